Context: an optimization exercise on an open-source flow, tuned for small area, a short achievable clock period and few clock cycles per item. The choices shown serve that exercise and are no tape-out recipe. The RTL was checked by simulation tests, not by an equivalence proof against the original design. The runs stand in the order in which they began. Some may have run side by side, so a run need not build on the results above it, and the first need not be the original design. The series may have gaps, and a smaller design here may also do less where the tests do not look. Power and IR drop assume default switching activity.

--- run.sh ---
#!/bin/bash
# synth_recipe.tcl (not shown) runs the flow's synth.tcl, then flattens the netlist and writes it again
# the make line also repeats each setting of config.mk as NAME=value (left out here)
make -C /OpenROAD-flow-scripts/flow DESIGN_CONFIG=/design/flow/config.mk WORK_HOME=/design/flow/orfs CLKGATE_MAP_FILE= SYNTH_SCRIPT=/design/flow/synth_recipe.tcl finish
--- config.mk ---
export PLATFORM = sky130hd
export DESIGN_NAME = tilt_eq
export DESIGN_NICKNAME = tilt_eq
export VERILOG_FILES = /design/flow/design.v
export SDC_FILE = /design/flow/constraint.sdc
export NUM_CORES = 4
export LEC_CHECK = 0
export CAP_MARGIN = 20
export CORE_MARGIN = 2
export CORE_UTILIZATION = 40
export SLEW_MARGIN = 20
--- constraint.sdc ---
create_clock -name core_clock -period 22.0 [get_ports {clk}]
set_input_delay 4.4000 -clock core_clock [delete_from_list [all_inputs] [get_ports {clk}]]
set_output_delay 4.4000 -clock core_clock [all_outputs]
set_load 0.01 [all_outputs]
--- design.v ---
module fp_round #(
    parameter W = 48
) (
    input  wire               sign,
    input  wire signed [11:0] exp,
    input  wire [W-1:0]       sig,
    output reg  [31:0]        result
);
    integer           i;
    reg [11:0]        lz;
    reg [W-1:0]       norm;
    reg signed [11:0] e_n;
    reg [11:0]        rshift;
    reg [W-1:0]       den;
    reg               sticky_sh;
    reg [7:0]         efield;
    reg [22:0]        mant;
    reg               guard;
    reg               sticky;
    reg [30:0]        pk;
    reg [30:0]        rounded;
    always @* begin
        lz = 12'd0;
        for (i = 0; i < W; i = i + 1)
            if (sig[i]) lz = W - 1 - i;
        norm = sig << lz;
        e_n  = exp - $signed(lz);
        if (e_n < 12'sd1) begin
            rshift = 12'sd1 - e_n;
            if (rshift >= W) begin
                den       = {W{1'b0}};
                sticky_sh = |norm;
            end else begin
                den       = norm >> rshift;
                sticky_sh = ((den << rshift) != norm);
            end
            efield = 8'd0;
        end else begin
            rshift    = 12'd0;
            den       = norm;
            sticky_sh = 1'b0;
            efield    = e_n[7:0];
        end
        mant    = den[W-2:W-24];
        guard   = den[W-25];
        sticky  = (|den[W-26:0]) | sticky_sh;
        pk  = {efield, mant};
        rounded = pk + {30'd0, guard & (sticky | mant[0])};
        if (sig == {W{1'b0}})
            result = {sign, 31'd0};
        else if (e_n > 12'sd254)
            result = {sign, 8'hFF, 23'd0};
        else
            result = {sign, rounded};
    end
endmodule
module fp_mul (
    input  wire [31:0] a,
    input  wire [31:0] b,
    output reg  [31:0] y
);
    wire        sa = a[31];
    wire        sb = b[31];
    wire [7:0]  ea = a[30:23];
    wire [7:0]  eb = b[30:23];
    wire [22:0] fa = a[22:0];
    wire [22:0] fb = b[22:0];
    wire a_nan  = (ea == 8'hFF) && (fa != 23'd0);
    wire b_nan  = (eb == 8'hFF) && (fb != 23'd0);
    wire a_inf  = (ea == 8'hFF) && (fa == 23'd0);
    wire b_inf  = (eb == 8'hFF) && (fb == 23'd0);
    wire a_zero = (ea == 8'h00) && (fa == 23'd0);
    wire b_zero = (eb == 8'h00) && (fb == 23'd0);
    wire        s  = sa ^ sb;
    wire [23:0] ma = {ea != 8'h00, fa};
    wire [23:0] mb = {eb != 8'h00, fb};
    wire [7:0]  ea_eff = (ea == 8'h00) ? 8'd1 : ea;
    wire [7:0]  eb_eff = (eb == 8'h00) ? 8'd1 : eb;
    wire [47:0]        prod = ma * mb;
    wire signed [11:0] pexp = $signed({4'd0, ea_eff}) + $signed({4'd0, eb_eff}) - 12'sd126;
    wire [31:0]        rounded;
    fp_round #(.W(48)) u_round (
        .sign  (s),
        .exp   (pexp),
        .sig   (prod),
        .result(rounded)
    );
    always @* begin
        if (a_nan || b_nan || (a_inf && b_zero) || (a_zero && b_inf))
            y = 32'h7FC00000;
        else if (a_inf || b_inf)
            y = {s, 8'hFF, 23'd0};
        else if (a_zero || b_zero)
            y = {s, 31'd0};
        else
            y = rounded;
    end
endmodule
module fp_add (
    input  wire [31:0] a,
    input  wire [31:0] b,
    output reg  [31:0] y
);
    wire a_nan = (a[30:23] == 8'hFF) && (a[22:0] != 23'd0);
    wire b_nan = (b[30:23] == 8'hFF) && (b[22:0] != 23'd0);
    wire a_inf = (a[30:23] == 8'hFF) && (a[22:0] == 23'd0);
    wire b_inf = (b[30:23] == 8'hFF) && (b[22:0] == 23'd0);
    wire        swap = (b[30:0] > a[30:0]);
    wire [31:0] opl  = swap ? b : a;
    wire [31:0] ops  = swap ? a : b;
    wire        sl = opl[31];
    wire        ss = ops[31];
    wire [7:0]  el = (opl[30:23] == 8'h00) ? 8'd1 : opl[30:23];
    wire [7:0]  es = (ops[30:23] == 8'h00) ? 8'd1 : ops[30:23];
    wire [23:0] ml = {opl[30:23] != 8'h00, opl[22:0]};
    wire [23:0] ms = {ops[30:23] != 8'h00, ops[22:0]};
    wire [7:0]  d = el - es;
    wire [27:0] ml_ext   = {1'b0, ml, 3'b000};
    wire [27:0] ms_full  = {1'b0, ms, 3'b000};
    wire [27:0] ms_shift = (d >= 8'd28) ? 28'd0 : (ms_full >> d);
    wire        ms_lost  = (d >= 8'd28) ? (ms != 24'd0) : ((ms_shift << d) != ms_full);
    wire [27:0] ms_ext   = ms_shift | {27'd0, ms_lost};
    wire [27:0] sum = (sl == ss) ? (ml_ext + ms_ext) : (ml_ext - ms_ext);
    wire signed [11:0] sexp = $signed({4'd0, el}) + 12'sd1;
    wire [31:0]        rounded;
    fp_round #(.W(28)) u_round (
        .sign  (sl),
        .exp   (sexp),
        .sig   (sum),
        .result(rounded)
    );
    always @* begin
        if (a_nan || b_nan || (a_inf && b_inf && (a[31] != b[31])))
            y = 32'h7FC00000;
        else if (a_inf)
            y = a;
        else if (b_inf)
            y = b;
        else if (sum == 28'd0)
            y = {a[31] & b[31], 31'd0};
        else
            y = rounded;
    end
endmodule
module tilt_eq (
    input  wire        clk,
    input  wire        rst,           
    input  wire        cfg_we,
    input  wire [3:0]  cfg_addr,
    input  wire [31:0] cfg_wdata,
    input  wire        prep,          
    input  wire        in_valid,
    output wire        in_ready,
    input  wire        in_ch,
    input  wire [31:0] in_data,
    output reg         out_valid,
    output reg         out_ch,
    output reg  [31:0] out_data,
    output wire        idle
);
    localparam [31:0] ONE  = 32'h3F800000;
    localparam [31:0] ZERO = 32'h00000000;
    localparam [3:0] S_IDLE = 4'd0,
                     S_M0   = 4'd1,    
                     S_A0   = 4'd2,    
                     S_M1   = 4'd3,    
                     S_M2   = 4'd4,    
                     S_A1   = 4'd5,    
                     S_A2   = 4'd6,    
                     S_M3   = 4'd7,    
                     S_M4   = 4'd8,    
                     S_A3   = 4'd9;    
    reg [31:0] coef [0:9];
    reg [31:0] hist [0:7];
    reg [3:0]  state;
    reg        stage;       
    reg        ch;
    reg [31:0] x;
    reg [31:0] y;
    reg [31:0] ta;
    reg [31:0] tb;
    integer i;
    wire [3:0] cbase = stage ? 4'd5 : 4'd0;
    wire [2:0] hbase = {ch, stage, 1'b0};
    wire [31:0] b0 = coef[cbase];
    wire [31:0] b1 = coef[cbase + 4'd1];
    wire [31:0] b2 = coef[cbase + 4'd2];
    wire [31:0] a1 = coef[cbase + 4'd3];
    wire [31:0] a2 = coef[cbase + 4'd4];
    wire [31:0] s1 = hist[hbase];
    wire [31:0] s2 = hist[hbase + 3'd1];
    reg  [31:0] mul_a, mul_b, add_a, add_b;
    wire [31:0] mul_y, add_y;
    fp_mul u_mul (.a(mul_a), .b(mul_b), .y(mul_y));
    fp_add u_add (.a(add_a), .b(add_b), .y(add_y));
    always @* begin
        mul_a = x;
        mul_b = b0;
        add_a = ta;
        add_b = s1;
        case (state)
            S_M0: begin mul_a = x; mul_b = b0; end
            S_M1: begin mul_a = x; mul_b = b1; end
            S_M2: begin mul_a = y; mul_b = a1; end
            S_M3: begin mul_a = x; mul_b = b2; end
            S_M4: begin mul_a = y; mul_b = a2; end
            default: ;
        endcase
        case (state)
            S_A0: begin add_a = ta; add_b = s1; end
            S_A1: begin add_a = ta; add_b = {~tb[31], tb[30:0]}; end
            S_A2: begin add_a = ta; add_b = s2; end
            S_A3: begin add_a = ta; add_b = {~tb[31], tb[30:0]}; end
            default: ;
        endcase
    end
    assign in_ready = (state == S_IDLE);
    assign idle     = (state == S_IDLE);
    always @(posedge clk) begin
        if (rst) begin
            state     <= S_IDLE;
            stage     <= 1'b0;
            ch        <= 1'b0;
            out_valid <= 1'b0;
            out_ch    <= 1'b0;
            out_data  <= ZERO;
            x         <= ZERO;
            y         <= ZERO;
            ta        <= ZERO;
            tb        <= ZERO;
            for (i = 0; i < 10; i = i + 1)
                coef[i] <= (i == 0 || i == 5) ? ONE : ZERO;
            for (i = 0; i < 8; i = i + 1)
                hist[i] <= ZERO;
        end else begin
            out_valid <= 1'b0;
            if (prep) begin
                for (i = 0; i < 10; i = i + 1)
                    coef[i] <= (i == 0 || i == 5) ? ONE : ZERO;
                for (i = 0; i < 8; i = i + 1)
                    hist[i] <= ZERO;
            end else if (cfg_we && cfg_addr < 4'd10) begin
                coef[cfg_addr] <= cfg_wdata;
            end
            case (state)
                S_IDLE: begin
                    if (in_valid) begin
                        x     <= in_data;
                        ch    <= in_ch;
                        stage <= 1'b0;
                        state <= S_M0;
                    end
                end
                S_M0: begin ta <= mul_y; state <= S_A0; end
                S_A0: begin y  <= add_y; state <= S_M1; end
                S_M1: begin ta <= mul_y; state <= S_M2; end
                S_M2: begin tb <= mul_y; state <= S_A1; end
                S_A1: begin ta <= add_y; state <= S_A2; end
                S_A2: begin hist[hbase] <= add_y; state <= S_M3; end
                S_M3: begin ta <= mul_y; state <= S_M4; end
                S_M4: begin tb <= mul_y; state <= S_A3; end
                S_A3: begin
                    hist[hbase + 3'd1] <= add_y;
                    if (stage == 1'b0) begin
                        x     <= y;
                        stage <= 1'b1;
                        state <= S_M0;
                    end else begin
                        out_valid <= 1'b1;
                        out_ch    <= ch;
                        out_data  <= y;
                        state     <= S_IDLE;
                    end
                end
                default: state <= S_IDLE;
            endcase
        end
    end
endmodule
==> run summary, run 1 <==
The total of warnings raised by yosys is 5. The total die area came out at 0.214 mm². The number of buffer and inverter stages on the critical path is 15. After detailed routing, the average wire length per cell comes to about 33 µm.

The fraction of the yosys area taken by sequential cells is 24.5%. The length of the first detailed-routing pass in iterations came out at 9. The ratio of routed vias to standard cells is 6.73.

The routed design could run at a clock period as short as ~21 ns. The overflow left after global routing is 0. Pin placement for this block handled 110 I/O pins. At the worst endpoint, the required time is 22.36 ns. In the post-synthesis netlist, the cell with the most instances is sky130_fd_sc_hd__nand2_1. The hold buffer count at cts is 0. The total number of placement rows came out at 168.

The class of the worst hold path is register to register. In the synthesized netlist, the cells that appear most often are sky130_fd_sc_hd__nand2_1 (1384), sky130_fd_sc_hd__nor2_1 (1009), sky130_fd_sc_hd__edfxtp_1 (576). The length in cells of the worst reg-to-reg path came out at 86. The placed instance area came out at 0.0935 mm². The later-pin clock latency in the skew report is 0.65 ns. No sink is reached through more buffers than the 3 on the longest clock path. The number of clock buffers inserted by TritonCTS is 78.

The mean instance size in the synthesized netlist came out at between 8 and 9 µm². Adding up every negative setup slack in the final design gives 0 ns. The post-route netlist has between 10% and 20% of its cells at a drive strength greater than 1. The number of antenna-violating nets in the routed design is 0. The horizontal die dimension came out at 463 µm. The number of nets in the layout came out at about 11k. Setup slack on the worst reg-to-reg path comes out at approximately 0.69 ns.

The worst reg2reg path startpoint is state[1]. The final period utilization is 96.9%. The mapped netlist covers 0.0843 mm². Across every metal layer, demand over resource in global routing totals 39.8%. The final non-filler cell total is 13.5k.

The count of cells along the worst hold path came out at 2. The slew at the pin closest to its max-slew limit came out at 1.21 ns. CTS built an H-tree with a depth of 3. The run finished with no timing, DRC or antenna violations. The number of design rule violations left after detail routing came out at 0. For this block, the routed nets add up to 445000 µm of wire.

The number of instances in the synthesized netlist is 10.2k. The critical path start-end classification is register to register. After floorplanning, the core was sized to cover 0.210 mm². After synthesis, the cell types taking the most area are sky130_fd_sc_hd__edfxtp_1 (21%), sky130_fd_sc_hd__fa_1 (12%), sky130_fd_sc_hd__nand2_1 (6.2%). On the worst path, the slowest cell contributes a delay of 1.02 ns. The area growth from synthesis to layout is 14.7%. The worst hold path begins at tb[4].

At the worst endpoint, the arrival time is 21.67 ns. The cell sitting at the root of the clock tree is a sky130_fd_sc_hd__clkbuf_16. The cell family contributing the most delay on the critical path is compound AO/OA/AOI/OAI gates. Summing over every cut layer, the via total after detailed routing is 90.9k. The share of flip-flops with an asynchronous set or reset came out at 0%. STA classifies the critical path startpoint as a register.

The path with the worst hold slack has its endpoint at tb[4]. Derived from the worst setup path, the maximum achievable clock frequency is 46.9 MHz. STA classifies the critical path endpoint as a register.

Counting the fill cells in the layout gives just over 20k. Setup repair after global routing left no endpoint under its margin. The area of all placed cells without fillers is approximately 0.097 mm².

At the end of routability-driven placement, the weighted congestion stood at 1.08. The starting density of the core is about two fifths. Synthesis produced a netlist with a net count of 11.1k. The clock tree from TritonCTS is done. Counting flops with a built-in enable in the synthesized netlist gives approximately 580. The number of antenna violations at the first check in global routing came out at 20. The endpoint identified for the worst register-to-register timing path is hist[4][0]. The pin count of the biggest net entering global routing is 85. Among all flip-flop cells after synthesis, the most frequent one is sky130_fd_sc_hd__edfxtp_1.

The headroom to the max-slew limit came out at a little under a fifth. The clock drives between 700 and 800 sinks. The worst clock skew on the final layout is 0.0290 ns. Counting buffers and inverters, the worst setup path is 86 cells deep. The first global-routing pass estimated approximately 640000 µm of wire.

The worst hold slack came out at 0.459 ns. For this design, the slowest cell found on the critical path is sky130_fd_sc_hd__fa_4. In this run the biggest area consumer among cell types represents 20.5% of the synthesized area. The number of flip-flops and latches in the synthesized netlist came out at 744. The peak fanout along the critical path came out at 15. The post-CTS clock slew at the launch and capture registers of the worst setup and hold paths came out at 0.06 ns. The number of hold violations in the final report is 0. The count of max-cap constraint violations is 0. The number of port buffers is 109. The via count of the first global-routing pass was 88.4k. Once detailed placement completed, the half-perimeter wirelength came to 340000 µm. Setup violations remaining at the end of the flow were counted as 0. The violation count after the first detailed-routing iteration is ~12k. The count of final max-slew check failures is 0. The distinct cell type count after synthesis is 142. The synthesized design spends more area on one cell type than any other, namely sky130_fd_sc_hd__edfxtp_1. The post-placement cell count came out at 13.3k.

The die height came out at approximately 460 µm.
[worst reg2reg max path, delay by kind of cell, from the launching register on]
family / cells / cell delay, ns
xor+xnor: 1 / 0.16
fa+ha+maj: 6 / 2.45
compound gates: 37 / 9.48
flops: 1 / 0.50
simple gates: 27 / 5.74
buf+inv: 15 / 2.71
[kinds of logic after synthesis]
family	after synthesis	synth area share, %
compound gates	2885	24.0
buf+inv	1228	5.92
fa+ha+maj	783	16.0
xor+xnor	172	1.81
mux	302	4.84
flops	744	24.5
simple gates	4107	22.9
[flip-flops by register name, summed over array words and instances, names as in the netlist]
register / cells
ta: 32
stage: 1
hist: 256
out_valid: 1
state: 4
out_ch: 1
ch: 1
tb: 32
coef: 320
y: 32
out_data: 32
x: 32
[worst max-delay path by stage]
stage	from	to	slack, ns
3_5_place_dp	stage	hist[4][0]	0.39
5_1_grt	state[0]	ta[28]	0.03
2_1_floorplan	stage	hist[1][26]	1.21
6_report	state[1]	hist[4][0]	0.69
3_3_place_gp	stage	hist[3][0]	-0.28
4_1_cts	stage	hist[5][26]	0.32
[repair_timing]
| action | in CTS | in global routing |
|---|---|---|
| setup buffers | 0 | 23 |
| endpoints found under the hold margin | 0 | 0 |
| setup endpoints to repair | 0 | 308 |
| resized for setup | 0 | 47 |
[cell usage in the layout (no fill, tap or decap), types with 98 or more instances in the layout]
master,count
sky130_fd_sc_hd__nor2_1,984
sky130_fd_sc_hd__o22ai_1,125
sky130_fd_sc_hd__clkdlybuf4s50_1,108
sky130_fd_sc_hd__buf_4,855
sky130_fd_sc_hd__nand4_1,102
sky130_fd_sc_hd__dfxtp_1,164
sky130_fd_sc_hd__ha_1,293
sky130_fd_sc_hd__o21ai_0,484
sky130_fd_sc_hd__nor3_1,284
sky130_fd_sc_hd__a21oi_1,541
sky130_fd_sc_hd__inv_1,520
sky130_fd_sc_hd__edfxtp_1,576
sky130_fd_sc_hd__a31oi_1,98
sky130_fd_sc_hd__xnor2_1,110
sky130_fd_sc_hd__nor4_1,113
sky130_fd_sc_hd__fa_1,485
sky130_fd_sc_hd__nand2_1,1377
sky130_fd_sc_hd__and2_1,456
sky130_fd_sc_hd__nand3_1,304
sky130_fd_sc_hd__mux2i_1,174
sky130_fd_sc_hd__o211ai_1,146
sky130_fd_sc_hd__a211oi_1,165
[per-stage QoR]
step                worst slack (ns)  util [%]
floorplan                       1.21         -
global placement              -0.284      44.6
detailed placement             0.393      44.6
CTS                            0.322      45.9
global route                  0.0288      46.1
finish                         0.692      46.1
[routing by layer]
layer	global-route usage (%)	vias up	part of all wire (%)	wire length (µm)
met1	50.3	45070	38	170000
met5	0.156	-	0.018	80
met4	23.7	14	7.4	32800
met2	62.4	5935	44	197000
met3	8.72	1475	10	45600
li1	-	38370	-	-
[cell type report]
cell class	count	area (µm²)	share of cell area, %
Inverter	536	2010	2.08
Multi-Input combinational cell	8251	59500	61.5
Tap cell	2805	3510	3.63
Clock buffer	102	2100	2.18
Sequential cell	744	20700	21.4
Antenna cell	9	22.5	0.0233
Timing Repair Buffer	1005	8310	8.60
Clock inverter	40	576	0.595
Testbench counts, summed over its fixed seeds: cycles 125,747, items 6,601.
Power of run 1 is not shown: default switching activity piles up to over one toggle a cycle in this logic, so the estimate is an artifact.
==> run 2, diff against run 1 <==
==> design.v (replaced) <==
module fp_mul_pp (
    input  wire [31:0] a,
    input  wire [31:0] b,
    output wire [47:0] prod,
    output wire [26:0] ctl
);
    wire        sa = a[31];
    wire        sb = b[31];
    wire [7:0]  ea = a[30:23];
    wire [7:0]  eb = b[30:23];
    wire [22:0] fa = a[22:0];
    wire [22:0] fb = b[22:0];
    wire a_e0 = (ea == 8'h00);
    wire b_e0 = (eb == 8'h00);
    wire a_e1 = (ea == 8'hFF);
    wire b_e1 = (eb == 8'hFF);
    wire a_f0 = (fa == 23'd0);
    wire b_f0 = (fb == 23'd0);
    wire a_nan  = a_e1 & ~a_f0;
    wire b_nan  = b_e1 & ~b_f0;
    wire a_inf  = a_e1 & a_f0;
    wire b_inf  = b_e1 & b_f0;
    wire a_zero = a_e0 & a_f0;
    wire b_zero = b_e0 & b_f0;
    wire s = sa ^ sb;
    wire [23:0] ma = {~a_e0, fa};
    wire [23:0] mb = {~b_e0, fb};
    assign prod = ma * mb;
    wire sp_nan  = a_nan | b_nan | (a_inf & b_zero) | (a_zero & b_inf);
    wire sp_inf  = a_inf | b_inf;
    wire sp_zero = a_zero | b_zero | (a_e0 & b_e0);
    wire sp      = sp_nan | sp_inf | sp_zero;
    wire [1:0] sp_kind = sp_nan ? 2'd2 : sp_inf ? 2'd1 : 2'd0;
    wire [22:0] fsub = a_e0 ? fa : fb;
    reg  [4:0]  lz;
    integer i;
    always @* begin
        lz = 5'd23;
        for (i = 0; i < 23; i = i + 1)
            if (fsub[i]) lz = 5'd22 - i[4:0];
        lz = lz + 5'd1;
        if (!(a_e0 | b_e0)) lz = 5'd0;
    end
    wire signed [9:0] e0 = $signed({2'b0, a_e0 ? 8'd1 : ea}) + $signed({2'b0, b_e0 ? 8'd1 : eb}) - 10'sd127;
    wire signed [9:0] eb_n = e0 - $signed({5'd0, lz});
    wire nrm   = (eb_n >= 10'sd1);             
    wire rmode = ~nrm & (e0 < 10'sd1);         
    wire [9:0] rsh_full = 10'sd1 - e0;
    wire [5:0] rsh = (rsh_full > 10'd48) ? 6'd48 : rsh_full[5:0];
    wire [4:0] lsh = nrm ? lz : (rmode ? 5'd0 : e0[4:0] - 5'd1);
    wire ovf_hi  = nrm & (eb_n > 10'sd254);
    wire ovf_254 = nrm & (eb_n == 10'sd254);
    assign ctl = {s, sp, sp_kind, nrm, rmode, rsh, lsh, ovf_hi, ovf_254, eb_n[7:0]};
endmodule
module fp_mul_rnd (
    input  wire [47:0] prod,
    input  wire [26:0] ctl,
    output wire [31:0] y
);
    wire       s       = ctl[26];
    wire       sp      = ctl[25];
    wire [1:0] sp_kind = ctl[24:23];
    wire       nrm     = ctl[22];
    wire       rmode   = ctl[21];
    wire [5:0] rsh     = ctl[20:15];
    wire [4:0] lsh     = ctl[14:10];
    wire       ovf_hi  = ctl[9];
    wire       ovf_254 = ctl[8];
    wire [7:0] ebn     = ctl[7:0];
    wire [47:0] ql = prod << lsh;
    wire [47:0] qr = prod >> rsh;
    wire        rst_bits = rmode & ((qr << rsh) != prod);
    wire [47:0] q  = rmode ? qr : ql;
    wire        top   = q[47];
    wire [22:0] mant  = top ? q[46:24] : q[45:23];
    wire        guard = top ? q[23] : q[22];
    wire        stk   = (top ? (|q[22:0]) : (|q[21:0])) | rst_bits;
    wire [7:0]  ef    = nrm ? (ebn + {7'd0, top}) : {7'd0, q[46]};
    wire [30:0] pk    = {ef, mant} + {30'd0, guard & (stk | mant[0])};
    wire        ovf   = ovf_hi | (ovf_254 & top);
    assign y = sp ? (sp_kind == 2'd2 ? 32'h7FC00000 : sp_kind == 2'd1 ? {s, 8'hFF, 23'd0} : {s, 31'd0})
             : ovf ? {s, 8'hFF, 23'd0} : {s, pk};
endmodule
module fp_add_al (
    input  wire [31:0] a,
    input  wire [31:0] b,
    output wire [40:0] mid
);
    wire a_e1 = (a[30:23] == 8'hFF);
    wire b_e1 = (b[30:23] == 8'hFF);
    wire a_nan = a_e1 & (a[22:0] != 23'd0);
    wire b_nan = b_e1 & (b[22:0] != 23'd0);
    wire a_inf = a_e1 & (a[22:0] == 23'd0);
    wire b_inf = b_e1 & (b[22:0] == 23'd0);
    wire        swap = (b[30:0] > a[30:0]);
    wire [31:0] opl  = swap ? b : a;
    wire [31:0] ops  = swap ? a : b;
    wire        sl  = opl[31];
    wire        sub = opl[31] ^ ops[31];
    wire        l_e0 = (opl[30:23] == 8'h00);
    wire        s_e0 = (ops[30:23] == 8'h00);
    wire [7:0]  el = {opl[30:24], opl[23] | l_e0};
    wire [7:0]  es = {ops[30:24], ops[23] | s_e0};
    wire [23:0] ml = {~l_e0, opl[22:0]};
    wire [23:0] ms = {~s_e0, ops[22:0]};
    wire [7:0]  d = el - es;
    wire [26:0] ms_full  = {ms, 3'b000};
    wire [26:0] ms_shift = (d >= 8'd27) ? 27'd0 : (ms_full >> d[4:0]);
    wire        ms_lost  = (d >= 8'd27) ? (ms != 24'd0) : ((ms_shift << d[4:0]) != ms_full);
    wire [26:0] ms_ext   = {ms_shift[26:1], ms_shift[0] | ms_lost};
    wire [26:0] ml_ext   = {ml, 3'b000};
    wire [27:0] sum = sub ? ({1'b0, ml_ext} - {1'b0, ms_ext}) : ({1'b0, ml_ext} + {1'b0, ms_ext});
    wire sp_nan = a_nan | b_nan | (a_inf & b_inf & (a[31] ^ b[31]));
    wire sp_inf = a_inf | b_inf;
    wire sp_sgn = a_inf ? a[31] : b[31];
    assign mid = {sp_nan, sp_inf, sp_sgn, a[31] & b[31], sl, el, sum};
endmodule
module fp_add_nr (
    input  wire [40:0] mid,
    output wire [31:0] y
);
    wire        sp_nan = mid[40];
    wire        sp_inf = mid[39];
    wire        sp_sgn = mid[38];
    wire        zsgn   = mid[37];
    wire        sl     = mid[36];
    wire [7:0]  el     = mid[35:28];
    wire [27:0] sum    = mid[27:0];
    reg  [4:0]  lz;
    integer i;
    always @* begin
        lz = 5'd27;
        for (i = 0; i < 27; i = i + 1)
            if (sum[i]) lz = 5'd26 - i[4:0];
    end
    wire [7:0]  elm1 = el - 8'd1;
    wire        lim  = ({3'd0, lz} > elm1);
    wire [4:0]  lsh  = lim ? elm1[4:0] : lz;
    wire [26:0] nl   = sum[26:0] << lsh;
    wire        co    = sum[27];
    wire [22:0] mant  = co ? sum[26:4] : nl[25:3];
    wire        guard = co ? sum[3] : nl[2];
    wire        stk   = co ? (|sum[2:0]) : (|nl[1:0]);
    wire [7:0]  ef    = co ? el + 8'd1 : (lim ? 8'd0 : el - {3'd0, lsh});
    wire [30:0] pk    = {ef, mant} + {30'd0, guard & (stk | mant[0])};
    assign y = sp_nan ? 32'h7FC00000 :
               sp_inf ? {sp_sgn, 8'hFF, 23'd0} :
               (sum == 28'd0) ? {zsgn, 31'd0} :
               (co && el == 8'd254) ? {sl, 8'hFF, 23'd0} :
               {sl, pk};
endmodule
module tilt_eq (
    input  wire        clk,
    input  wire        rst,           
    input  wire        cfg_we,
    input  wire [3:0]  cfg_addr,
    input  wire [31:0] cfg_wdata,
    input  wire        prep,          
    input  wire        in_valid,
    output wire        in_ready,
    input  wire        in_ch,
    input  wire [31:0] in_data,
    output reg         out_valid,
    output reg         out_ch,
    output reg  [31:0] out_data,
    output reg         idle
);
    localparam [31:0] ONE = 32'h3F800000;
    function automatic [3:0] corder(input integer p);
        case (p % 10)
            0: corder = 4'd9;  1: corder = 4'd1;  2: corder = 4'd3;  3: corder = 4'd5;
            4: corder = 4'd2;  5: corder = 4'd4;  6: corder = 4'd6;  7: corder = 4'd8;
            8: corder = 4'd0;  default: corder = 4'd7;
        endcase
    endfunction
    integer i, j;
    reg  [9:0]  ph;
    reg         cfg_we_r, prep_r, clr_r;
    reg  [3:0]  cfg_addr_r;
    reg  [31:0] cfg_wdata_r;
    always @(posedge clk) begin
        if (rst) ph <= 10'b0001000000;        
        else     ph <= {ph[8:0], ph[9]};
        cfg_we_r    <= cfg_we & ~rst & (cfg_addr < 4'd10);
        cfg_addr_r  <= cfg_addr;
        cfg_wdata_r <= cfg_wdata;
        prep_r      <= prep & ~rst;
        clr_r       <= rst | prep;
    end
    assign in_ready = ph[6];
    reg [31:0] cr [0:9];
    reg [9:0]  cwe;       
    reg [9:0]  cone;      
    always @* begin
        for (j = 0; j < 10; j = j + 1) begin
            cwe[j]  = 1'b0;
            cone[j] = 1'b0;
            for (i = 0; i < 10; i = i + 1) begin
                if (ph[i] && corder(i + 1 + j) == cfg_addr_r) cwe[j] = 1'b1;
                if (ph[i] && (corder(i + 1 + j) == 4'd0 || corder(i + 1 + j) == 4'd5)) cone[j] = 1'b1;
            end
        end
    end
    always @(posedge clk) begin
        for (j = 0; j < 10; j = j + 1) begin
            if (clr_r)
                cr[j] <= cone[j] ? ONE : 32'd0;
            else if (cfg_we_r && cwe[j])
                cr[j] <= cfg_wdata_r;
            else
                cr[j] <= cr[(j + 1) % 10];
        end
    end
    reg  [31:0] x0;
    reg         vin, chin;        
    reg         va, cha;          
    reg         vb, chb;          
    reg  [1:0]  cnt;              
    wire acc  = in_valid & ph[6] & ~rst;
    wire outn = vb & ph[2];       
    always @(posedge clk) begin
        if (ph[6]) x0 <= in_data;
        if (rst) begin
            vin <= 1'b0; va <= 1'b0; vb <= 1'b0;
            out_valid <= 1'b0;
            cnt  <= 2'd0;
            idle <= 1'b1;
        end else begin
            if (ph[6]) begin vin <= in_valid; chin <= in_ch; end
            if (ph[7]) begin va <= vin; cha <= chin; end
            if (ph[2]) begin vb <= va; chb <= cha; end
            out_valid <= outn;
            cnt  <= cnt + {1'b0, acc} - {1'b0, outn};
            idle <= ~acc & (cnt == {1'b0, outn});
        end
    end
    reg  [31:0] y0, y1;
    wire [31:0] mdat = (ph[1] | ph[4] | ph[8]) ? x0 :
                       (ph[0] | ph[7])         ? y1 : y0;
    wire [47:0] m_prod;
    wire [26:0] m_ctl;
    reg  [47:0] m_prod_r;
    reg  [26:0] m_ctl_r;
    wire [31:0] m_y;
    reg  [31:0] mr, mr1;
    fp_mul_pp u_mpp (.a(mdat), .b(cr[0]), .prod(m_prod), .ctl(m_ctl));
    fp_mul_rnd u_mrn (.prod(m_prod_r), .ctl(m_ctl_r), .y(m_y));
    always @(posedge clk) begin
        m_prod_r <= m_prod;
        m_ctl_r  <= m_ctl;
        mr       <= m_y;
        mr1      <= mr;
    end
    reg [31:0] hist [0:7];
    reg  [31:0] ar;
    reg  [31:0] ax, ay;
    always @* begin
        case (1'b1)
            ph[0]:   begin ax = hist[{cha, 2'b00}]; ay = mr; end
            ph[1]:   begin ax = ar;                 ay = hist[{chb, 2'b11}]; end
            ph[5]:   begin ax = hist[{chb, 2'b10}]; ay = mr; end
            ph[6]:   begin ax = ar;                 ay = hist[{cha, 2'b01}]; end
            default: begin ax = mr1;                ay = {~mr[31], mr[30:0]}; end
        endcase
    end
    wire [40:0] a_mid;
    reg  [40:0] a_mid_r;
    wire [31:0] a_y;
    reg  [7:0]  a_wh;         
    reg         a_wy0, a_wy1;
    fp_add_al u_aal (.a(ax), .b(ay), .mid(a_mid));
    fp_add_nr u_anr (.mid(a_mid_r), .y(a_y));
    always @(posedge clk) begin
        a_mid_r <= a_mid;
        a_wy0   <= ph[0];
        a_wy1   <= ph[5];
        for (i = 0; i < 8; i = i + 1)
            a_wh[i] <= ~rst & (
                (ph[1] & vb & (i == {chb, 2'b10})) |
                (ph[2] & vb & (i == {chb, 2'b11})) |
                (ph[6] & va & (i == {cha, 2'b00})) |
                (ph[7] & va & (i == {cha, 2'b01})));
        ar <= a_y;
        if (a_wy0) y0 <= a_y;
        if (a_wy1) y1 <= a_y;
        for (i = 0; i < 8; i = i + 1)
            if (clr_r)        hist[i] <= 32'd0;
            else if (a_wh[i]) hist[i] <= a_y;
    end
    always @(posedge clk) begin
        if (ph[2]) begin
            out_data <= y1;
            out_ch   <= chb;
        end
    end
endmodule
==> run summary, run 2 <==
The flow ran to the end and the layout has no timing, DRC or antenna violations. The met1 track demand over resource in global routing is 34.7%. The total of warnings raised by yosys is 7. Adding up every negative setup slack in the final design gives 0 ns. The overflow left after global routing came out at 0. The global-route total usage across every layer came out at 27.7%. The setup slack of the most critical reg-to-reg path is 6.62 ns. Among all flip-flop cells after synthesis, the most frequent one is sky130_fd_sc_hd__dfxtp_1. The die height came out at 439 µm. The starting density of the core came out at between 40 and 50%. The share of total power in the clock network is 18.2%. The floorplan has 159 rows. The register area came out at ~0.021 mm². Across the run, the number of max-cap violations was 0. TritonCTS created 105 clock buffers. The via count of the first global-routing pass came out at 64.5k.

The dominant cell type by area after synthesis is sky130_fd_sc_hd__dfxtp_1. The total routed wirelength is 272000 µm. The areal power density over the cells is about 130 mW/mm². The reported leakage power came out at 35.1 nW. In the synthesized netlist the async set-or-reset flop fraction comes to 0%. Counting instances in the post-synthesis netlist gives the leading cell types as sky130_fd_sc_hd__nand2_1 (926), sky130_fd_sc_hd__nor2_1 (909), sky130_fd_sc_hd__dfxtp_1 (853).

The start point of the critical path is ph[6]. The net count of the finished layout is around 9.2k. Ranked by flip-flop count, first place goes to cr.

The share of total power dissipated in combinational logic is 60.0%. The library cell used most frequently in the layout, excluding fill and tap cells, is sky130_fd_sc_hd__nand2_1. In the post-synthesis netlist, the cell with the most instances is sky130_fd_sc_hd__nand2_1. The cell count after synthesis came out at 8637. After layout, the worst setup slack is about 6.6 ns. In this run the cell area of the synthesized design comes to roughly 0.076 mm². Post-CTS repair changed the size of 0 cells. The ratio of routed vias to standard cells is 5.89.

The number of flip-flops and latches in the synthesized netlist came out at 985. The later-pin clock latency in the skew report came out at 0.83 ns. The capture instance of the worst register-to-register path is a_mid_r[24]. The slew at the pin closest to its max-slew limit came out at 1.29 ns. VDD sags by at most 0.127 mV. The number of port buffers is 109. The global routing met3 resource utilization came out at around 3.3%.

The number of antenna-violating nets in the routed design came out at 0. The area of combinational cells with multiple inputs is approximately 0.050 mm². The number of design rule violations left after detail routing came out at 0.

The total vias in the final route came out at roughly 65k. The count of flip-flops with a built-in enable after synthesis is roughly 130. The hold buffer count at cts is 0. After detailed routing, the average wire length per cell comes to 24.8 µm.

The first routing iteration left 6265 violations. The distinct cell type count after synthesis is approximately 120. Of the total power, the share spent switching nets is between 50 and 60%. The horizontal die dimension came out at 439 µm. The length of the first detailed-routing pass in iterations is 8. The share of total power dissipated in sequential elements is 21.8%. The sink count of the clock tree is 985. The number of fill cells came out at 18.4k. The total die area came out at just under 0.2 mm².

The busiest metal layer after global routing is met2. Cells fill 44.1% of the core in the end. The net count of the mapped netlist is ~9.5k.

The flip-flop count of the largest register, all copies and words added came out at 320. The length in cells of the worst reg-to-reg path is 50. The worst register-to-register path begins at ph[6]. The count of endpoints failing setup in the final report is 0. The number of buffers between clock root and the deepest sink came out at 3. The top cell types in the final layout, fill and taps aside, are sky130_fd_sc_hd__nand2_1 (916), sky130_fd_sc_hd__nor2_1 (898), sky130_fd_sc_hd__dfxtp_1 (827). The placeable core region came out at 0.188 mm².

The fraction of the yosys area taken by sequential cells is 27.8%. The met2 capacity usage during global routing came out at around 48%. The first global-routing pass estimated 410000 µm of wire. Hold is met by 0.374 ns. The kind of capture point of the worst setup path is a register. The mean instance size in the synthesized netlist is 8.76 µm². The HPWL after detailed placement came out at a little under 200000 µm.

Of the cells placed in the final design, the portion with a size suffix greater than 1 is 8.51%. The cell sitting at the root of the clock tree is a sky130_fd_sc_hd__clkbuf_16. The arrival time of data at the critical path endpoint is ~16 ns.

The required time at the worst-slack endpoint came out at 22.62 ns. The number of antenna violations at the first check in global routing was 4. The top cell type's share of synthesized area came out at 22.6%. In the final layout, the registers with the most flip-flops are cr x320, hist x256, m_prod_r x48. The internal power is just over 5 mW. The post-placement cell count is 10.8k.

The highest cell delay on the worst timing path is 0.75 ns. The count of final max-slew check failures is 0. The largest individual stage delay along the critical path comes from the cell sky130_fd_sc_hd__o21ai_1. Setup repair after global routing left no endpoint under its margin. Headroom to the max-slew limit came out at 13.3%. The critical path in this run is classified as register to register. The clock tree synthesis step divided the H-tree into 3 levels. The capture point of the critical path is a_mid_r[24]. The switching power total came out at 5.38 mW. The pin count of the biggest net entering global routing is 248. The final period utilization came out at 69.9%. The clock arrives with ~0.14 ns of skew. TritonCTS built the clock tree. The kind of start point of the critical path is a register.

The path class of the tightest hold or removal check is register to register. The buffer count from post-CTS setup fixing came out at 0. The final non-filler cell total came out at 11.0k. The achievable frequency is 65.0 MHz.

The peak fanout along the critical path is 57. The area growth from synthesis to final layout is 9.45%. In the post-synthesis netlist, the biggest area contributors are sky130_fd_sc_hd__dfxtp_1 (23%), sky130_fd_sc_hd__fa_1 (13%), sky130_fd_sc_hd__mux2i_1 (11%). The post-CTS clock slew at the launch and capture registers of the worst setup and hold paths is 0.06 ns. The final weighted congestion in routability-driven placement came out at approximately 1.0. The number of hold violations in the final report was 0. The number of top-level pins is 110.

The shortest period the worst path allows came out at 15.38 ns. Prior to clock tree synthesis, the placed netlist has a worst setup slack of 7.03 ns.
run 2: cell count changes after synthesis, sizes merged, moves of 158 or more:
cell | previous run | this run
a21oi | 558 | 400
and2 | 462 | 241
dfxtp | 168 | 853
edfxtp | 576 | 132
mux2i | 176 | 796
nand2 | 1385 | 928
nand3 | 306 | 106
nor3 | 301 | 129
o21ai | 558 | 360
run 2: worst min path at each step:
stage	startpoint	to	slack [ns]	cells after the start
2_1_floorplan	mr[16]	mr1[16]	0.33	0
3_3_place_gp	mr[15]	mr1[15]	0.37	0
3_5_place_dp	mr[15]	mr1[15]	0.37	0
4_1_cts	mr[6]	mr1[6]	0.37	0
5_1_grt	mr[6]	mr1[6]	0.37	0
6_report	mr[6]	mr1[6]	0.37	0
run 2: cell families after synthesis:
group,Yosys count,synth area share [%]
multiplexers,1006,15.1
adder cells (fa/ha/maj),779,17.7
buffers and inverters,1296,6.56
AND/OR/NAND/NOR,2781,16.8
AO/OA/AOI/OAI,1628,14.2
XOR/XNOR,162,1.88
flip-flops,985,27.8
run 2: worst max-delay path, delay by kind of cell (launching register included):
kind	cells	cell delay (ns)
muxes	1	0.40
DFF	1	0.71
adders and majority gates	3	0.71
AOI/OAI and AO/OA	26	6.74
buffers and inverters	8	2.86
and+or+nand+nor	12	3.75
run 2: through the flow:
step / total power, mW / cell area, µm²
after global placement: 8.47 / 78900
final: 10.5 / 82800
after detailed placement: 8.43 / 79000
after global routing: 10.9 / 82800
after floorplan: 6.20 / 75600
after CTS: 10.4 / 82700
run 2: per-layer routing:
layer / routed length [µm] / vias up
li1: - / 29264
met5: 41 / -
met4: 14500 / 6
met1: 110000 / 32322
met2: 132000 / 2457
met3: 15700 / 633
run 2: final cells by class:
type | instances | area share, %
repair buffers | 286 | 2.94
clock inverters | 60 | 1.03
diodes | 1 | 0.00302
clock buffers | 135 | 3.49
well taps | 2495 | 3.77
inverters | 664 | 3.01
multi-input cells | 6356 | 60.3
flip-flops and latches | 985 | 25.5
run 2: power by group through the flow:
stage / Combinational [mW] / Sequential, mW / Clock [mW]
2_1_floorplan: 4.05 / 2.15 / 0
3_3_place_gp: 6.15 / 2.32 / 0
3_5_place_dp: 6.11 / 2.31 / 0
4_1_cts: 6.15 / 2.27 / 1.93
5_1_grt: 6.65 / 2.29 / 2.00
6_report: 6.28 / 2.28 / 1.90
Testbench counts for the RTL of run 2, summed over its fixed seeds: cycles 66,634, items 6,601.
==> run 3, diff against run 2 <==
--- a/design.v
+++ b/design.v
@@ -2,5 +2,5 @@
     input  wire [31:0] a,
     input  wire [31:0] b,
-    output wire [47:0] prod,
+    output wire [71:0] prod,
     output wire [26:0] ctl
 );
@@ -26,5 +26,7 @@
     wire [23:0] ma = {~a_e0, fa};
     wire [23:0] mb = {~b_e0, fb};
-    assign prod = ma * mb;
+    wire [35:0] p_lo = ma * mb[11:0];
+    wire [35:0] p_hi = ma * mb[23:12];
+    assign prod = {p_hi, p_lo};
     wire sp_nan  = a_nan | b_nan | (a_inf & b_zero) | (a_zero & b_inf);
     wire sp_inf  = a_inf | b_inf;
@@ -54,5 +56,5 @@
 endmodule
 module fp_mul_rnd (
-    input  wire [47:0] prod,
+    input  wire [71:0] pp,
     input  wire [26:0] ctl,
     output wire [31:0] y
@@ -68,4 +70,5 @@
     wire       ovf_254 = ctl[8];
     wire [7:0] ebn     = ctl[7:0];
+    wire [47:0] prod = {pp[71:36], 12'd0} + {12'd0, pp[35:0]};
     wire [47:0] ql = prod << lsh;
     wire [47:0] qr = prod >> rsh;
@@ -85,67 +88,92 @@
     input  wire [31:0] a,
     input  wire [31:0] b,
-    output wire [40:0] mid
+    output wire [68:0] mid
 );
-    wire a_e1 = (a[30:23] == 8'hFF);
-    wire b_e1 = (b[30:23] == 8'hFF);
-    wire a_nan = a_e1 & (a[22:0] != 23'd0);
-    wire b_nan = b_e1 & (b[22:0] != 23'd0);
-    wire a_inf = a_e1 & (a[22:0] == 23'd0);
-    wire b_inf = b_e1 & (b[22:0] == 23'd0);
-    wire        swap = (b[30:0] > a[30:0]);
-    wire [31:0] opl  = swap ? b : a;
-    wire [31:0] ops  = swap ? a : b;
-    wire        sl  = opl[31];
-    wire        sub = opl[31] ^ ops[31];
-    wire        l_e0 = (opl[30:23] == 8'h00);
-    wire        s_e0 = (ops[30:23] == 8'h00);
-    wire [7:0]  el = {opl[30:24], opl[23] | l_e0};
-    wire [7:0]  es = {ops[30:24], ops[23] | s_e0};
-    wire [23:0] ml = {~l_e0, opl[22:0]};
-    wire [23:0] ms = {~s_e0, ops[22:0]};
-    wire [7:0]  d = el - es;
-    wire [26:0] ms_full  = {ms, 3'b000};
-    wire [26:0] ms_shift = (d >= 8'd27) ? 27'd0 : (ms_full >> d[4:0]);
-    wire        ms_lost  = (d >= 8'd27) ? (ms != 24'd0) : ((ms_shift << d[4:0]) != ms_full);
-    wire [26:0] ms_ext   = {ms_shift[26:1], ms_shift[0] | ms_lost};
-    wire [26:0] ml_ext   = {ml, 3'b000};
-    wire [27:0] sum = sub ? ({1'b0, ml_ext} - {1'b0, ms_ext}) : ({1'b0, ml_ext} + {1'b0, ms_ext});
-    wire sp_nan = a_nan | b_nan | (a_inf & b_inf & (a[31] ^ b[31]));
+    wire        sa = a[31];
+    wire        sb = b[31];
+    wire        a_e0 = (a[30:23] == 8'h00);
+    wire        b_e0 = (b[30:23] == 8'h00);
+    wire        a_e1 = (a[30:23] == 8'hFF);
+    wire        b_e1 = (b[30:23] == 8'hFF);
+    wire        a_f0 = (a[22:0] == 23'd0);
+    wire        b_f0 = (b[22:0] == 23'd0);
+    wire        a_nan = a_e1 & ~a_f0;
+    wire        b_nan = b_e1 & ~b_f0;
+    wire        a_inf = a_e1 & a_f0;
+    wire        b_inf = b_e1 & b_f0;
+    wire [7:0]  ea = {a[30:24], a[23] | a_e0};
+    wire [7:0]  eb = {b[30:24], b[23] | b_e0};
+    wire [23:0] ma = {~a_e0, a[22:0]};
+    wire [23:0] mb = {~b_e0, b[22:0]};
+    wire [8:0]  dab = {1'b0, ea} - {1'b0, eb};
+    wire [7:0]  dba = eb - ea;
+    wire        eswap = dab[8];                  
+    wire        eq    = (ea == eb);
+    wire        mgt   = (mb > ma);
+    wire [7:0]  d     = eswap ? dba : dab[7:0];
+    reg  [4:0]  tza, tzb;
+    integer i;
+    always @* begin
+        tza = 5'd24;
+        tzb = 5'd24;
+        for (i = 23; i >= 0; i = i - 1) begin
+            if (ma[i]) tza = i[4:0];
+            if (mb[i]) tzb = i[4:0];
+        end
+    end
+    wire [23:0] mbig = eswap ? mb : ma;
+    wire [23:0] msml = eswap ? ma : mb;
+    wire [4:0]  tzs  = eswap ? tza : tzb;
+    wire        nz_s = eswap ? ~(a_e0 & a_f0) : ~(b_e0 & b_f0);
+    wire [26:0] msh  = (d >= 8'd27) ? 27'd0 : ({msml, 3'b000} >> d[4:0]);
+    wire        lost = nz_s & ({3'd0, tzs} + 8'd3 < d);
+    wire [26:0] sml  = {msh[26:1], msh[0] | lost};
+    wire [26:0] big  = {mbig, 3'b000};
+    wire        sw2  = eq & mgt;
+    wire [26:0] opl  = sw2 ? sml : big;
+    wire [26:0] ops  = sw2 ? big : sml;
+    wire        sub = sa ^ sb;
+    wire [27:0] sum = {1'b0, opl} + ({1'b0, ops} ^ {28{sub}}) + {27'd0, sub};
+    wire        swap = eswap | sw2;
+    wire        sl   = swap ? sb : sa;
+    wire [7:0]  el   = eswap ? eb : ea;
+    wire [26:0] mark = (el > 8'd27) ? 27'd0 : (27'd1 << (8'd27 - el));
+    wire sp_nan = a_nan | b_nan | (a_inf & b_inf & (sa ^ sb));
     wire sp_inf = a_inf | b_inf;
-    wire sp_sgn = a_inf ? a[31] : b[31];
-    assign mid = {sp_nan, sp_inf, sp_sgn, a[31] & b[31], sl, el, sum};
+    wire sp_sgn = a_inf ? sa : sb;
+    assign mid = {sp_nan, sp_inf, sp_sgn, sa & sb, sl, (el == 8'd254), el, mark, sum};
 endmodule
 module fp_add_nr (
-    input  wire [40:0] mid,
+    input  wire [68:0] mid,
     output wire [31:0] y
 );
-    wire        sp_nan = mid[40];
-    wire        sp_inf = mid[39];
-    wire        sp_sgn = mid[38];
-    wire        zsgn   = mid[37];
-    wire        sl     = mid[36];
-    wire [7:0]  el     = mid[35:28];
+    wire        sp_nan = mid[68];
+    wire        sp_inf = mid[67];
+    wire        sp_sgn = mid[66];
+    wire        zsgn   = mid[65];
+    wire        sl     = mid[64];
+    wire        el254  = mid[63];
+    wire [7:0]  el     = mid[62:55];
+    wire [26:0] mark   = mid[54:28];
     wire [27:0] sum    = mid[27:0];
+    wire [26:0] lzv = sum[26:0] | mark;
     reg  [4:0]  lz;
     integer i;
     always @* begin
-        lz = 5'd27;
+        lz = 5'd0;
         for (i = 0; i < 27; i = i + 1)
-            if (sum[i]) lz = 5'd26 - i[4:0];
+            if (lzv[i]) lz = 5'd26 - i[4:0];
     end
-    wire [7:0]  elm1 = el - 8'd1;
-    wire        lim  = ({3'd0, lz} > elm1);
-    wire [4:0]  lsh  = lim ? elm1[4:0] : lz;
-    wire [26:0] nl   = sum[26:0] << lsh;
+    wire [26:0] nl = sum[26:0] << lz;
     wire        co    = sum[27];
     wire [22:0] mant  = co ? sum[26:4] : nl[25:3];
     wire        guard = co ? sum[3] : nl[2];
     wire        stk   = co ? (|sum[2:0]) : (|nl[1:0]);
-    wire [7:0]  ef    = co ? el + 8'd1 : (lim ? 8'd0 : el - {3'd0, lsh});
+    wire [7:0]  ef    = co ? el + 8'd1 : (nl[26] ? el - {3'd0, lz} : 8'd0);
     wire [30:0] pk    = {ef, mant} + {30'd0, guard & (stk | mant[0])};
     assign y = sp_nan ? 32'h7FC00000 :
                sp_inf ? {sp_sgn, 8'hFF, 23'd0} :
                (sum == 28'd0) ? {zsgn, 31'd0} :
-               (co && el == 8'd254) ? {sl, 8'hFF, 23'd0} :
+               (co & el254) ? {sl, 8'hFF, 23'd0} :
                {sl, pk};
 endmodule
@@ -236,34 +264,45 @@
     end
     reg  [31:0] y0, y1;
-    wire [31:0] mdat = (ph[1] | ph[4] | ph[8]) ? x0 :
-                       (ph[0] | ph[7])         ? y1 : y0;
-    wire [47:0] m_prod;
+    reg         msx, msy0, msy1;      
+    always @(posedge clk) begin
+        msx  <= ph[0] | ph[3] | ph[7];
+        msy1 <= ph[9] | ph[6];
+        msy0 <= ~(ph[0] | ph[3] | ph[7] | ph[9] | ph[6]);
+    end
+    wire [31:0] mdat = ({32{msx}} & x0) | ({32{msy0}} & y0) | ({32{msy1}} & y1);
+    wire [71:0] m_pp;
     wire [26:0] m_ctl;
-    reg  [47:0] m_prod_r;
+    reg  [71:0] m_pp_r;
     reg  [26:0] m_ctl_r;
     wire [31:0] m_y;
     reg  [31:0] mr, mr1;
-    fp_mul_pp u_mpp (.a(mdat), .b(cr[0]), .prod(m_prod), .ctl(m_ctl));
-    fp_mul_rnd u_mrn (.prod(m_prod_r), .ctl(m_ctl_r), .y(m_y));
+    fp_mul_pp u_mpp (.a(mdat), .b(cr[0]), .prod(m_pp), .ctl(m_ctl));
+    fp_mul_rnd u_mrn (.pp(m_pp_r), .ctl(m_ctl_r), .y(m_y));
     always @(posedge clk) begin
-        m_prod_r <= m_prod;
-        m_ctl_r  <= m_ctl;
-        mr       <= m_y;
-        mr1      <= mr;
+        m_pp_r  <= m_pp;
+        m_ctl_r <= m_ctl;
+        mr      <= m_y;
+        mr1     <= mr;
     end
     reg [31:0] hist [0:7];
     reg  [31:0] ar;
-    reg  [31:0] ax, ay;
-    always @* begin
+    reg  [31:0] hr;                   
+    reg         ash, asa, ang;        
+    always @(posedge clk) begin
         case (1'b1)
-            ph[0]:   begin ax = hist[{cha, 2'b00}]; ay = mr; end
-            ph[1]:   begin ax = ar;                 ay = hist[{chb, 2'b11}]; end
-            ph[5]:   begin ax = hist[{chb, 2'b10}]; ay = mr; end
-            ph[6]:   begin ax = ar;                 ay = hist[{cha, 2'b01}]; end
-            default: begin ax = mr1;                ay = {~mr[31], mr[30:0]}; end
+            ph[9]:   hr <= hist[{cha, 2'b00}];
+            ph[0]:   hr <= hist[{chb, 2'b11}];
+            ph[4]:   hr <= hist[{chb, 2'b10}];
+            default: hr <= hist[{cha, 2'b01}];
         endcase
+        ash <= ph[9] | ph[0] | ph[4] | ph[5];
+        asa <= ph[0] | ph[5];
+        ang <= ph[1] | ph[3] | ph[6] | ph[8];
     end
-    wire [40:0] a_mid;
-    reg  [40:0] a_mid_r;
+    wire [31:0] ax = ash ? hr : mr1;
+    wire [31:0] ayv = asa ? ar : mr;
+    wire [31:0] ay = {ayv[31] ^ ang, ayv[30:0]};
+    wire [68:0] a_mid;
+    reg  [68:0] a_mid_r;
     wire [31:0] a_y;
     reg  [7:0]  a_wh;         
==> flow/run.sh (new file) <==
#!/bin/bash
# Layout: the standard flow (standard.sh) on every step, with ORFS's
# timing repair asked to reach further than the clock period requires
# (repair_timing's setup margin). The clock, the SDC and every other setting
# stay as the standard flow has them. make's full output goes to
# flow_make.log in this folder; each ORFS step also keeps its own log under
# orfs/logs/.
set -euo pipefail
MARGIN=$(cat flow/margin.txt)
bash standard.sh SETUP_SLACK_MARGIN="$MARGIN" finish > flow_make.log 2>&1
==> flow/margin.txt (new file) <==
14
==> standard.sh (new file) <==
#!/bin/bash
# synth_recipe.tcl (not shown) runs the flow's synth.tcl, then flattens the netlist and writes it again
# the make line also repeats each setting of config.mk as NAME=value (left out here)
make -C /OpenROAD-flow-scripts/flow DESIGN_CONFIG=/design/flow/config.mk WORK_HOME=/design/flow/orfs CLKGATE_MAP_FILE= SYNTH_SCRIPT=/design/flow/synth_recipe.tcl "${@:-finish}"
removed: run.sh
==> run summary, run 3 <==
In this run, distinct cell masters in the synthesized netlist total 109. The detailed-route wire length per cell is 27.7 µm. For this run, the detailed router's first-pass iteration total came to 10.

The global-route wire length before repair came out at 477000 µm. Walking the worst path, the cells encountered are ha_1, a21oi_1, o221ai_1, a221oi_4, a211oi_2, xnor2_2, o22ai_1, buf_4, o311ai_0, nand2_1, a221oi_1, mux2i_1, a221oi_1, a221oi_1, o221a_2, o211ai_1, o41a_1. The global-route total usage across every layer came out at around 30%. The mean instance size in the synthesized netlist is 8.72 µm².

The placeable core region came out at 0.200 mm². The most prevalent standard cell on the critical path is sky130_fd_sc_hd__a221oi_1. The area growth from synthesis to final layout is 10.9%. The worst hold path passes through 0 cells.

The utilization after layout is approximately 45%. The top cell type's share of synthesized area is a little under a quarter. The later-pin clock latency in the skew report is 0.78 ns.

The library cells used most frequently in the layout, excluding fill and tap cells, are sky130_fd_sc_hd__dfxtp_1 (916), sky130_fd_sc_hd__nor2_1 (914), sky130_fd_sc_hd__nand2_1 (863). Clock tree synthesis selected as its root buffer the cell sky130_fd_sc_hd__clkbuf_16. The number of design rule violations left after detail routing is 0. The flip-flop count of the largest register, all copies and words added came out at 320. At the worst endpoint, the required time is 22.68 ns.

TritonCTS built the clock tree. The number of antenna violations at the first check in global routing came out at 22. By count the netlist is led by sky130_fd_sc_hd__dfxtp_1 (943), sky130_fd_sc_hd__nor2_1 (930), sky130_fd_sc_hd__nand2_1 (881). The reported leakage power is 36.2 nW. In the finished design, the share of the clock period the worst path needs comes to 36.2%. The arrival time of data at the critical path endpoint came out at 8.65 ns.

The headroom to the max-slew limit came out at 13.2%. The number of port buffers is 109. The fraction of the yosys area taken by sequential cells came out at between 20% and 30%. The flow ran to the end and the layout has no timing, DRC or antenna violations. The number of hold violations in the final report came out at 0. The combined area of all synthesized cells came out at 0.0804 mm². The slew at the pin closest to its max-slew limit came out at 1.29 ns. The horizontal die dimension came out at 452 µm. The highest cell delay on the worst timing path is between 1 and 1.5 ns. In this run the deepest clock path goes through 3 buffers. The clock drives 1075 sinks. The count of flip-flops with a built-in enable after synthesis came out at 132. The total die area came out at 0.205 mm². Using the TritonRoute via totals, the vias-per-cell ratio works out to 6.27. The total routed wirelength is 326000 µm. Summing all non-filler instances in the final layout gives an area of 0.0891 mm². The highest-delay cell along the critical path is sky130_fd_sc_hd__o311ai_0. The violation count after the first detailed-routing iteration came out at 9446. The count of final max-slew check failures came to 0.

In this run the vertical extent of the chip is ~450 µm. Across the VDD grid, the largest voltage drop is 0.127 mV. Of all flip-flops after synthesis, the portion carrying an async set or reset was 0%. The number of antenna-violating nets in the routed design is 0. The areal power density over the cells came out at 121 mW/mm². The tightest min-delay check is of the register to register type. Measured in cells, the most critical reg-to-reg path has a length of 17. The total vias in the final route is 73.9k. The dominant synthesized flop cell is sky130_fd_sc_hd__dfxtp_1. The worst setup path is captured at a register.

The number of nets in the layout is 9832. Cells with a size suffix above 1 make up 10.4% of the layout. The starting density of the core came out at 40.3%. The most frequent cell after synthesis is sky130_fd_sc_hd__dfxtp_1.

The overflow left after global routing is 0. The peak fanout along the critical path came out at 13. Summing internal, switching and leakage power gives 10.8 mW. The number of instances in the synthesized netlist came out at 9212. The via count of the first global-routing pass is 70.2k. Max-cap violations in this run came to 0. The number of top-level pins is 110. The final weighted congestion in routability-driven placement is 1.07.

The net count of the mapped netlist is between 10k and 15k. The count of endpoints failing setup in the final report came out at 0. The worst clock skew on the final layout is 0.0770 ns. The pin count of the biggest net entering global routing came out at approximately 250. The shortest period the worst path allows came out at 7.96 ns.

Setup repair after global routing could not meet its margin everywhere. The library cell used most frequently in the layout, excluding fill and tap cells, is sky130_fd_sc_hd__dfxtp_1. After synthesis, the cell types taking the most area are sky130_fd_sc_hd__dfxtp_1 (23%), sky130_fd_sc_hd__fa_1 (11%), sky130_fd_sc_hd__mux2i_1 (8.2%). The number of clock buffers inserted by TritonCTS is 106. The critical path is of the register to register type. The hold buffer count at cts came out at 0.

The biggest area contributor in the post-synthesis netlist is sky130_fd_sc_hd__dfxtp_1. The largest registers in the layout are cr x320, hist x256, m_pp_r x72. The HPWL after detailed placement came out at roughly 240000 µm.

The placed instances occupy a cell area of 0.0841 mm². The post-CTS clock slew at the launch and capture registers of the worst setup and hold paths is 0.07 ns. The achievable frequency came out at roughly 130 MHz. The total number of placement rows is 164. Yosys printed 8 warnings.

The deepest level of the CTS H-tree is 3. The largest register by flop count is cr. The number of flip-flops and latches in the synthesized netlist is between 1k and 1.5k. The kind of start point of the critical path is a register. The setup TNS after final layout came out at 0 ns.
[run 3: worst paths after layout]
kind / startpoint / to / slack, ns
setup / recovery: m_pp_r[55] / mr[0] / 14.04
hold / removal: mr[17] / mr1[17] / 0.36
hold reg to reg: mr[17] / mr1[17] / 0.36
setup reg to reg: m_pp_r[55] / mr[0] / 14.04
[run 3: worst max-delay path: cells and delay by family (launching register included)]
kind / cells / cell delay, ns
fa+ha+maj: 1 / 0.46
buf+inv: 1 / 0.24
simple gates: 1 / 0.37
compound gates: 12 / 5.40
mux: 1 / 0.38
flops: 1 / 0.30
xor+xnor: 1 / 0.68
[run 3: through the flow]
step           worst slack [ns]  hold slack, ns  std cells
3_5_place_dp              11.71           0.350      11513
3_3_place_gp              11.77           0.354      11511
4_1_cts                   13.88           0.358      11742
5_1_grt                   13.82           0.375      11785
6_report                  14.04           0.358      11792
2_1_floorplan             14.05           0.327       9212
[run 3: where the power goes]
group / internal [mW] / switching (mW) / leakage [nW]
clock network: 1.06 / 0.832 / 1.78
logic: 2.22 / 4.17 / 25.5
registers: 2.22 / 0.253 / 8.91
[run 3: layout make-up]
type	instances	area, µm²
multi-input cells	6822	53300
well taps	2656	3320
repair inverters	3	15.0
clock buffers	150	3060
fillers	19225	111000
clock inverters	47	592
repair buffers	395	3530
diodes	10	25.0
inverters	634	2400
flip-flops and latches	1075	22900
[run 3: kinds of logic (layout without fill, tap and decap cells)]
group | after synthesis | in the layout | synth area share, %
AO/OA/AOI/OAI | 2077 | 2077 | 17.8
XOR/XNOR | 227 | 227 | 2.47
adder cells (fa/ha/maj) | 721 | 721 | 15.4
buffers and inverters | 1318 | 1229 | 6.20
flip-flops | 1075 | 1075 | 28.4
multiplexers | 881 | 882 | 12.9
other | 1 | 11 | 0.00467
AND/OR/NAND/NOR | 2912 | 2914 | 16.8
[run 3: routing by layer]
metal	vias to the layer above	wire, µm	track usage (%)
met5	-	11	0
met4	2	22400	17.8
met3	948	31900	5.93
met2	4231	139000	46.5
met1	36352	133000	41.2
li1	32381	-	-
[run 3: what timing repair did]
| action | in CTS | in global routing |
|---|---|---|
| gates resized for setup | 72 | 71 |
| cloned | 10 | 2 |
| hold endpoints to repair | 0 | 0 |
| endpoints found under the setup margin | 44 | 45 |
| setup buffers | 22 | 35 |
| pin swaps | 14 | 37 |
Testbench counts for the RTL of run 3, summed over its fixed seeds: cycles 66,634, items 6,601.
--- run 4: outline of the changes from run 3 ---
design.v: 335 -> 2392 lines; modules unchanged: 0
  fp_mul_pp: edited, 56 -> 55 lines
  fp_mul_sum: new, 20 lines
  fp_mul_rnd: edited, 30 -> 23 lines
  mul24_csa: new, 2033 lines, shown in part
  fp_add_al: edited, 59 -> 56 lines
  fp_add_sm: new, 21 lines
  fp_add_nr: edited, 34 -> 27 lines
  tilt_eq: edited, 156 -> 157 lines
==> module fp_mul_pp as of run 4 <==
module fp_mul_pp (
    input  wire [31:0]  a,
    input  wire [31:0]  b,
    output wire [120:0] pp
);
    wire        sa = a[31];
    wire        sb = b[31];
    wire [7:0]  ea = a[30:23];
    wire [7:0]  eb = b[30:23];
    wire [22:0] fa = a[22:0];
    wire [22:0] fb = b[22:0];
    wire a_e0 = (ea == 8'h00);
    wire b_e0 = (eb == 8'h00);
    wire a_e1 = (ea == 8'hFF);
    wire b_e1 = (eb == 8'hFF);
    wire a_f0 = (fa == 23'd0);
    wire b_f0 = (fb == 23'd0);
    wire a_nan  = a_e1 & ~a_f0;
    wire b_nan  = b_e1 & ~b_f0;
    wire a_inf  = a_e1 & a_f0;
    wire b_inf  = b_e1 & b_f0;
    wire a_zero = a_e0 & a_f0;
    wire b_zero = b_e0 & b_f0;
    wire [23:0] ma = {~a_e0, fa};
    wire [23:0] mb = {~b_e0, fb};
    wire sp_nan  = a_nan | b_nan | (a_inf & b_zero) | (a_zero & b_inf);
    wire sp_inf  = a_inf | b_inf;
    wire sp_zero = a_zero | b_zero | (a_e0 & b_e0);
    wire sp      = sp_nan | sp_inf | sp_zero;
    wire [1:0] sp_kind = sp_nan ? 2'd2 : sp_inf ? 2'd1 : 2'd0;
    wire [22:0] fsub = a_e0 ? fa : fb;
    reg  [4:0]  lz;
    integer i;
    always @* begin
        lz = 5'd23;
        for (i = 0; i < 23; i = i + 1)
            if (fsub[i]) lz = 5'd22 - i[4:0];
        lz = lz + 5'd1;
        if (!(a_e0 | b_e0)) lz = 5'd0;
    end
    wire signed [9:0] e0 = $signed({2'b0, a_e0 ? 8'd1 : ea}) + $signed({2'b0, b_e0 ? 8'd1 : eb}) - 10'sd127;
    reg  [4:0]  tza, tzb;
    always @* begin
        tza = 5'd24;
        tzb = 5'd24;
        for (i = 23; i >= 0; i = i - 1) begin
            if (ma[i]) tza = i[4:0];
            if (mb[i]) tzb = i[4:0];
        end
    end
    wire [5:0] tz = {1'b0, tza} + {1'b0, tzb};
    wire [47:0] rs, rc;
    mul24_csa u_csa (.a(ma), .b(mb), .s(rs), .c(rc));
    assign pp = {sa ^ sb, sp, sp_kind, e0, lz, tz, rs, rc};
endmodule
==> module fp_mul_sum as of run 4 <==
module fp_mul_sum (
    input  wire [120:0] pp,
    output wire [63:0]  ps
);
    wire signed [9:0] e0 = pp[116:107];
    wire [4:0]  lz = pp[106:102];
    wire [5:0]  tz = pp[101:96];
    wire [47:0] prod = pp[95:48] + pp[47:0];
    wire signed [9:0] eb_n = e0 - $signed({5'd0, lz});
    wire nrm   = (eb_n >= 10'sd1);             
    wire rmode = ~nrm & (e0 < 10'sd1);         
    wire [9:0] rsh_full = 10'sd1 - e0;
    wire [5:0] rsh = (rsh_full > 10'd48) ? 6'd48 : rsh_full[5:0];
    wire [4:0] lsh = nrm ? lz : (rmode ? 5'd0 : e0[4:0] - 5'd1);
    wire ovf_hi  = nrm & (eb_n > 10'sd254);
    wire ovf_254 = nrm & (eb_n == 10'sd254);
    wire lost  = rmode & (rsh_full > {4'd0, tz}) & ~pp[119];
    wire [47:0] q = rmode ? (prod >> rsh) : (prod << lsh);
    assign ps = {pp[120:117], nrm, lost, ovf_hi, ovf_254, eb_n[7:0], q};
endmodule
==> module fp_mul_rnd as of run 4 <==
module fp_mul_rnd (
    input  wire [63:0] ps,
    output wire [31:0] y
);
    wire       s       = ps[63];
    wire       sp      = ps[62];
    wire [1:0] sp_kind = ps[61:60];
    wire       nrm     = ps[59];
    wire       lost    = ps[58];
    wire       ovf_hi  = ps[57];
    wire       ovf_254 = ps[56];
    wire [7:0] ebn     = ps[55:48];
    wire [47:0] q      = ps[47:0];
    wire        top   = q[47];
    wire [22:0] mant  = top ? q[46:24] : q[45:23];
    wire        guard = top ? q[23] : q[22];
    wire        stk   = (top ? (|q[22:0]) : (|q[21:0])) | lost;
    wire [7:0]  ef    = nrm ? (ebn + {7'd0, top}) : {7'd0, q[46]};
    wire [30:0] pk    = {ef, mant} + {30'd0, guard & (stk | mant[0])};
    wire        ovf   = ovf_hi | (ovf_254 & top);
    assign y = sp ? (sp_kind == 2'd2 ? 32'h7FC00000 : sp_kind == 2'd1 ? {s, 8'hFF, 23'd0} : {s, 31'd0})
             : ovf ? {s, 8'hFF, 23'd0} : {s, pk};
endmodule
==> module mul24_csa as of run 4, first 124 of 2033 lines <==
module mul24_csa (
    input  wire [23:0] a,
    input  wire [23:0] b,
    output wire [47:0] s,
    output wire [47:0] c
);
    wire w1;
    wire w2;
    wire w3;
    wire w4;
    wire w5;
    wire w6;
    wire w7;
    wire w8;
    wire w9;
    wire w10;
    wire w11;
    wire w12;
    wire w13;
    wire w14;
    wire w15;
    wire w16;
    wire w17;
    wire w18;
    wire w19;
    wire w20;
    wire w21;
    wire w22;
    wire w23;
    wire w24;
    wire w25;
    wire w26;
    wire w27;
    wire w28;
    wire w29;
    wire w30;
    wire w31;
    wire w32;
    wire w33;
    wire w34;
    wire w35;
    wire w36;
    wire w37;
    wire w38;
    wire w39;
    wire w40;
    wire w41;
    wire w42;
    wire w43;
    wire w44;
    wire w45;
    wire w46;
    wire w47;
    wire w48;
    wire w49;
    wire w50;
    wire w51;
    wire w52;
    wire w53;
    wire w54;
    wire w55;
    wire w56;
    wire w57;
    wire w58;
    wire w59;
    wire w60;
    wire w61;
    wire w62;
    wire w63;
    wire w64;
    wire w65;
    wire w66;
    wire w67;
    wire w68;
    wire w69;
    wire w70;
    wire w71;
    wire w72;
    wire w73;
    wire w74;
    wire w75;
    wire w76;
    wire w77;
    wire w78;
    wire w79;
    wire w80;
    wire w81;
    wire w82;
    wire w83;
    wire w84;
    wire w85;
    wire w86;
    wire w87;
    wire w88;
    wire w89;
    wire w90;
    wire w91;
    wire w92;
    wire w93;
    wire w94;
    wire w95;
    wire w96;
    wire w97;
    wire w98;
    wire w99;
    wire w100;
    wire w101;
    wire w102;
    wire w103;
    wire w104;
    wire w105;
    wire w106;
    wire w107;
    wire w108;
    wire w109;
    wire w110;
    wire w111;
    wire w112;
    wire w113;
    wire w114;
    wire w115;
    wire w116;
    wire w117;
    wire w118;
==> module fp_add_al, changes in run 4 <==
@@ -2,5 +2,5 @@
     input  wire [31:0] a,
     input  wire [31:0] b,
-    output wire [68:0] mid
+    output wire [67:0] al
 );
     wire        sa = a[31];
@@ -47,13 +47,10 @@
     wire [26:0] opl  = sw2 ? sml : big;
     wire [26:0] ops  = sw2 ? big : sml;
-    wire        sub = sa ^ sb;
-    wire [27:0] sum = {1'b0, opl} + ({1'b0, ops} ^ {28{sub}}) + {27'd0, sub};
     wire        swap = eswap | sw2;
     wire        sl   = swap ? sb : sa;
     wire [7:0]  el   = eswap ? eb : ea;
-    wire [26:0] mark = (el > 8'd27) ? 27'd0 : (27'd1 << (8'd27 - el));
     wire sp_nan = a_nan | b_nan | (a_inf & b_inf & (sa ^ sb));
     wire sp_inf = a_inf | b_inf;
     wire sp_sgn = a_inf ? sa : sb;
-    assign mid = {sp_nan, sp_inf, sp_sgn, sa & sb, sl, (el == 8'd254), el, mark, sum};
+    assign al = {sp_nan, sp_inf, sp_sgn, sa & sb, sl, sa ^ sb, el, opl, ops};
 endmodule
==> module fp_add_sm as of run 4 <==
module fp_add_sm (
    input  wire [67:0] al,
    output wire [47:0] sm
);
    wire        sub = al[62];
    wire [7:0]  el  = al[61:54];
    wire [26:0] opl = al[53:27];
    wire [26:0] ops = al[26:0];
    wire [28:0] sum1 = {1'b0, opl, 1'b1} + {sub, ops ^ {27{sub}}, sub};
    wire [27:0] sum  = sum1[28:1];
    wire [26:0] mark = (el > 8'd27) ? 27'd0 : (27'd1 << (8'd27 - el));
    wire [26:0] lzv  = sum[26:0] | mark;
    reg  [4:0]  lz;
    integer i;
    always @* begin
        lz = 5'd0;
        for (i = 0; i < 27; i = i + 1)
            if (lzv[i]) lz = 5'd26 - i[4:0];
    end
    assign sm = {al[67:63], (sum == 28'd0), (el == 8'd254), el, lz, sum};
endmodule
==> module fp_add_nr as of run 4 <==
module fp_add_nr (
    input  wire [47:0] sm,
    output wire [31:0] y
);
    wire        sp_nan = sm[47];
    wire        sp_inf = sm[46];
    wire        sp_sgn = sm[45];
    wire        zsgn   = sm[44];
    wire        sl     = sm[43];
    wire        zero   = sm[42];
    wire        el254  = sm[41];
    wire [7:0]  el     = sm[40:33];
    wire [4:0]  lz     = sm[32:28];
    wire [27:0] sum    = sm[27:0];
    wire [26:0] nl = sum[26:0] << lz;
    wire        co    = sum[27];
    wire [22:0] mant  = co ? sum[26:4] : nl[25:3];
    wire        guard = co ? sum[3] : nl[2];
    wire        stk   = co ? (|sum[2:0]) : (|nl[1:0]);
    wire [7:0]  ef    = co ? el + 8'd1 : (nl[26] ? el - {3'd0, lz} : 8'd0);
    wire [30:0] pk    = {ef, mant} + {30'd0, guard & (stk | mant[0])};
    assign y = sp_nan ? 32'h7FC00000 :
               sp_inf ? {sp_sgn, 8'hFF, 23'd0} :
               zero ? {zsgn, 31'd0} :
               (co & el254) ? {sl, 8'hFF, 23'd0} :
               {sl, pk};
endmodule
==> module tilt_eq as of run 4 <==
module tilt_eq (
    input  wire        clk,
    input  wire        rst,           
    input  wire        cfg_we,
    input  wire [3:0]  cfg_addr,
    input  wire [31:0] cfg_wdata,
    input  wire        prep,          
    input  wire        in_valid,
    output wire        in_ready,
    input  wire        in_ch,
    input  wire [31:0] in_data,
    output reg         out_valid,
    output reg         out_ch,
    output reg  [31:0] out_data,
    output reg         idle
);
    localparam [31:0] ONE = 32'h3F800000;
    integer i;
    reg  [11:0] ph;
    reg         cfg_we_r, clr_r;
    reg  [3:0]  cfg_addr_r;
    reg  [31:0] cfg_wdata_r;
    always @(posedge clk) begin
        if (rst) ph <= 12'b0000_0100_0000;    
        else     ph <= {ph[10:0], ph[11]};
        cfg_we_r    <= cfg_we;            
        cfg_addr_r  <= cfg_addr;
        cfg_wdata_r <= cfg_wdata;
        clr_r       <= rst | prep;
    end
    assign in_ready = ph[6];
    reg [31:0] coef [0:9];
    always @(posedge clk) begin
        for (i = 0; i < 10; i = i + 1)
            if (clr_r)
                coef[i] <= (i == 0 || i == 5) ? ONE : 32'd0;
            else if (cfg_we_r && cfg_addr_r == i)
                coef[i] <= cfg_wdata_r;
    end
    reg  [31:0] x0;
    reg         vin, chin;        
    reg         va, cha, byp0;    
    reg         vb, chb, byp1;    
    reg         vo, cho;          
    reg  [1:0]  cnt;              
    wire acc  = in_valid & ph[6] & ~rst;
    wire outn = vo & ph[5];       
    always @(posedge clk) begin
        if (ph[6]) x0 <= in_data;
        if (rst) begin
            vin <= 1'b0; va <= 1'b0; vb <= 1'b0; vo <= 1'b0;
            out_valid <= 1'b0;
            cnt  <= 2'd0;
            idle <= 1'b1;
        end else begin
            if (ph[6])  begin vin <= in_valid; chin <= in_ch; end
            if (ph[10]) begin va <= vin; cha <= chin; byp0 <= va & (cha == chin); end
            if (ph[4])  begin
                vb <= va; chb <= cha; byp1 <= vb & (chb == cha);
                vo <= vb; cho <= chb;
            end
            out_valid <= outn;
            cnt  <= cnt + {1'b0, acc} - {1'b0, outn};
            idle <= ~acc & (cnt == {1'b0, outn});
        end
    end
    reg  [31:0] y0, y1;           
    reg  [31:0] mx, mc;
    wire [31:0] a_y;              
    wire [120:0] m_pp;
    reg  [120:0] m_pp_r;
    wire [63:0] m_ps;
    reg  [63:0] m_ps_r;
    wire [31:0] m_y;
    reg  [31:0] mr;
    always @(posedge clk) begin
        case (1'b1)
            ph[1] | ph[6] | ph[7]: mx <= x0;
            ph[2] | ph[9]:         mx <= a_y;
            ph[10]:                mx <= y1;
            default:               mx <= y0;
        endcase
        case (1'b1)
            ph[11]:  mc <= coef[7];
            ph[1]:   mc <= coef[1];
            ph[2]:   mc <= coef[3];
            ph[3]:   mc <= coef[5];
            ph[5]:   mc <= coef[4];
            ph[6]:   mc <= coef[2];
            ph[7]:   mc <= coef[0];
            ph[8]:   mc <= coef[6];
            ph[9]:   mc <= coef[8];
            default: mc <= coef[9];
        endcase
    end
    fp_mul_pp  u_mpp (.a(mx), .b(mc), .pp(m_pp));
    fp_mul_sum u_msm (.pp(m_pp_r), .ps(m_ps));
    fp_mul_rnd u_mrn (.ps(m_ps_r), .y(m_y));
    always @(posedge clk) begin
        m_pp_r <= m_pp;
        m_ps_r <= m_ps;
        mr     <= m_y;
    end
    reg [31:0] hist [0:7];
    reg  [31:0] xr, yr;
    reg  [31:0] hsel;
    always @* begin
        case (1'b1)
            ph[11]:  hsel = hist[{cha, 2'b00}];
            ph[3]:   hsel = hist[{chb, 2'b11}];
            ph[6]:   hsel = hist[{chb, 2'b10}];
            default: hsel = hist[{cha, 2'b01}];
        endcase
    end
    always @(posedge clk) begin
        case (1'b1)
            (ph[11] & byp0) | (ph[6] & byp1): xr <= a_y;
            ph[11] | ph[3] | ph[6] | ph[8]:   xr <= hsel;
            default:                          xr <= {mr[31] ^ (ph[2] | ph[9]), mr[30:0]};
        endcase
        case (1'b1)
            ph[11]:                yr <= mr;
            ph[3] | ph[8]:         yr <= a_y;
            default:               yr <= {m_y[31] ^ (ph[0] | ph[5]), m_y[30:0]};
        endcase
    end
    wire [67:0] a_al;
    reg  [67:0] a_al_r;
    wire [47:0] a_sm;
    reg  [47:0] a_sm_r;
    reg  [7:0]  a_wh1, a_wh2;     
    fp_add_al u_aal (.a(xr), .b(yr), .al(a_al));
    fp_add_sm u_asm (.al(a_al_r), .sm(a_sm));
    fp_add_nr u_anr (.sm(a_sm_r), .y(a_y));
    always @(posedge clk) begin
        a_al_r <= a_al;
        a_sm_r <= a_sm;
        for (i = 0; i < 8; i = i + 1)
            a_wh1[i] <= (
                (ph[9]  & va & (i == {cha, 2'b00})) |
                (ph[10] & va & (i == {cha, 2'b01})) |
                (ph[4]  & vb & (i == {chb, 2'b10})) |
                (ph[3]  & vb & (i == {chb, 2'b11})));
        a_wh2 <= clr_r ? 8'd0 : a_wh1;   
        if (ph[2]) y0 <= a_y;
        if (ph[9]) y1 <= a_y;
        for (i = 0; i < 8; i = i + 1)
            if (clr_r)        hist[i] <= 32'd0;
            else if (a_wh2[i]) hist[i] <= a_y;
    end
    always @(posedge clk) begin
        if (ph[5]) begin
            out_data <= y1;
            out_ch   <= cho;
        end
    end
endmodule
removed: flow/margin.txt
==> flow/run.sh (replaced) <==
#!/bin/bash
# Layout: the standard flow (standard.sh) on every step, with ORFS's
# timing repair asked to reach further than the clock period requires
# (repair_timing's setup margin, SETUP_SLACK_MARGIN) and to work only on the
# worst endpoints (TNS_END_PERCENT). The clock, the SDC and every other
# setting stay as the standard flow has them. make's full output goes to
# flow_make.log in this folder; each ORFS step also keeps its own log under
# orfs/logs/.
set -euo pipefail
read -r MARGIN TNS < flow/repair.txt
bash standard.sh SETUP_SLACK_MARGIN="$MARGIN" TNS_END_PERCENT="$TNS" finish > flow_make.log 2>&1
==> flow/repair.txt (new file) <==
17 5
--- a/config.mk
+++ b/config.mk
@@ -8,4 +8,4 @@
 export CAP_MARGIN = 20
 export CORE_MARGIN = 2
-export CORE_UTILIZATION = 40
+export CORE_UTILIZATION = 50
 export SLEW_MARGIN = 20
==> run summary, run 4 <==
The number of flip-flops and latches in the synthesized netlist is 1243. The worst clock skew on the final layout is 0.0345 ns. The number of buffers between clock root and the deepest sink is 3. The dominant cell type by area after synthesis is sky130_fd_sc_hd__dfxtp_1. The peak fanout along the critical path came out at 1. The fraction of the yosys area taken by sequential cells came out at roughly a third. During synthesis, Yosys emitted a total of 6 warnings.

Setup violations remaining at the end of the flow were counted as 0. Across all register-to-register paths, the minimum setup slack is 16.64 ns. The tree is rooted in a sky130_fd_sc_hd__clkbuf_16. The final layout contains 9995 nets. The flip-flop count of the largest register, all copies and words added is 320. Yosys instantiated no cell more often than sky130_fd_sc_hd__nand2_1. The number of hold violations in the final report is 0. The number of antenna violations at the first check in global routing is 13. The number of buffer and inverter stages on the critical path is 1. Walking the worst path, the cells encountered are buf_2. The shortest period the worst path allows is 5.71 ns. The global-route wire length before repair is 419000 µm. The run finished with no timing, DRC or antenna violations. The horizontal die dimension is between 400 and 500 µm.

The share of total power in combinational logic came out at 47.4%. The internal power came out at about 5.5 mW. The arrival time of data at the critical path endpoint is around 1.3 ns. The total routed wirelength came out at roughly 280000 µm. Dividing total power by cell area gives a power density of about 110 mW/mm².

The library cell used most frequently in the layout, excluding fill and tap cells, is sky130_fd_sc_hd__nand2_1. The total chip power is between 10 and 15 mW. The global-route total usage across every layer is 33.5%. Global routing finished with a remaining overflow of 0. The final period utilization came out at 26.0%.

The share of post-route cells with drive strength above 1 is 7.61%. The reported leakage power came out at roughly 35 nW. The highest cell delay on the worst timing path is approximately 0.38 ns. The starting density of the core came out at between 50 and 60%. The worst setup path is launched from a register. The length of the first detailed-routing pass in iterations came out at 6. The distinct cell type count after synthesis came out at around 120. For this run, design rule violations remaining after detail routing come to 0.

The number of top-level pins came out at 110. The final non-filler cell total came out at 11.5k. The detailed-route wire length per cell came out at 24.3 µm. The worst hold slack came out at 0.328 ns. The achievable frequency is 175 MHz. The total vias in the final route is ~68k. The number of port buffers came out at between 100 and 150. The count of max-cap constraint violations is 0. The count of flip-flops with a built-in enable after synthesis is 135. At the pin with the least slew margin, the transition time is 1.26 ns. STA classifies the critical path endpoint as an output port.

Each instance of the synthesized netlist takes up on average 8.47 µm². The sink count of the clock tree came out at 1243. The worst hold path belongs to the class register to register. The number of clock buffers inserted by TritonCTS is approximately 140. The headroom to the max-slew limit came out at 15.8%. Clock-pin slew was measured on the worst setup and hold paths at ~0.060 ns. By area the synthesized netlist is led by sky130_fd_sc_hd__dfxtp_1 (27%), sky130_fd_sc_hd__fa_1 (12%), sky130_fd_sc_hd__mux2i_1 (7.7%). The area growth from synthesis to final layout came out at 9.03%. Using the TritonRoute via totals, the vias-per-cell ratio works out to a little under 6. The via count of the first global-routing pass is 65.1k. The top cell type's share of synthesized area came out at between 20% and 30%.

The switching power total is 4.50 mW. After floorplanning, the core was divided into ~150 placement rows. The worst IR drop on VDD is around 0.12 mV. Net switching is 44.8% of the power. The sequential fraction of design power is a little under 30%. The pin count of the biggest net entering global routing came out at 224.

The number of antenna-violating nets in the routed design came out at 0. Leaving out fill and tap cells, the most frequent cells in the layout are sky130_fd_sc_hd__nand2_1 (1383), sky130_fd_sc_hd__dfxtp_1 (1073), sky130_fd_sc_hd__inv_1 (758). Among all flip-flop cells after synthesis, the most frequent one is sky130_fd_sc_hd__dfxtp_1. Setup repair after global routing could not meet its margin everywhere. The placeable core region is 0.160 mm². The post-placement cell count is 11.2k. The required time at the worst-slack endpoint is between 15 and 20 ns.

The first routing iteration left 7102 violations. The highest-delay cell along the critical path is sky130_fd_sc_hd__edfxtp_1. The utilization after layout came out at 54.9%. By count the netlist is led by sky130_fd_sc_hd__nand2_1 (1389), sky130_fd_sc_hd__dfxtp_1 (1108), sky130_fd_sc_hd__inv_1 (760). The family of cells with the greatest summed delay on the critical path is flip-flops. The net count of the mapped netlist is 10.3k. The clock tree from TritonCTS is done. The count of final max-slew check failures is 0. The clock tree synthesis step divided the H-tree into 4 levels. The total die area is 0.165 mm². More flip-flops sit in one register than any other, and that register is coef. The combined area of all synthesized cells is ~0.081 mm². The setup TNS after final layout is 0 ns.

Detailed placement ended at an HPWL of 196000 µm. The die height came out at 406 µm. The largest registers in the layout are coef x320, hist x256, m_pp_r x118. The later-pin clock latency in the skew report is 0.79 ns.

The final weighted congestion in routability-driven placement is just under 1. The share of flip-flops with an asynchronous set or reset is 0%. The clock network is responsible for about a quarter of the overall power.

The worst setup path is of the register to output port kind. The number of instances in the synthesized netlist is between 9k and 10k.
==> run 4: through the flow <==
stage / setup WS (ns) / cell area, µm²
floorplan: 16.51 / 80700
global placement: 15.18 / 83100
detailed placement: 15.30 / 83100
CTS: 16.24 / 87800
global route: 16.23 / 88000
finish: 16.29 / 88000
==> run 4: cell families after synthesis <==
| group | count (synthesis) | share of synthesized area (%) |
|---|---|---|
| buf+inv | 1486 | 7.12 |
| other cells | 1 | 0.00465 |
| simple gates | 3213 | 18.2 |
| mux | 743 | 9.88 |
| xor+xnor | 219 | 2.38 |
| compound gates | 1955 | 14.9 |
| fa+ha+maj | 674 | 15.0 |
| flops | 1243 | 32.5 |
==> run 4: cell type report <==
class	count	area (µm²)
Timing Repair Buffer	285	2360
Fill cell	15044	72400
Tap cell	2160	2700
Antenna cell	4	10.0
Sequential cell	1243	26300
Multi-Input combinational cell	6805	49100
Clock buffer	196	4020
Inverter	772	2910
Timing Repair inverter	1	5.00
Clock inverter	57	636
==> run 4: layer usage <==
layer  up-vias  part of all wire, %  GRT usage, %
met2      2977                   43          49.4
met4         6                  3.0          9.65
met5         -                0.014             0
met3       484                  8.7          5.53
li1      31464                    -             -
met1     33476                   46          50.0
==> run 4: timing repair <==
action | 4_1_cts | 5_1_grt
setup endpoints to repair | 165 | 166
gates resized for setup | 162 | 28
pin swaps | 2 | 5
gates cloned | 2 | 1
hold buffers | 0 | 0
setup buffers | 9 | 6
==> run 4: final timing paths <==
path                      from           end  cells after the start
setup / recovery  out_data[17]  out_data[17]                      1
hold / removal      a_al_r[64]    a_sm_r[44]                      0
setup reg to reg         mx[9]    m_pp_r[28]                     14
hold reg to reg     a_al_r[64]    a_sm_r[44]                      0
==> run 4: power groups by stage <==
stage | combinational (mW) | clock [mW] | sequential, mW
2_1_floorplan | 3.04 | 0 | 2.76
3_3_place_gp | 4.50 | 0 | 2.95
3_5_place_dp | 4.49 | 0 | 2.95
4_1_cts | 4.61 | 2.40 | 2.90
5_1_grt | 5.08 | 2.49 | 2.93
6_report | 4.76 | 2.36 | 2.92
Testbench counts for the RTL of run 4, summed over its fixed seeds: cycles 79,988, items 6,601.
==> run 5, diff against run 4 <==
--- a/design.v
+++ b/design.v
@@ -2,5 +2,5 @@
     input  wire [31:0]  a,
     input  wire [31:0]  b,
-    output wire [120:0] pp
+    output wire [118:0] pp
 );
     wire        sa = a[31];
@@ -39,5 +39,4 @@
         if (!(a_e0 | b_e0)) lz = 5'd0;
     end
-    wire signed [9:0] e0 = $signed({2'b0, a_e0 ? 8'd1 : ea}) + $signed({2'b0, b_e0 ? 8'd1 : eb}) - 10'sd127;
     reg  [4:0]  tza, tzb;
     always @* begin
@@ -49,47 +48,47 @@
         end
     end
-    wire [5:0] tz = {1'b0, tza} + {1'b0, tzb};
+    wire [6:0] tz = {2'b0, tza} + {2'b0, tzb};
+    wire [8:0]  esum = {1'b0, a_e0 ? 8'd1 : ea} + {1'b0, b_e0 ? 8'd1 : eb};
+    wire [9:0]  lzx  = {5'd0, lz};
+    wire        nrm  = ({1'b0, esum} >= 10'd128 + lzx);    
+    wire [7:0]  ebn  = esum[7:0] - 8'd127 - {3'd0, lz};
+    wire        ovf_hi  = nrm & ({1'b0, esum} > 10'd381 + lzx);
+    wire        ovf_254 = nrm & ({1'b0, esum} == 10'd381 + lzx);
+    wire [9:0]  ks_full = 10'd151 - {1'b0, esum};
+    wire [6:0]  ks   = (esum <= 9'd80) ? 7'd71 : ks_full[6:0];
+    wire [6:0]  kn   = 7'd23 - {2'b0, lz};
+    wire [6:0]  k    = nrm ? kn : ks;
+    wire        sticky = nrm ? ({2'b0, tz} + {2'b0, lz} < 7'd22) : (tz + 7'd1 < ks);
     wire [47:0] rs, rc;
     mul24_csa u_csa (.a(ma), .b(mb), .s(rs), .c(rc));
-    assign pp = {sa ^ sb, sp, sp_kind, e0, lz, tz, rs, rc};
+    assign pp = {sa ^ sb, sp, sp_kind, nrm, sticky, ovf_hi, ovf_254, ebn, k, rs, rc};
 endmodule
 module fp_mul_sum (
-    input  wire [120:0] pp,
-    output wire [63:0]  ps
+    input  wire [118:0] pp,
+    output wire [41:0]  ps
 );
-    wire signed [9:0] e0 = pp[116:107];
-    wire [4:0]  lz = pp[106:102];
-    wire [5:0]  tz = pp[101:96];
+    wire [6:0]  k    = pp[102:96];
     wire [47:0] prod = pp[95:48] + pp[47:0];
-    wire signed [9:0] eb_n = e0 - $signed({5'd0, lz});
-    wire nrm   = (eb_n >= 10'sd1);             
-    wire rmode = ~nrm & (e0 < 10'sd1);         
-    wire [9:0] rsh_full = 10'sd1 - e0;
-    wire [5:0] rsh = (rsh_full > 10'd48) ? 6'd48 : rsh_full[5:0];
-    wire [4:0] lsh = nrm ? lz : (rmode ? 5'd0 : e0[4:0] - 5'd1);
-    wire ovf_hi  = nrm & (eb_n > 10'sd254);
-    wire ovf_254 = nrm & (eb_n == 10'sd254);
-    wire lost  = rmode & (rsh_full > {4'd0, tz}) & ~pp[119];
-    wire [47:0] q = rmode ? (prod >> rsh) : (prod << lsh);
-    assign ps = {pp[120:117], nrm, lost, ovf_hi, ovf_254, eb_n[7:0], q};
+    wire [48:0] sh   = {prod, 1'b0} >> k;
+    assign ps = {pp[118:103], sh[25:0]};
 endmodule
 module fp_mul_rnd (
-    input  wire [63:0] ps,
+    input  wire [41:0] ps,
     output wire [31:0] y
 );
-    wire       s       = ps[63];
-    wire       sp      = ps[62];
-    wire [1:0] sp_kind = ps[61:60];
-    wire       nrm     = ps[59];
-    wire       lost    = ps[58];
-    wire       ovf_hi  = ps[57];
-    wire       ovf_254 = ps[56];
-    wire [7:0] ebn     = ps[55:48];
-    wire [47:0] q      = ps[47:0];
-    wire        top   = q[47];
-    wire [22:0] mant  = top ? q[46:24] : q[45:23];
-    wire        guard = top ? q[23] : q[22];
-    wire        stk   = (top ? (|q[22:0]) : (|q[21:0])) | lost;
-    wire [7:0]  ef    = nrm ? (ebn + {7'd0, top}) : {7'd0, q[46]};
+    wire       s       = ps[41];
+    wire       sp      = ps[40];
+    wire [1:0] sp_kind = ps[39:38];
+    wire       nrm     = ps[37];
+    wire       sticky  = ps[36];
+    wire       ovf_hi  = ps[35];
+    wire       ovf_254 = ps[34];
+    wire [7:0] ebn     = ps[33:26];
+    wire [25:0] q      = ps[25:0];
+    wire        top   = q[25];
+    wire [22:0] mant  = top ? q[24:2] : q[23:1];
+    wire        guard = top ? q[1] : q[0];
+    wire        stk   = sticky | (top & q[0]);
+    wire [7:0]  ef    = nrm ? (ebn + {7'd0, top}) : {7'd0, q[24]};
     wire [30:0] pk    = {ef, mant} + {30'd0, guard & (stk | mant[0])};
     wire        ovf   = ovf_hi | (ovf_254 & top);
@@ -2133,5 +2132,5 @@
     input  wire [31:0] a,
     input  wire [31:0] b,
-    output wire [67:0] al
+    output wire [68:0] al
 );
     wire        sa = a[31];
@@ -2175,7 +2174,5 @@
     wire [26:0] sml  = {msh[26:1], msh[0] | lost};
     wire [26:0] big  = {mbig, 3'b000};
-    wire        sw2  = eq & mgt;
-    wire [26:0] opl  = sw2 ? sml : big;
-    wire [26:0] ops  = sw2 ? big : sml;
+    wire        sw2  = eq & mgt;            
     wire        swap = eswap | sw2;
     wire        sl   = swap ? sb : sa;
@@ -2184,18 +2181,36 @@
     wire sp_inf = a_inf | b_inf;
     wire sp_sgn = a_inf ? sa : sb;
-    assign al = {sp_nan, sp_inf, sp_sgn, sa & sb, sl, sa ^ sb, el, opl, ops};
+    assign al = {sw2, sp_nan, sp_inf, sp_sgn, sa & sb, sl, sa ^ sb, el, big, sml};
 endmodule
 module fp_add_sm (
-    input  wire [67:0] al,
-    output wire [47:0] sm
+    input  wire [68:0] al,
+    output wire [69:0] sm
 );
+    wire        sw2 = al[68];
     wire        sub = al[62];
     wire [7:0]  el  = al[61:54];
-    wire [26:0] opl = al[53:27];
-    wire [26:0] ops = al[26:0];
+    wire [26:0] big = al[53:27];
+    wire [26:0] sml = al[26:0];
+    wire [26:0] opl = sw2 ? sml : big;
+    wire [26:0] ops = sw2 ? big : sml;
     wire [28:0] sum1 = {1'b0, opl, 1'b1} + {sub, ops ^ {27{sub}}, sub};
     wire [27:0] sum  = sum1[28:1];
     wire [26:0] mark = (el > 8'd27) ? 27'd0 : (27'd1 << (8'd27 - el));
-    wire [26:0] lzv  = sum[26:0] | mark;
+    assign sm = {al[67:63], (sum == 28'd0), (el == 8'd254), el, sum[26:0] | mark, sum};
+endmodule
+module fp_add_nr (
+    input  wire [69:0] sm,
+    output wire [31:0] y
+);
+    wire        sp_nan = sm[69];
+    wire        sp_inf = sm[68];
+    wire        sp_sgn = sm[67];
+    wire        zsgn   = sm[66];
+    wire        sl     = sm[65];
+    wire        zero   = sm[64];
+    wire        el254  = sm[63];
+    wire [7:0]  el     = sm[62:55];
+    wire [26:0] lzv    = sm[54:28];
+    wire [27:0] sum    = sm[27:0];
     reg  [4:0]  lz;
     integer i;
@@ -2205,20 +2220,4 @@
             if (lzv[i]) lz = 5'd26 - i[4:0];
     end
-    assign sm = {al[67:63], (sum == 28'd0), (el == 8'd254), el, lz, sum};
-endmodule
-module fp_add_nr (
-    input  wire [47:0] sm,
-    output wire [31:0] y
-);
-    wire        sp_nan = sm[47];
-    wire        sp_inf = sm[46];
-    wire        sp_sgn = sm[45];
-    wire        zsgn   = sm[44];
-    wire        sl     = sm[43];
-    wire        zero   = sm[42];
-    wire        el254  = sm[41];
-    wire [7:0]  el     = sm[40:33];
-    wire [4:0]  lz     = sm[32:28];
-    wire [27:0] sum    = sm[27:0];
     wire [26:0] nl = sum[26:0] << lz;
     wire        co    = sum[27];
@@ -2247,5 +2246,5 @@
     output reg         out_valid,
     output reg         out_ch,
-    output reg  [31:0] out_data,
+    output wire [31:0] out_data,
     output reg         idle
 );
@@ -2283,19 +2282,21 @@
     always @(posedge clk) begin
         if (ph[6]) x0 <= in_data;
+        if (ph[6])  begin vin <= in_valid; chin <= in_ch; end
+        if (ph[10] & ~clr_r) begin va <= vin; cha <= chin; byp0 <= va & (cha == chin); end
+        if (ph[4] & ~clr_r)  begin
+            vb <= va; chb <= cha; byp1 <= vb & (chb == cha);
+            vo <= vb; cho <= chb;
+        end
+        if (clr_r) begin
+            va <= 1'b0; vb <= 1'b0; vo <= 1'b0;
+        end
         if (rst) begin
-            vin <= 1'b0; va <= 1'b0; vb <= 1'b0; vo <= 1'b0;
             out_valid <= 1'b0;
             cnt  <= 2'd0;
             idle <= 1'b1;
         end else begin
-            if (ph[6])  begin vin <= in_valid; chin <= in_ch; end
-            if (ph[10]) begin va <= vin; cha <= chin; byp0 <= va & (cha == chin); end
-            if (ph[4])  begin
-                vb <= va; chb <= cha; byp1 <= vb & (chb == cha);
-                vo <= vb; cho <= chb;
-            end
             out_valid <= outn;
-            cnt  <= cnt + {1'b0, acc} - {1'b0, outn};
-            idle <= ~acc & (cnt == {1'b0, outn});
+            cnt  <= acc ? (outn ? cnt : cnt + 2'd1) : (outn ? cnt - 2'd1 : cnt);
+            idle <= acc ? 1'b0 : (cnt == {1'b0, outn});
         end
     end
@@ -2303,8 +2304,8 @@
     reg  [31:0] mx, mc;
     wire [31:0] a_y;              
-    wire [120:0] m_pp;
-    reg  [120:0] m_pp_r;
-    wire [63:0] m_ps;
-    reg  [63:0] m_ps_r;
+    wire [118:0] m_pp;
+    reg  [118:0] m_pp_r;
+    wire [41:0] m_ps;
+    reg  [41:0] m_ps_r;
     wire [31:0] m_y;
     reg  [31:0] mr;
@@ -2360,8 +2361,8 @@
         endcase
     end
-    wire [67:0] a_al;
-    reg  [67:0] a_al_r;
-    wire [47:0] a_sm;
-    reg  [47:0] a_sm_r;
+    wire [68:0] a_al;
+    reg  [68:0] a_al_r;
+    wire [69:0] a_sm;
+    reg  [69:0] a_sm_r;
     reg  [7:0]  a_wh1, a_wh2;     
     fp_add_al u_aal (.a(xr), .b(yr), .al(a_al));
@@ -2384,9 +2385,7 @@
             else if (a_wh2[i]) hist[i] <= a_y;
     end
+    assign out_data = y1;
     always @(posedge clk) begin
-        if (ph[5]) begin
-            out_data <= y1;
-            out_ch   <= cho;
-        end
+        if (ph[5]) out_ch <= cho;   
     end
 endmodule
==> run summary, run 5 <==
The largest registers in the layout are coef x320, hist x256, m_pp_r x116. The tool flagged a number of max-cap violations equal to 0. For this design the top-level I/O count stands at 110. The kind of cell with the highest combined delay along the critical path is flip-flops. The global-route total usage across every layer came out at 31.1%.

The length of the first detailed-routing pass in iterations came out at 6. The reported leakage power is 33.6 nW. TritonCTS built the clock tree. STA puts the critical path data required time at 17.60 ns. The shortest period the worst path allows came out at 5.95 ns.

The worst setup path is launched from a register. The post-placement cell count came out at 10.7k. The violation count after the first detailed-routing iteration is 6441. In this run the number of H-tree levels came out at 4. The worst-case IR drop observed on VDD is 0.112 mV. The starting density of the core came out at between 50 and 60%. The setup TNS after final layout is 0 ns. The final non-filler cell total is ~11k. Setup repair after global routing could not meet its margin everywhere. The first global-routing pass estimated 380000 µm of wire. The total overflow left after global routing is 0. The combined area of all synthesized cells came out at 0.0770 mm². Traced cell by cell, the critical path runs through buf_2. Among all stages on the critical path, the largest delay is contributed by sky130_fd_sc_hd__edfxtp_1.

The pin count of the biggest net entering global routing came out at 223. The share of flip-flops with an asynchronous set or reset is 0%. The area growth from synthesis to final layout came out at 10.1%.

A synthesized cell averages 8.50 µm². The register with the most flip-flops in the final layout is coef. At the later pin of the worst-skew pair, clock insertion delay measures 0.81 ns. The dominant cell type by area after synthesis is sky130_fd_sc_hd__dfxtp_1. In the post-synthesis netlist, the biggest area contributors are sky130_fd_sc_hd__dfxtp_1 (29%), sky130_fd_sc_hd__fa_1 (13%), sky130_fd_sc_hd__mux2i_1 (7.7%). The placed instance area came out at around 0.079 mm². The areal power density over the cells is between 100 and 150 mW/mm². The hold buffer count at cts is 0. The die height is between 300 and 400 µm. The arrival time of data at the critical path endpoint is 1.55 ns.

The total vias in the final route came out at 64.1k. After floorplanning, the core was divided into 144 placement rows. The dominant synthesized flop cell is sky130_fd_sc_hd__dfxtp_1. The number of hold violations in the final report is 0. Leaving out fill and tap cells, the most frequent cell in the layout is sky130_fd_sc_hd__nand2_1. After detailed routing, the average wire length per cell comes to ~23 µm.

The fraction of the yosys area taken by sequential cells is 32.7%. After legalization and detailed placement, the total HPWL measured 174000 µm. Yosys mapped a number of flops with a built-in enable equal to 104. The worst hold path belongs to the class register to register. The headroom to the max-slew limit is about 14%. The total chip power came out at about 10 mW. The slew at the pin closest to its max-slew limit came out at around 1.3 ns. The final weighted congestion in routability-driven placement came out at roughly 0.94. The total die area is ~0.16 mm². The share of post-route cells with drive strength above 1 came out at 7.38%. The number of antenna violations at the first check in global routing was 15. The flip-flop count of the largest register, all copies and words added is 320. The tree is rooted in a sky130_fd_sc_hd__clkbuf_16. The area of all placed cells without fillers is 0.0848 mm². During placement, the flow inserted port buffers numbering 109. Across the routed clock network, the largest skew measured is 0.0670 ns. The kind of capture point of the worst setup path is an output port. The count of final max-slew check failures is 0. The final period utilization came out at 27.1%. The number of fill cells came out at between 10k and 15k.

The ratio of routed vias to standard cells is 5.84. The run finished with no timing, DRC or antenna violations. The die is 396 µm wide. Synthesis produced a netlist with a net count of ~9.8k.

The peak fanout along the critical path came out at 2. After technology mapping, the gate count stands at 9056. The top cell types in the final layout, fill and taps aside, are sky130_fd_sc_hd__nand2_1 (1307), sky130_fd_sc_hd__dfxtp_1 (1076), sky130_fd_sc_hd__a21oi_1 (753). The number of antenna-violating nets in the routed design came out at 0. No sink is reached through more buffers than the 3 on the longest clock path. Summed over all layers, the routed wires come to 250000 µm.

The sink count of the clock tree is 1207. The number of flip-flops and latches in the synthesized netlist came out at 1207. During synthesis, Yosys emitted a total of 6 warnings. Setup violations remaining at the end of the flow were counted as 0. After the last flow step, the layout net total stands at 9607. Clock-pin slew was measured on the worst setup and hold paths at 0.06 ns. The number of design rule violations left after detail routing came out at 0. The most frequent cell after synthesis is sky130_fd_sc_hd__nand2_1. The distinct cell type count after synthesis came out at 105. The number of clock buffers inserted by TritonCTS came out at around 140.

The top cell type's share of synthesized area came out at ~29%. By startpoint and endpoint, the worst setup path is classified as register to output port. The highest cell delay on the worst timing path came out at 0.53 ns. The number of buffer and inverter stages on the critical path is 1. The placeable core region came out at 0.154 mm². The via count of the first global-routing pass is a little over 60k. By count the netlist is led by sky130_fd_sc_hd__nand2_1 (1308), sky130_fd_sc_hd__dfxtp_1 (1103), sky130_fd_sc_hd__a21oi_1 (756). Static timing analysis puts the maximum clock frequency at 168 MHz.
run 5: changes by cell type after synthesis, moves of 31 or more:
| cell | delta |
|---|---|
| sky130_fd_sc_hd__edfxtp_1 | -31 |
| sky130_fd_sc_hd__o21ai_0 | -57 |
| sky130_fd_sc_hd__clkbuf_1 | -38 |
| sky130_fd_sc_hd__nor2_1 | -58 |
| sky130_fd_sc_hd__nand2_1 | -81 |
| sky130_fd_sc_hd__mux2i_1 | -31 |
run 5: timing repair:
item / 4_1_cts / 5_1_grt
setup buffers: 1 / 31
setup endpoints to repair: 374 / 483
cloned: 0 / 8
resized for setup: 103 / 80
pin swaps: 0 / 12
run 5: metal layers:
metal  wire length [µm]  track usage (%)  up-vias
met3              22200             5.56      370
met5                 27                0        -
met4               5760             7.90        4
li1                   -                -    29697
met2             105000             45.2     2702
met1             116000             47.2    31342
run 5: power by group:
part | internal [mW] | leakage (nW) | switching, mW
clock network | 1.39 | 2.30 | 1.01
registers | 2.52 | 9.98 | 0.400
logic | 1.67 | 21.3 | 3.14
total | 5.57 | 33.6 | 4.55
run 5: final timing paths:
check	start	to	slack, ns	cells after the start
max	y1[30]	out_data[30]	16.05	1
min	a_al_r[65]	a_sm_r[67]	0.32	0
max reg2reg	mx[14]	m_pp_r[113]	16.29	20
min reg2reg	a_al_r[65]	a_sm_r[67]	0.32	0
run 5: cells by family (layout without fill, tap and decap cells):
family | Yosys count | count (layout) | share of synthesized area (%)
xor+xnor | 205 | 205 | 2.35
fa+ha+maj | 702 | 702 | 16.2
compound gates | 1797 | 1797 | 14.1
mux | 700 | 700 | 9.53
other cells | 1 | 3 | 0.00487
flops | 1207 | 1207 | 32.7
simple gates | 3021 | 3022 | 18.0
buf+inv | 1423 | 1305 | 7.05
run 5: metrics by stage:
| step | setup slack [ns] | util (%) | hold WS [ns] |
|---|---|---|---|
| 2_1_floorplan | 16.97 | - | 0.310 |
| 3_3_place_gp | 15.94 | 51.7 | 0.311 |
| 3_5_place_dp | 15.94 | 51.7 | 0.312 |
| 4_1_cts | 16.03 | 54.8 | 0.324 |
| 5_1_grt | 16.04 | 55.2 | 0.331 |
| 6_report | 16.05 | 55.2 | 0.320 |
run 5: final cells by class:
cell class / instances / area (µm²) / share of cell area (%)
repair buffers: 287 / 2480 / 2.93
clock inverters: 54 / 902 / 1.06
well taps: 2044 / 2560 / 3.02
flip-flops and latches: 1207 / 25300 / 29.8
multi-input cells: 6427 / 46800 / 55.2
diodes: 2 / 5.00 / 0.00590
clock buffers: 193 / 3880 / 4.58
inverters: 768 / 2920 / 3.45
repair inverters: 3 / 15.0 / 0.0177
Testbench counts for the RTL of run 5, summed over its fixed seeds: cycles 79,988, items 6,601.
==> run 6, diff against run 5 <==
--- a/design.v
+++ b/design.v
@@ -2,5 +2,5 @@
     input  wire [31:0]  a,
     input  wire [31:0]  b,
-    output wire [118:0] pp
+    output wire [124:0] pp
 );
     wire        sa = a[31];
@@ -59,17 +59,18 @@
     wire [6:0]  kn   = 7'd23 - {2'b0, lz};
     wire [6:0]  k    = nrm ? kn : ks;
-    wire        sticky = nrm ? ({2'b0, tz} + {2'b0, lz} < 7'd22) : (tz + 7'd1 < ks);
     wire [47:0] rs, rc;
     mul24_csa u_csa (.a(ma), .b(mb), .s(rs), .c(rc));
-    assign pp = {sa ^ sb, sp, sp_kind, nrm, sticky, ovf_hi, ovf_254, ebn, k, rs, rc};
+    assign pp = {sa ^ sb, sp, sp_kind, nrm, ovf_hi, ovf_254, ebn, tz, k, rs, rc};
 endmodule
 module fp_mul_sum (
-    input  wire [118:0] pp,
+    input  wire [124:0] pp,
     output wire [41:0]  ps
 );
+    wire [6:0]  tz   = pp[109:103];
     wire [6:0]  k    = pp[102:96];
     wire [47:0] prod = pp[95:48] + pp[47:0];
     wire [48:0] sh   = {prod, 1'b0} >> k;
-    assign ps = {pp[118:103], sh[25:0]};
+    wire        sticky = (tz + 7'd1 < k);
+    assign ps = {pp[124:120], sticky, pp[119:110], sh[25:0]};
 endmodule
 module fp_mul_rnd (
@@ -2246,5 +2247,5 @@
     output reg         out_valid,
     output reg         out_ch,
-    output wire [31:0] out_data,
+    output reg  [31:0] out_data,
     output reg         idle
 );
@@ -2252,13 +2253,8 @@
     integer i;
     reg  [11:0] ph;
-    reg         cfg_we_r, clr_r;
-    reg  [3:0]  cfg_addr_r;
-    reg  [31:0] cfg_wdata_r;
+    reg         clr_r;
     always @(posedge clk) begin
         if (rst) ph <= 12'b0000_0100_0000;    
         else     ph <= {ph[10:0], ph[11]};
-        cfg_we_r    <= cfg_we;            
-        cfg_addr_r  <= cfg_addr;
-        cfg_wdata_r <= cfg_wdata;
         clr_r       <= rst | prep;
     end
@@ -2267,8 +2263,8 @@
     always @(posedge clk) begin
         for (i = 0; i < 10; i = i + 1)
-            if (clr_r)
+            if (cfg_we && !rst && cfg_addr == i)
+                coef[i] <= cfg_wdata;
+            else if (clr_r)
                 coef[i] <= (i == 0 || i == 5) ? ONE : 32'd0;
-            else if (cfg_we_r && cfg_addr_r == i)
-                coef[i] <= cfg_wdata_r;
     end
     reg  [31:0] x0;
@@ -2304,6 +2300,6 @@
     reg  [31:0] mx, mc;
     wire [31:0] a_y;              
-    wire [118:0] m_pp;
-    reg  [118:0] m_pp_r;
+    wire [124:0] m_pp;
+    reg  [124:0] m_pp_r;
     wire [41:0] m_ps;
     reg  [41:0] m_ps_r;
@@ -2385,7 +2381,7 @@
             else if (a_wh2[i]) hist[i] <= a_y;
     end
-    assign out_data = y1;
     always @(posedge clk) begin
-        if (ph[5]) out_ch <= cho;   
+        out_data <= y1;
+        out_ch   <= cho;
     end
 endmodule
--- a/config.mk
+++ b/config.mk
@@ -9,3 +9,5 @@
 export CORE_MARGIN = 2
 export CORE_UTILIZATION = 50
+export CTS_CLUSTER_DIAMETER = 140
+export CTS_CLUSTER_SIZE = 20
 export SLEW_MARGIN = 20
==> run summary, run 6 <==
The run finished with no timing, DRC or antenna violations. The worst IR drop on VDD is 0.129 mV. The number of antenna violations at the first check in global routing came out at 13. Data on the critical path arrives at its endpoint at ~1.2 ns. The combined area of all synthesized cells came out at 0.0787 mm².

The worst setup path is launched from a register. The net count of the mapped netlist came out at 9261. The dominant synthesized flop cell is sky130_fd_sc_hd__dfxtp_1. Row generation in the floorplan step produced 145 rows. The distinct cell type count after synthesis came out at 109. Setup slack on the critical path of the routed design comes to 16.39 ns. The required time at the worst-slack endpoint is 17.60 ns. The count of flip-flops with a built-in enable after synthesis came out at 423. The count of endpoints failing setup in the final report is 0. The number of clock buffers inserted by TritonCTS came out at 70. The count of cells along the worst hold path is 0. The number of hold violations in the final report is 0. The final weighted congestion in routability-driven placement is 0.932. The die height came out at 401 µm.

In this run the register-to-register setup slack is ~17 ns. In the layout the commonest cells are sky130_fd_sc_hd__inv_1 (762), sky130_fd_sc_hd__dfxtp_1 (734), sky130_fd_sc_hd__nand2_1 (690). The die covers 0.161 mm².

The tree is rooted in a sky130_fd_sc_hd__clkbuf_16. Counting flops per register, the top entry is coef. The via count of the first global-routing pass is 59.8k.

The top cell type's share of synthesized area came out at 19.9%. The largest registers in the layout are coef x320, hist x256, m_pp_r x121. The total of warnings raised by yosys came out at 6. Among all cell types in the netlist, the one instantiated most often is sky130_fd_sc_hd__dfxtp_1. The register with the most flip-flops in the layout has 320 of them.

The H-tree was split into 3 levels. For the final routed database, the setup TNS stands at 0 ns. The family of cells with the greatest summed delay on the critical path is flip-flops. The largest total area in the synthesized netlist belongs to sky130_fd_sc_hd__dfxtp_1. Counting flops and latches in the post-synthesis netlist gives 1207. The starting density of the core came out at 50.4%. Leaving out fill and tap cells, the most frequent cell in the layout is sky130_fd_sc_hd__inv_1.

By count the netlist is led by sky130_fd_sc_hd__dfxtp_1 (784), sky130_fd_sc_hd__inv_1 (764), sky130_fd_sc_hd__nand2_1 (694). The shortest period the worst path allows is 5.61 ns. Counting every instance in the synthesized netlist gives 8490. The number of buffer and inverter stages on the critical path is 1.

The share of total power in the clock network came out at 14.5%. The overflow left after global routing came out at 0. The class of the worst hold path is register to register.

In this run the tightest slew margin relative to its limit is 29.2%. In the final layout, the share of cells above drive strength 1 is 8.17%. The beginning of the worst hold path is a_al_r[66]. The total vias in the final route is 61.9k.

Buffers inserted to repair hold after CTS numbered 0. The number of design rule violations left after detail routing is 0. The horizontal die dimension came out at ~400 µm. The critical path goes through buf_6. The number of top-level pins is 110.

With fillers left out, the area of the finished cells amounts to 0.0846 mm². TritonCTS built the clock tree. The later-pin clock latency in the skew report came out at 0.73 ns. Net switching is 47.9% of the power. Yosys attributes the largest share of cell area to sky130_fd_sc_hd__dfxtp_1 (20%), sky130_fd_sc_hd__edfxtp_1 (16%), sky130_fd_sc_hd__fa_1 (12%). Sequential cells account for 31.1% of the total power. STA classifies the critical path endpoint as an output port. The peak fanout along the critical path is 1. The critical path start-end classification is register to output port. The worst hold path terminates at a_sm_r[68]. The count of final max-slew check failures came out at 0. The share of flip-flops with an asynchronous set or reset came out at 0%. The HPWL after detailed placement is 176000 µm. The worst setup slack after placement came out at 14.48 ns. The length of the first detailed-routing pass in iterations is 8.

The global-route total usage across every layer is 30.8%. The violation count after the first detailed-routing iteration came out at approximately 6.3k. The total routed wirelength came out at roughly 250000 µm. From synthesis to final layout, the design area changed by 7.55%.

The areal power density over the cells is 114 mW/mm². The count of nets left with antenna violations once routing finished came out at 0. Counting along the longest clock path gives a buffer depth of 3. The internal power came out at approximately 5 mW. The number of port buffers is 109.

The achievable frequency is 178 MHz. The post-CTS clock slew at the launch and capture registers of the worst setup and hold paths is approximately 0.09 ns. Fill cells in the final layout number 14.3k.

For the worst flop-to-flop path, the logic depth is 14. The count of max-cap constraint violations is 0. The worst clock skew on the final layout came out at 0.0528 ns. The share of the Yosys chip area taken by registers is 36.1%. In the finished design, the share of the clock period the worst path needs comes to 25.5%. The critical path starts at out_data[21]. The largest individual stage delay along the critical path comes from the cell sky130_fd_sc_hd__dfxtp_2. A synthesized cell averages approximately 9.3 µm². Setup repair after global routing could not meet its margin everywhere. The worst reg2reg path startpoint is mx[6]. The placed instance area came out at 0.0812 mm². The share of total power in combinational logic is 54.4%.

The floorplan step defined a core boundary enclosing 0.156 mm². The total chip power came out at roughly 9.6 mW. The clock drives 1207 sinks. The detailed-route wire length per cell came out at 24.4 µm. The number of nets in the layout came out at 9091. The ratio of routed vias to standard cells came out at 5.93. The switching power total is 4.63 mW. The reported leakage power is 34.1 nW. The global-route wire length before repair came out at 379000 µm. The capture instance of the worst register-to-register path is m_pp_r[26]. Across all hold checks on the routed design, the worst slack comes to 0.319 ns. Entering global routing, the biggest net connects slightly above 100 pins. The slew at the pin closest to its max-slew limit is between 1 and 1.5 ns.

The highest cell delay on the worst timing path came out at 0.37 ns.
## run 6: worst max-delay path by stage
stage,end,slack [ns],cells past startpoint
floorplan,coef[0][0],16.07,5
global placement,coef[0][10],14.55,5
detailed placement,coef[0][7],14.48,5
CTS,out_data[18],16.34,1
global route,out_data[22],16.35,1
finish,out_data[21],16.39,1
## run 6: logic make-up after synthesis
group                      synth area share [%]
and+or+nand+nor                            17.5
AOI/OAI and AO/OA                          13.3
buffers and inverters                      6.79
DFF                                        36.1
adders and majority gates                  15.8
muxes                                      8.35
xor gates and xnor gates                   2.21
other                                   0.00477
## run 6: through the flow
stage,utilization [%],std cells
6_report,54.2,10424
3_5_place_dp,52.0,10215
4_1_cts,53.6,10374
2_1_floorplan,-,8490
5_1_grt,54.2,10418
3_3_place_gp,52.0,10215
## run 6: timing repair
action / 4_1_cts / 5_1_grt
pin swaps: 18 / 26
gates cloned: 27 / 8
setup buffers: 21 / 35
setup endpoints to repair: 1053 / 1068
gates resized for setup: 236 / 107
## run 6: cell type report
type | instances | area [µm²] | area share (%)
clock inverters | 8 | 195 | 0.231
flip-flops and latches | 1207 | 28500 | 33.7
well taps | 2058 | 2570 | 3.04
multi-input cells | 5948 | 45800 | 54.2
inverters | 783 | 2960 | 3.50
repair buffers | 308 | 2680 | 3.17
diodes | 7 | 17.5 | 0.0207
clock buffers | 103 | 1880 | 2.22
repair inverters | 2 | 10.0 | 0.0118
## run 6: per-layer routing
metal	GRT usage (%)	share of wire [%]
met1	46.1	46
met5	0	0.0094
met2	45.9	43
met3	5.26	8.2
met4	7.96	2.8
## run 6: power by group through the flow
stage | registers (mW) | logic (mW) | clock network, mW
final | 3.00 | 5.25 | 1.40
after CTS | 2.97 | 4.84 | 1.42
after global routing | 3.02 | 5.60 | 1.50
after floorplan | 2.81 | 3.28 | 0
after global placement | 3.02 | 4.74 | 0
after detailed placement | 3.02 | 4.76 | 0
Testbench counts for the RTL of run 6, summed over its fixed seeds: cycles 79,988, items 6,601.
==> run 7, diff against run 6 <==
==> flow/run.sh (replaced) <==
#!/bin/bash
# Layout: the standard flow (standard.sh) on every step, with ORFS's
# timing repair asked to reach further than the clock period requires and
# given more freedom. flow/make_vars.txt lists the ORFS settings passed to
# make on top of the standard ones:
#   SETUP_SLACK_MARGIN    repair_timing's setup margin (ns)
#   TNS_END_PERCENT       share of the failing endpoints repair_timing works on
#   MATCH_CELL_FOOTPRINT  0 lets the resizer pick any drive strength
# The clock, the SDC and every other setting stay as the standard flow has
# them. make's full output goes to flow_make.log in this folder; each ORFS
# step also keeps its own log under orfs/logs/.
set -euo pipefail
mapfile -t VARS < <(grep -v '^[[:space:]]*$' flow/make_vars.txt)
bash standard.sh "${VARS[@]}" finish > flow_make.log 2>&1
==> flow/make_vars.txt (new file) <==
SETUP_SLACK_MARGIN=17
TNS_END_PERCENT=5
MATCH_CELL_FOOTPRINT=0
removed: flow/repair.txt
==> run summary, run 7 <==
The run finished with no timing, DRC or antenna violations. The start point of the critical path is out_data[14]. For this run, the leading register cell type out of synthesis is sky130_fd_sc_hd__dfxtp_1. The number of top-level pins is 110. The register with the most flip-flops in the layout has 320 of them. CTS placed an instance of sky130_fd_sc_hd__clkbuf_16 at the clock tree root.

The horizontal die dimension came out at 401 µm. The final period utilization came out at 25.6%. Of the post-synthesis cell area, the dominant cell type holds 19.9%.

The final weighted congestion in routability-driven placement is between 0.9 and 1. The finished cells cover between 0.08 and 0.09 mm². The number of hold violations in the final report came out at 0. TritonCTS built the clock tree.

For this run, the number of Yosys warnings is 6. The starting density of the core came out at 50.4%. The startpoint identified for the worst hold timing path is m_pp_r[119]. The endpoint identified for the worst register-to-register timing path is m_pp_r[119].

For hold timing, the worst endpoint is m_ps_r[35]. In this run, the combinational gates consume 54.8% of the power. The via count of the first global-routing pass was 59.2k. Synthesis inferred 1207 register bits. The synthesized netlist contains between 100 and 150 unique library cells. The number of buffer and inverter stages on the critical path came out at 1. The area growth from synthesis to final layout came out at 7.82%. The violation count after the first detailed-routing iteration came out at 6040.

The required time at the worst-slack endpoint came out at 17.60 ns. The count of buffers added on input and output ports is 109. The count of cells along the worst hold path is 0.

The deepest level of the CTS H-tree is 3. The path class of the tightest hold or removal check is register to register. The number of antenna violations at the first check in global routing is 13.

The setup slack of the most critical reg-to-reg path is 16.65 ns. The worst IR drop on VDD is 0.128 mV. The global-route total usage across every layer came out at 30.6%. Data on the critical path arrives at its endpoint at 1.22 ns. The number of design rule violations left after detail routing is 0.

Timing would allow up to 178 MHz. By startpoint and endpoint, the worst setup path is classified as register to output port. On the worst path, the slowest cell contributes a delay of 0.37 ns.

In the final layout, the registers with the most flip-flops are coef x320, hist x256, m_pp_r x121. The fraction of the yosys area taken by sequential cells is between 30% and 40%. The number of clock buffers inserted by TritonCTS came out at 71.

The sink count of the clock tree came out at around 1.2k. The overflow left after global routing came out at 0. The shortest period the worst path allows is between 5 and 6 ns. The die height is about 400 µm. The worst reg2reg path startpoint is mc[1]. The share of flip-flops with an asynchronous set or reset is 0%. The clock network accounts for 14.6% of the total power. Sorting the synthesized cells by area gives the leading types as sky130_fd_sc_hd__dfxtp_1 (20%), sky130_fd_sc_hd__edfxtp_1 (16%), sky130_fd_sc_hd__fa_1 (12%). The combined area of all synthesized cells is 0.0787 mm². The count of endpoints failing setup in the final report is 0. The number of nets in the layout is 9086. The final non-filler cell total came out at about 10k. Net switching is 48.1% of the power.

The kind of capture point of the worst setup path is an output port. After floorplanning, the core was divided into 145 placement rows. The sequential fraction of design power is between 30% and 40%. The signal on the critical path passes through buf_6. The number of instances in the synthesized netlist came out at 8490.

The total die area is around 0.16 mm². The number of buffers between clock root and the deepest sink came out at 3. Ranked by instance count, the synthesized netlist is headed by sky130_fd_sc_hd__dfxtp_1 (784), sky130_fd_sc_hd__inv_1 (764), sky130_fd_sc_hd__nand2_1 (694).

The headroom to the max-slew limit is 27.8%. Across the run, the number of max-cap violations was 0. The share of post-route cells with drive strength above 1 is 7.79%. The pin count of the biggest net entering global routing is 97. The number of antenna-violating nets in the routed design came out at 0.

The switching power total is 4.68 mW. Setup repair after global routing could not meet its margin everywhere. The family of cells with the greatest summed delay on the critical path is flip-flops. The areal power density over the cells is approximately 110 mW/mm². The commonest non-fill, non-tap cell in the layout is sky130_fd_sc_hd__inv_1. After clock tree synthesis, the clock-pin slew on the worst setup and hold paths is 0.10 ns. The placeable core region came out at about 0.16 mm². The logic depth of the worst path, buffers included came out at 1. The length of the first detailed-routing pass in iterations came out at 5. The worst clock skew on the final layout is 0.0564 ns. The post-placement cell count is approximately 10k. The biggest area contributor in the post-synthesis netlist is sky130_fd_sc_hd__dfxtp_1.

The peak fanout along the critical path came out at 1. The kind of start point of the critical path is a register. The internal power is between 5 and 6 mW. The library cells used most frequently in the layout, excluding fill and tap cells, are sky130_fd_sc_hd__inv_1 (763), sky130_fd_sc_hd__dfxtp_1 (743), sky130_fd_sc_hd__nand2_1 (690).

The hold buffer count at cts is 0. The count of flip-flops with a built-in enable after synthesis is 423. The ratio of routed vias to standard cells came out at slightly below 6. The slew at the pin closest to its max-slew limit came out at ~1.1 ns. Summed over all nets, the half-perimeter wirelength after detailed placement is between 150000 and 200000 µm.

The total vias in the final route came out at ~61k. The number of nets handed over by synthesis was ~9.3k. The count of final max-slew check failures is 0. Among all stages on the critical path, the largest delay is contributed by sky130_fd_sc_hd__dfxtp_4.

The largest register by flop count is coef. The detailed-route wire length per cell came out at 24.2 µm. The reported leakage power came out at 34.3 nW. The later-pin clock latency in the skew report is ~0.74 ns.

The global-route wire length before repair came out at 376000 µm. The mean instance size in the synthesized netlist came out at 9.27 µm². Yosys instantiated no cell more often than sky130_fd_sc_hd__dfxtp_1. The placed instances occupy a cell area of 0.0813 mm².

The length in cells of the worst reg-to-reg path is 24. After detailed routing, the total wire length is 252000 µm. The setup TNS after final layout is 0 ns.
## run 7: cell count changes in the layout (fill, tap and decap cells not counted), sizes merged, moves of 3 or more
| cell | before | now |
|---|---|---|
| buf | 234 | 196 |
| clkbuf | 106 | 118 |
| clkdlybuf4s15 | 3 | 0 |
| clkinvlp | 5 | 1 |
| diode | 7 | 1 |
| dlymetal6s2s | 0 | 23 |
| or2 | 50 | 53 |
## run 7: how the worst max path moves through the flow
stage                     slack [ns]            to
after detailed placement       14.49   coef[0][10]
after floorplan                16.10    coef[0][0]
final                          16.38  out_data[14]
after global routing           16.33  out_data[14]
after CTS                      16.33  out_data[17]
after global placement         14.58   coef[0][10]
## run 7: area by class of cell
cell class / instances / area [µm²]
clock buffer: 103 / 1920
clock inverter: 10 / 233
fill: 14164 / 71400
antenna: 1 / 2.50
inverter: 783 / 2960
timing repair buffer: 301 / 2770
tap: 2058 / 2570
sequential: 1207 / 28500
multi-input combinational: 5951 / 45900
## run 7: timing repair
item	4_1_cts	5_1_grt
setup buffers	17	23
resized for setup	124	120
endpoints found under the setup margin	985	1046
pin swaps	10	22
cloned	29	7
## run 7: cell families after synthesis
| family | after synthesis | share of synthesized area (%) |
|---|---|---|
| fa+ha+maj | 697 | 15.8 |
| xor+xnor | 196 | 2.21 |
| other cells | 1 | 0.00477 |
| buf+inv | 1361 | 6.79 |
| flops | 1207 | 36.1 |
| simple gates | 2760 | 17.5 |
| compound gates | 1635 | 13.3 |
| mux | 633 | 8.35 |
## run 7: metal layers
metal | GRT usage (%) | share of wire (%) | up-vias | wire length, µm
li1 | - | - | 28321 | -
met1 | 46.6 | 47 | 30401 | 118000
met2 | 45.1 | 42 | 2412 | 107000
met3 | 5.06 | 8.5 | 346 | 21500
met4 | 7.34 | 2.5 | 6 | 6240
met5 | 0 | 0.013 | - | 34
## run 7: power by group through the flow
stage          clock (mW)  combinational [mW]  sequential (mW)
4_1_cts              1.45                4.92             2.96
2_1_floorplan           0                3.28             2.81
3_5_place_dp            0                4.83             3.01
3_3_place_gp            0                4.81             3.00
5_1_grt              1.52                5.70             3.00
6_report             1.42                5.34             2.99
## run 7: stage by stage
stage | utilization, % | total power, mW | hold slack [ns] | setup slack [ns]
after floorplan | - | 6.09 | 0.310 | 16.10
after global placement | 52.0 | 7.81 | 0.310 | 14.58
after detailed placement | 52.0 | 7.84 | 0.312 | 14.49
after CTS | 53.8 | 9.33 | 0.303 | 16.33
after global routing | 54.3 | 10.2 | 0.321 | 16.33
final | 54.3 | 9.74 | 0.296 | 16.38
==> run 8, diff against run 7 <==
--- a/design.v
+++ b/design.v
@@ -2261,11 +2261,17 @@
     assign in_ready = ph[6];
     reg [31:0] coef [0:9];
+    reg [9:0]  cv;
     always @(posedge clk) begin
         for (i = 0; i < 10; i = i + 1)
-            if (cfg_we && !rst && cfg_addr == i)
+            if (cfg_we && !rst && cfg_addr == i) begin
                 coef[i] <= cfg_wdata;
-            else if (clr_r)
-                coef[i] <= (i == 0 || i == 5) ? ONE : 32'd0;
-    end
+                cv[i]   <= 1'b1;
+            end else if (clr_r) begin
+                cv[i]   <= 1'b0;
+            end
+    end
+    function automatic [31:0] cread(input integer k);
+        cread = cv[k] ? coef[k] : ((k == 0 || k == 5) ? ONE : 32'd0);
+    endfunction
     reg  [31:0] x0;
     reg         vin, chin;        
@@ -2314,14 +2320,14 @@
         endcase
         case (1'b1)
-            ph[11]:  mc <= coef[7];
-            ph[1]:   mc <= coef[1];
-            ph[2]:   mc <= coef[3];
-            ph[3]:   mc <= coef[5];
-            ph[5]:   mc <= coef[4];
-            ph[6]:   mc <= coef[2];
-            ph[7]:   mc <= coef[0];
-            ph[8]:   mc <= coef[6];
-            ph[9]:   mc <= coef[8];
-            default: mc <= coef[9];
+            ph[11]:  mc <= cread(7);
+            ph[1]:   mc <= cread(1);
+            ph[2]:   mc <= cread(3);
+            ph[3]:   mc <= cread(5);
+            ph[5]:   mc <= cread(4);
+            ph[6]:   mc <= cread(2);
+            ph[7]:   mc <= cread(0);
+            ph[8]:   mc <= cread(6);
+            ph[9]:   mc <= cread(8);
+            default: mc <= cread(9);
         endcase
     end
@@ -2335,13 +2341,16 @@
     end
     reg [31:0] hist [0:7];
+    reg [7:0]  hv;
     reg  [31:0] xr, yr;
     reg  [31:0] hsel;
+    reg  [2:0]  hidx;
     always @* begin
         case (1'b1)
-            ph[11]:  hsel = hist[{cha, 2'b00}];
-            ph[3]:   hsel = hist[{chb, 2'b11}];
-            ph[6]:   hsel = hist[{chb, 2'b10}];
-            default: hsel = hist[{cha, 2'b01}];
+            ph[11]:  hidx = {cha, 2'b00};
+            ph[3]:   hidx = {chb, 2'b11};
+            ph[6]:   hidx = {chb, 2'b10};
+            default: hidx = {cha, 2'b01};
         endcase
+        hsel = hv[hidx] ? hist[hidx] : 32'd0;
     end
     always @(posedge clk) begin
@@ -2378,6 +2387,10 @@
         if (ph[9]) y1 <= a_y;
         for (i = 0; i < 8; i = i + 1)
-            if (clr_r)        hist[i] <= 32'd0;
-            else if (a_wh2[i]) hist[i] <= a_y;
+            if (clr_r) begin
+                hv[i]   <= 1'b0;
+            end else if (a_wh2[i]) begin
+                hist[i] <= a_y;
+                hv[i]   <= 1'b1;
+            end
     end
     always @(posedge clk) begin
==> flow/make_vars.txt (replaced) <==
SETUP_SLACK_MARGIN=17
TNS_END_PERCENT=5
--- a/config.mk
+++ b/config.mk
@@ -8,5 +8,5 @@
 export CAP_MARGIN = 20
 export CORE_MARGIN = 2
-export CORE_UTILIZATION = 50
+export CORE_UTILIZATION = 60
 export CTS_CLUSTER_DIAMETER = 140
 export CTS_CLUSTER_SIZE = 20
==> run summary, run 8 <==
The post-CTS clock slew at the launch and capture registers of the worst setup and hold paths is about 0.09 ns. The flip-flop count of the largest register, all copies and words added came out at 320. Across the run, the number of max-cap violations was 0.

After synthesis, the largest family of logic cells by area is adder cells. TritonCTS built the clock tree. No sink is reached through more buffers than the 3 on the longest clock path. The number of flip-flops and latches in the synthesized netlist is 1225. The length in cells of the worst reg-to-reg path is 14. For this run, the post-layout net count is 8129.

For this run, the top clock speed supported by timing is between 150 and 200 MHz. Across all setup checks in the final design, the least slack found is 16.40 ns. The biggest area contributor in the post-synthesis netlist is sky130_fd_sc_hd__edfxtp_1. The slowest stage of the critical path is the sky130_fd_sc_hd__dfxtp_4 cell.

The distinct cell type count after synthesis is 113. After detailed routing, the total wire length is between 200000 and 250000 µm. After detailed routing, the average wire length per cell comes to roughly 25 µm. The commonest non-fill, non-tap cell in the layout is sky130_fd_sc_hd__inv_1. The floorplan step set the die width to between 300 and 400 µm. The length of the first detailed-routing pass in iterations is 6. Global routing consumed, over all layers together, 35.2% of the routing resources.

The later pin in the worst-skew pair is clocked with a latency of 0.73 ns. The hold buffer count at cts is 0. The tree is rooted in a sky130_fd_sc_hd__clkbuf_16. The count of final max-slew check failures came out at 0. Of the total synthesized cell area, the portion taken by full adders, half adders and majority gates is between 10% and 20%.

After detailed routing, the number of vias per cell comes to 6.27. The total die area is around 0.13 mm². The detail route stage leaves a number of antenna-violating nets equal to 0. The number of top-level pins is 110. By instance count, the leading cell after synthesis is sky130_fd_sc_hd__inv_1. The critical path start-end classification is register to output port. The worst register-to-register path begins at mc[28]. The worst hold path begins at m_pp_r[120].

During placement, the flow inserted port buffers numbering about 110. Of all nets on the critical path, the largest fanout is 2. The share of flip-flops with an asynchronous set or reset came out at 0%. The area growth from synthesis to final layout is 8.45%. The H-tree generated during clock tree synthesis spans 3 levels.

The utilization after layout is 65.3%. The worst setup path is captured at an output port. The number of instances in the synthesized netlist came out at around 7.4k.

The area of all placed cells without fillers is 0.0806 mm². The starting density of the core came out at 60.2%. Multiplexer cells account for between 4 and 5% of the synthesized area. The number of antenna violations at the first check in global routing came out at 16. The mean instance size in the synthesized netlist came out at 10.1 µm².

The number of design rule violations left after detail routing came out at 0. The library cells used most frequently in the layout, excluding fill and tap cells, are sky130_fd_sc_hd__inv_1 (746), sky130_fd_sc_hd__edfxtp_1 (679), sky130_fd_sc_hd__nand2_1 (659). The post-placement cell count came out at 8836.

STA puts the critical path data required time at 17.60 ns. The setup TNS after final layout came out at 0 ns. The pin count of the biggest net entering global routing came out at 85. Counting the buffers created by CTS gives 73. Sorting the synthesized cells by how often they occur yields sky130_fd_sc_hd__inv_1 (748), sky130_fd_sc_hd__edfxtp_1 (679), sky130_fd_sc_hd__nand2_1 (663).

The global-route wire length before repair came out at 339000 µm. The start point of the critical path is ph[6]. Broken down by cell family, the worst path's largest delay share belongs to flip-flops.

Setup repair after global routing could not meet its margin everywhere. The flow ran to the end and the layout has no timing, DRC or antenna violations. At the pin with the least slew margin, the transition time is 1.20 ns.

Once placement finished, the instance area stood at 0.0771 mm². The sink count of the clock tree is 1225. In the final layout, the registers with the most flip-flops are coef x320, hist x256, m_pp_r x121. The reported leakage power is 32.1 nW. The worst clock skew on the final layout came out at 0.0701 ns. By area the synthesized netlist is led by sky130_fd_sc_hd__edfxtp_1 (27%), sky130_fd_sc_hd__dfxtp_1 (15%), sky130_fd_sc_hd__fa_1 (13%). The min-delay analysis places its worst path in the category register to register. The worst IR drop on VDD is 0.157 mV.

The number of hold violations in the final report is 0. Of the total synthesized cell area, the portion taken by AND, OR, NAND and NOR gates is 14.1%. The final non-filler cell total is 9048. The xor and xnor fraction of the mapped netlist area is 2.32%. The total overflow left after global routing is 0. The worst setup path is launched from a register. The arrival time of data at the critical path endpoint came out at 1.20 ns. The largest register by flop count is coef.

The register area came out at 0.0314 mm². The die height came out at 356 µm. The clock period could shrink to ~5.6 ns. Counting every net in the synthesized netlist gives a little over 8k. The most critical setup path has its endpoint at in_ready. The signal on the critical path passes through buf_6.

In this run the number of cells on the critical path is 1. In the synthesized netlist the dominant register cell turns out to be sky130_fd_sc_hd__edfxtp_1. The capture instance of the worst register-to-register path is m_pp_r[25].

After filler insertion, the fill cell instance count of the layout stands at about 9.8k. Cells with a size suffix above 1 make up ~8.8% of the layout. The area of combinational cells with multiple inputs came out at 0.0390 mm². In this run the register-to-register setup slack is between 15 and 20 ns. The via count of the first global-routing pass is 55.5k. Of the synthesized area, sequential elements account for between 40% and 50%. The combined area of all synthesized cells came out at around 0.074 mm². The areal power density over the cells is 113 mW/mm². The total of warnings raised by yosys is 6. The total vias in the final route is 56.7k. The worst setup slack after placement came out at 14.84 ns. The number of buffers and inverters on the critical path is 1.

The count of endpoints failing setup in the final report came out at 0. The violation count after the first detailed-routing iteration is 6614. The HPWL after detailed placement came out at 156000 µm. The placeable core region is between 0.1 and 0.15 mm².

Headroom to the max-slew limit came out at slightly below 20%. The total number of placement rows came out at between 100 and 150. In the finished design, the share of the clock period the worst path needs comes to 25.4%. The top cell type's share of synthesized area came out at 27.5%. The highest cell delay on the worst timing path came out at 0.37 ns. The final weighted congestion in routability-driven placement is 0.982.

The synthesized-area fraction occupied by ao, oa, aoi and oai cells came out at between 10% and 20%. Counting flops with a built-in enable in the synthesized netlist gives 679.
[run 8: cell count changes after synthesis, moves of 71 or more]
cell                       delta
sky130_fd_sc_hd__mux2i_1    -315
sky130_fd_sc_hd__and2_1     -314
sky130_fd_sc_hd__edfxtp_1   +256
sky130_fd_sc_hd__dfxtp_1    -238
sky130_fd_sc_hd__nand2b_1   -123
sky130_fd_sc_hd__nor2_1     -110
sky130_fd_sc_hd__o22ai_1     -86
sky130_fd_sc_hd__clkbuf_1    -71
[run 8: final cells by class]
cell class / instances / share of cell area (%)
Clock buffer: 111 / 2.47
Tap cell: 1637 / 2.54
Multi-Input combinational cell: 4961 / 48.5
Timing Repair inverter: 2 / 0.0155
Timing Repair Buffer: 329 / 3.61
Inverter: 766 / 3.63
Antenna cell: 4 / 0.0124
Clock inverter: 13 / 0.308
Sequential cell: 1225 / 38.9
[run 8: cell families (layout without fill, tap and decap cells)]
group / after synthesis / in the layout
simple gates: 2165 / 2169
compound gates: 1580 / 1581
flops: 1225 / 1225
buf+inv: 1197 / 1221
fa+ha+maj: 697 / 697
mux: 316 / 316
xor+xnor: 197 / 197
other cells: 1 / 5
[run 8: timing repair]
item                                    4_1_cts  5_1_grt
endpoints found under the setup margin      740      767
setup buffers                                23       45
gates cloned                                  7        6
pin swaps                                     8       24
gates resized for setup                     191      118
[run 8: power breakdown]
group | internal (mW) | switching, mW
combinational | 1.55 | 2.91
sequential | 2.88 | 0.296
clock | 0.647 | 0.794
total | 5.07 | 4.00
[run 8: metrics by stage]
| step | power [mW] | hold slack [ns] |
|---|---|---|
| 2_1_floorplan | 5.86 | 0.310 |
| 3_3_place_gp | 7.23 | 0.311 |
| 3_5_place_dp | 7.27 | 0.314 |
| 4_1_cts | 8.73 | 0.319 |
| 5_1_grt | 9.52 | 0.331 |
| 6_report | 9.07 | 0.311 |
[run 8: layer usage]
metal,GRT usage (%),up-vias,share of wire [%]
met3,7.67,549,10
met4,11.4,8,3.7
met5,0,-,0.024
li1,-,25369,-
met1,51.1,27881,43
met2,52.9,2907,43
[run 8: how the worst min path moves through the flow]
stage,depth (start not counted),to,slack [ns]
4_1_cts,0,m_ps_r[41],0.32
2_1_floorplan,0,a_sm_r[65],0.31
3_5_place_dp,0,a_sm_r[67],0.31
5_1_grt,0,m_ps_r[41],0.33
3_3_place_gp,0,a_sm_r[69],0.31
6_report,0,m_ps_r[37],0.31
Testbench counts for the RTL of run 8, summed over its fixed seeds: cycles 79,988, items 6,601.
==> run 9, diff against run 8 <==
--- a/flow/run.sh
+++ b/flow/run.sh
@@ -6,5 +6,5 @@
 #   SETUP_SLACK_MARGIN    repair_timing's setup margin (ns)
 #   TNS_END_PERCENT       share of the failing endpoints repair_timing works on
-#   MATCH_CELL_FOOTPRINT  0 lets the resizer pick any drive strength
+
 # The clock, the SDC and every other setting stay as the standard flow has
 # them. make's full output goes to flow_make.log in this folder; each ORFS
==> flow/make_vars.txt (replaced) <==
SETUP_SLACK_MARGIN=16.4
TNS_END_PERCENT=5
==> run summary, run 9 <==
The run finished with no timing, DRC or antenna violations. In the routed design, unresolved DRC markers number 0. In the post-synthesis netlist, the biggest area contributors are sky130_fd_sc_hd__edfxtp_1 (27%), sky130_fd_sc_hd__dfxtp_1 (15%), sky130_fd_sc_hd__fa_1 (13%). The wire length on met2 is 95700 µm.

The share of flip-flops with an asynchronous set or reset came out at 0%. The ratio of routed vias to standard cells came out at 6.25. The pin count of the biggest net entering global routing is 85. The achievable frequency is 176 MHz. The length of the first detailed-routing pass in iterations came out at 8. Leaving out fill and tap cells, the most frequent cell in the layout is sky130_fd_sc_hd__inv_1.

STA classifies the critical path endpoint as a register. The final period utilization came out at 25.9%. In this run the tightest slew margin relative to its limit is between 20% and 30%.

Max-cap violations in this run came to 0. In the final layout, the registers with the most flip-flops are coef x320, hist x256, m_pp_r x121. The via count of the first global-routing pass came out at 55.4k. The arrival time of data at the critical path endpoint is 6.07 ns. Summed over all nets, the half-perimeter wirelength after detailed placement is 156000 µm. In this run, synthesis produced a sequential element count of 1225. The combined area of all synthesized cells is 0.0743 mm². The area growth from synthesis to final layout came out at 7.59%. The post-placement cell count is 8836. By instance count, the leading cell after synthesis is sky130_fd_sc_hd__inv_1. The worst clock skew on the final layout is 0.0718 ns.

The share of post-route cells with drive strength above 1 is 7.04%. The total of warnings raised by yosys is 6. The number of hold violations in the final report came out at 0.

Global routing used between 30% and 40% of the available tracks. The horizontal die dimension came out at 356 µm. TritonCTS built the clock tree. The areal power density over the cells is around 110 mW/mm².

STA puts the critical path data required time at 22.38 ns. The post-CTS clock slew at the launch and capture registers of the worst setup and hold paths came out at ~0.090 ns. STA classifies the critical path startpoint as an input port. Across the VDD grid, the largest voltage drop is around 0.12 mV. For the worst-skew pair, the clock arrives at the later sink with an insertion delay of 0.74 ns.

The violation count after the first detailed-routing iteration came out at 6252. The reported leakage power came out at 32.1 nW. Clock tree synthesis found a total of roughly 1.2k sinks. The beginning of the worst hold path is m_pp_r[120]. The number of clock buffers inserted by TritonCTS is 73. The total chip power is 8.89 mW. In this run, post-CTS hold repair placed 0 buffers.

During placement, the flow inserted port buffers numbering 109. The die height came out at 356 µm. In the synthesized netlist, the number of instances is 7378. The count of final max-slew check failures is 0. In this run the standard cell core region covers 0.123 mm². The clock passes through at most 3 buffers. More flip-flops sit in one register than any other, and that register is coef. Counting instances in the post-synthesis netlist gives the leading cell types as sky130_fd_sc_hd__inv_1 (748), sky130_fd_sc_hd__edfxtp_1 (679), sky130_fd_sc_hd__nand2_1 (663). The count of flip-flops with a built-in enable after synthesis came out at 679. The net count of the finished layout is just over 8k. The net count of the mapped netlist is 8149. In this run the critical register-to-register path is launched from xr[29].

Setup repair after global routing could not meet its margin everywhere. The final non-filler cell total came out at 8998. The final weighted congestion in routability-driven placement came out at between 0.9 and 1. Tracing the worst setup path back leads to its startpoint at cfg_addr[1]. The detailed-route wire length per cell came out at 24.7 µm. The met3 wire length came out at 22400 µm. The setup TNS after final layout is 0 ns. Averaged over all synthesized cells, the footprint is 10.1 µm². The total routed wire length on the met1 layer came out at 95700 µm. The distinct cell type count after synthesis is 113. The largest total area in the synthesized netlist belongs to sky130_fd_sc_hd__edfxtp_1. CTS built an H-tree with a depth of 3. The peak fanout along the critical path is 33. The total routed wirelength is ~220000 µm. The overflow left after global routing is 0. After detailed routing, no signal wire sits above met5. The slew at the pin closest to its max-slew limit came out at between 1 and 1.5 ns.

The library cells used most frequently in the layout, excluding fill and tap cells, are sky130_fd_sc_hd__inv_1 (747), sky130_fd_sc_hd__edfxtp_1 (679), sky130_fd_sc_hd__nand2_1 (662). The total vias in the final route came out at roughly 56k. Of the post-synthesis cell area, the dominant cell type holds 27.5%. The total number of placement rows came out at roughly 130. The tightest min-delay check is of the register to register type. The shortest period the worst path allows is 5.69 ns. The root buffer cell is sky130_fd_sc_hd__clkbuf_16. The number of top-level pins came out at 110. The number of antenna-violating nets in the routed design came out at 0.

The starting density of the core came out at 60.2%. The number of antenna violations at the first check in global routing came out at 16. The total die area is 0.127 mm². The critical path start-end classification is input port to register.

Setup violations remaining at the end of the flow were counted as 0. Summing the sequential cell areas from Yosys gives 42.2% of the chip area. The first global-routing pass estimated 338000 µm of wire. The dominant synthesized flop cell is sky130_fd_sc_hd__edfxtp_1. The flip-flop count of the largest register, all copies and words added came out at 320.
run 9: cell counts after synthesis:
Identical to the previous run, type by type.
run 9: worst max-delay path, stage by stage:
cell and delay (ns):
sky130_fd_sc_hd__clkdlybuf4s50_1 0.76, sky130_fd_sc_hd__nand2_1 0.34, sky130_fd_sc_hd__nor2_2 0.21, sky130_fd_sc_hd__buf_6 0.33
run 9: cells by family after synthesis:
| logic type | Yosys count | share of synthesized area [%] |
|---|---|---|
| flops | 1225 | 42.2 |
| xor+xnor | 197 | 2.32 |
| simple gates | 2165 | 14.1 |
| fa+ha+maj | 697 | 16.7 |
| other cells | 1 | 0.00505 |
| mux | 316 | 4.65 |
| buf+inv | 1197 | 6.14 |
| compound gates | 1580 | 13.9 |
run 9: per-layer routing:
metal	GRT usage, %	up-vias
li1	-	25264
met4	11.4	12
met3	7.82	523
met2	52.6	2750
met1	50.9	27692
met5	0	-
run 9: final cells by class:
type                    count  area (µm²)
multi-input cells        4961       38800
inverters                 766        2890
diodes                      3        7.51
repair buffers            281        2570
clock buffers             111        1990
flip-flops and latches   1225       31300
well taps                1637        2050
fillers                  9902       43400
repair inverters            1        5.00
clock inverters            13         248
run 9: per-stage QoR:
step / util (%) / hold slack (ns) / setup WS (ns) / cell area [µm²]
finish: 64.8 / 0.312 / 16.31 / 79900
global route: 64.8 / 0.331 / 16.26 / 79900
CTS: 64.4 / 0.319 / 15.94 / 79400
floorplan: - / 0.310 / 15.81 / 74400
detailed placement: 62.5 / 0.314 / 14.84 / 77100
global placement: 62.5 / 0.311 / 14.89 / 77100
run 9: final timing paths:
kind | to | cells after the start | slack [ns]
setup / recovery | coef[7][6] | 4 | 16.31
hold / removal | m_ps_r[37] | 0 | 0.31
setup reg to reg | a_al_r[19] | 22 | 16.54
hold reg to reg | m_ps_r[37] | 0 | 0.31
run 9: what timing repair did:
item,in CTS,in global routing
pin swaps,5,8
setup endpoints to repair,528,649
endpoints found under the hold margin,0,0
setup buffers,11,15
cloned,3,3
resized for setup,7,76
run 9: power by group:
| part | switching [mW] | internal, mW |
|---|---|---|
| registers | 0.288 | 2.87 |
| clock network | 0.793 | 0.647 |
| logic | 2.83 | 1.45 |
==> run 10, diff against run 9 <==
==> flow/make_vars.txt (replaced) <==
SETUP_SLACK_MARGIN=17
TNS_END_PERCENT=5
--- a/config.mk
+++ b/config.mk
@@ -6,8 +6,8 @@
 export NUM_CORES = 4
 export LEC_CHECK = 0
-export CAP_MARGIN = 20
+export CAP_MARGIN = 10
 export CORE_MARGIN = 2
 export CORE_UTILIZATION = 60
 export CTS_CLUSTER_DIAMETER = 140
 export CTS_CLUSTER_SIZE = 20
-export SLEW_MARGIN = 20
+export SLEW_MARGIN = 10
==> run summary, run 10 <==
The number of nets in the synthesized netlist is between 8k and 9k. The pin count of the biggest net entering global routing is between 80 and 90. The worst reg2reg path startpoint is mc[28].

The worst IR drop on VDD is 0.181 mV. Once detail routing completed, the nets flagged for antenna violations numbered 0. Once the floorplan was initialized, standard cells occupied 60.2% of the core. Summed over all nets, the switching power comes to 4.03 mW. The dominant synthesized flop cell is sky130_fd_sc_hd__edfxtp_1. The number of buffer and inverter stages on the critical path is 1. The share of total power in the clock network came out at 15.8%.

Net switching is 44.1% of the power. The worst hold path terminates at m_ps_r[41]. The HPWL after detailed placement came out at 156000 µm. Measured against its own limit, the worst slew margin works out to 11.6%. The internal power came out at slightly above 5 mW.

The final weighted congestion in routability-driven placement is 0.982. The deepest level of the CTS H-tree came out at 3. The area of all placed cells without fillers is 0.0806 mm².

The violation count after the first detailed-routing iteration is 6684. The beginning of the worst hold path is m_pp_r[124]. The total number of placement rows is 129. The global-route wire length before repair is around 340000 µm. The number of nets in the layout is between 8k and 9k.

The hold buffer count at cts is 0. TritonCTS built the clock tree. The count of final max-slew check failures is 0. The placeable core region came out at 0.123 mm².

The die covers 0.127 mm². The critical path goes through buf_6. After detailed routing, the average wire length per cell comes to 24.9 µm. The combined area of all synthesized cells is ~0.074 mm². In the finished design, the share of the clock period the worst path needs comes to 25.4%. After routing, the total negative slack on setup checks comes to 0 ns. The endpoint identified for the worst register-to-register timing path is m_pp_r[25]. The areal power density over the cells is 113 mW/mm². The flip-flop count of the largest register, all copies and words added is 320. The highest cell delay on the worst timing path is 0.37 ns. Data on the critical path is required at its endpoint by 17.60 ns.

The clock reaches the later pin of the worst-skew pair after 0.73 ns. Overall power consumption after layout is estimated at 9.14 mW. The length of the first detailed-routing pass in iterations came out at 7. The die height came out at 356 µm. At the pin with the least slew margin, the transition time is 1.31 ns.

The number of top-level pins is 110. In this run the register-to-register setup slack is 16.57 ns. The kind of capture point of the worst setup path is an output port. The global-route total usage across every layer is 35.3%. The root buffer cell is sky130_fd_sc_hd__clkbuf_16. The fraction of the yosys area taken by sequential cells is 42.2%. The worst clock skew on the final layout is 0.0596 ns. The distinct cell type count after synthesis came out at about 110.

The post-CTS clock slew at the launch and capture registers of the worst setup and hold paths came out at 0.09 ns. The count of max-cap constraint violations is 0. The register with the most flip-flops in the final layout is coef.

Setup repair after global routing could not meet its margin everywhere. The number of design rule violations left after detail routing came out at 0. The number of flip-flops and latches in the synthesized netlist came out at 1225.

The analysis attributes to cell leakage a power of between 30 and 40 nW. Counting the fill cells in the layout gives 9944. The arrival time of data at the critical path endpoint came out at 1.19 ns. The via count of the first global-routing pass came out at 55.3k. Setup violations remaining at the end of the flow were counted as 0. The family of cells with the greatest summed delay on the critical path is flip-flops.

Static timing analysis puts the maximum clock frequency at approximately 180 MHz. The length in cells of the worst reg-to-reg path came out at 14. The total routed wirelength came out at 225000 µm. The sequential fraction of design power came out at a little over a third.

The share of flip-flops with an asynchronous set or reset came out at 0%. Each instance of the synthesized netlist takes up on average 10.1 µm². The largest individual stage delay along the critical path comes from the cell sky130_fd_sc_hd__dfxtp_4. The flow ran to the end and the layout has no timing, DRC or antenna violations. The number of hold violations in the final report came out at 0. The tightest hold path in the finished design has a slack of roughly 0.32 ns. The total vias in the final route is 56.6k. The share of post-route cells with drive strength above 1 came out at 8.84%. In the layout the commonest cells are sky130_fd_sc_hd__inv_1 (746), sky130_fd_sc_hd__edfxtp_1 (679), sky130_fd_sc_hd__nand2_1 (658).

The largest total area in the synthesized netlist belongs to sky130_fd_sc_hd__edfxtp_1. Combinational cells account for about half of the total power. After synthesis, the largest area contributor takes up a little over a quarter of total cell area. Summing all placed instances gives a cell area of 0.0771 mm². Of all nets on the critical path, the largest fanout is 2.

The most frequent cell after synthesis is sky130_fd_sc_hd__inv_1. The commonest cells after synthesis are sky130_fd_sc_hd__inv_1 (748), sky130_fd_sc_hd__edfxtp_1 (679), sky130_fd_sc_hd__nand2_1 (663). The sink count of the clock tree came out at 1225. The overflow left after global routing came out at 0. The count of cells along the worst hold path came out at 0. The critical path is of the register to output port type.

The floorplan step set the die width to 356 µm. The total of warnings raised by yosys came out at 6. By area the synthesized netlist is led by sky130_fd_sc_hd__edfxtp_1 (27%), sky130_fd_sc_hd__dfxtp_1 (15%), sky130_fd_sc_hd__fa_1 (13%). Counting the buffers created by CTS gives 73.

The area growth from synthesis to final layout came out at 8.48%. In the routed layout, each cell is associated on average with a via count of around 6.3. The number of instances in the synthesized netlist came out at 7378.

The commonest non-fill, non-tap cell in the layout is sky130_fd_sc_hd__inv_1. In this run the tool buffered the top-level ports with about 110 buffer cells. STA classifies the critical path startpoint as a register. The number of buffers between clock root and the deepest sink came out at 3. In this run the worst hold path is classified as register to register. The number of antenna violations at the first check in global routing is 14. The largest registers in the layout are coef x320, hist x256, m_pp_r x121. Counting flops with a built-in enable in the synthesized netlist gives 679. The shortest period the worst path allows came out at 5.59 ns.
-- run 10: cell count changes in the layout (fill, tap and decap cells not counted), moves of 9 or more --
cell | before | now
sky130_fd_sc_hd__dfxtp_2 | 16 | 29
sky130_fd_sc_hd__buf_4 | 162 | 187
sky130_fd_sc_hd__buf_12 | 2 | 11
sky130_fd_sc_hd__dlymetal6s2s_1 | 34 | 0
sky130_fd_sc_hd__buf_2 | 0 | 38
sky130_fd_sc_hd__dfxtp_1 | 528 | 514
sky130_fd_sc_hd__buf_6 | 3 | 13
-- run 10: repair_timing --
item | CTS | global route
pin swaps | 11 | 28
gates cloned | 7 | 8
setup buffers | 23 | 48
endpoints found under the hold margin | 0 | 0
gates resized for setup | 195 | 125
setup endpoints to repair | 740 | 740
-- run 10: area by class of cell --
class	count	area (µm²)	area share (%)
timing repair inverter	1	5.00	0.00621
clock inverter	11	216	0.269
inverter	766	2920	3.62
multi-input combinational	4962	39100	48.6
antenna	1	2.50	0.00311
timing repair buffer	329	2870	3.56
clock buffer	113	2020	2.51
sequential	1225	31400	38.9
tap	1637	2050	2.54
-- run 10: worst max path at each step --
stage          startpoint          to  slack, ns  cells after the start
6_report            ph[6]    in_ready      16.41                      1
5_1_grt             ph[6]    in_ready      16.37                      1
4_1_cts             ph[6]    in_ready      16.36                      1
3_5_place_dp          rst  coef[1][5]      14.80                      4
3_3_place_gp          rst  coef[1][0]      14.89                      4
2_1_floorplan         rst  coef[0][0]      15.81                      3
-- run 10: stage by stage --
step | instances | setup WS, ns | utilization [%]
global route | 9045 | 16.37 | 65.3
detailed placement | 8834 | 14.80 | 62.5
CTS | 8988 | 16.36 | 64.5
global placement | 8834 | 14.89 | 62.5
finish | 9045 | 16.41 | 65.3
floorplan | 7378 | 15.81 | -
-- run 10: cell families after synthesis --
group | share of synthesized area, %
AO/OA/AOI/OAI | 13.9
buffers and inverters | 6.14
XOR/XNOR | 2.32
multiplexers | 4.65
other | 0.00505
adder cells (fa/ha/maj) | 16.7
AND/OR/NAND/NOR | 14.1
flip-flops | 42.2
-- run 10: routing by layer --
| layer | wire (µm) | up-vias | GRT usage (%) |
|---|---|---|---|
| met5 | 66 | - | 0 |
| met4 | 8010 | 10 | 11.3 |
| met3 | 24100 | 529 | 8.07 |
| met2 | 97800 | 2930 | 53.0 |
| met1 | 95200 | 27766 | 50.8 |
| li1 | - | 25379 | - |
-- run 10: power groups by stage --
stage | Sequential, mW | Clock, mW | Combinational (mW)
floorplan | 3.06 | 0 | 2.80
global placement | 3.19 | 0 | 4.04
detailed placement | 3.19 | 0 | 4.08
CTS | 3.14 | 1.47 | 4.12
global route | 3.19 | 1.54 | 4.83
finish | 3.17 | 1.45 | 4.52
==> run 11, diff against run 10 <==
--- a/design.v
+++ b/design.v
@@ -2186,5 +2186,5 @@
 module fp_add_sm (
     input  wire [68:0] al,
-    output wire [69:0] sm
+    output wire [47:0] sm
 );
     wire        sw2 = al[68];
@@ -2197,21 +2197,25 @@
     wire [28:0] sum1 = {1'b0, opl, 1'b1} + {sub, ops ^ {27{sub}}, sub};
     wire [27:0] sum  = sum1[28:1];
-    wire [26:0] mark = (el > 8'd27) ? 27'd0 : (27'd1 << (8'd27 - el));
-    assign sm = {al[67:63], (sum == 28'd0), (el == 8'd254), el, sum[26:0] | mark, sum};
+    wire [7:0]  mp   = 8'd27 - el;
+    wire [4:0]  mpos = (el > 8'd27) ? 5'd31 : mp[4:0];
+    wire        zero = sub ? (opl == ops) : (opl == 27'd0);
+    assign sm = {al[67:63], zero, (el == 8'd254), el, mpos, sum};
 endmodule
 module fp_add_nr (
-    input  wire [69:0] sm,
+    input  wire [47:0] sm,
     output wire [31:0] y
 );
-    wire        sp_nan = sm[69];
-    wire        sp_inf = sm[68];
-    wire        sp_sgn = sm[67];
-    wire        zsgn   = sm[66];
-    wire        sl     = sm[65];
-    wire        zero   = sm[64];
-    wire        el254  = sm[63];
-    wire [7:0]  el     = sm[62:55];
-    wire [26:0] lzv    = sm[54:28];
+    wire        sp_nan = sm[47];
+    wire        sp_inf = sm[46];
+    wire        sp_sgn = sm[45];
+    wire        zsgn   = sm[44];
+    wire        sl     = sm[43];
+    wire        zero   = sm[42];
+    wire        el254  = sm[41];
+    wire [7:0]  el     = sm[40:33];
+    wire [4:0]  mpos   = sm[32:28];
     wire [27:0] sum    = sm[27:0];
+    wire [31:0] mark = 32'd1 << mpos;
+    wire [26:0] lzv  = sum[26:0] | mark[26:0];
     reg  [4:0]  lz;
     integer i;
@@ -2368,7 +2372,8 @@
     wire [68:0] a_al;
     reg  [68:0] a_al_r;
-    wire [69:0] a_sm;
-    reg  [69:0] a_sm_r;
-    reg  [7:0]  a_wh1, a_wh2;     
+    wire [47:0] a_sm;
+    reg  [47:0] a_sm_r;
+    reg         a_wv1, a_wv2;     
+    reg  [2:0]  a_wi1, a_wi2;     
     fp_add_al u_aal (.a(xr), .b(yr), .al(a_al));
     fp_add_sm u_asm (.al(a_al_r), .sm(a_sm));
@@ -2377,11 +2382,13 @@
         a_al_r <= a_al;
         a_sm_r <= a_sm;
-        for (i = 0; i < 8; i = i + 1)
-            a_wh1[i] <= (
-                (ph[9]  & va & (i == {cha, 2'b00})) |
-                (ph[10] & va & (i == {cha, 2'b01})) |
-                (ph[4]  & vb & (i == {chb, 2'b10})) |
-                (ph[3]  & vb & (i == {chb, 2'b11})));
-        a_wh2 <= clr_r ? 8'd0 : a_wh1;   
+        a_wv1 <= (ph[9] | ph[10]) & va | (ph[4] | ph[3]) & vb;
+        case (1'b1)
+            ph[9]:   a_wi1 <= {cha, 2'b00};
+            ph[10]:  a_wi1 <= {cha, 2'b01};
+            ph[4]:   a_wi1 <= {chb, 2'b10};
+            default: a_wi1 <= {chb, 2'b11};
+        endcase
+        a_wv2 <= a_wv1 & ~clr_r;         
+        a_wi2 <= a_wi1;
         if (ph[2]) y0 <= a_y;
         if (ph[9]) y1 <= a_y;
@@ -2389,5 +2396,5 @@
             if (clr_r) begin
                 hv[i]   <= 1'b0;
-            end else if (a_wh2[i]) begin
+            end else if (a_wv2 && a_wi2 == i) begin
                 hist[i] <= a_y;
                 hv[i]   <= 1'b1;
--- a/config.mk
+++ b/config.mk
@@ -6,8 +6,8 @@
 export NUM_CORES = 4
 export LEC_CHECK = 0
-export CAP_MARGIN = 10
+export CAP_MARGIN = 20
 export CORE_MARGIN = 2
 export CORE_UTILIZATION = 60
 export CTS_CLUSTER_DIAMETER = 140
 export CTS_CLUSTER_SIZE = 20
-export SLEW_MARGIN = 10
+export SLEW_MARGIN = 20
==> run summary, run 11 <==
On the final layout, the worst hold slack is roughly 0.32 ns. The share of post-route cells with drive strength above 1 came out at approximately a tenth. During synthesis, Yosys emitted a total of 6 warnings.

The number of fill cells is a little under 10k. The post-layout worst setup margin is 16.42 ns. The number of nets in the layout came out at 8078. The areal power density over the cells is 114 mW/mm². The via count of the first global-routing pass is roughly 55k. The worst setup path is launched from a register. The switching power total came out at 4.12 mW.

Port buffering added 109 buffers. The share of total power in the clock network is 15.1%. The worst clock skew on the final layout came out at 0.0603 ns. The detailed router placed 56.5k vias in this run. The number of hold violations in the final report came to 0. The flip-flop count of the largest register, all copies and words added came out at 320. The fraction of the yosys area taken by sequential cells came out at between 40% and 50%. The total number of placement rows is 128. Across the run, the number of max-cap violations was 0.

The final non-filler cell total is roughly 9k. The number of antenna violations at the first check in global routing came out at 8. The setup TNS after final layout is 0 ns. At the later pin of the worst-skew pair, clock insertion delay measures approximately 0.7 ns. Summed over all instances, the cell type with the most area after synthesis is sky130_fd_sc_hd__edfxtp_1. The internal power is 5.04 mW. The worst setup slack after placement came out at 14.91 ns. The most frequent cell after synthesis is sky130_fd_sc_hd__inv_1. The net count of the mapped netlist is approximately 8k. Before antenna repair, the detailed router went through 13 iterations. The horizontal die dimension is 354 µm. The post-CTS clock slew at the launch and capture registers of the worst setup and hold paths came out at 0.09 ns. In the synthesized netlist the dominant register cell turns out to be sky130_fd_sc_hd__edfxtp_1.

In the final routing, the length of wire on met1 measures 95500 µm. Entering global routing, the biggest net connects 80 pins. The ratio of routed vias to standard cells is around 6.3. The starting density of the core is 60.5%. The global-route wire length before repair is 343000 µm.

The top cell type by area accounts for 27.7% of the synthesized area. By count the netlist is led by sky130_fd_sc_hd__inv_1 (730), sky130_fd_sc_hd__edfxtp_1 (679), sky130_fd_sc_hd__nand2_1 (577). Once placement completed, the tool counted placed cells totaling 8736.

The share of total power in combinational logic came out at 50.8%. The number of instances in the synthesized netlist came out at 7313. In this design, the largest share of critical-path delay is due to flip-flops. After synthesis, the largest family of logic cells by area is adder cells. At the end of routability-driven placement, the weighted congestion stood at 0.959. The total routed wirelength came out at 228000 µm. The reported leakage power came out at 32.0 nW. The die height came out at approximately 350 µm. In this run the mean area of a mapped cell was 10.1 µm².

In the synthesized netlist, mux cells make up 4.44% of the area. The number of flip-flops and latches in the synthesized netlist is 1195. The total chip power came out at 9.15 mW. The multi-input combinational cells in the finished layout cover a total of 0.0396 mm².

STA puts the critical path data required time at 17.60 ns. The signal on the critical path passes through buf_4. The detailed-route wire length per cell is 25.4 µm. The synthesized-area fraction occupied by ao, oa, aoi and oai cells came out at 13.7%. The fraction of the mapped netlist area in simple logic gates is 14.4%. The global-route total usage across every layer is 35.9%. Counting the buffers created by CTS gives 70. The worst IR drop on VDD came out at 0.115 mV.

The final period utilization came out at 25.4%. For this design, the sink count on the clock tree is ~1.2k. The share of flip-flops with an asynchronous set or reset came out at 0%.

The highest metal layer with signal wires is met4. The root buffer cell chosen for the clock tree is sky130_fd_sc_hd__clkbuf_16. Setup violations remaining at the end of the flow were counted as 0. The total die area came out at 0.125 mm². The number of buffers between clock root and the deepest sink is 3. The peak fanout along the critical path came out at 1. The register area is a little over 0.03 mm².

The count of final max-slew check failures is 0. In the routed design, unresolved DRC markers number 0. Counting flops per register, the top entry is coef. In the post-synthesis netlist, the biggest area contributors are sky130_fd_sc_hd__edfxtp_1 (28%), sky130_fd_sc_hd__dfxtp_1 (14%), sky130_fd_sc_hd__fa_1 (13%). The highest-delay cell along the critical path is sky130_fd_sc_hd__dfxtp_1. The wire length on met2 came out at roughly 100000 µm.

In the layout the commonest cells are sky130_fd_sc_hd__inv_1 (721), sky130_fd_sc_hd__edfxtp_1 (679), sky130_fd_sc_hd__nand2_1 (567). The distinct cell type count after synthesis is ~120. Relative to the synthesized area, the layout overhead comes to 9.39%. Setup repair after global routing could not meet its margin everywhere. Counting flops with a built-in enable in the synthesized netlist gives ~680. The placeable core region is 0.122 mm².

The sequential fraction of design power is between 30% and 40%. The deepest level of the CTS H-tree came out at 3. The tightest min-delay check is of the register to register type. The met3 wire length came out at about 24000 µm. Global routing finished with a remaining overflow of 0. After Yosys synthesis, XOR and XNOR cells account for 2.71% of the synthesized area. The number of antenna-violating nets in the routed design came out at 0. The library cell used most frequently in the layout, excluding fill and tap cells, is sky130_fd_sc_hd__inv_1. In this design, the stage delay of the slowest critical-path cell is between 0.3 and 0.4 ns. The slew at the pin closest to its max-slew limit is 1.16 ns.

The kind of capture point of the worst setup path is an output port. The switching portion of total power is 45.0%. The clock period could shrink to 5.58 ns.

The worst pin sits at a relative slew slack of 22.1%. The largest registers in the layout are coef x320, hist x256, m_pp_r x121. The fraction of the mapped netlist area in adder cells is about 17%. The cell area that synthesis handed to floorplanning was 0.0736 mm². Data arrives at the worst endpoint at 1.18 ns. The clock tree from TritonCTS is done.

The HPWL after detailed placement came out at 157000 µm. The flow ran to the end and the layout has no timing, DRC or antenna violations. The number of top-level pins came out at 110.

The hold buffer count at cts came out at 0. The violation count after the first detailed-routing iteration came out at 6569. The achievable frequency is 179 MHz.

The number of buffer and inverter stages on the critical path came out at 1. By startpoint and endpoint, the worst setup path is classified as register to output port.
==> run 11: cell count changes after synthesis, sizes merged, moves of 19 or more <==
cell    before  now
a221o       38   19
nand2      664  577
xnor2      124  155
mux2        91   65
a21oi      411  470
o21ai      394  360
dfxtp      546  516
a221oi      19   42
a211oi     119   79
nor3       129  197
o211ai      52   28
==> run 11: final cells by class <==
cell class,instances,share of cell area (%)
multi-input cells,4944,49.1
repair buffers,342,3.85
clock inverters,10,0.260
flip-flops and latches,1195,38.3
well taps,1625,2.53
repair inverters,3,0.0233
diodes,4,0.0124
inverters,749,3.56
clock buffers,110,2.36
==> run 11: power groups by stage <==
| stage | Clock (mW) | Sequential, mW | Combinational (mW) |
|---|---|---|---|
| detailed placement | 0 | 3.15 | 4.07 |
| CTS | 1.40 | 3.10 | 4.31 |
| finish | 1.38 | 3.12 | 4.65 |
| global placement | 0 | 3.15 | 4.05 |
| floorplan | 0 | 2.98 | 2.83 |
| global route | 1.47 | 3.14 | 4.97 |
==> run 11: path summary, 6_finish.rpt <==
path | from | endpoint | slack, ns | depth (start not counted)
worst min-delay path | m_pp_r[111] | m_ps_r[27] | 0.32 | 0
worst max-delay path | out_data[29] | out_data[29] | 16.42 | 1
worst max register to register | mc[18] | m_pp_r[27] | 16.61 | 14
worst min register to register | m_pp_r[111] | m_ps_r[27] | 0.32 | 0
==> run 11: stage by stage <==
step / util [%] / area [µm²]
floorplan: - / 73700
detailed placement: 62.6 / 76200
CTS: 65.3 / 79400
finish: 66.1 / 80500
global placement: 62.6 / 76200
global route: 66.1 / 80500
==> run 11: what timing repair did <==
action	in CTS	in global routing
setup buffers	62	40
cloned	12	8
pin swaps	45	33
gates resized for setup	308	141
endpoints found under the setup margin	835	708
==> run 11: kinds of logic (layout without fill, tap and decap cells) <==
family                     count (synthesis)  count (layout)
other                                      1               5
xor gates and xnor gates                 228             228
buffers and inverters                   1185            1214
and+or+nand+nor                         2163            2171
AOI/OAI and AO/OA                       1541            1544
adders and majority gates                699             699
DFF                                     1195            1195
muxes                                    301             301
==> run 11: routing by layer <==
layer	global-route usage (%)	vias up
met4	11.5	0
met2	54.3	2964
met3	7.91	553
met5	0	-
met1	51.7	27822
li1	-	25177
Testbench counts for the RTL of run 11, summed over its fixed seeds: cycles 79,988, items 6,601.
==> run 12, diff against run 11 <==
==> flow/make_vars.txt (replaced) <==
SETUP_SLACK_MARGIN=18.5
TNS_END_PERCENT=5
==> run summary, run 12 <==
The length of the first detailed-routing pass in iterations came out at 8. The worst register-to-register path begins at a_sm_r[30]. The total number of placement rows came out at 128. The register with the most flip-flops in the layout has 320 of them. The total vias in the final route came out at 58.1k. Counting flops with an async set or reset pin after synthesis yields a share of 0%. The share of post-route cells with drive strength above 1 came out at between 10 and 15%. The deepest level of the CTS H-tree is 3. The number of antenna-violating nets in the routed design is 0. STA puts the critical path data required time at 17.60 ns.

The area growth from synthesis to final layout is 13.3%. The internal power is between 5 and 6 mW. The worst setup path is launched from a register. Leaving out fill and tap cells, the most frequent cell in the layout is sky130_fd_sc_hd__inv_1. The number of buffer and inverter stages on the critical path came out at 1. Port buffering added 109 buffers. Timing would allow up to around 180 MHz.

The sink count of the clock tree came out at 1195. Counting instances in the post-synthesis netlist gives the leading cell types as sky130_fd_sc_hd__inv_1 (730), sky130_fd_sc_hd__edfxtp_1 (679), sky130_fd_sc_hd__nand2_1 (577). Yosys mapped a number of flops with a built-in enable equal to 679. By instance count, the leading cell after synthesis is sky130_fd_sc_hd__inv_1.

The via count of the first global-routing pass is 55.8k. The number of instances in the synthesized netlist is between 7k and 8k. Measured along the y axis, the die boundary spans 354 µm. TritonCTS built the clock tree. The slowest stage of the critical path is the sky130_fd_sc_hd__dfxtp_4 cell. The placed instance area is 0.0762 mm². The register with the most flip-flops in the final layout is coef. The busiest metal layer after global routing is met2. The number of design rule violations left after detail routing came out at 0. For the final routed database, the setup TNS stands at 0 ns. The shortest period the worst path allows came out at 5.55 ns. Setup violations remaining at the end of the flow were counted as 0. The final weighted congestion in routability-driven placement is 0.973.

The setup slack of the most critical reg-to-reg path is 16.80 ns. The total chip power came out at 9.58 mW. The global-route total usage across every layer is 36.1%.

The first global-routing pass estimated 344000 µm of wire. The total of warnings raised by yosys came out at 6. The met1 track demand over resource in global routing is a little over half. The class of the worst hold path is register to register. The number of hold violations in the final report came out at 0. The ratio of routed vias to standard cells is 6.34. The post-CTS clock slew at the launch and capture registers of the worst setup and hold paths is around 0.09 ns.

The number of antenna violations at the first check in global routing came to 13. The final period utilization is 25.2%. The detailed-route wire length per cell is roughly 26 µm.

In the post-synthesis netlist, the biggest area contributors are sky130_fd_sc_hd__edfxtp_1 (28%), sky130_fd_sc_hd__dfxtp_1 (14%), sky130_fd_sc_hd__fa_1 (13%). The distinct cell type count after synthesis came out at 123. The arrival time of data at the critical path endpoint came out at 1.15 ns. The share of total power in combinational logic came out at 53.4%.

Setup repair after global routing could not meet its margin everywhere. The met2 capacity usage during global routing is a little over half. The worst setup path is captured at an output port. After the first detailed-routing iteration, the DRC count stood at between 7k and 8k. The most used flip-flop cell after synthesis is sky130_fd_sc_hd__edfxtp_1.

The run finished with no timing, DRC or antenna violations. The die covers 0.125 mm². The critical path goes through buf_6. In this run the most critical hold path is launched from m_pp_r[110]. The switching portion of total power came out at 44.7%. Dividing total power by cell area gives a power density of 115 mW/mm². The global routing met3 resource utilization came out at 6.98%. The placeable core region is 0.122 mm². The number of nets in the layout is 8250. Entering global routing, the biggest net connects 150 pins. For hold timing, the worst endpoint is m_ps_r[26]. The net count of the mapped netlist came out at 8086. The worst IR drop on VDD is 0.108 mV. The worst clock skew on the final layout is 0.0372 ns. The count of final max-slew check failures came to 0. The top cell types in the final layout, fill and taps aside, are sky130_fd_sc_hd__inv_1 (694), sky130_fd_sc_hd__edfxtp_1 (679), sky130_fd_sc_hd__nand2_1 (565). The synthesized design contains 1195 register bits. The number of clock buffers inserted by TritonCTS is 70. The HPWL after detailed placement came out at 156000 µm. The capture instance of the worst register-to-register path is y1[26]. Global routing finished with a remaining overflow of 0. Broken down by cell family, the worst path's largest delay share belongs to flip-flops. The switching power total came out at 4.28 mW.

The die is 354 µm wide. The largest registers in the layout are coef x320, hist x256, m_pp_r x121. By startpoint and endpoint, the worst setup path is classified as register to output port. The worst hold path passes through 0 cells. Once the floorplan was initialized, standard cells occupied roughly three fifths of the core. The dominant cell type by area after synthesis is sky130_fd_sc_hd__edfxtp_1. The combined area of all synthesized cells came out at roughly 0.074 mm². The length in cells of the worst reg-to-reg path came out at 21.

The number of buffers between clock root and the deepest sink came out at 3. The area of all placed cells without fillers is 0.0834 mm². The later-pin clock latency in the skew report came out at 0.68 ns. Hold repair after CTS inserted 0 buffers. The share of total power in the clock network came out at between 10% and 20%. The mean instance size in the synthesized netlist is slightly above 10 µm². Wires add up to 237000 µm. Fill cells in the final layout number between 9k and 10k. The peak fanout along the critical path came out at 2.

The sequential fraction of design power is 32.5%. For the pin with the worst max-slew slack, the measured transition is 1.22 ns. The top cell type's share of synthesized area came out at 27.7%. The number of top-level pins came out at 110. The fraction of the yosys area taken by sequential cells came out at 41.8%. The highest cell delay on the worst timing path is 0.36 ns. The cell sitting at the root of the clock tree is a sky130_fd_sc_hd__clkbuf_16. The count of max-cap constraint violations is 0.

The headroom to the max-slew limit came out at 18.4%. Summed over all cells, the static leakage comes to 33.2 nW.
## run 12: metrics by stage
step,std cells,util [%],setup slack (ns),hold WS (ns)
after floorplan,7313,-,15.81,0.310
after global placement,8735,62.6,14.96,0.310
after detailed placement,8735,62.6,14.92,0.312
after CTS,8982,65.9,16.42,0.329
after global routing,9149,68.5,16.42,0.338
final,9154,68.5,16.45,0.328
## run 12: power groups by stage
stage | clock network, mW | logic (mW) | registers (mW)
2_1_floorplan | 0 | 2.83 | 2.98
3_3_place_gp | 0 | 4.06 | 3.15
3_5_place_dp | 0 | 4.08 | 3.15
4_1_cts | 1.36 | 4.55 | 3.09
5_1_grt | 1.44 | 5.40 | 3.13
6_report | 1.35 | 5.11 | 3.12
## run 12: area by class of cell
| cell class | instances | area [µm²] | share of cell area (%) |
|---|---|---|---|
| multi-input cells | 4943 | 40300 | 48.4 |
| clock buffers | 111 | 1910 | 2.29 |
| repair inverters | 4 | 26.3 | 0.0315 |
| inverters | 749 | 2930 | 3.51 |
| well taps | 1625 | 2030 | 2.44 |
| clock inverters | 8 | 135 | 0.162 |
| diodes | 5 | 12.5 | 0.0150 |
| repair buffers | 514 | 5130 | 6.15 |
| flip-flops and latches | 1195 | 30900 | 37.0 |
## run 12: cell families after synthesis
family | share of synthesized area, %
AOI/OAI and AO/OA | 13.7
xor gates and xnor gates | 2.71
adders and majority gates | 16.9
buffers and inverters | 6.17
DFF | 41.8
muxes | 4.44
other | 0.00510
and+or+nand+nor | 14.4
## run 12: what timing repair did
action	in CTS	in global routing
pin swaps	61	108
setup buffers	114	143
cloned	14	24
resized for setup	400	381
setup endpoints to repair	1335	1322
## run 12: routing by layer
layer  share of wire [%]  vias to the layer above
met5               0.043                        -
met4                 4.4                        6
met3                  11                      660
met2                  43                     3371
met1                  41                    28503
li1                    -                    25524
## run 12: worst max-delay path by stage
| stage | depth (start not counted) | start | to | slack, ns |
|---|---|---|---|---|
| floorplan | 3 | rst | coef[0][0] | 15.81 |
| global placement | 4 | rst | coef[1][7] | 14.96 |
| detailed placement | 4 | rst | coef[1][7] | 14.92 |
| CTS | 1 | ph[6] | in_ready | 16.42 |
| global route | 1 | ph[6] | in_ready | 16.42 |
| finish | 1 | ph[6] | in_ready | 16.45 |
==> run 13, diff against run 12 <==
==> flow/make_vars.txt (replaced) <==
SETUP_SLACK_MARGIN=17
TNS_END_PERCENT=20
==> run summary, run 13 <==
The flow ran to the end and the layout has no timing, DRC or antenna violations. The family of cells with the greatest summed delay on the critical path is flip-flops. The distinct cell type count after synthesis came out at between 100 and 150. Leaving out fill and tap cells, the most frequent cells in the layout are sky130_fd_sc_hd__inv_1 (717), sky130_fd_sc_hd__edfxtp_1 (679), sky130_fd_sc_hd__nand2_1 (566). The total vias in the final route came out at 57.4k. STA classifies the critical path startpoint as a register.

The starting density of the core is 60.5%. The number of design rule violations left after detail routing is 0. The kind of capture point of the worst setup path is an output port. The commonest non-fill, non-tap cell in the layout is sky130_fd_sc_hd__inv_1.

The number of antenna violations at the first check in global routing came to 11. In the routed layout, each cell is associated on average with a via count of roughly 6.3. The register with the most flip-flops in the final layout is coef.

After synthesis, the cell types taking the most area are sky130_fd_sc_hd__edfxtp_1 (28%), sky130_fd_sc_hd__dfxtp_1 (14%), sky130_fd_sc_hd__fa_1 (13%). Synthesis handed over a netlist of 7313 instances. The area growth from synthesis to final layout is 12.2%. The later-pin clock latency in the skew report is just under 0.7 ns.

The horizontal die dimension is 354 µm. The setup slack of the most critical reg-to-reg path is 16.90 ns. Setup repair after global routing could not meet its margin everywhere. The HPWL after detailed placement came out at around 160000 µm.

The length in cells of the worst reg-to-reg path is 17. The number of buffer and inverter stages on the critical path is 1. The worst clock skew on the final layout is 0.0364 ns. For this run, the detailed router's first-pass iteration total came to 8.

The startpoint identified for the worst hold timing path is m_pp_r[116]. The achievable frequency came out at 180 MHz. The number of nets in the layout is 8192. The highest metal layer with signal wires is met5.

The count of final max-slew check failures is 0. The worst hold slack came out at about 0.33 ns. The total number of placement rows came out at around 130. The path with the worst hold slack has its endpoint at m_ps_r[32]. The sink count of the clock tree came out at 1195. The reported leakage power came out at 32.9 nW. For this run, the leading register cell type out of synthesis is sky130_fd_sc_hd__edfxtp_1. The headroom to the max-slew limit is 18.7%.

The final weighted congestion in routability-driven placement came out at 0.973. The combined area of all synthesized cells came out at 0.0736 mm². The count of flip-flops with a built-in enable after synthesis is between 600 and 700. The H-tree was split into 3 levels. Summed over all instances, the cell type with the most area after synthesis is sky130_fd_sc_hd__edfxtp_1. The global-route wire length before repair is 345000 µm.

The areal power density over the cells came out at 116 mW/mm². Summed over all nets, wire length on met2 after detailed routing comes to just over 100000 µm. The worst setup path is of the register to output port kind.

The tree is rooted in a sky130_fd_sc_hd__clkbuf_16. The total chip power is between 9 and 10 mW. The met3 wire length came out at 25000 µm. The logic depth of the worst path, buffers included came out at 1. Dividing the final minimum period by the clock period gives 25.2%. Dividing the detail-routed wire length by the instance count gives 25.5 µm. The shortest period the worst path allows is about 5.5 ns. The share of flip-flops with an asynchronous set or reset is 0%.

The number of hold violations in the final report is 0. Clock-pin slew was measured on the worst setup and hold paths at 0.08 ns. The via count of the first global-routing pass is 55.9k.

The count of max-cap constraint violations is 0. Data on the critical path is required at its endpoint by 17.60 ns. After synthesis, the most frequently instantiated cells are sky130_fd_sc_hd__inv_1 (730), sky130_fd_sc_hd__edfxtp_1 (679), sky130_fd_sc_hd__nand2_1 (577). The number of antenna-violating nets in the routed design came out at 0. The number of clock buffers inserted by TritonCTS came out at 70.

STA puts the critical path data arrival time at 1.15 ns. The worst IR drop on VDD is between 0.1 and 0.15 mV. The setup TNS after final layout came out at 0 ns. For this run the aggregate overflow at the end of global routing stands at 0.

After synthesis, flip-flops and latches occupy between 40% and 50% of the total area. The pin count of the biggest net entering global routing is 150. The count of cells along the worst hold path came out at 0.

The peak fanout along the critical path is 2. The core region is between 0.1 and 0.15 mm². The violation count after the first detailed-routing iteration came out at 7156. The most frequent cell after synthesis is sky130_fd_sc_hd__inv_1. The top cell type's share of synthesized area is between 20% and 30%.

The total of warnings raised by yosys is 6. Measured along the y axis, the die boundary spans approximately 350 µm. The class of the worst hold path is register to register. TritonCTS built the clock tree.

The total routed wirelength came out at 232000 µm. The count of buffers added on input and output ports is approximately 110. The highest-delay cell along the critical path is sky130_fd_sc_hd__dfxtp_4. The highest cell delay on the worst timing path is 0.36 ns. The net count of the mapped netlist came out at 8086. The number of top-level pins came out at 110. For the pin with the worst max-slew slack, the measured transition is roughly 1.2 ns. The total routed wire length on the met1 layer came out at a little under 100000 µm. The startpoint identified for the worst register-to-register timing path is a_sm_r[30]. The share of post-route cells with drive strength above 1 came out at 12.6%. In the final layout, the registers with the most flip-flops are coef x320, hist x256, m_pp_r x121. Global routing used between 30% and 40% of the available tracks across all layers. The register with the most flip-flops in the layout has between 300 and 400 of them. The number of buffers between clock root and the deepest sink came out at 3.

The mean instance size in the synthesized netlist is 10.1 µm². In this run the critical register-to-register path is captured at hist[4][23]. Setup violations remaining at the end of the flow were counted as 0. The number of flip-flops and latches in the synthesized netlist came out at ~1.2k.

The critical path goes through buf_6. The total die area came out at 0.125 mm².
run 13: cell counts after synthesis:
Identical to the previous run, type by type.
run 13: kinds of logic after synthesis:
kind of cell / Yosys count / synth area share, %
xor gates and xnor gates: 228 / 2.71
muxes: 301 / 4.44
DFF: 1195 / 41.8
and+or+nand+nor: 2163 / 14.4
buffers and inverters: 1185 / 6.17
adders and majority gates: 699 / 16.9
AOI/OAI and AO/OA: 1541 / 13.7
other: 1 / 0.00510
run 13: how the worst max path moves through the flow:
stage	from	end	slack [ns]
floorplan	rst	coef[0][0]	15.81
global placement	rst	coef[1][7]	14.96
CTS	ph[6]	in_ready	16.42
global route	ph[6]	in_ready	16.42
finish	ph[6]	in_ready	16.45
detailed placement	rst	coef[1][7]	14.92
run 13: layout make-up:
class | instances | area, µm²
Clock inverter | 8 | 135
Sequential cell | 1195 | 30800
Timing Repair inverter | 2 | 13.8
Inverter | 749 | 2900
Antenna cell | 2 | 5.00
Tap cell | 1625 | 2030
Multi-Input combinational cell | 4945 | 40200
Fill cell | 9463 | 39200
Timing Repair Buffer | 456 | 4470
Clock buffer | 111 | 1910
run 13: routing by layer:
| metal | vias up | global-route usage [%] |
|---|---|---|
| met4 | 2 | 13.3 |
| met2 | 3154 | 54.3 |
| met5 | - | 0 |
| li1 | 25409 | - |
| met1 | 28336 | 52.4 |
| met3 | 548 | 7.24 |
run 13: per-stage QoR:
step / utilization (%) / instance area, µm² / instances / setup slack (ns)
CTS: 66.0 / 80300 / 8985 / 16.42
global placement: 62.6 / 76200 / 8735 / 14.96
detailed placement: 62.6 / 76200 / 8735 / 14.92
finish: 67.8 / 82500 / 9093 / 16.45
floorplan: - / 73700 / 7313 / 15.81
global route: 67.8 / 82500 / 9091 / 16.42
run 13: repair_timing:
item	CTS	global route
setup buffers	114	99
pin swaps	57	101
endpoints found under the hold margin	0	0
setup endpoints to repair	839	678
cloned	17	7
resized for setup	378	309
hold buffers	0	0
run 13: where the power goes:
part           switching (mW)  internal (mW)  total, mW
Clock                   0.743          0.609       1.35
Sequential              0.313           2.80       3.12
Combinational            3.20           1.89       5.09
==> run 14, diff against run 13 <==
==> flow/make_vars.txt (replaced) <==
SETUP_SLACK_MARGIN=17
TNS_END_PERCENT=5
--- a/config.mk
+++ b/config.mk
@@ -8,5 +8,5 @@
 export CAP_MARGIN = 20
 export CORE_MARGIN = 2
-export CORE_UTILIZATION = 60
+export CORE_UTILIZATION = 68
 export CTS_CLUSTER_DIAMETER = 140
 export CTS_CLUSTER_SIZE = 20
==> run summary, run 14 <==
The number of hold violations in the final report came to 0. The number of port buffers is about 110. The count of endpoints failing setup in the final report is 0. In the final timing run, aggregate negative setup slack is 0 ns. In this run the top signal layer used is met5.

The cell family contributing the most delay on the critical path is buffers and inverters. coef holds more flip-flops than any other register. The number of fill cells came out at roughly 7.3k. Traced cell by cell, the critical path runs through clkdlybuf4s50_1, nand2b_4, or3_4, nor3_4, buf_12, buf_12. The worst setup path is captured at a register.

The number of instances in the synthesized netlist is 7313. The first global-routing pass estimated 340000 µm of wire. The number of clock buffers inserted by TritonCTS came out at 69. The slew at the pin closest to its max-slew limit came out at 1.21 ns. The run finished with no timing, DRC or antenna violations. The share of post-route cells with drive strength above 1 came out at about a tenth. The area growth from synthesis to final layout came out at 9.30%.

The number of antenna violations at the first check in global routing is 16. The post-CTS clock slew at the launch and capture registers of the worst setup and hold paths is 0.08 ns. The number of antenna-violating nets in the routed design is 0. The top cell type's share of synthesized area came out at between 20% and 30%.

The total die area is 0.111 mm². Sorting the synthesized cells by area gives the leading types as sky130_fd_sc_hd__edfxtp_1 (28%), sky130_fd_sc_hd__dfxtp_1 (14%), sky130_fd_sc_hd__fa_1 (13%). Yosys printed 6 warnings. In this design, the stage delay of the slowest critical-path cell is 0.51 ns.

The worst setup path is launched from an input port. The number of buffers between clock root and the deepest sink is 3. In the layout the commonest cells are sky130_fd_sc_hd__inv_1 (719), sky130_fd_sc_hd__edfxtp_1 (679), sky130_fd_sc_hd__nand2_1 (569). The share of flip-flops with an asynchronous set or reset came out at 0%. The total chip power is 9.16 mW.

The worst clock skew on the final layout is 0.0658 ns. For the worst setup path, the data required time is about 22 ns. The sink count of the clock tree came out at 1195. TritonCTS built the clock tree. In the post-synthesis netlist, the cell with the most instances is sky130_fd_sc_hd__inv_1. Detailed placement finished with a half-perimeter wire length of 154000 µm. The clock reaches the later pin of the worst-skew pair after 0.70 ns. Across the run, the number of max-cap violations was 0. Of all nets on the critical path, the largest fanout is 17. The slowest stage of the critical path is the sky130_fd_sc_hd__clkdlybuf4s50_1 cell. The combined area of all synthesized cells is approximately 0.074 mm². The total vias in the final route came out at 58.2k. The fraction of the yosys area taken by sequential cells came out at 41.8%. The setup path with the least slack is of type input port to register. The final weighted congestion in routability-driven placement came out at 0.980. Clock tree synthesis selected as its root buffer the cell sky130_fd_sc_hd__clkbuf_16. The worst IR drop on VDD came out at 0.137 mV. Setup repair after global routing could not meet its margin everywhere. The net count of the mapped netlist is 8086. The final period utilization is 25.3%. The number of top-level pins came out at 110. Headroom to the max-slew limit came out at between 10% and 20%. In the detailed route, the total length drawn on met2 is around 99000 µm.

The total routed wire length on the met1 layer came out at between 80000 and 90000 µm. After global routing the overflow that remains totals 0. The starting density of the core is 68.6%. The tightest min-delay check is of the register to register type. The number of flip-flops and latches in the synthesized netlist came out at 1195. The core region is 0.107 mm².

The length of the first detailed-routing pass in iterations came out at 10. The ratio of routed vias to standard cells came out at about 6.6. The final layout contains 8089 nets. Counting instances in the post-synthesis netlist gives the leading cell types as sky130_fd_sc_hd__inv_1 (730), sky130_fd_sc_hd__edfxtp_1 (679), sky130_fd_sc_hd__nand2_1 (577).

The global-route total usage across every layer came out at slightly above 40%. CTS built an H-tree with a depth of 3. Leaving out fill and tap cells, the most frequent cell in the layout is sky130_fd_sc_hd__inv_1.

The horizontal die dimension is ~330 µm. In the routed design, unresolved DRC markers number 0. The violation count after the first detailed-routing iteration came out at between 7k and 8k. Counting stages on the worst path, the most repeated cell is sky130_fd_sc_hd__buf_12.

The die height came out at 333 µm. The synthesized netlist contains 123 unique library cells. Together, buffers and inverters on the worst path number 3. The achievable frequency came out at 180 MHz. The largest registers in the layout are coef x320, hist x256, m_pp_r x121. The areal power density over the cells is 114 mW/mm². The count of final max-slew check failures came out at 0. Of all cell types, the one taking the most synthesized area is sky130_fd_sc_hd__edfxtp_1. The analysis attributes to cell leakage a power of 32.1 nW.

The flip-flop count of the largest register, all copies and words added is 320. Entering global routing, the biggest net connects 91 pins. The via count of the first global-routing pass was 57.3k.

The shortest period the worst path allows came out at approximately 5.6 ns. The arrival time of data at the critical path endpoint came out at 5.93 ns. The floorplan has 120 rows.

In the synthesized netlist the dominant register cell turns out to be sky130_fd_sc_hd__edfxtp_1. The detailed-route wire length per cell came out at 26.0 µm. The met3 wire length came out at 29900 µm. Counting flops with a built-in enable in the synthesized netlist gives 679. The total routed wirelength is roughly 230000 µm. The mean instance size in the synthesized netlist is a little over 10 µm².
run 14: cell counts after synthesis:
Identical to the previous run, type by type.
run 14: layout make-up:
cell class                      count  area [µm²]  area share [%]
Antenna cell                        3        7.51         0.00933
Clock inverter                      7         154           0.191
Multi-Input combinational cell   4941       39700            49.4
Timing Repair Buffer              357        3200            3.98
Inverter                          749        2880            3.58
Tap cell                         1403        1760            2.18
Timing Repair inverter              3        20.0          0.0249
Clock buffer                      109        1890            2.35
Sequential cell                  1195       30800            38.3
run 14: final timing paths:
check	start	end	slack, ns	cells after the start
setup / recovery	cfg_we	coef[0][22]	16.44	6
hold / removal	m_pp_r[120]	m_ps_r[37]	0.32	0
setup reg to reg	mc[16]	m_pp_r[23]	16.52	14
hold reg to reg	m_pp_r[120]	m_ps_r[37]	0.32	0
run 14: logic make-up after synthesis:
| group | after synthesis | share of synthesized area, % |
|---|---|---|
| simple gates | 2163 | 14.4 |
| compound gates | 1541 | 13.7 |
| flops | 1195 | 41.8 |
| buf+inv | 1185 | 6.17 |
| fa+ha+maj | 699 | 16.9 |
| mux | 301 | 4.44 |
| xor+xnor | 228 | 2.71 |
| other cells | 1 | 0.00510 |
run 14: worst register-to-register path: stages, from the launching register on:
cell	delay, ns
sky130_fd_sc_hd__dfxtp_1	0.32
sky130_fd_sc_hd__buf_4	0.39
sky130_fd_sc_hd__clkinv_1	0.70
sky130_fd_sc_hd__nor2_1	0.37
sky130_fd_sc_hd__fa_1	0.43
sky130_fd_sc_hd__inv_1	0.08
sky130_fd_sc_hd__fa_1	0.43
sky130_fd_sc_hd__fa_1	0.51
sky130_fd_sc_hd__inv_1	0.06
sky130_fd_sc_hd__fa_1	0.54
sky130_fd_sc_hd__inv_1	0.05
sky130_fd_sc_hd__fa_1	0.38
sky130_fd_sc_hd__fa_1	0.51
sky130_fd_sc_hd__inv_1	0.05
sky130_fd_sc_hd__fa_1	0.50
run 14: power by group:
part	leakage [nW]	internal (mW)	total [mW]	switching, mW
combinational	20.7	1.63	4.68	3.05
sequential	10.4	2.81	3.14	0.335
clock	0.967	0.605	1.34	0.737
run 14: repair_timing:
item	in CTS	in global routing
pin swaps	33	43
gates resized for setup	309	187
setup endpoints to repair	834	725
cloned	10	5
setup buffers	58	59
hold buffers	0	0
run 14: stage by stage:
step / area, µm² / instances / util (%) / hold WS [ns] / setup slack, ns
2_1_floorplan: 73700 / 7313 / - / 0.310 / 15.81
6_report: 80400 / 8767 / 75.0 / 0.316 / 16.44
3_5_place_dp: 75900 / 8516 / 70.8 / 0.314 / 14.95
5_1_grt: 80400 / 8765 / 75.0 / 0.336 / 16.41
4_1_cts: 79000 / 8700 / 73.7 / 0.322 / 16.44
3_3_place_gp: 75900 / 8515 / 70.8 / 0.312 / 14.95
run 14: routing by layer:
metal / vias to the layer above / global-route usage, %
met3: 799 / 11.1
met2: 3963 / 60.6
met1: 28237 / 55.5
li1: 25164 / -
met4: 14 / 16.5
met5: - / 0
==> run 15, diff against run 14 <==
==> flow/make_vars.txt (replaced) <==
SETUP_SLACK_MARGIN=17
TNS_END_PERCENT=1
==> run summary, run 15 <==
The flow ran to the end and the layout has no timing, DRC or antenna violations. The length of the first detailed-routing pass in iterations came out at 8. The headroom to the max-slew limit is between 20% and 30%.

The total of warnings raised by yosys came out at 6. The via count of the first global-routing pass is between 50k and 60k. Setup repair after global routing could not meet its margin everywhere. The ratio of routed vias to standard cells is 6.61. The number of hold violations in the final report came out at 0. Yosys instantiated no cell more often than sky130_fd_sc_hd__inv_1. For the pin with the worst max-slew slack, the measured transition is 1.18 ns.

The number of design rule violations left after detail routing came out at 0. The setup TNS after final layout is 0 ns. The overflow left after global routing came out at 0. The total routed wirelength came out at between 200000 and 250000 µm. The shortest period the worst path allows is between 5 and 6 ns. TritonCTS built the clock tree. The detailed-route wire length per cell came out at ~26 µm. The worst setup path is captured at a register. The number of antenna-violating nets in the routed design is 0. The net count of the mapped netlist came out at approximately 8k. The count of max-cap constraint violations came out at 0.

The areal power density over the cells came out at approximately 110 mW/mm². The distinct cell type count after synthesis is roughly 120. The congestion estimate from routability-driven global placement came to 0.980.

The top cell types in the final layout, fill and taps aside, are sky130_fd_sc_hd__inv_1 (725), sky130_fd_sc_hd__edfxtp_1 (679), sky130_fd_sc_hd__nand2_1 (569). The placeable core region is 0.107 mm². The total die area came out at 0.111 mm². The total number of placement rows is 120. After synthesis, flip-flops and latches occupy 41.8% of the total area. The total vias in the final route is 57.7k. The share of post-route cells with drive strength above 1 came out at 9.33%. The biggest area contributor in the post-synthesis netlist is sky130_fd_sc_hd__edfxtp_1. Buffers inserted to repair hold after CTS numbered 0.

The count of cells along the worst hold path came out at 0. The total chip power came out at approximately 9 mW. The deepest level of the CTS H-tree came out at 3. The number of top-level pins came out at 110. The later-pin clock latency in the skew report is 0.70 ns. The violation count after the first detailed-routing iteration is 7315. The total routed wire length on the met1 layer is 86600 µm.

The count of endpoints failing setup in the final report is 0. Entering global routing, the biggest net connects 91 pins. Counting the fill cells in the layout gives between 7k and 8k. The arrival time of data at the critical path endpoint is 5.93 ns. For this run, asynchronously set or reset flops after synthesis account for 0%.

The required time at the worst-slack endpoint came out at 22.37 ns. The area growth from synthesis to layout is 8.38%. The highest metal layer with signal wires is met5. The initial utilization of the core area, before any placement, comes to 68.6%. The die height came out at 333 µm. Across the routed clock network, the largest skew measured is 0.0622 ns. The horizontal die dimension came out at between 300 and 400 µm. The min-delay analysis places its worst path in the category register to register. The peak fanout along the critical path is 17. The top cell type's share of synthesized area came out at 27.7%. The final period utilization is between 20% and 30%. Averaged over all synthesized cells, the footprint is 10.1 µm². The number of clock buffers added by TritonCTS is between 60 and 70.

The sink count of the clock tree came out at 1195. The worst setup path is launched from an input port. Detailed routing placed a total of 29400 µm of wire on met3. The number of flip-flops and latches in the synthesized netlist is 1195. In this run, placement finished with an instance count of 8516.

The critical path start-end classification is input port to register. The global-route total usage across every layer is between 40 and 50%. The number of instances in the synthesized netlist came out at between 7k and 8k. The final non-filler cell total is 8738. For this run, the leading register cell type out of synthesis is sky130_fd_sc_hd__edfxtp_1. The HPWL after detailed placement is 154000 µm. The number of antenna violations at the first check in global routing came out at 15. The commonest cells after synthesis are sky130_fd_sc_hd__inv_1 (730), sky130_fd_sc_hd__edfxtp_1 (679), sky130_fd_sc_hd__nand2_1 (577). The count of final max-slew check failures was 0. The post-CTS clock slew at the launch and capture registers of the worst setup and hold paths is 0.08 ns.

The reported leakage power came out at 31.8 nW. The library cell used most frequently in the layout, excluding fill and tap cells, is sky130_fd_sc_hd__inv_1. The count of flip-flops with a built-in enable after synthesis is 679.

The root buffer cell chosen for the clock tree is sky130_fd_sc_hd__clkbuf_16. In this run the cell area of the synthesized design comes to 0.0736 mm². The register with the most flip-flops in the final layout is coef. The achievable frequency came out at 180 MHz.

The flip-flop count of the largest register, all copies and words added came out at 320. Counting cells, the worst reg-to-reg path comes to 18. The first global-routing pass estimated 340000 µm of wire.

The worst IR drop on VDD came out at 0.141 mV. In the final layout, the registers with the most flip-flops are coef x320, hist x256, m_pp_r x121. The wire length on met2 is 99000 µm. The number of nets in the layout came out at 8060. The clock passes through at most 3 buffers. The number of port buffers came out at 109. By area the synthesized netlist is led by sky130_fd_sc_hd__edfxtp_1 (28%), sky130_fd_sc_hd__dfxtp_1 (14%), sky130_fd_sc_hd__fa_1 (13%).
run 15: report_power, final:
group | internal [mW] | switching [mW]
sequential | 2.80 | 0.333
combinational | 1.55 | 2.96
clock | 0.605 | 0.740
run 15: metrics by stage:
step	util [%]	setup WS (ns)	area (µm²)	hold WS (ns)
after floorplan	-	15.81	73700	0.310
after global placement	70.8	14.95	75900	0.312
after detailed placement	70.8	14.95	75900	0.314
after CTS	73.6	16.44	78900	0.322
after global routing	74.4	16.41	79700	0.336
final	74.4	16.43	79700	0.315
run 15: kinds of logic after synthesis:
| kind of cell | share of synthesized area, % |
|---|---|
| and+or+nand+nor | 14.4 |
| xor gates and xnor gates | 2.71 |
| AOI/OAI and AO/OA | 13.7 |
| adders and majority gates | 16.9 |
| DFF | 41.8 |
| other | 0.00510 |
| muxes | 4.44 |
| buffers and inverters | 6.17 |
run 15: worst paths after layout:
path / start / endpoint / slack [ns]
worst max-delay path: cfg_we / coef[0][22] / 16.43
worst min-delay path: m_pp_r[120] / m_ps_r[37] / 0.32
worst max register to register: a_sm_r[29] / mx[28] / 16.59
worst min register to register: m_pp_r[120] / m_ps_r[37] / 0.32
run 15: critical path: stages:
cell                              delay, ns
sky130_fd_sc_hd__clkdlybuf4s50_1       0.51
sky130_fd_sc_hd__nand2b_4              0.07
sky130_fd_sc_hd__or3_4                 0.43
sky130_fd_sc_hd__nor3_4                0.19
sky130_fd_sc_hd__buf_12                0.16
sky130_fd_sc_hd__buf_12                0.16
run 15: area by class of cell:
type / instances / area (µm²) / area share, %
inverter: 749 / 2870 / 3.59
timing repair inverter: 2 / 15.0 / 0.0188
timing repair buffer: 329 / 2950 / 3.70
clock buffer: 109 / 1890 / 2.37
clock inverter: 7 / 154 / 0.193
multi-input combinational: 4941 / 39300 / 49.3
sequential: 1195 / 30800 / 38.6
antenna: 3 / 7.51 / 0.00941
tap: 1403 / 1760 / 2.20
run 15: what timing repair did:
action	in CTS	in global routing
gates resized for setup	293	118
pin swaps	30	27
setup buffers	57	32
endpoints found under the setup margin	834	723
gates cloned	10	4
run 15: routing by layer:
metal | vias to the layer above | global-route usage (%)
li1 | 25112 | -
met2 | 3817 | 60.6
met3 | 702 | 11.2
met4 | 14 | 16.3
met5 | - | 0
met1 | 28093 | 55.3

-- re-timing with driven ports --
The results above use ideal ports. As a check the final layouts listed here were re-extracted and re-timed, cells and wires unchanged.
Step 1: set_driving_cell puts a clkbuf_16 on clk and a buf_2 on each other input, an assumption about the parent block.
Step 2, shift: input delay + t, output delay - t, t = (earliest + latest rising clock arrival at the registers) / 2. This alone moves slack from input paths to output paths.
Slacks: no drivers / after step 1 / after step 2; pairs: no drivers / after step 1.
run | t, ns | setup WS [ns] | hold slack, ns
run 1 | 0.696 | 0.692 / 0.692 / 0.692 | 0.459 / 0.459 / 0.459
run 2 | 0.843 | 6.618 / 6.618 / 6.618 | 0.374 / 0.374 / 0.374
run 3 | 0.822 | 14.036 / 14.036 / 14.036 | 0.358 / 0.358 / 0.358
run 4 | 0.853 | 16.288 / 16.206 / 15.657 | 0.328 / 0.328 / 0.328
run 5 | 0.869 | 16.049 / 15.959 / 16.262 | 0.320 / 0.320 / 0.320
run 6 | 0.796 | 16.387 / 16.298 / 15.827 | 0.319 / 0.319 / 0.319
run 7 | 0.794 | 16.378 / 16.294 / 15.693 | 0.296 / 0.296 / 0.296
run 8 | 0.779 | 16.402 / 16.321 / 15.859 | 0.311 / 0.311 / 0.311
run 9 | 0.780 | 16.305 / 16.274 / 15.582 | 0.312 / 0.312 / 0.312
run 10 | 0.776 | 16.406 / 16.325 / 15.894 | 0.318 / 0.318 / 0.318
run 11 | 0.776 | 16.421 / 16.338 / 15.712 | 0.321 / 0.321 / 0.321
run 12 | 0.739 | 16.451 / 16.370 / 16.023 | 0.328 / 0.328 / 0.328
run 13 | 0.742 | 16.452 / 16.367 / 15.961 | 0.331 / 0.331 / 0.331
run 14 | 0.747 | 16.436 / 16.368 / 15.744 | 0.316 / 0.316 / 0.316
run 15 | 0.748 | 16.432 / 16.366 / 15.738 | 0.315 / 0.315 / 0.315
After both steps every run listed still meets setup and hold. The setup slack of run 9, which loses most, moves by -0.031 ns with the drivers and by -0.723 ns with both steps.
